Source: an optimization exercise on an open RTL-to-GDS flow (aim: small area, a short achievable clock period and few clock cycles). Production flows keep margins and buffers that such runs may drop. Where RTL was checked, it was by simulation tests only, not by an equivalence proof against the original. Runs are listed by start time; runs that overlapped did not see each other's results, and the first one shown may already differ from the original design. The series may have gaps, and a smaller design here may also do less where the tests do not look. The RTL of runs 4 and 6 to 8 was laid out without a check of its function.

[flow/config.mk]
export PLATFORM = sky130hd
export DESIGN_NAME = xbee_rx
export DESIGN_NICKNAME = xbee_rx
export VERILOG_FILES = /design/flow/design.v
export SDC_FILE = /design/flow/constraint.sdc
export NUM_CORES = 4
export LEC_CHECK = 0
export CAP_MARGIN = 20
export CORE_MARGIN = 2
export CORE_UTILIZATION = 40
export SLEW_MARGIN = 20
[flow/constraint.sdc]
create_clock -name core_clock -period 6.0 [get_ports {clk}]
set_input_delay 1.2000 -clock core_clock [delete_from_list [all_inputs] [get_ports {clk}]]
set_output_delay 1.2000 -clock core_clock [all_outputs]
set_load 0.01 [all_outputs]
[flow/design.v]
module xbee_rx #(
    parameter RX_CAP = 128            
) (
    input  wire       clk,
    input  wire       rst,            
    input  wire       api_mode,       
    input  wire       in_valid,
    output wire       in_ready,
    input  wire [7:0] in_data,
    output wire       out_valid,
    input  wire       out_ready,
    output wire [7:0] out_data,
    output wire       out_last,
    output wire       out_fault,      
    output wire       out_chk_err     
);
    localparam [7:0] START = 8'h7E;
    localparam [7:0] ESC   = 8'h7D;
    localparam [7:0] XMASK = 8'h20;
    localparam [1:0] S_RECV  = 2'd0,
                     S_EMIT  = 2'd1,
                     S_FAULT = 2'd2;
    reg  [1:0]  state;
    reg         waiting;
    reg         esc_pend;
    reg  [7:0]  cnt;                  
    reg  [15:0] len;                  
    reg  [7:0]  sum;                  
    reg  [7:0]  rxbuf [0:RX_CAP-1];
    reg  [7:0]  rd;
    reg         chk_err;
    wire take = in_valid && in_ready;
    reg         n_waiting, n_esc;
    reg  [7:0]  n_cnt;
    reg  [15:0] n_len;
    reg  [7:0]  n_sum;
    reg  [7:0]  v;
    reg         wr_en;
    reg  [7:0]  wr_addr;
    reg         done, fault, mismatch;
    always @(*) begin
        n_waiting = waiting;
        n_esc     = esc_pend;
        n_cnt     = cnt;
        n_len     = len;
        n_sum     = sum;
        v         = in_data;
        wr_en     = 1'b0;
        wr_addr   = cnt;
        done      = 1'b0;
        fault     = 1'b0;
        mismatch  = 1'b0;
        if (take) begin
            if (in_data == START && (waiting || (api_mode && !esc_pend))) begin
                n_waiting = 1'b0;
                n_esc     = 1'b0;
                n_cnt     = 8'd0;
                n_len     = 16'd0;
                n_sum     = 8'd0;
            end
            if (api_mode && in_data == ESC) begin
                n_esc = 1'b1;
            end else begin
                if (n_esc) begin
                    v     = in_data ^ XMASK;
                    n_esc = 1'b0;
                end
                if (!n_waiting) begin
                    if (n_cnt < RX_CAP) begin
                        wr_en   = 1'b1;
                        wr_addr = n_cnt;
                        n_cnt   = n_cnt + 8'd1;
                        if (n_cnt == 8'd2) begin
                            n_len = {v, 8'h00};
                        end else if (n_cnt == 8'd3) begin
                            n_len = n_len + {8'h00, v};
                        end else if (n_cnt > 8'd3) begin
                            if ({9'd0, n_cnt} < {1'b0, n_len} + 17'd4) begin
                                n_sum = n_sum + v;
                            end else if (n_len != 16'd0 &&
                                         {9'd0, n_cnt} == {1'b0, n_len} + 17'd4) begin
                                done      = 1'b1;
                                mismatch  = (v != (8'hFF - n_sum));
                                n_waiting = 1'b1;
                                n_len     = 16'd0;
                            end
                        end
                    end else begin
                        fault     = 1'b1;
                        n_waiting = 1'b1;
                    end
                end
            end
        end
    end
    always @(posedge clk) begin
        if (wr_en)
            rxbuf[wr_addr] <= v;
    end
    wire out_fire = out_valid && out_ready;
    wire at_last  = (rd == cnt - 8'd1);
    always @(posedge clk) begin
        if (rst) begin
            state    <= S_RECV;
            waiting  <= 1'b1;
            esc_pend <= 1'b0;
            cnt      <= 8'd0;
            len      <= 16'd0;
            sum      <= 8'd0;
            rd       <= 8'd0;
            chk_err  <= 1'b0;
        end else begin
            waiting  <= n_waiting;
            esc_pend <= n_esc;
            cnt      <= n_cnt;
            len      <= n_len;
            sum      <= n_sum;
            case (state)
                S_RECV: begin
                    if (done) begin
                        state   <= S_EMIT;
                        rd      <= 8'd0;
                        chk_err <= mismatch;
                    end else if (fault) begin
                        state   <= S_FAULT;
                    end
                end
                S_EMIT: begin
                    if (out_fire) begin
                        rd <= rd + 8'd1;
                        if (at_last)
                            state <= S_RECV;
                    end
                end
                S_FAULT: begin
                    if (out_fire)
                        state <= S_RECV;
                end
                default: state <= S_RECV;
            endcase
        end
    end
    assign in_ready    = (state == S_RECV);
    assign out_valid   = (state == S_EMIT) || (state == S_FAULT);
    assign out_data    = rxbuf[rd[6:0]];
    assign out_last    = (state == S_FAULT) || at_last;
    assign out_fault   = (state == S_FAULT);
    assign out_chk_err = chk_err;
endmodule
[flow/run.sh]
#!/bin/bash
# synth_recipe.tcl (not shown) runs the flow's synth.tcl, then flattens the netlist and writes it again
# the make line also repeats each setting of config.mk as NAME=value (left out here)
make -C /OpenROAD-flow-scripts/flow DESIGN_CONFIG=/design/flow/config.mk WORK_HOME=/design/flow/orfs CLKGATE_MAP_FILE= SYNTH_SCRIPT=/design/flow/synth_recipe.tcl finish
==> metrics.csv, run 1 <==
metric,value,unit
Syn Std Cell Area,0.0436,mm^2
# H-tree levels,3,
antenna violations before repair,2,
critical path launch point type,flip-flop,
minimum clock period,5.62,ns
Max stage delay on crit path,0.63,ns
wire length per cell,28.1,um
ranking of synthesized cells by area,"edfxtp_1 71%, mux4_2 17%, dfxtp_1 2.4%",
DPL Wire Length,64500,um
vias in the first global route,21900,
largest net degree at the start of global routing,129,
crit path kind,flip-flop to output pin,
CP cell instances,"buf_12, mux4_2, mux4_2, mux4_2, mux2_2, clkdlybuf4s50_1",
status,"complete, no violations",
nets,2279,
Final Max Slew Viols,0,
Worst Path Buf+Inv,2,
Initial DRC Count,2323,
synthesized net count,2213,
final period utilization,0.937,
crit path max-delay cell type,mux4_2,
CP Data Required Time,4.80,ns
top-count cell post-synth,edfxtp_1,
commonest register cell after synthesis,edfxtp_1,
Mapped Cells,2164,
RR Startpoint,waiting,
Hold Crit Endpoint,sum[5],
I/O pin cnt,26,
CTS tree,built,
global route overflow,0,
post-CTS resize count,0,
Total Wirelength,104000,um
share of cells above drive strength 1,0.245,
synth unique cells,67,
Hold/Removal Path Class,flip-flop to flip-flop,
CTS hold repair buffers,0,
worst clock skew,0.0263,ns
Post-synth top cells,"1024 x edfxtp_1, 336 x mux4_2, 177 x nor2_1",
synthesized area per cell,20.2,um^2
final setup vio count,0,
setup repair after global routing missed its margin,false,
row count,121,
Yosys Warn Count,1,
"area leader, netlist",edfxtp_1,
Max Clk Rate,0.178,GHz
Clk Tree Root Cell,clkbuf_16,
IO Port Bufs,25,
Min-Delay Path Depth,1,
Synth Register Bits,1076,
die area,0.112,mm^2
Yosys top cell area share,0.705,
Top delay family on crit path,multiplexers,
"CTS clk-pin slew, worst paths",0.06,ns
Die X,334,um
Post-CTS Setup Inserts,0,
first-pass GRT wire length,153000,um
RR Endpoint,sum[4],
Die Ht,334,um
path depth of the worst reg2reg path,15,
area grow syn2layout,12.3,%
clock latency (worst-skew pair),0.69,ns
CTS Buf Count,106,
drt via density,5.77,
max-cap viol count,0,
clk sinks,1076,
First-pass DRT Iterations,8,
hold_sp,sum[5],
"Hold Vio Cnt, Final",0,
slack of the worst reg-to-reg path,1.59,ns
CP dominant cell by count,mux4_2,
Total Neg Setup Slack,0,ns
Setup crit end kind,output pin,
asr flop ratio synth,0,
"Seq/Total Area, Yosys",0.729,
Critical Path Fanout Max,62,
Post-synth EDFFs,1024,
Worst Path Arrival,4.42,ns
Clock Tree Buf Depth,3,
Core Region,0.109,mm^2
GP Congestion,0.848,
number of remaining DRC errors,0,
GRT Overall Usage,0.188,
ANT nets after route,0,
Initial Utilization,0.402,
slew margin rel.,0.275,
Slew @ Worst Pin,1.09,ns
routed vias,21500,
state kept, by name, indices dropped and copies added, names as in the netlist, 2 cells and up, named ones only:
register,count
cnt,8
rd,8
len,16
sum,8
rxbuf,1024
state,2
worst max path at each step:
stage / start / to / cells past startpoint
floorplan: in_data[0] / flip-flop / 21
global placement: in_data[3] / sum[0] / 16
detailed placement: in_data[6] / sum[4] / 16
CTS: flip-flop / out_data[1] / 6
global route: flip-flop / out_data[1] / 6
finish: flip-flop / out_data[1] / 6
stage by stage:
step                       util  hold slack, ns  instance area, um^2  setup WS, ns  instances
after global routing      0.451           0.520                49000         0.259       3720
after floorplan               -           0.441                43600          1.03       2164
after global placement    0.421           0.457                45700         0.418       3536
final                     0.451           0.479                49000         0.379       3721
after detailed placement  0.421           0.464                45700         0.406       3536
after CTS                 0.451           0.484                49000         0.315       3720
cells in the final DEF, fill, tap and decap left out, types with 16 or more instances in the layout:
| cell type | instances |
|---|---|
| edfxtp_1 | 1024 |
| clkinv_1 | 17 |
| dfxtp_1 | 48 |
| inv_1 | 25 |
| clkdlybuf4s50_1 | 18 |
| buf_4 | 47 |
| xnor2_1 | 22 |
| ha_1 | 34 |
| clkbuf_1 | 27 |
| a21oi_1 | 35 |
| o21ai_0 | 22 |
| mux4_2 | 336 |
| nand2_1 | 74 |
| nand4_1 | 16 |
| clkbuf_16 | 106 |
| nor2_1 | 177 |
| nand3_1 | 31 |
per-layer routing:
layer	share of wire	global-route usage	up-vias
met3	0.062	0.0269	118
met5	0	0	-
met1	0.42	0.263	11500
li1	-	-	9085
met2	0.49	0.309	725
met4	0.021	0.0511	0
area by class of cell:
type | count | area (um^2)
clock buffers | 133 | 2750
inverters | 25 | 93.8
multi-input cells | 944 | 11300
repair buffers | 77 | 773
fillers | 8990 | 59600
well taps | 1414 | 1770
flip-flops and latches | 1076 | 31800
clock inverters | 51 | 522
diodes | 1 | 2.50
logic make-up (layout without fill, tap and decap cells):
family          count (synthesis)  in the layout  share of synthesized area
flops                        1076           1076                      0.729
simple gates                  381            381                     0.0401
mux                           348            348                      0.177
compound gates                145            145                     0.0235
buf+inv                       144            286                     0.0135
fa+ha+maj                      36             36                     0.0107
xor+xnor                       34             34                    0.00683
other cells                     0              1                          0
Testbench counts, summed over its fixed seeds: cycles 53,815.
Power of run 1 is not shown: the default activity estimate is doubtful for this run.
==> run 2, diff against run 1 <==
==> flow/design.v (replaced) <==
module xbee_rx #(
    parameter RX_CAP = 128            
) (
    input  wire       clk,
    input  wire       rst,            
    input  wire       api_mode,       
    input  wire       in_valid,
    output wire       in_ready,
    input  wire [7:0] in_data,
    output wire       out_valid,
    input  wire       out_ready,
    output wire [7:0] out_data,
    output wire       out_last,
    output wire       out_fault,      
    output wire       out_chk_err     
);
    localparam [1:0] P_WAIT = 2'd0, P_HI = 2'd1, P_LO = 2'd2, P_BODY = 2'd3;
    localparam [2:0] R_IDLE = 3'd0, R_HDR = 3'd1, R_H1 = 3'd2, R_H2 = 3'd3,
                     R_BODY = 3'd4;
    reg        rdy;
    reg        bv;                    
    reg  [7:0] b;
    reg        e7, d7;                
    reg        bes;                   
    reg        p7d;                   
    wire take = in_valid & rdy;
    always @(posedge clk) begin
        b  <= in_data;
        e7 <= (in_data == 8'h7E);
        d7 <= (in_data == 8'h7D);
        if (rst) begin
            bv  <= 1'b0;
            p7d <= 1'b0;
        end else begin
            bv <= take;
            if (take) begin
                bes <= p7d;
                p7d <= api_mode & (in_data == 8'h7D);
            end
        end
    end
    reg  [1:0] ph;
    reg        hz;                    
    reg        dl;                    
    reg  [6:0] rc;                    
    reg  [7:0] sum;
    reg  [6:0] len;
    reg  [7:0] wp;                    
    reg  [7:0] fb;                    
    reg        pend;                  
    reg        ce;                    
    reg        we;
    reg  [6:0] wa;
    reg  [7:0] wd;
    reg        cmu;                   
    reg  [7:0] mem [0:RX_CAP-1];
    reg  [7:0] cm;                    
    reg  [7:0] ra;                    
    wire [7:0] v     = b ^ {2'b00, bes, 5'b00000};
    wire       start = bv & e7 & ((ph == P_WAIT) | (api_mode & ~bes));
    wire       escm  = bv & api_mode & d7;
    wire       data  = bv & ~start & ~escm;
    wire       rz    = (rc == 7'd0);
    wire       lo_ok = hz & (v != 8'd0) & (v <= 8'd124);
    wire       s_hi   = data & (ph == P_HI);
    wire       s_lo   = data & (ph == P_LO);
    wire       s_body = data & (ph == P_BODY);
    wire       s_done = s_body & rz & dl;
    wire       s_flt  = s_body & rz & ~dl;
    wire       s_dat  = s_body & ~rz;
    always @(posedge clk) begin
        if (rst) begin
            ph   <= P_WAIT;
            wp   <= 8'd0;
            fb   <= 8'd0;
            pend <= 1'b0;
            we   <= 1'b0;
            cmu  <= 1'b0;
            cm   <= 8'd0;
            rdy  <= 1'b1;
        end else begin
            if (start)
                ph <= P_HI;
            else if (s_hi)
                ph <= P_LO;
            else if (s_lo)
                ph <= P_BODY;
            else if (s_done | s_flt)
                ph <= P_WAIT;
            if (s_hi)
                hz <= (v == 8'd0);
            if (s_lo) begin
                dl  <= lo_ok;
                len <= v[6:0];
                rc  <= lo_ok ? v[6:0] : 7'd125;
            end else if (s_dat) begin
                rc <= rc - 7'd1;
            end
            if (start)
                sum <= 8'd0;
            else if (s_dat)
                sum <= sum + v;
            if (s_done)
                ce <= ((v ^ sum) != 8'hFF);
            pend <= s_done;
            if (pend)
                fb <= wp;
            else if (s_flt)
                fb <= wp + 8'd1;
            if (pend)
                wp <= wp;
            else if (start)
                wp <= fb;
            else if ((s_lo & lo_ok) | (s_dat & dl) | s_done | s_flt)
                wp <= wp + 8'd1;
            we  <= pend | (s_dat & dl) | s_done | s_flt;
            cmu <= pend | s_flt;
            if (pend) begin
                wa <= fb[6:0];
                wd <= {ce, len};
            end else begin
                wa <= wp[6:0];
                wd <= s_flt ? 8'd0 : v;
            end
            if (cmu)
                cm <= fb;
            rdy <= ((wp - ra) <= 8'd125);
        end
    end
    always @(posedge clk) begin
        if (we)
            mem[wa] <= wd;
    end
    reg  [2:0] rs;
    reg  [6:0] oc;                    
    reg        rchk;
    reg        ov, olast, ofault, ochk;
    reg  [7:0] od;
    wire [7:0] rdat  = mem[ra[6:0]];
    wire       avail = (ra != cm);
    wire       oload = ~ov | out_ready;
    wire       ocz   = (oc == 7'd0);
    always @(posedge clk) begin
        if (rst) begin
            rs <= R_IDLE;
            ra <= 8'd0;
            ov <= 1'b0;
        end else begin
            if (rs == R_IDLE) begin
                if (avail) begin
                    oc   <= rdat[6:0];
                    rchk <= rdat[7];
                    ra   <= ra + 8'd1;
                    rs   <= R_HDR;
                end
                if (oload)
                    ov <= 1'b0;
            end else if (oload) begin
                ov     <= 1'b1;
                ochk   <= rchk;
                ofault <= 1'b0;
                olast  <= 1'b0;
                case (rs)
                    R_HDR: begin
                        od <= 8'h7E;
                        if (ocz & ~rchk) begin
                            ofault <= 1'b1;
                            olast  <= 1'b1;
                            rs     <= R_IDLE;
                        end else begin
                            rs <= R_H1;
                        end
                    end
                    R_H1: begin
                        od <= 8'h00;
                        rs <= R_H2;
                    end
                    R_H2: begin
                        od <= {1'b0, oc};
                        rs <= R_BODY;
                    end
                    default: begin
                        od <= rdat;
                        ra <= ra + 8'd1;
                        oc <= oc - 7'd1;
                        if (ocz) begin
                            olast <= 1'b1;
                            rs    <= R_IDLE;
                        end
                    end
                endcase
            end
        end
    end
    assign in_ready    = rdy;
    assign out_valid   = ov;
    assign out_data    = od;
    assign out_last    = olast;
    assign out_fault   = ofault;
    assign out_chk_err = ochk;
endmodule
==> run 2 against run 1 <==
Compared with the run above: final cell count increased by 8.8%; register-to-register slack improved by 0.30 ns; synthesized cell count increased by 10%; critical path depth increased by 2; fmax increased by 37%; die area increased by 4.1%; core utilization about the same; clock skew increased by 0.00097 ns; via count increased by 7.4%; first-iteration DRC count increased by 12%.
==> metrics.csv, run 2 <==
metric,value,unit,change
Slew @ Worst Pin,1.18,ns,+0.0912 ns
share of cells above drive strength 1,0.191,,-0.0540
ANT nets after route,0,,unchanged
ranking of synthesized cells by area,"edfxtp_1 72%, mux4_2 13%, dfxtp_1 2.7%",,
Yosys Warn Count,1,,unchanged
Yosys top cell area share,0.716,,+0.0113
Largest register FFs,1024,,unchanged
Syn Std Cell Area,0.0454,mm^2,+4.2%
hold_ws,0.433,ns,-0.0459 ns
slew margin rel.,0.212,,-0.0627
# H-tree levels,3,,unchanged
"area leader, netlist",edfxtp_1,,
crit path max-delay cell type,dfxtp_4,,
clock latency (worst-skew pair),0.69,ns,about the same
CP dominant cell by count,a22oi_1,,
die area,0.116,mm^2,+4.1%
Post-CTS Setup Inserts,0,,unchanged
routed vias,23100,,+7.4%
largest family of logic cells by synthesized area,multiplexers,,
Post-synth top cells,"1084 x edfxtp_1, 261 x mux4_2, 212 x nor2_1",,
wire length per cell,27.1,um,-3.6%
final setup vio count,0,,unchanged
"Hold Vio Cnt, Final",0,,unchanged
CTS hold repair buffers,0,,unchanged
Clk Tree Root Cell,clkbuf_16,,
area grow syn2layout,11.9,%,
Worst Path Arrival,4.56,ns,+0.14 ns
I/O pin cnt,26,,unchanged
drt via density,5.70,,-1.3%
most frequent cells in the layout,"1084 x edfxtp_1, 261 x mux4_2, 212 x nor2_1, 114 x clkbuf_16, 83 x nand2_1",,
asr flop ratio synth,0,,unchanged
Die X,341,um,+2.0%
GRT Overall Usage,0.188,,about the same
Total Neg Setup Slack,0,ns,unchanged
worst clock skew,0.0273,ns,+0.000968 ns
Die Ht,341,um,+2.0%
row count,123,,+1.7%
post-synthesis compound-gate area fraction,0.0334,,+0.00993
CP cell instances,"buf_4, nor2b_1, a22oi_1, a22oi_1, o221ai_1, a2111oi_2, a31oi_1, o21a_1",,
Diodes inserted,0,,-1
Total Wirelength,110000,um,+4.9%
post-CTS resize count,0,,unchanged
"Seq/Total Area, Yosys",0.743,,+0.0143
minimum clock period,4.11,ns,-1.51 ns
nets,2490,,+9.3%
crit path kind,flip-flop to flip-flop,,
synthesized net count,2424,,+9.5%
CTS Buf Count,112,,+5.7%
Hold Crit Endpoint,bes,,
path depth of the worst reg2reg path,8,,-7
post-layout util,0.451,,about the same
first-pass GRT wire length,160000,um,+4.8%
Post-synth EDFFs,1084,,+5.9%
Max Clk Rate,0.243,GHz,+37%
slack of the worst reg-to-reg path,1.89,ns,+0.30 ns
Setup crit end kind,flip-flop,,
synth unique cells,69,,+3.0%
GP Congestion,0.892,,+5.1%
antenna violations before repair,2,,unchanged
First-pass DRT Iterations,6,,-2
CP Data Required Time,6.44,ns,+1.64 ns
largest net degree at the start of global routing,97,,-25%
setup repair after global routing missed its margin,false,,
hold_sp,p7d,,
Max stage delay on crit path,0.94,ns,+0.31 ns
critical path launch point type,flip-flop,,
RR Endpoint,oc[6],,
Critical Path Fanout Max,43,,-31%
Synth Register Bits,1145,,+6.4%
Hold/Removal Path Class,flip-flop to flip-flop,,
clk sinks,1145,,+6.4%
synthesized area per cell,19.0,um^2,-5.7%
Clock Tree Buf Depth,3,,unchanged
global route overflow,0,,unchanged
xor and xnor area share after synthesis,0.00752,,+0.000689
CTS tree,built,,
Min-Delay Path Depth,0,,-1
Core Region,0.113,mm^2,+3.8%
dpl cells,3841,,+8.6%
Initial Utilization,0.403,,+0.00157
number of remaining DRC errors,0,,unchanged
"CTS clk-pin slew, worst paths",0.06,ns,about the same
"Most flops, register",mem,,
commonest register cell after synthesis,edfxtp_1,,
mux cell area share after synthesis,0.149,,-0.0271
"commonest non-fill, non-tap cell in the layout",edfxtp_1,,
vias in the first global route,23100,,+5.7%
max-cap viol count,0,,unchanged
status,"complete, no violations",,
Final Max Slew Viols,0,,unchanged
Mapped Cells,2390,,+10%
DPL Wire Length,69400,um,+7.6%
adder-cell area share of the yosys netlist,0.00611,,-0.00456
Non-Filler Instances,4050,,+8.8%
Initial DRC Count,2597,,+12%
top-count cell post-synth,edfxtp_1,,
Simple-Gate Fraction of Synth Area,0.0451,,+0.00503
IO Port Bufs,25,,unchanged
final period utilization,0.686,,-0.251
-- run 2: cell types whose count changed after synthesis, moves of 14 or more --
cell | previous run | this run
a22oi_1 | 2 | 33
mux4_2 | 336 | 261
a21oi_1 | 35 | 61
o21ai_0 | 23 | 40
o22ai_1 | 6 | 21
ha_1 | 34 | 19
nor3_1 | 8 | 27
nor2b_1 | 10 | 24
nor2_1 | 177 | 212
mux2i_1 | 2 | 79
edfxtp_1 | 1024 | 1084
-- run 2: cell type report --
cell class	count	area, um^2
repair buffers	72	643
fillers	9498	61800
flip-flops and latches	1145	33800
clock inverters	70	454
well taps	1500	1880
clock buffers	138	2940
inverters	32	120
multi-input cells	1093	11000
-- run 2: metal layers --
metal	vias up	global-route usage	wire, um
li1	9841	-	-
met1	12100	0.260	45800
met2	920	0.302	52400
met3	169	0.0375	8350
met4	0	0.0585	3060
met5	-	0	0
-- run 2: how the worst max path moves through the flow --
stage | startpoint | end | cells after the start
floorplan | flip-flop | oc[0] | 9
global placement | flip-flop | od[6] | 8
detailed placement | flip-flop | oc[6] | 8
CTS | flip-flop | oc[6] | 8
global route | flip-flop | od[3] | 9
finish | flip-flop | oc[6] | 8
-- run 2: worst max-delay path, delay by kind of cell, from the launching register on --
family	cells	cell delay [ns]
AO/OA/AOI/OAI	6	1.76
flip-flops	1	0.94
AND/OR/NAND/NOR	1	0.61
buffers and inverters	1	0.52
-- run 2: logic make-up (layout without fill, tap and decap cells) --
| group | after synthesis | count (layout) |
|---|---|---|
| muxes | 351 | 351 |
| xor gates and xnor gates | 39 | 39 |
| DFF | 1145 | 1145 |
| and+or+nand+nor | 450 | 450 |
| buffers and inverters | 152 | 312 |
| adders and majority gates | 21 | 21 |
| AOI/OAI and AO/OA | 232 | 232 |
-- run 2: through the flow --
step                worst slack [ns]  instance area [um^2]
CTS                             1.95                 50800
finish                          1.89                 50800
global placement                1.95                 47400
detailed placement              1.96                 47400
floorplan                       3.14                 45400
global route                    1.78                 50800
Testbench counts for the RTL of run 2, summed over its fixed seeds: cycles 28,875.
Power of run 2 is not shown: the default activity estimate is doubtful for this run.
==> run 3, diff against run 2 <==
--- a/flow/design.v
+++ b/flow/design.v
@@ -23,11 +23,15 @@
     reg        e7, d7;                
     reg        bes;                   
     reg        p7d;                   
+    reg        mode;                  
+    reg        rr;                    
     wire take = in_valid & rdy;
     always @(posedge clk) begin
-        b  <= in_data;
-        e7 <= (in_data == 8'h7E);
-        d7 <= (in_data == 8'h7D);
+        b    <= in_data;
+        e7   <= (in_data == 8'h7E);
+        d7   <= (in_data == 8'h7D);
+        mode <= api_mode;
+        rr   <= rst;
         if (rst) begin
             bv  <= 1'b0;
             p7d <= 1'b0;
@@ -35,7 +39,7 @@
             bv <= take;
             if (take) begin
                 bes <= p7d;
-                p7d <= api_mode & (in_data == 8'h7D);
+                p7d <= mode & (in_data == 8'h7D);
             end
         end
     end
@@ -57,8 +61,8 @@
     reg  [7:0] cm;                    
     reg  [7:0] ra;                    
     wire [7:0] v     = b ^ {2'b00, bes, 5'b00000};
-    wire       start = bv & e7 & ((ph == P_WAIT) | (api_mode & ~bes));
-    wire       escm  = bv & api_mode & d7;
+    wire       start = bv & e7 & ((ph == P_WAIT) | (mode & ~bes));
+    wire       escm  = bv & mode & d7;
     wire       data  = bv & ~start & ~escm;
     wire       rz    = (rc == 7'd0);
     wire       lo_ok = hz & (v != 8'd0) & (v <= 8'd124);
@@ -69,7 +73,7 @@
     wire       s_flt  = s_body & rz & ~dl;
     wire       s_dat  = s_body & ~rz;
     always @(posedge clk) begin
-        if (rst) begin
+        if (rr) begin
             ph   <= P_WAIT;
             wp   <= 8'd0;
             fb   <= 8'd0;
@@ -77,7 +81,6 @@
             we   <= 1'b0;
             cmu  <= 1'b0;
             cm   <= 8'd0;
-            rdy  <= 1'b1;
         end else begin
             if (start)
                 ph <= P_HI;
@@ -124,8 +127,13 @@
             end
             if (cmu)
                 cm <= fb;
+        end
+    end
+    always @(posedge clk) begin
+        if (rst | rr)
+            rdy <= 1'b1;
+        else
             rdy <= ((wp - ra) <= 8'd125);
-        end
     end
     always @(posedge clk) begin
         if (we)
@@ -136,15 +144,35 @@
     reg        rchk;
     reg        ov, olast, ofault, ochk;
     reg  [7:0] od;
-    wire [7:0] rdat  = mem[ra[6:0]];
+    wire [7:0]  rlo = 8'd1 << ra[2:0];
+    wire [15:0] rhi = 16'd1 << ra[6:3];
+    reg  [7:0]  rg [0:15];
+    reg  [7:0]  rdat;
+    integer gi, wi;
+    always @(*) begin
+        rdat = 8'd0;
+        for (gi = 0; gi < 16; gi = gi + 1) begin
+            rg[gi] = 8'd0;
+            for (wi = 0; wi < 8; wi = wi + 1)
+                rg[gi] = rg[gi] | (mem[gi*8 + wi] & {8{rlo[wi]}});
+            rdat = rdat | (rg[gi] & {8{rhi[gi]}});
+        end
+    end
     wire       avail = (ra != cm);
     wire       oload = ~ov | out_ready;
     wire       ocz   = (oc == 7'd0);
     always @(posedge clk) begin
-        if (rst) begin
+        if (rst | rr) begin
+            ov <= 1'b0;
+        end else if (rs != R_IDLE) begin
+            if (oload)
+                ov <= 1'b1;
+        end else if (oload) begin
+            ov <= 1'b0;
+        end
+        if (rr) begin
             rs <= R_IDLE;
             ra <= 8'd0;
-            ov <= 1'b0;
         end else begin
             if (rs == R_IDLE) begin
                 if (avail) begin
@@ -153,10 +181,7 @@
                     ra   <= ra + 8'd1;
                     rs   <= R_HDR;
                 end
-                if (oload)
-                    ov <= 1'b0;
             end else if (oload) begin
-                ov     <= 1'b1;
                 ochk   <= rchk;
                 ofault <= 1'b0;
                 olast  <= 1'b0;
--- a/flow/config.mk
+++ b/flow/config.mk
@@ -8,4 +8,5 @@
 export CAP_MARGIN = 20
 export CORE_MARGIN = 2
 export CORE_UTILIZATION = 40
+export SETUP_SLACK_MARGIN = 3.6
 export SLEW_MARGIN = 20
==> run 3 against run 2 <==
Compared with the run above: global-route usage grew 4.2 points; final cell count grew 4.6%; largest cell class unchanged; via count rose by 18%; area after synthesis decreased by 3.6%; wire length grew 20%; core utilization rose by 2.7 points; first-iteration DRC count grew 86%; fmax grew 28%; still clean; critical endpoint is now od[6]; register-to-register slack better by 0.90 ns; clock skew increased by 0.0063 ns; sequential share of layout area is 1.7 points lower; non-clock buffer count rose by 96.
==> metrics.csv, run 3 <==
metric,value,unit,change
synthesized net count,2658,,+9.7%
Post-synth top cells,"1084 x edfxtp_1, 241 x a222oi_1, 205 x nor2_1",,
adder-cell area share of the yosys netlist,0.00777,,+0.00166
I/O pin cnt,26,,unchanged
ranking of synthesized cells by area,"edfxtp_1 74%, a222oi_1 5.5%, dfxtp_1 2.6%",,
Clk Tree Root Cell,clkbuf_16,,
GRT Overall Usage,0.229,,+0.0417
Die Ht,335,um,-1.8%
slew margin rel.,0.293,,+0.0813
critical path launch point type,flip-flop,,
Hold Crit Endpoint,bes,,
"area leader, netlist",edfxtp_1,,
worst clock skew,0.0336,ns,+0.00630 ns
"CTS clk-pin slew, worst paths",0.07,ns,about the same
CTS tree,built,,
Setup crit end kind,flip-flop,,
minimum clock period,3.22,ns,-0.897 ns
vias in the first global route,26100,,+13%
First-pass DRT Iterations,9,,+3
mux cell area share after synthesis,0.0224,,-0.127
largest net degree at the start of global routing,95,,-2.1%
DPL Wire Length,71700,um,+3.3%
Critical Path Fanout Max,30,,-30%
"commonest non-fill, non-tap cell in the layout",edfxtp_1,,
drt via density,6.42,,+13%
Syn Std Cell Area,0.0438,mm^2,-3.6%
max-cap viol count,0,,unchanged
die area,0.112,mm^2,-3.6%
CTS Buf Count,111,,-0.89%
Hold/Removal Path Class,flip-flop to flip-flop,,
final period utilization,0.536,,-0.150
most frequent cells in the layout,"1084 x edfxtp_1, 241 x a222oi_1, 116 x clkbuf_16, 114 x nor2_4, 84 x mux2i_1",,
Initial Utilization,0.403,,-0.000555
Setup WS pre-CTS,2.13,ns,+0.177 ns
# H-tree levels,3,,unchanged
synthesized area per cell,16.7,um^2,-12%
final setup vio count,0,,unchanged
wire length per cell,31.2,um,+15%
Yosys Warn Count,2,,+1
CTS hold repair buffers,0,,unchanged
setup repair after global routing missed its margin,true,,
Total Neg Setup Slack,0,ns,unchanged
largest family of logic cells by synthesized area,compound AO/OA/AOI/OAI gates,,
hold_ws,0.448,ns,+0.0144 ns
"Most flops, register",mem,,
"Hold Vio Cnt, Final",0,,unchanged
post-synthesis compound-gate area fraction,0.121,,+0.0880
Worst Path Arrival,3.65,ns,-0.91 ns
Mapped Cells,2619,,+9.6%
hold_sp,p7d,,
Core Region,0.109,mm^2,-3.5%
Largest register FFs,1024,,unchanged
status,"complete, no violations",,
Yosys top cell area share,0.743,,+0.0271
global route overflow,0,,unchanged
RR Startpoint,ra[2],,
"Seq/Total Area, Yosys",0.769,,+0.0258
row count,121,,-1.6%
Slew @ Worst Pin,1.06,ns,-0.118 ns
Min-Delay Path Depth,0,,unchanged
first-pass GRT wire length,188000,um,+17%
Die X,335,um,-1.8%
Initial DRC Count,4821,,+86%
Max Clk Rate,0.311,GHz,+28%
path depth of the worst reg2reg path,9,,+1
commonest register cell after synthesis,edfxtp_1,,
RR Endpoint,od[6],,
top-count cell post-synth,edfxtp_1,,
clock latency (worst-skew pair),0.71,ns,+0.02 ns
antenna violations before repair,5,,+3
xor and xnor area share after synthesis,0.00700,,-0.000516
Setup WS post-layout,2.78,ns,+0.897 ns
Simple-Gate Fraction of Synth Area,0.0522,,+0.00716
routed vias,27200,,+18%
clk sinks,1140,,-0.44%
GP Congestion,0.919,,+3.0%
Total Wirelength,132000,um,+20%
ANT nets after route,0,,unchanged
asr flop ratio synth,0,,unchanged
Clock Tree Buf Depth,3,,unchanged
CP Data Required Time,6.44,ns,about the same
crit path kind,flip-flop to flip-flop,,
Final Max Slew Viols,0,,unchanged
Synth Register Bits,1140,,-0.44%
area grow syn2layout,18.8,%,
Diodes inserted,0,,unchanged
share of cells above drive strength 1,0.206,,+0.0149
Post-synth EDFFs,1084,,unchanged
IO Port Bufs,25,,unchanged
nets,2773,,+11%
synth unique cells,71,,+2.9%
number of remaining DRC errors,0,,unchanged
slack of the worst reg-to-reg path,2.78,ns,+0.90 ns
-- run 3: stage by stage --
stage | util | instances | cell area, um^2
2_1_floorplan | - | 2619 | 43900
3_3_place_gp | 0.420 | 3942 | 45600
3_5_place_dp | 0.420 | 3942 | 45600
4_1_cts | 0.471 | 4207 | 51200
5_1_grt | 0.479 | 4236 | 52000
6_report | 0.479 | 4236 | 52000
-- run 3: how the worst max path moves through the flow --
stage,from,to,slack (ns)
after floorplan,ra[2],oc[4],3.30
after global placement,ra[1],od[6],2.15
after detailed placement,ra[1],od[6],2.13
after CTS,ra[1],od[7],2.98
after global routing,ra[1],oc[6],2.84
final,ra[2],od[6],2.78
-- run 3: cells by family after synthesis --
| family | after synthesis |
|---|---|
| compound gates | 647 |
| xor+xnor | 35 |
| fa+ha+maj | 26 |
| buf+inv | 199 |
| flops | 1140 |
| mux | 97 |
| simple gates | 475 |
-- run 3: final cells by class --
| type | instances | area [um^2] |
|---|---|---|
| repair buffers | 168 | 2190 |
| clock buffers | 143 | 2940 |
| well taps | 1414 | 1770 |
| clock inverters | 58 | 374 |
| multi-input cells | 1281 | 10900 |
| flip-flops and latches | 1140 | 33700 |
| fillers | 8938 | 56700 |
| inverters | 32 | 140 |
-- run 3: metal layers --
metal / up-vias / track usage / share of wire / wire length, um
met4: 0 / 0.0828 / 0.040 / 5210
met2: 1819 / 0.358 / 0.46 / 60600
li1: 11200 / - / - / -
met3: 268 / 0.0385 / 0.12 / 15600
met1: 13900 / 0.325 / 0.38 / 50600
met5: - / 0 / 0 / 0
-- run 3: critical path: stages (launching register included) --
cell and delay [ns]:
dfxtp_4 0.44, buf_4 0.15, buf_6 0.31, nor2b_4 0.23
buf_4 0.24, a221o_1 0.30, o21ai_1 0.19, nand4_1 0.47
nor4_4 0.43, a21oi_1 0.12
-- run 3: timing repair --
item                                     CTS  global route
endpoints found under the setup margin  1051           660
pin swaps                                 70            30
cloned                                    17             4
resized for setup                        422           106
setup buffers                             47            25
Testbench counts for the RTL of run 3, summed over its fixed seeds: cycles 28,875.
Power of run 3 is not shown: the default activity estimate is doubtful for this run.
==> run 4, diff against run 3 <==
--- a/flow/design.v
+++ b/flow/design.v
@@ -142,6 +142,7 @@
     reg  [2:0] rs;
     reg  [6:0] oc;                    
     reg        rchk;
+    reg  [7:0] rq;
     reg        ov, olast, ofault, ochk;
     reg  [7:0] od;
     wire [7:0]  rlo = 8'd1 << ra[2:0];
@@ -161,6 +162,13 @@
     wire       avail = (ra != cm);
     wire       oload = ~ov | out_ready;
     wire       ocz   = (oc == 7'd0);
+    wire       hflt  = (rq == 8'd0);      
+    wire       rload = (rs == R_IDLE) ? avail :
+                       (((rs == R_HDR) & ~hflt) | (rs == R_BODY)) & oload;
+    always @(posedge clk) begin
+        if (rload)
+            rq <= rdat;
+    end
     always @(posedge clk) begin
         if (rst | rr) begin
             ov <= 1'b0;
@@ -176,23 +184,24 @@
         end else begin
             if (rs == R_IDLE) begin
                 if (avail) begin
-                    oc   <= rdat[6:0];
-                    rchk <= rdat[7];
-                    ra   <= ra + 8'd1;
-                    rs   <= R_HDR;
+                    ra <= ra + 8'd1;
+                    rs <= R_HDR;
                 end
             end else if (oload) begin
-                ochk   <= rchk;
                 ofault <= 1'b0;
                 olast  <= 1'b0;
                 case (rs)
                     R_HDR: begin
-                        od <= 8'h7E;
-                        if (ocz & ~rchk) begin
+                        od   <= 8'h7E;
+                        oc   <= rq[6:0];
+                        rchk <= rq[7];
+                        ochk <= rq[7];
+                        if (hflt) begin
                             ofault <= 1'b1;
                             olast  <= 1'b1;
                             rs     <= R_IDLE;
                         end else begin
+                            ra <= ra + 8'd1;
                             rs <= R_H1;
                         end
                     end
@@ -205,12 +214,18 @@
                         rs <= R_BODY;
                     end
                     default: begin
-                        od <= rdat;
-                        ra <= ra + 8'd1;
+                        od <= rq;
                         oc <= oc - 7'd1;
                         if (ocz) begin
                             olast <= 1'b1;
-                            rs    <= R_IDLE;
+                            if (avail) begin
+                                ra <= ra + 8'd1;
+                                rs <= R_HDR;
+                            end else begin
+                                rs <= R_IDLE;
+                            end
+                        end else begin
+                            ra <= ra + 8'd1;
                         end
                     end
                 endcase
--- a/flow/config.mk
+++ b/flow/config.mk
@@ -8,5 +8,5 @@
 export CAP_MARGIN = 20
 export CORE_MARGIN = 2
 export CORE_UTILIZATION = 40
-export SETUP_SLACK_MARGIN = 3.6
+export SETUP_SLACK_MARGIN = 3.4
 export SLEW_MARGIN = 20
==> run 4 against run 3 <==
Compared with the run above: critical path depth up 1; final cell count up 1.7%; worst setup slack got worse by 0.24 ns; sequential share of layout area rose by 1.7 points; wire length decreased by 6.5%; synthesized cell count grew 3.7%; sequential cell count rose by 7; area after synthesis is 0.24% lower; clock-buffer cell count is 13 lower; fmax shrank 6.8%; die area decreased by 0.24%.
==> metrics.csv, run 4 <==
metric,value,unit,change
status,"complete, no violations",,
crit path max-delay cell type,a222oi_1,,
slack of the worst reg-to-reg path,2.55,ns,-0.24 ns
Setup crit end kind,flip-flop,,
Die Ht,334,um,-0.12%
top-count cell post-synth,edfxtp_1,,
Mapped Cells,2716,,+3.7%
slew margin rel.,0.225,,-0.0685
Die X,334,um,-0.12%
RR Startpoint,ra[1],,
Yosys top cell area share,0.750,,+0.00660
path depth of the worst reg2reg path,10,,+1
final period utilization,0.575,,+0.0394
Critical Path Fanout Max,24,,-20%
most frequent cells in the layout,"1091 x edfxtp_1, 324 x a222oi_1, 283 x nand2_1, 115 x clkbuf_16, 90 x nor2_1",,
DPL Wire Length,70200,um,-2.1%
Final Max Slew Viols,0,,unchanged
CTS tree,built,,
I/O pin cnt,26,,unchanged
global route overflow,0,,unchanged
Slew @ Worst Pin,1.16,ns,+0.103 ns
CP Data Required Time,6.44,ns,about the same
hold_sp,p7d,,
routed vias,26900,,-1.1%
IO Port Bufs,25,,unchanged
row count,121,,unchanged
Clk Tree Root Cell,clkbuf_16,,
nets,2837,,+2.3%
CP cell instances,"clkinvlp_4, ha_4, buf_12, buf_6, a222oi_1, nand2_1, a222oi_1, o22ai_2, nor4_4, nand3_1",,
largest net degree at the start of global routing,96,,+1.1%
"Most flops, register",mem,,
area grow syn2layout,16.8,%,
Max stage delay on crit path,0.91,ns,+0.44 ns
# H-tree levels,3,,unchanged
RR Endpoint,rq[2],,
Hold Crit Endpoint,bes,,
drt via density,6.24,,-2.7%
"Seq/Total Area, Yosys",0.776,,+0.00666
Syn Std Cell Area,0.0437,mm^2,-0.24%
Core Region,0.109,mm^2,-0.14%
clk sinks,1147,,+0.61%
clock latency (worst-skew pair),0.72,ns,about the same
Initial Utilization,0.402,,-0.000406
antenna violations before repair,0,,-5
number of remaining DRC errors,0,,unchanged
Clock Tree Buf Depth,3,,unchanged
synthesized area per cell,16.1,um^2,-3.8%
die area,0.112,mm^2,-0.24%
First-pass DRT Iterations,11,,+2
Post-synth EDFFs,1091,,+0.65%
ANT nets after route,0,,unchanged
commonest register cell after synthesis,edfxtp_1,,
Total Neg Setup Slack,0,ns,unchanged
Total Wirelength,123000,um,-6.5%
"CTS clk-pin slew, worst paths",0.07,ns,about the same
layout filler cell count,9065,,+1.4%
Max Clk Rate,0.290,GHz,-6.8%
Min-Delay Path Depth,0,,unchanged
CTS Buf Count,112,,+0.90%
setup repair after global routing missed its margin,true,,
ranking of synthesized cells by area,"edfxtp_1 75%, a222oi_1 7.4%, dfxtp_1 2.6%",,
Synth Register Bits,1147,,+0.61%
Largest register FFs,1024,,unchanged
Initial DRC Count,4554,,-5.5%
Hold/Removal Path Class,flip-flop to flip-flop,,
critical path launch point type,flip-flop,,
first element of the critical path,ra[1],,
worst clock skew,0.0453,ns,+0.0118 ns
"area leader, netlist",edfxtp_1,,
asr flop ratio synth,0,,unchanged
area of the multi-input gates,0.00976,mm^2,-11%
Top delay family on crit path,compound AO/OA/AOI/OAI gates,,
Yosys Warn Count,2,,unchanged
first-pass GRT wire length,179000,um,-4.6%
Worst Path Buf+Inv,3,,unchanged
wire length per cell,28.7,um,-8.0%
register area,0.0339,mm^2,+0.61%
share of cells above drive strength 1,0.163,,-0.0433
final setup vio count,0,,unchanged
crit path kind,flip-flop to flip-flop,,
"commonest non-fill, non-tap cell in the layout",edfxtp_1,,
minimum clock period,3.45,ns,+0.236 ns
GP Congestion,0.884,,-3.8%
synth unique cells,64,,-9.9%
GRT Overall Usage,0.216,,-0.0135
CP dominant cell by count,a222oi_1,,
vias in the first global route,26300,,+0.78%
Post-synth top cells,"1091 x edfxtp_1, 324 x a222oi_1, 285 x nand2_1",,
synthesized net count,2755,,+3.6%
"Hold Vio Cnt, Final",0,,unchanged
max-cap viol count,0,,unchanged
Worst Path Arrival,3.89,ns,+0.24 ns
-- run 4: metal layers --
layer	share of wire	vias to the layer above	global-route usage
li1	-	11400	-
met1	0.39	13600	0.294
met2	0.47	1610	0.343
met3	0.11	239	0.0479
met4	0.032	2	0.0748
met5	0.00057	-	0
-- run 4: worst max-delay path by stage --
stage	end	slack [ns]	cells past startpoint
global route	rq[0]	2.47	11
floorplan	rq[3]	3.41	11
global placement	rq[3]	1.74	10
finish	rq[2]	2.55	10
CTS	rq[3]	2.68	10
detailed placement	rq[3]	1.77	10
-- run 4: area by class of cell --
type                       instances  share of cell area
timing repair buffer             151              0.0349
clock inverter                    77              0.0153
antenna                            1           0.0000491
sequential                      1147               0.665
multi-input combinational       1356               0.191
clock buffer                     130              0.0567
inverter                          30             0.00233
tap                             1414              0.0347
-- run 4: per-stage QoR --
step / hold WS [ns] / setup WS (ns) / util / cells / instance area (um^2)
5_1_grt: 0.451 / 2.47 / 0.470 / 4305 / 51000
2_1_floorplan: 0.408 / 3.41 / - / 2716 / 43700
6_report: 0.426 / 2.55 / 0.470 / 4306 / 51000
3_5_place_dp: 0.420 / 1.77 / 0.419 / 4029 / 45500
4_1_cts: 0.435 / 2.68 / 0.464 / 4278 / 50300
3_3_place_gp: 0.414 / 1.74 / 0.419 / 4028 / 45500
-- run 4: cell families (layout without fill, tap and decap cells) --
group / Yosys count / after routing / share of synthesized area
multiplexers: 24 / 24 / 0.00576
XOR/XNOR: 30 / 30 / 0.00602
AND/OR/NAND/NOR: 656 / 656 / 0.0652
buffers and inverters: 213 / 388 / 0.0199
other: 0 / 1 / 0
flip-flops: 1147 / 1147 / 0.776
AO/OA/AOI/OAI: 620 / 620 / 0.120
adder cells (fa/ha/maj): 26 / 26 / 0.00779
-- run 4: timing repair --
item / 4_1_cts / 5_1_grt
setup buffers: 34 / 22
pin swaps: 56 / 29
gates resized for setup: 164 / 96
endpoints found under the setup margin: 693 / 648
gates cloned: 8 / 2
hold buffers: 0 / 0
Power of run 4 is not shown: the default activity estimate is doubtful for this run.
==> run 5, diff against run 4 <==
==> flow/design.v: back to that of run 3 <==
--- a/flow/config.mk
+++ b/flow/config.mk
@@ -8,5 +8,5 @@
 export CAP_MARGIN = 20
 export CORE_MARGIN = 2
 export CORE_UTILIZATION = 40
-export SETUP_SLACK_MARGIN = 3.4
+export SETUP_SLACK_MARGIN = 3.0
 export SLEW_MARGIN = 20
==> run 5 against run 4 <==
Compared with the run above: still clean on timing, DRC and antenna; register-to-register slack gained 0.23 ns; die area grew 0.24%; cell area is essentially flat; first-iteration DRC count shrank 13%; core utilization is essentially flat; clock skew shrank 0.011 ns; fmax grew 7.2%; via count shrank 1.2%; synthesized cell count shrank 3.6%; worst hold slack gained 0.022 ns; largest cell class unchanged.
==> metrics.csv, run 5 <==
metric,value,unit,change
status,"complete, no violations",,
clock latency (worst-skew pair),0.70,ns,-0.02 ns
"Seq/Total Area, Yosys",0.769,,-0.00666
crit path max-delay cell type,a222oi_1,,
CTS tree,built,,
GP Congestion,0.889,,+0.51%
hold_sp,p7d,,
Worst Path Buf+Inv,2,,-1
CP cell instances,"clkinvlp_4, ha_4, buf_16, a222oi_1, nand2_1, a222oi_1, o2111ai_1, nor4_2, a21oi_1",,
Total Wirelength,129000,um,+4.7%
IO Port Bufs,25,,unchanged
final period utilization,0.537,,-0.0387
First-pass DRT Iterations,9,,-2
share of cells above drive strength 1,0.148,,-0.0145
I/O pin cnt,26,,unchanged
CTS hold repair buffers,0,,unchanged
Critical Path Fanout Max,8,,-67%
CP Data Required Time,6.44,ns,about the same
Top delay family on crit path,compound AO/OA/AOI/OAI gates,,
Final Max Slew Viols,0,,unchanged
routed vias,26600,,-1.2%
uppermost layer routed,met5,,
Initial DRC Count,3941,,-13%
CP dominant cell by count,a222oi_1,,
Setup crit end kind,flip-flop,,
WL met1,50700,um,+5.2%
synthesized area per cell,16.7,um^2,+4.0%
slew margin rel.,0.224,,-0.000600
row count,121,,unchanged
final setup vio count,0,,unchanged
area of the multi-input gates,0.00975,mm^2,about the same
ranking of synthesized cells by area,"edfxtp_1 74%, a222oi_1 5.5%, dfxtp_1 2.6%",,
Hold/Removal Path Class,flip-flop to flip-flop,,
Clk Tree Root Cell,clkbuf_16,,
Non-Filler Instances,4237,,-1.6%
met2 routed WL,60700,um,+5.2%
Yosys top cell area share,0.743,,-0.00660
register area,0.0337,mm^2,-0.63%
critical path launch point type,flip-flop,,
RR Endpoint,od[6],,
Die Ht,335,um,+0.12%
most frequent cells in the layout,"1084 x edfxtp_1, 241 x a222oi_1, 185 x nor2_1, 116 x clkbuf_16",,
Die X,335,um,+0.12%
synth unique cells,71,,+11%
Clock Tree Buf Depth,3,,unchanged
clk sinks,1140,,-0.61%
drt via density,6.27,,+0.43%
Total Neg Setup Slack,0,ns,unchanged
Max Clk Rate,0.311,GHz,+7.2%
number of remaining DRC errors,0,,unchanged
"CTS clk-pin slew, worst paths",0.07,ns,about the same
Synth Register Bits,1140,,-0.61%
Yosys Warn Count,2,,unchanged
Initial Utilization,0.403,,+0.000406
synthesized net count,2658,,-3.5%
Worst Path Arrival,3.66,ns,-0.23 ns
"Most flops, register",mem,,
Max stage delay on crit path,0.78,ns,-0.13 ns
commonest register cell after synthesis,edfxtp_1,,
max-cap viol count,0,,unchanged
top-count cell post-synth,edfxtp_1,,
asr flop ratio synth,0,,unchanged
dpl cells,3953,,-1.9%
die area,0.112,mm^2,+0.24%
DPL Wire Length,71600,um,+2.0%
routed wl met3,13500,um,-0.12%
worst clock skew,0.0340,ns,-0.0113 ns
largest net degree at the start of global routing,89,,-7.3%
"area leader, netlist",edfxtp_1,,
slack of the worst reg-to-reg path,2.78,ns,+0.23 ns
nets,2775,,-2.2%
Core Region,0.109,mm^2,+0.14%
# H-tree levels,3,,unchanged
vias in the first global route,25900,,-1.5%
wire length per cell,30.5,um,+6.4%
ANT nets after route,0,,unchanged
Syn Std Cell Area,0.0438,mm^2,+0.24%
CTS Buf Count,109,,-2.7%
path depth of the worst reg2reg path,9,,-1
"Hold Vio Cnt, Final",0,,unchanged
Hold Crit Endpoint,bes,,
minimum clock period,3.22,ns,-0.232 ns
GRT Overall Usage,0.225,,+0.00857
Post-synth EDFFs,1084,,-0.64%
Post-synth top cells,"1084 x edfxtp_1, 241 x a222oi_1, 205 x nor2_1",,
layout filler cell count,9033,,-0.35%
Min-Delay Path Depth,0,,unchanged
first-pass GRT wire length,184000,um,+2.5%
Mapped Cells,2619,,-3.6%
setup repair after global routing missed its margin,true,,
"commonest non-fill, non-tap cell in the layout",edfxtp_1,,
crit path kind,flip-flop to flip-flop,,
Largest register FFs,1024,,unchanged
antenna violations before repair,8,,+8
RR Startpoint,ra[1],,
global route overflow,0,,unchanged
area grow syn2layout,16.5,%,
Slew @ Worst Pin,1.16,ns,+0.000900 ns
run 5: cell types whose count changed after synthesis, sizes merged, moves of 17 or more:
cell,previous run,this run
nand2b,8,25
nand2,285,85
a22o,16,78
o21ai,48,105
buf,60,93
o22ai,47,8
clkbuf,123,74
a221o,13,34
a222oi,324,241
mux2i,15,89
run 5: worst max path at each step:
stage / to / depth (start not counted) / from
floorplan: oc[1] / 13 / ra[2]
global placement: od[6] / 9 / ra[1]
detailed placement: od[5] / 9 / ra[1]
CTS: oc[6] / 9 / ra[1]
global route: od[1] / 10 / ra[1]
finish: od[6] / 9 / ra[1]
run 5: worst register-to-register path, delay by kind of cell, from the launching register on:
family          cells  cell delay, ns
simple gates        2            0.47
buf+inv             2            0.33
flops               1            0.37
fa+ha+maj           1            0.28
compound gates      4            1.52
run 5: per-stage QoR:
| step | setup WS, ns | util | cell area, um^2 | hold slack, ns |
|---|---|---|---|---|
| 6_report | 2.78 | 0.469 | 51000 | 0.448 |
| 5_1_grt | 2.69 | 0.469 | 51000 | 0.466 |
| 4_1_cts | 2.84 | 0.465 | 50600 | 0.451 |
| 3_5_place_dp | 1.74 | 0.420 | 45700 | 0.437 |
| 3_3_place_gp | 1.81 | 0.420 | 45700 | 0.413 |
| 2_1_floorplan | 3.02 | - | 43800 | 0.408 |
run 5: kinds of logic after synthesis:
group	count (synthesis)	synth area share
mux	97	0.0224
xor+xnor	35	0.00700
simple gates	475	0.0522
buf+inv	199	0.0201
compound gates	647	0.121
flops	1140	0.769
fa+ha+maj	26	0.00777
run 5: cell type report:
type	count	area share
sequential	1140	0.660
clock buffer	138	0.0571
clock inverter	59	0.0111
multi-input combinational	1282	0.191
tap	1414	0.0347
inverter	32	0.00257
timing repair buffer	171	0.0432
antenna	1	0.0000490
run 5: timing repair:
item	4_1_cts	5_1_grt
pin swaps	60	44
gates resized for setup	139	48
gates cloned	15	6
setup buffers	46	19
endpoints found under the setup margin	21	157
run 5: layer usage:
metal  global-route usage  vias to the layer above
met5                    0                        -
met4               0.0837                        4
met3               0.0445                      214
met2                0.358                     1522
met1                0.305                    13700
li1                     -                    11200
Testbench counts for the RTL of run 5, summed over its fixed seeds: cycles 28,875.
Power of run 5 is not shown: the default activity estimate is doubtful for this run.
==> run 6, diff against run 5 <==
--- a/flow/design.v
+++ b/flow/design.v
@@ -142,25 +142,40 @@
     reg  [2:0] rs;
     reg  [6:0] oc;                    
     reg        rchk;
+    reg  [7:0] rq;
+    reg  [4:0] ga;
+    reg  [7:0] g [0:3];
+    reg        avq;                   
     reg        ov, olast, ofault, ochk;
     reg  [7:0] od;
-    wire [7:0]  rlo = 8'd1 << ra[2:0];
-    wire [15:0] rhi = 16'd1 << ra[6:3];
-    reg  [7:0]  rg [0:15];
-    reg  [7:0]  rdat;
-    integer gi, wi;
+    wire [31:0] gsel1 = 32'd1 << ga;
+    reg  [7:0]  s1 [0:3];
+    integer qi, wi;
     always @(*) begin
-        rdat = 8'd0;
-        for (gi = 0; gi < 16; gi = gi + 1) begin
-            rg[gi] = 8'd0;
-            for (wi = 0; wi < 8; wi = wi + 1)
-                rg[gi] = rg[gi] | (mem[gi*8 + wi] & {8{rlo[wi]}});
-            rdat = rdat | (rg[gi] & {8{rhi[gi]}});
-        end
-    end
+        for (qi = 0; qi < 4; qi = qi + 1) begin
+            s1[qi] = 8'd0;
+            for (wi = 0; wi < 32; wi = wi + 1)
+                s1[qi] = s1[qi] | (mem[qi*32 + wi] & {8{gsel1[wi]}});
+        end
+    end
+    wire [7:0] gq    = g[ra[6:5]];
     wire       avail = (ra != cm);
     wire       oload = ~ov | out_ready;
     wire       ocz   = (oc == 7'd0);
+    wire       hflt  = (rq == 8'd0);      
+    wire       adv   = ((rs == R_IDLE) & avq) |
+                       (((rs == R_H2) | ((rs == R_BODY) & ~ocz)) & oload);
+    wire       gload = (rs == R_IDLE) | (rs == R_HDR) | adv;
+    always @(posedge clk) begin
+        if (gload) begin
+            g[0] <= s1[0];
+            g[1] <= s1[1];
+            g[2] <= s1[2];
+            g[3] <= s1[3];
+        end
+        if (adv)
+            rq <= gq;
+    end
     always @(posedge clk) begin
         if (rst | rr) begin
             ov <= 1'b0;
@@ -171,28 +186,34 @@
             ov <= 1'b0;
         end
         if (rr) begin
-            rs <= R_IDLE;
-            ra <= 8'd0;
+            rs  <= R_IDLE;
+            ra  <= 8'd0;
+            ga  <= 5'd0;
+            avq <= 1'b0;
         end else begin
+            avq <= (rs == R_IDLE) & avail & ~avq;
+            if (adv) begin
+                ra <= ra + 8'd1;
+                ga <= ga + 5'd1;
+            end
             if (rs == R_IDLE) begin
-                if (avail) begin
-                    oc   <= rdat[6:0];
-                    rchk <= rdat[7];
-                    ra   <= ra + 8'd1;
-                    rs   <= R_HDR;
-                end
+                if (avq)
+                    rs <= R_HDR;
             end else if (oload) begin
-                ochk   <= rchk;
                 ofault <= 1'b0;
                 olast  <= 1'b0;
                 case (rs)
                     R_HDR: begin
-                        od <= 8'h7E;
-                        if (ocz & ~rchk) begin
+                        od   <= 8'h7E;
+                        oc   <= rq[6:0];
+                        rchk <= rq[7];
+                        ochk <= rq[7];
+                        if (hflt) begin
                             ofault <= 1'b1;
                             olast  <= 1'b1;
                             rs     <= R_IDLE;
                         end else begin
+                            ga <= ga + 5'd1;
                             rs <= R_H1;
                         end
                     end
@@ -205,11 +226,11 @@
                         rs <= R_BODY;
                     end
                     default: begin
-                        od <= rdat;
-                        ra <= ra + 8'd1;
+                        od <= rq;
                         oc <= oc - 7'd1;
                         if (ocz) begin
                             olast <= 1'b1;
+                            ga    <= ra[4:0];
                             rs    <= R_IDLE;
                         end
                     end
--- a/flow/config.mk
+++ b/flow/config.mk
@@ -8,5 +8,5 @@
 export CAP_MARGIN = 20
 export CORE_MARGIN = 2
 export CORE_UTILIZATION = 40
-export SETUP_SLACK_MARGIN = 3.0
+export SETUP_SLACK_MARGIN = 3.4
 export SLEW_MARGIN = 20
==> run 6 against run 5 <==
Compared with the run above: still clean on timing, DRC and antenna; worst hold slack better by 0.0070 ns; sequential share of layout area is 3.9 points lower; cell area is 10% higher; wire length is 37% higher; die area is 4.8% higher; area after synthesis is 4.9% higher; worst setup slack better by 0.22 ns; non-clock buffer count is 163 higher; core utilization is 2.4 points higher; final cell count is 13% higher; clock skew is 0.032 ns higher; synthesized cell count is 9.5% higher.
==> metrics.csv, run 6 <==
metric,value,unit,change
Worst Path Arrival,3.34,ns,-0.32 ns
"CTS clk-pin slew, worst paths",0.06,ns,about the same
asr flop ratio synth,0,,unchanged
crit path kind,flip-flop to flip-flop,,
post-layout util,0.493,,+0.0238
"area leader, netlist",edfxtp_1,,
CTS Buf Count,118,,+8.3%
layout filler cell count,9328,,+3.3%
number of remaining DRC errors,0,,unchanged
Setup crit end kind,flip-flop,,
Initial Utilization,0.402,,-0.000522
register area,0.0350,mm^2,+3.9%
Final Max Slew Viols,0,,unchanged
vias in the first global route,29300,,+13%
Slew @ Worst Pin,1.17,ns,+0.00379 ns
mux cell area share after synthesis,0.0262,,+0.00380
minimum clock period,3.00,ns,-0.216 ns
final setup vio count,0,,unchanged
setup repair after global routing missed its margin,true,,
Synth Register Bits,1185,,+3.9%
drt via density,6.63,,+5.8%
Yosys Warn Count,3,,+1
Area after DPL,0.0485,mm^2,+6.2%
die area,0.118,mm^2,+4.8%
DPL Wire Length,104000,um,+45%
wire length per cell,36.9,um,+21%
CTS hold repair buffers,0,,unchanged
area of the multi-input gates,0.0119,mm^2,+22%
Yosys top cell area share,0.734,,-0.00931
CTS tree,built,,
synthesized area per cell,16.0,um^2,-4.2%
Clk Tree Root Cell,clkbuf_16,,
global route overflow,0,,unchanged
synth unique cells,84,,+18%
Clock Tree Buf Depth,3,,unchanged
biggest regs,"mem x1024, g x32",,
area grow syn2layout,22.6,%,
fin area,0.0563,mm^2,+10%
final period utilization,0.501,,-0.0360
First-pass DRT Iterations,9,,unchanged
GRT Overall Usage,0.289,,+0.0642
Die Ht,343,um,+2.4%
max-cap viol count,0,,unchanged
Simple-Gate Fraction of Synth Area,0.0675,,+0.0152
post-synthesis compound-gate area fraction,0.111,,-0.0106
"Most flops, register",mem,,
ANT nets after route,0,,unchanged
"Hold Vio Cnt, Final",0,,unchanged
Post-synth EDFFs,1123,,+3.6%
row count,124,,+2.5%
Post-synth top cells,"1123 x edfxtp_1, 246 x nor2_1, 192 x a22oi_1",,
# H-tree levels,3,,unchanged
antenna violations before repair,14,,+6
adder-cell area share of the yosys netlist,0.00795,,+0.000181
worst clock skew,0.0658,ns,+0.0318 ns
"Seq/Total Area, Yosys",0.761,,-0.00790
Mapped Cells,2869,,+9.5%
"commonest non-fill, non-tap cell in the layout",edfxtp_1,,
most frequent cells in the layout,"1123 x edfxtp_1, 220 x buf_4, 179 x a22oi_1, 127 x nand2_1, 123 x clkbuf_16",,
Core Region,0.114,mm^2,+5.0%
Max Clk Rate,0.333,GHz,+7.2%
largest net degree at the start of global routing,84,,-5.6%
clock latency (worst-skew pair),0.74,ns,+0.04 ns
largest family of logic cells by synthesized area,compound AO/OA/AOI/OAI gates,,
I/O pin cnt,26,,unchanged
Die X,343,um,+2.4%
CP Data Required Time,6.34,ns,-0.10 ns
Syn Std Cell Area,0.0459,mm^2,+4.9%
Total Neg Setup Slack,0,ns,unchanged
Largest register FFs,1024,,unchanged
status,"complete, no violations",,
xor and xnor area share after synthesis,0.00817,,+0.00117
first-pass GRT wire length,235000,um,+28%
IO Port Bufs,25,,unchanged
ranking of synthesized cells by area,"edfxtp_1 73%, a22oi_1 3.1%, dfxtp_1 2.7%",,
Non-Filler Instances,4782,,+13%
GP Congestion,0.987,,+11%
commonest register cell after synthesis,edfxtp_1,,
synthesized net count,2910,,+9.5%
top-count cell post-synth,edfxtp_1,,
Critical Path Fanout Max,15,,+7
Initial DRC Count,6121,,+55%
dpl cells,4357,,+10%
Total Wirelength,176000,um,+37%
nets,3211,,+16%
Hold/Removal Path Class,flip-flop to flip-flop,,
clk sinks,1185,,+3.9%
critical path launch point type,flip-flop,,
slew margin rel.,0.220,,-0.00437
share of cells above drive strength 1,0.246,,+0.0980
routed vias,31700,,+19%
## run 6: logic make-up (layout without fill, tap and decap cells)
family,after synthesis,in the layout
muxes,105,105
other,0,3
xor gates and xnor gates,42,42
adders and majority gates,28,28
buffers and inverters,190,585
AOI/OAI and AO/OA,663,663
and+or+nand+nor,656,659
DFF,1185,1185
## run 6: final timing paths
| kind | start | cells past startpoint | slack [ns] | to |
|---|---|---|---|---|
| worst min-delay path | p7d | 0 | 0.45 | bes |
| worst min register to register | p7d | 0 | 0.45 | bes |
| worst max-delay path | we | 3 | 3.00 | mem[40][3] |
| worst max register to register | we | 3 | 3.00 | mem[40][3] |
## run 6: area by class of cell
type                       count  share of cell area
antenna                        3            0.000133
tap                         1512              0.0336
clock buffer                 144              0.0549
clock inverter                73              0.0136
timing repair buffer         334              0.0624
multi-input combinational   1497               0.211
inverter                      34             0.00282
sequential                  1185               0.621
## run 6: repair_timing
item | 4_1_cts | 5_1_grt
pin swaps | 40 | 59
setup endpoints to repair | 891 | 864
gates resized for setup | 316 | 155
cloned | 6 | 6
setup buffers | 107 | 86
## run 6: layer usage
| metal | track usage | vias up | routed length [um] |
|---|---|---|---|
| li1 | - | 12200 | - |
| met1 | 0.376 | 15700 | 60100 |
| met2 | 0.424 | 3041 | 74600 |
| met3 | 0.0998 | 731 | 28600 |
| met4 | 0.160 | 22 | 13000 |
| met5 | 0 | - | 182 |
## run 6: metrics by stage
stage | hold WS [ns] | setup slack (ns)
2_1_floorplan | 0.408 | 3.11
3_3_place_gp | 0.420 | 1.89
3_5_place_dp | 0.437 | 1.80
4_1_cts | 0.449 | 3.07
5_1_grt | 0.464 | 3.03
6_report | 0.455 | 3.00
## run 6: worst max-delay path, cell delays in order, from the launching register on
cell and delay (ns):
dfxtp_1 0.65, nor2b_1 0.54, nand2_2 0.56, nor2_2 0.88
Power of run 6 is not shown: the default activity estimate is doubtful for this run.
==> run 7, diff against run 6 <==
--- a/flow/design.v
+++ b/flow/design.v
@@ -53,8 +53,8 @@
     reg  [7:0] fb;                    
     reg        pend;                  
     reg        ce;                    
-    reg        we;
-    reg  [6:0] wa;
+    reg  [7:0] wlo;                   
+    reg  [15:0] whi;                  
     reg  [7:0] wd;
     reg        cmu;                   
     reg  [7:0] mem [0:RX_CAP-1];
@@ -78,7 +78,7 @@
             wp   <= 8'd0;
             fb   <= 8'd0;
             pend <= 1'b0;
-            we   <= 1'b0;
+            wlo  <= 8'd0;
             cmu  <= 1'b0;
             cm   <= 8'd0;
         end else begin
@@ -116,13 +116,14 @@
                 wp <= fb;
             else if ((s_lo & lo_ok) | (s_dat & dl) | s_done | s_flt)
                 wp <= wp + 8'd1;
-            we  <= pend | (s_dat & dl) | s_done | s_flt;
+            wlo <= (pend | (s_dat & dl) | s_done | s_flt) ?
+                   (8'd1 << (pend ? fb[2:0] : wp[2:0])) : 8'd0;
             cmu <= pend | s_flt;
             if (pend) begin
-                wa <= fb[6:0];
+                whi <= 16'd1 << fb[6:3];
                 wd <= {ce, len};
             end else begin
-                wa <= wp[6:0];
+                whi <= 16'd1 << wp[6:3];
                 wd <= s_flt ? 8'd0 : v;
             end
             if (cmu)
@@ -135,9 +136,12 @@
         else
             rdy <= ((wp - ra) <= 8'd125);
     end
-    always @(posedge clk) begin
-        if (we)
-            mem[wa] <= wd;
+    integer wr, wc;
+    always @(posedge clk) begin
+        for (wr = 0; wr < 16; wr = wr + 1)
+            for (wc = 0; wc < 8; wc = wc + 1)
+                if (whi[wr] & wlo[wc])
+                    mem[wr*8 + wc] <= wd;
     end
     reg  [2:0] rs;
     reg  [6:0] oc;                    
==> run 7 against run 6 <==
Compared with the run above: still clean; sequential cell count is 16 higher; final cell count is 1.7% lower; cell area is 2.1% lower; worst hold slack worse by 0.018 ns; clock skew is 0.026 ns lower; worst setup slack better by 0.17 ns; wire length is 5.0% lower; area after synthesis is 1.3% higher; first-iteration DRC count is 13% lower; register-to-register slack better by 0.17 ns; synthesized cell count is 0.94% higher; non-clock buffer count is 124 lower; largest cell class unchanged.
==> metrics.csv, run 7 <==
metric,value,unit,change
Hold Crit Endpoint,bes,,
Max stage delay on crit path,0.47,ns,-0.41 ns
number of remaining DRC errors,0,,unchanged
minimum clock period,2.83,ns,-0.173 ns
wire length per cell,35.7,um,-3.3%
Critical Path Fanout Max,11,,-4
IO Port Bufs,25,,unchanged
share of cells above drive strength 1,0.177,,-0.0689
vias in the first global route,28200,,-3.8%
CP cell instances,"inv_4, ha_4, buf_12, buf_4, buf_4, and4b_4, buf_4, a22oi_2, nand3_1, a2111oi_4, nand4_1",,
CTS Buf Count,117,,-0.85%
I/O pin cnt,26,,unchanged
crit path kind,flip-flop to flip-flop,,
Initial DRC Count,5314,,-13%
top-count cell post-synth,edfxtp_1,,
Post-synth top cells,"1132 x edfxtp_1, 207 x a22oi_1, 165 x nor2_1",,
"Most flops, register",mem,,
Clock Tree Buf Depth,3,,unchanged
RR Endpoint,g[0][0],,
setup repair after global routing missed its margin,true,,
drt via density,6.36,,-4.1%
Mapped Cells,2896,,+0.94%
Max Clk Rate,0.353,GHz,+6.1%
routed vias,29900,,-5.8%
Min-Delay Path Depth,0,,unchanged
"Seq/Total Area, Yosys",0.760,,-0.00129
global route overflow,0,,unchanged
critical path launch point type,flip-flop,,
Largest register FFs,1024,,unchanged
CP dominant cell by count,buf_4,,
crit path max-delay cell type,a2111oi_4,,
CTS tree,built,,
hold_sp,p7d,,
final period utilization,0.472,,-0.0288
Initial Utilization,0.402,,about the same
hold_ws,0.436,ns,-0.0183 ns
"Hold Vio Cnt, Final",0,,unchanged
status,"complete, no violations",,
Total Wirelength,168000,um,-5.0%
Yosys Warn Count,4,,+1
# H-tree levels,3,,unchanged
Synth Register Bits,1201,,+1.4%
clk sinks,1201,,+1.4%
ANT nets after route,0,,unchanged
largest net degree at the start of global routing,95,,+13%
nets,3117,,-2.9%
Die X,345,um,+0.66%
Clk Tree Root Cell,clkbuf_16,,
GRT Overall Usage,0.272,,-0.0165
max-cap viol count,0,,unchanged
synth unique cells,80,,-4.8%
antenna violations before repair,8,,-6
Slew @ Worst Pin,1.18,ns,+0.00879 ns
area grow syn2layout,18.4,%,
Post-synth EDFFs,1132,,+0.80%
slack of the worst reg-to-reg path,3.17,ns,+0.17 ns
Syn Std Cell Area,0.0466,mm^2,+1.3%
asr flop ratio synth,0,,unchanged
first-pass GRT wire length,227000,um,-3.7%
clock latency (worst-skew pair),0.72,ns,-0.02 ns
First-pass DRT Iterations,10,,+1
post-layout util,0.476,,-0.0170
RR Startpoint,ga[1],,
DPL Wire Length,105000,um,+1.4%
most frequent cells in the layout,"1132 x edfxtp_1, 197 x a22oi_1, 134 x nor2_1, 131 x and2_1, 126 x nand2_1",,
commonest register cell after synthesis,edfxtp_1,,
Setup crit end kind,flip-flop,,
Total Neg Setup Slack,0,ns,unchanged
slew margin rel.,0.216,,-0.00401
"area leader, netlist",edfxtp_1,,
Final Max Slew Viols,0,,unchanged
Setup WS pre-CTS,1.46,ns,-0.336 ns
Setup WS post-layout,3.17,ns,+0.173 ns
Die Ht,345,um,+0.66%
biggest regs,"mem x1024, g x32, whi x16",,
CP Data Required Time,6.41,ns,+0.07 ns
Worst Path Arrival,3.24,ns,-0.10 ns
path depth of the worst reg2reg path,11,,+8
Hold/Removal Path Class,flip-flop to flip-flop,,
"CTS clk-pin slew, worst paths",0.07,ns,about the same
final setup vio count,0,,unchanged
ranking of synthesized cells by area,"edfxtp_1 73%, a22oi_1 3.3%, dfxtp_1 3.0%",,
synthesized area per cell,16.1,um^2,+0.40%
"commonest non-fill, non-tap cell in the layout",edfxtp_1,,
Core Region,0.116,mm^2,+1.4%
Yosys top cell area share,0.730,,-0.00394
worst clock skew,0.0396,ns,-0.0262 ns
GP Congestion,0.985,,-0.18%
die area,0.119,mm^2,+1.3%
row count,125,,+0.81%
synthesized net count,2937,,+0.93%
[run 7: worst max-delay path by stage]
| stage | startpoint | to |
|---|---|---|
| 2_1_floorplan | out_ready | g[0][0] |
| 5_1_grt | ga[0] | g[0][0] |
| 3_3_place_gp | ga[0] | g[0][0] |
| 6_report | ga[1] | g[0][0] |
| 3_5_place_dp | ga[0] | g[0][0] |
| 4_1_cts | ga[1] | g[0][0] |
[run 7: cell type report]
class / count / area (um^2)
fill: 9641 / 60600
sequential: 1201 / 35400
multi-input combinational: 1507 / 11300
clock buffer: 129 / 3040
timing repair buffer: 210 / 2350
tap: 1524 / 1910
clock inverter: 86 / 978
inverter: 39 / 176
antenna: 3 / 7.51
[run 7: critical path, delay by kind of cell, from the launching register on]
family,cells,cell delay [ns]
buf+inv,5,0.70
compound gates,2,0.68
simple gates,3,0.60
flops,1,0.38
fa+ha+maj,1,0.18
[run 7: timing repair]
item | 4_1_cts | 5_1_grt
pin swaps | 28 | 45
gates cloned | 4 | 2
gates resized for setup | 177 | 90
setup buffers | 43 | 51
setup endpoints to repair | 80 | 64
hold buffers | 0 | 0
[run 7: kinds of logic after synthesis]
family,synth area share
fa+ha+maj,0.00785
flops,0.760
simple gates,0.0737
compound gates,0.105
xor+xnor,0.00753
mux,0.0280
buf+inv,0.0183
[run 7: metal layers]
metal / share of wire / track usage / wire (um)
met1: 0.36 / 0.356 / 60500
met2: 0.45 / 0.420 / 75200
met3: 0.13 / 0.0748 / 22100
met4: 0.058 / 0.133 / 9790
met5: 0.00027 / 0 / 46
[run 7: stage by stage]
| step | instances | instance area (um^2) |
|---|---|---|
| finish | 4699 | 55100 |
| floorplan | 2896 | 46600 |
| detailed placement | 4380 | 48800 |
| global route | 4696 | 55100 |
| global placement | 4379 | 48800 |
| CTS | 4642 | 54100 |
Power of run 7 is not shown: the default activity estimate is doubtful for this run.
==> run 8, diff against run 7 <==
--- a/flow/config.mk
+++ b/flow/config.mk
@@ -8,5 +8,7 @@
 export CAP_MARGIN = 20
 export CORE_MARGIN = 2
 export CORE_UTILIZATION = 40
-export SETUP_SLACK_MARGIN = 3.4
+export CTS_BUF_LIST = sky130_fd_sc_hd__clkbuf_8
+export CTS_CLUSTER_SIZE = 30
+export SETUP_SLACK_MARGIN = 3.0
 export SLEW_MARGIN = 20
==> run 8 against run 7 <==
Compared with the run above: critical path type unchanged; register-to-register slack lost 0.16 ns; die area is the same; sequential cell count is the same; synthesized cell count is the same; critical path depth shrank 2; still clean on timing, DRC and antenna.
==> metrics.csv, run 8 <==
metric,value,unit,change
Worst Path Buf+Inv,2,,-3
Setup crit end kind,flip-flop,,
"Most flops, register",mem,,
top-count cell post-synth,edfxtp_1,,
Die X,345,um,unchanged
IO Port Bufs,25,,unchanged
CP cell instances,"ha_2, ha_1, buf_6, nand2_2, nor2_2, buf_4, a22oi_1, nand2_1, or4_1",,
# H-tree levels,4,,+1
GP Congestion,0.956,,-3.0%
DPL Wire Length,103000,um,-2.3%
Max stage delay on crit path,0.47,ns,about the same
Slew @ Worst Pin,1.25,ns,+0.0697 ns
final period utilization,0.498,,+0.0260
Syn Std Cell Area,0.0466,mm^2,unchanged
worst clock skew,0.0692,ns,+0.0296 ns
Final Max Slew Viols,0,,unchanged
Top delay family on crit path,simple AND/OR/NAND/NOR gates,,
vias in the first global route,28800,,+2.2%
Max Clk Rate,0.335,GHz,-5.2%
Total Wirelength,164000,um,-2.2%
"CTS clk-pin slew, worst paths",0.06,ns,about the same
crit path kind,flip-flop to flip-flop,,
minimum clock period,2.99,ns,+0.156 ns
setup repair after global routing missed its margin,true,,
wire length per cell,34.6,um,-2.9%
"commonest non-fill, non-tap cell in the layout",edfxtp_1,,
Hold/Removal Path Class,flip-flop to flip-flop,,
area of the multi-input gates,0.0108,mm^2,-4.1%
first element of the critical path,ga[0],,
ranking of synthesized cells by area,"edfxtp_1 73%, a22oi_1 3.3%, dfxtp_1 3.0%",,
share of cells above drive strength 1,0.143,,-0.0347
antenna violations before repair,4,,-4
Die Ht,345,um,unchanged
first-pass GRT wire length,226000,um,-0.39%
largest net degree at the start of global routing,79,,-17%
First-pass DRT Iterations,6,,-4
CTS tree,built,,
most frequent cells in the layout,"1132 x edfxtp_1, 206 x a22oi_1, 194 x clkbuf_8, 140 x nor2_1, 133 x and2_1",,
ANT nets after route,0,,unchanged
biggest regs,"mem x1024, g x32, whi x16",,
Core Region,0.116,mm^2,unchanged
routed wl met3,21800,um,-1.3%
Total Neg Setup Slack,0,ns,unchanged
global route overflow,0,,unchanged
slew margin rel.,0.168,,-0.0476
I/O pin cnt,26,,unchanged
clk sinks,1201,,unchanged
drt via density,6.31,,-0.76%
nets,3101,,-0.51%
synth unique cells,80,,unchanged
WL met1,60100,um,-0.71%
Post-synth EDFFs,1132,,unchanged
Mapped Cells,2896,,unchanged
Critical Path Fanout Max,18,,+7
layout filler cell count,9948,,+3.2%
met2 routed WL,72900,um,-3.1%
row count,125,,unchanged
Clk Tree Root Cell,clkbuf_8,,
max-cap viol count,0,,unchanged
WP depth,9,,-2
critical path launch point type,flip-flop,,
Largest register FFs,1024,,unchanged
Yosys top cell area share,0.730,,unchanged
uppermost layer routed,met5,,
Yosys Warn Count,4,,unchanged
Clock Tree Buf Depth,3,,unchanged
routed vias,29900,,-0.0033%
Post-synth top cells,"1132 x edfxtp_1, 207 x a22oi_1, 165 x nor2_1",,
path depth of the worst reg2reg path,9,,-2
status,"complete, no violations",,
CTS Buf Count,185,,+58%
"Seq/Total Area, Yosys",0.760,,unchanged
CP Data Required Time,6.60,ns,+0.19 ns
RR Startpoint,ga[0],,
GRT Overall Usage,0.270,,-0.00254
commonest register cell after synthesis,edfxtp_1,,
hold_sp,p7d,,
Synth Register Bits,1201,,unchanged
slack of the worst reg-to-reg path,3.01,ns,-0.16 ns
asr flop ratio synth,0,,unchanged
Min-Delay Path Depth,0,,unchanged
synthesized area per cell,16.1,um^2,unchanged
number of remaining DRC errors,0,,unchanged
crit path max-delay cell type,or4_1,,
Worst Path Arrival,3.59,ns,+0.35 ns
die area,0.119,mm^2,unchanged
Initial Utilization,0.402,,unchanged
Initial DRC Count,5241,,-1.4%
"area leader, netlist",edfxtp_1,,
final setup vio count,0,,unchanged
synthesized net count,2937,,unchanged
register area,0.0354,mm^2,about the same
"Hold Vio Cnt, Final",0,,unchanged
clock latency (worst-skew pair),0.90,ns,+0.18 ns
area grow syn2layout,13.9,%,
-- run 8: final timing paths --
| check | end |
|---|---|
| max reg2reg | g[0][4] |
| min | bes |
| max | g[0][4] |
| min reg2reg | bes |
-- run 8: final cells by class --
| type | count | share of cell area |
|---|---|---|
| Antenna cell | 4 | 0.000189 |
| Clock buffer | 194 | 0.0504 |
| Clock inverter | 140 | 0.0174 |
| Inverter | 39 | 0.00281 |
| Multi-Input combinational cell | 1508 | 0.204 |
| Sequential cell | 1201 | 0.668 |
| Tap cell | 1524 | 0.0360 |
| Timing Repair Buffer | 125 | 0.0220 |
-- run 8: cells by family after synthesis --
| logic type | after synthesis | synth area share |
|---|---|---|
| flops | 1201 | 0.760 |
| simple gates | 672 | 0.0737 |
| compound gates | 655 | 0.105 |
| buf+inv | 189 | 0.0183 |
| mux | 111 | 0.0280 |
| xor+xnor | 40 | 0.00753 |
| fa+ha+maj | 28 | 0.00785 |
-- run 8: routing by layer --
| metal | up-vias | global-route usage |
|---|---|---|
| li1 | 12000 | - |
| met1 | 15000 | 0.356 |
| met2 | 2420 | 0.407 |
| met3 | 487 | 0.0744 |
| met4 | 4 | 0.141 |
| met5 | - | 0 |
-- run 8: through the flow --
step	std cells	utilization	worst slack, ns	cell area [um^2]	hold WS, ns
after floorplan	2896	-	3.09	46600	0.408
after global placement	4379	0.421	2.01	48800	0.416
after detailed placement	4381	0.422	1.94	48800	0.422
after CTS	4730	0.457	2.93	52800	0.453
after global routing	4732	0.458	2.94	53000	0.462
final	4735	0.458	3.01	53000	0.447
-- run 8: repair_timing --
item,in CTS,in global routing
cloned,2,1
setup buffers,13,0
setup endpoints to repair,64,45
pin swaps,6,4
hold buffers,0,0
gates resized for setup,67,24
Power of run 8 is not shown: the default activity estimate is doubtful for this run.
==> run 9, diff against run 8 <==
--- a/flow/design.v
+++ b/flow/design.v
@@ -147,12 +147,16 @@
     reg  [6:0] oc;                    
     reg        rchk;
     reg  [7:0] rq;
-    reg  [4:0] ga;
+    reg  [7:0] gal;                   
+    reg  [3:0] gah;                   
     reg  [7:0] g [0:3];
     reg        avq;                   
     reg        ov, olast, ofault, ochk;
     reg  [7:0] od;
-    wire [31:0] gsel1 = 32'd1 << ga;
+    wire [31:0] gsel1 = {{8{gah[3]}} & gal, {8{gah[2]}} & gal,
+                         {8{gah[1]}} & gal, {8{gah[0]}} & gal};
+    wire [7:0]  gal1  = {gal[6:0], gal[7]};
+    wire [3:0]  gah1  = gal[7] ? {gah[2:0], gah[3]} : gah;
     reg  [7:0]  s1 [0:3];
     integer qi, wi;
     always @(*) begin
@@ -192,13 +196,15 @@
         if (rr) begin
             rs  <= R_IDLE;
             ra  <= 8'd0;
-            ga  <= 5'd0;
+            gal <= 8'd1;
+            gah <= 4'd1;
             avq <= 1'b0;
         end else begin
             avq <= (rs == R_IDLE) & avail & ~avq;
             if (adv) begin
                 ra <= ra + 8'd1;
-                ga <= ga + 5'd1;
+                gal <= gal1;
+                gah <= gah1;
             end
             if (rs == R_IDLE) begin
                 if (avq)
@@ -217,7 +223,8 @@
                             olast  <= 1'b1;
                             rs     <= R_IDLE;
                         end else begin
-                            ga <= ga + 5'd1;
+                            gal <= gal1;
+                            gah <= gah1;
                             rs <= R_H1;
                         end
                     end
@@ -234,7 +241,8 @@
                         oc <= oc - 7'd1;
                         if (ocz) begin
                             olast <= 1'b1;
-                            ga    <= ra[4:0];
+                            gal   <= 8'd1 << ra[2:0];
+                            gah   <= 4'd1 << ra[4:3];
                             rs    <= R_IDLE;
                         end
                     end
--- a/flow/config.mk
+++ b/flow/config.mk
@@ -8,7 +8,5 @@
 export CAP_MARGIN = 20
 export CORE_MARGIN = 2
 export CORE_UTILIZATION = 40
-export CTS_BUF_LIST = sky130_fd_sc_hd__clkbuf_8
-export CTS_CLUSTER_SIZE = 30
-export SETUP_SLACK_MARGIN = 3.0
+export SETUP_SLACK_MARGIN = 3.3
 export SLEW_MARGIN = 20
==> run 9 against run 8 <==
Compared with the run above: still clean on timing, DRC and antenna; cell area decreased by 0.59%; register-to-register slack better by 0.22 ns; area after synthesis down 0.36%; clock skew is 0.023 ns lower; final cell count is 4.5% lower; wire length fell by 12%; worst hold slack gained 0.0040 ns; critical path depth fell by 4; critical endpoint is now gah[0].
==> metrics.csv, run 9 <==
metric,value,unit,change
Yosys Warn Count,4,,unchanged
minimum clock period,2.77,ns,-0.219 ns
synthesized area per cell,16.1,um^2,+0.16%
worst clock skew,0.0463,ns,-0.0229 ns
Die Ht,345,um,-0.18%
Die X,345,um,-0.18%
share of cells above drive strength 1,0.102,,-0.0402
biggest regs,"mem x1024, g x32, whi x16",,
path depth of the worst reg2reg path,5,,-4
"Most flops, register",mem,,
top-count cell post-synth,edfxtp_1,,
setup repair after global routing missed its margin,false,,
Slew @ Worst Pin,1.26,ns,+0.0186 ns
antenna violations before repair,8,,+4
"area leader, netlist",edfxtp_1,,
wire length per cell,31.9,um,-8.0%
slew margin rel.,0.156,,-0.0124
Clk Tree Root Cell,clkbuf_16,,
Critical Path Fanout Max,15,,-3
most frequent cells in the layout,"1132 x edfxtp_1, 232 x a22oi_1, 139 x and2_1, 119 x clkbuf_16, 115 x nor2_1",,
Total Neg Setup Slack,0,ns,unchanged
WP depth,5,,-4
GRT Overall Usage,0.240,,-0.0299
I/O pin cnt,26,,unchanged
GP Congestion,0.903,,-5.5%
drt via density,6.32,,+0.19%
die area,0.119,mm^2,-0.36%
nets,2948,,-4.9%
Yosys top cell area share,0.733,,+0.00264
register area,0.0356,mm^2,+0.48%
"CTS clk-pin slew, worst paths",0.07,ns,about the same
Max stage delay on crit path,0.91,ns,+0.44 ns
commonest register cell after synthesis,edfxtp_1,,
CTS hold repair buffers,0,,unchanged
area grow syn2layout,13.6,%,
DPL Wire Length,85300,um,-17%
synthesized net count,2921,,-0.54%
Post-synth EDFFs,1132,,unchanged
Post-synth top cells,"1132 x edfxtp_1, 232 x a22oi_1, 147 x and2_1",,
largest net degree at the start of global routing,95,,+20%
CTS Buf Count,116,,-37%
Area after DPL,0.0484,mm^2,-0.93%
"Hold Vio Cnt, Final",0,,unchanged
area of the multi-input gates,0.0101,mm^2,-6.6%
Final Max Slew Viols,0,,unchanged
fin area,0.0527,mm^2,-0.59%
IO Port Bufs,25,,unchanged
crit path kind,flip-flop to flip-flop,,
synth unique cells,75,,-6.3%
status,"complete, no violations",,
Core Region,0.115,mm^2,-0.93%
max-cap viol count,0,,unchanged
Syn Std Cell Area,0.0464,mm^2,-0.36%
CP cell instances,"clkinvlp_4, nor2_1, a21oi_1, o32a_1, o211ai_1",,
Clock Tree Buf Depth,3,,unchanged
Top delay family on crit path,simple AND/OR/NAND/NOR gates,,
first-pass GRT wire length,204000,um,-9.5%
routed vias,28600,,-4.3%
"commonest non-fill, non-tap cell in the layout",edfxtp_1,,
global route overflow,0,,unchanged
crit path max-delay cell type,nor2_1,,
ANT nets after route,0,,unchanged
Synth Register Bits,1208,,+0.58%
Initial Utilization,0.405,,+0.00233
Setup crit end kind,flip-flop,,
First-pass DRT Iterations,7,,+1
Worst Path Arrival,3.38,ns,-0.21 ns
Min-Delay Path Depth,0,,unchanged
Worst Path Buf+Inv,1,,-1
clk sinks,1208,,+0.58%
"Seq/Total Area, Yosys",0.766,,+0.00577
clock latency (worst-skew pair),0.73,ns,-0.17 ns
ranking of synthesized cells by area,"edfxtp_1 73%, a22oi_1 3.8%, dfxtp_1 3.3%",,
number of remaining DRC errors,0,,unchanged
final setup vio count,0,,unchanged
Diodes inserted,0,,-4
layout filler cell count,9641,,-3.1%
Largest register FFs,1024,,unchanged
Initial DRC Count,4654,,-11%
critical path launch point type,flip-flop,,
Hold/Removal Path Class,flip-flop to flip-flop,,
vias in the first global route,27900,,-3.0%
Max Clk Rate,0.361,GHz,+7.9%
# H-tree levels,3,,-1
final period utilization,0.461,,-0.0366
CP Data Required Time,6.61,ns,about the same
row count,124,,-0.80%
CTS tree,built,,
Mapped Cells,2881,,-0.52%
Total Wirelength,144000,um,-12%
asr flop ratio synth,0,,unchanged
run 9: worst paths after layout:
| path | slack, ns | end | from |
|---|---|---|---|
| worst min register to register | 0.45 | bes | p7d |
| worst min-delay path | 0.45 | bes | p7d |
| worst max register to register | 3.23 | gah[0] | gal[7] |
| worst max-delay path | 3.23 | gah[0] | gal[7] |
run 9: metrics by stage:
step                      instances   util  hold WS [ns]  worst slack, ns
final                          4524  0.460         0.451             3.23
after global routing           4524  0.460         0.464             3.31
after CTS                      4521  0.459         0.451             3.14
after detailed placement       4294  0.422         0.437             2.49
after global placement         4294  0.422         0.414             2.47
after floorplan                2881      -         0.408             3.28
run 9: kinds of logic after synthesis:
family | after synthesis | share of synthesized area
AO/OA/AOI/OAI | 794 | 0.132
XOR/XNOR | 34 | 0.00642
adder cells (fa/ha/maj) | 27 | 0.00761
buffers and inverters | 232 | 0.0194
flip-flops | 1208 | 0.766
multiplexers | 22 | 0.00693
AND/OR/NAND/NOR | 564 | 0.0622
run 9: routing by layer:
layer  global-route usage  vias up  wire (um)
met2                0.381     1988      67500
met3               0.0495      344      16700
met1                0.322    14500      54000
li1                     -    11800          -
met5                    0        -         50
met4               0.0991        8       6110
run 9: timing repair:
item / in CTS / in global routing
endpoints found under the setup margin: 81 / 53
gates resized for setup: 38 / 16
gates cloned: 1 / 0
setup buffers: 4 / 2
pin swaps: 1 / 2
run 9: cell type report:
cell class / count / area share
well taps: 1512 / 0.0359
clock buffers: 140 / 0.0584
multi-input cells: 1442 / 0.191
repair buffers: 96 / 0.0170
flip-flops and latches: 1208 / 0.675
clock inverters: 82 / 0.0191
inverters: 44 / 0.00342
Testbench counts for the RTL of run 9, summed over its fixed seeds: cycles 28,916.
Power of run 9 is not shown: the default activity estimate is doubtful for this run.
==> run 10, diff against run 9 <==
--- a/flow/config.mk
+++ b/flow/config.mk
@@ -8,5 +8,5 @@
 export CAP_MARGIN = 20
 export CORE_MARGIN = 2
 export CORE_UTILIZATION = 40
-export SETUP_SLACK_MARGIN = 3.3
+export SETUP_SLACK_MARGIN = 3.6
 export SLEW_MARGIN = 20
==> run 10 against run 9 <==
Compared with the run above: die area stayed put; worst setup slack gained 0.31 ns; core utilization increased by 1.1 points; via count grew 3.0%; critical path depth grew 1; area after synthesis unchanged; wire length increased by 5.8%; global-route usage increased by 0.99 points.
==> metrics.csv, run 10 <==
metric,value,unit,change
status,"complete, no violations",,
Post-synth top cells,"1132 x edfxtp_1, 232 x a22oi_1, 147 x and2_1",,
nets,3035,,+3.0%
synthesized area per cell,16.1,um^2,unchanged
CTS Buf Count,116,,unchanged
Mapped Cells,2881,,unchanged
I/O pin cnt,26,,unchanged
# H-tree levels,3,,unchanged
DPL Wire Length,85300,um,unchanged
commonest register cell after synthesis,edfxtp_1,,
ranking of synthesized cells by area,"edfxtp_1 73%, a22oi_1 3.8%, dfxtp_1 3.3%",,
antenna violations before repair,6,,-2
Largest register FFs,1024,,unchanged
Syn Std Cell Area,0.0464,mm^2,unchanged
"CTS clk-pin slew, worst paths",0.06,ns,about the same
Clk Tree Root Cell,clkbuf_16,,
IO Port Bufs,25,,unchanged
minimum clock period,2.46,ns,-0.311 ns
Total Wirelength,153000,um,+5.8%
Yosys top cell area share,0.733,,unchanged
area grow syn2layout,16.3,%,
Clock Tree Buf Depth,3,,unchanged
synth unique cells,75,,unchanged
CP Data Required Time,6.41,ns,-0.20 ns
setup repair after global routing missed its margin,true,,
largest net degree at the start of global routing,95,,unchanged
asr flop ratio synth,0,,unchanged
Total Neg Setup Slack,0,ns,unchanged
biggest regs,"mem x1024, g x32, whi x16",,
Worst Path Arrival,2.86,ns,-0.52 ns
global route overflow,0,,unchanged
slew margin rel.,0.128,,-0.0277
"Most flops, register",mem,,
"area leader, netlist",edfxtp_1,,
Initial Utilization,0.405,,unchanged
Final Max Slew Viols,0,,unchanged
GRT Overall Usage,0.250,,+0.00994
Post-synth EDFFs,1132,,unchanged
Max stage delay on crit path,0.66,ns,-0.25 ns
Hold/Removal Path Class,flip-flop to flip-flop,,
final period utilization,0.409,,-0.0519
Initial DRC Count,5108,,+9.8%
routed vias,29400,,+3.0%
Critical Path Fanout Max,7,,-8
crit path max-delay cell type,a222oi_1,,
CTS hold repair buffers,0,,unchanged
Setup crit end kind,flip-flop,,
Yosys Warn Count,4,,unchanged
"commonest non-fill, non-tap cell in the layout",edfxtp_1,,
clk sinks,1208,,unchanged
most frequent cells in the layout,"1132 x edfxtp_1, 232 x a22oi_1, 136 x and2_1, 124 x clkbuf_16",,
share of cells above drive strength 1,0.142,,+0.0400
Synth Register Bits,1208,,unchanged
CP dominant cell by count,a222oi_1,,
Die Ht,345,um,unchanged
"Hold Vio Cnt, Final",0,,unchanged
die area,0.119,mm^2,unchanged
synthesized net count,2921,,unchanged
wire length per cell,33.1,um,+3.8%
Max Clk Rate,0.407,GHz,+13%
GP Congestion,0.903,,unchanged
"Seq/Total Area, Yosys",0.766,,unchanged
final setup vio count,0,,unchanged
ANT nets after route,0,,unchanged
worst clock skew,0.0416,ns,-0.00473 ns
Slew @ Worst Pin,1.30,ns,+0.0371 ns
clock latency (worst-skew pair),0.73,ns,about the same
Die X,345,um,unchanged
top-count cell post-synth,edfxtp_1,,
vias in the first global route,28400,,+1.6%
number of remaining DRC errors,0,,unchanged
max-cap viol count,0,,unchanged
first-pass GRT wire length,211000,um,+3.3%
First-pass DRT Iterations,6,,-1
drt via density,6.39,,+1.0%
CTS tree,built,,
Core Region,0.115,mm^2,unchanged
crit path kind,flip-flop to flip-flop,,
row count,124,,unchanged
CP cell instances,"buf_12, buf_4, a222oi_1, nand3_1, a222oi_1, nand4_1",,
critical path launch point type,flip-flop,,
[run 10: kinds of logic (layout without fill, tap and decap cells)]
kind of cell             count (synthesis)  after routing  synth area share
AO/OA/AOI/OAI                          794            796             0.132
XOR/XNOR                                34             34           0.00642
adder cells (fa/ha/maj)                 27             27           0.00761
buffers and inverters                  232            447            0.0194
flip-flops                            1208           1208             0.766
multiplexers                            22             22           0.00693
other                                    0              1                 0
AND/OR/NAND/NOR                        564            565            0.0622
[run 10: through the flow]
step           instance area, um^2  utilization  instances  setup WS (ns)  hold WS, ns
5_1_grt                      54000        0.471       4611           3.54        0.464
3_5_place_dp                 48400        0.422       4294           2.49        0.437
4_1_cts                      53200        0.464       4559           3.55        0.451
2_1_floorplan                46400            -       2881           3.28        0.408
3_3_place_gp                 48400        0.422       4294           2.47        0.414
6_report                     54000        0.471       4612           3.54        0.447
[run 10: path summary, 6_finish.rpt]
| path | from | to | slack, ns | cells past startpoint |
|---|---|---|---|---|
| max | gal[6] | g[1][1] | 3.54 | 6 |
| min | p7d | bes | 0.45 | 0 |
| max reg2reg | gal[6] | g[1][1] | 3.54 | 6 |
| min reg2reg | p7d | bes | 0.45 | 0 |
[run 10: final cells by class]
cell class                 count  area, um^2
clock inverter                82        1000
inverter                      44         188
clock buffer                 140        3080
fill                        9519       60700
antenna                        1        2.50
multi-input combinational   1444       10300
timing repair buffer         180        1940
timing repair inverter         1        5.00
sequential                  1208       35600
tap                         1512        1890
[run 10: per-layer routing]
| layer | vias to the layer above | routed length [um] | part of all wire | global-route usage |
|---|---|---|---|---|
| li1 | 12000 | - | - | - |
| met3 | 401 | 18400 | 0.12 | 0.0594 |
| met2 | 2125 | 71100 | 0.47 | 0.394 |
| met5 | - | 51 | 0.00033 | 0 |
| met4 | 8 | 7030 | 0.046 | 0.112 |
| met1 | 14900 | 56000 | 0.37 | 0.329 |
[run 10: timing repair]
action                     CTS  global route
setup buffers               37            45
pin swaps                    8            20
setup endpoints to repair  113           166
gates resized for setup    141            46
gates cloned                 6             6
[run 10: critical path, delay by kind of cell (launching register included)]
family / cells / cell delay (ns)
simple gates: 2 / 0.40
flops: 1 / 0.42
buf+inv: 2 / 0.31
compound gates: 2 / 1.01
Power of run 10 is not shown: the default activity estimate is doubtful for this run.
==> run 11, diff against run 10 <==
--- a/flow/config.mk
+++ b/flow/config.mk
@@ -7,6 +7,6 @@
 export LEC_CHECK = 0
 export CAP_MARGIN = 20
 export CORE_MARGIN = 2
-export CORE_UTILIZATION = 40
+export CORE_UTILIZATION = 60
 export SETUP_SLACK_MARGIN = 3.6
 export SLEW_MARGIN = 20
==> run 11 against run 10 <==
Compared with the run above: worst setup slack got worse by 0.060 ns; critical path depth decreased by 2; non-clock buffer count decreased by 22; synthesized cell count unchanged; die area decreased by 33%; fmax decreased by 2.4%.
==> metrics.csv, run 11 <==
metric,value,unit,change
Min-Delay Path Depth,0,,unchanged
Die X,282,um,-18%
Yosys Warn Count,4,,unchanged
synth unique cells,75,,unchanged
CP cell instances,"a222oi_1, nand3_1, a222oi_1, nand4_1",,
clock latency (worst-skew pair),0.69,ns,-0.04 ns
critical path launch point type,flip-flop,,
nets,3009,,-0.86%
synthesized area per cell,16.1,um^2,unchanged
Die Ht,282,um,-18%
vias in the first global route,27700,,-2.2%
Initial DRC Count,5083,,-0.49%
row count,101,,-19%
Setup crit end kind,flip-flop,,
CP dominant cell by count,a222oi_1,,
Mapped Cells,2881,,unchanged
slack of the worst reg-to-reg path,3.48,ns,-0.06 ns
commonest register cell after synthesis,edfxtp_1,,
Clock Tree Buf Depth,3,,unchanged
largest net degree at the start of global routing,105,,+11%
Worst Path Arrival,2.86,ns,about the same
Hold Crit Endpoint,bes,,
CTS tree,built,,
Max stage delay on crit path,0.61,ns,-0.05 ns
most frequent cells in the layout,"1132 x edfxtp_1, 231 x a22oi_1, 135 x and2_1, 119 x clkbuf_16, 116 x nor2_1",,
layout filler cell count,5070,,-47%
clk sinks,1208,,unchanged
GRT busiest layer,met2,,
global route overflow,0,,unchanged
"CTS clk-pin slew, worst paths",0.07,ns,about the same
hold_sp,p7d,,
Critical Path Fanout Max,7,,unchanged
"commonest non-fill, non-tap cell in the layout",edfxtp_1,,
CP Data Required Time,6.34,ns,-0.07 ns
met2 usage,0.562,,+0.168
Synth Register Bits,1208,,unchanged
area grow syn2layout,13.5,%,
RR Startpoint,gal[5],,
setup repair after global routing missed its margin,true,,
number of remaining DRC errors,0,,unchanged
register area,0.0356,mm^2,about the same
Area after DPL,0.0477,mm^2,-1.3%
Total Wirelength,151000,um,-1.3%
synthesized net count,2921,,unchanged
DPL Wire Length,83400,um,-2.1%
Post-synth top cells,"1132 x edfxtp_1, 232 x a22oi_1, 147 x and2_1",,
crit path kind,flip-flop to flip-flop,,
IO Port Bufs,25,,unchanged
max-cap viol count,0,,unchanged
worst clock skew,0.0137,ns,-0.0279 ns
met3 Use GR,0.0976,,+0.0382
status,"complete, no violations",,
dpl cells,3802,,-11%
ranking of synthesized cells by area,"edfxtp_1 73%, a22oi_1 3.8%, dfxtp_1 3.3%",,
"Most flops, register",mem,,
ANT nets after route,0,,unchanged
CTS Buf Count,116,,unchanged
wire length per cell,36.7,um,+11%
minimum clock period,2.52,ns,+0.0600 ns
share of cells above drive strength 1,0.126,,-0.0158
final period utilization,0.419,,+0.0100
Largest register FFs,1024,,unchanged
top-count cell post-synth,edfxtp_1,,
asr flop ratio synth,0,,unchanged
GP Congestion,0.883,,-2.2%
Non-Filler Instances,4102,,-11%
Initial Utilization,0.609,,+0.204
RR Endpoint,g[1][1],,
die area,0.0795,mm^2,-33%
"Seq/Total Area, Yosys",0.766,,unchanged
Final Max Slew Viols,0,,unchanged
path depth of the worst reg2reg path,4,,-2
antenna violations before repair,4,,-2
area of the multi-input gates,0.0102,mm^2,-1.0%
crit path max-delay cell type,a222oi_1,,
biggest regs,"mem x1024, g x32, whi x16",,
slew margin rel.,0.143,,+0.0146
Slew @ Worst Pin,1.28,ns,-0.0176 ns
met1 Use GR,0.533,,+0.204
I/O pin cnt,26,,unchanged
Syn Std Cell Area,0.0464,mm^2,unchanged
final setup vio count,0,,unchanged
routed vias,29500,,+0.21%
first-pass GRT wire length,208000,um,-1.4%
fin area,0.0527,mm^2,-2.4%
Hold/Removal Path Class,flip-flop to flip-flop,,
Max Clk Rate,0.397,GHz,-2.4%
"area leader, netlist",edfxtp_1,,
Clk Tree Root Cell,clkbuf_16,,
GRT Overall Usage,0.376,,+0.126
"Hold Vio Cnt, Final",0,,unchanged
# H-tree levels,3,,unchanged
Yosys top cell area share,0.733,,unchanged
Total Neg Setup Slack,0,ns,unchanged
drt via density,7.19,,+13%
Core Region,0.0762,mm^2,-34%
First-pass DRT Iterations,6,,unchanged
Post-synth EDFFs,1132,,unchanged
## run 11: cell count changes in the layout (fill, tap and decap cells not counted), sizes merged, moves of 2 or more
cell      delta
buf         -22
inv          +2
o21bai       -2
clkinvlp     -4
bufbuf       +3
clkinv       +7
diode        +3
bufinv      -15
## run 11: logic make-up after synthesis
| kind of cell | Yosys count | share of synthesized area |
|---|---|---|
| flip-flops | 1208 | 0.766 |
| AO/OA/AOI/OAI | 794 | 0.132 |
| adder cells (fa/ha/maj) | 27 | 0.00761 |
| buffers and inverters | 232 | 0.0194 |
| multiplexers | 22 | 0.00693 |
| XOR/XNOR | 34 | 0.00642 |
| AND/OR/NAND/NOR | 564 | 0.0622 |
## run 11: repair_timing
action,4_1_cts,5_1_grt
pin swaps,14,17
gates cloned,6,3
gates resized for setup,131,43
setup buffers,39,30
hold buffers,0,0
setup endpoints to repair,327,171
## run 11: worst max-delay path by stage
stage	startpoint	slack [ns]	end
after floorplan	out_ready	3.28	g[0][0]
after global placement	out_ready	2.37	g[1][0]
after detailed placement	out_ready	2.41	g[1][0]
after CTS	gal[5]	3.51	g[1][1]
after global routing	gal[5]	3.46	g[2][6]
final	gal[5]	3.48	g[1][1]
## run 11: final cells by class
cell class / count / area share
inverter: 44 / 0.00349
sequential: 1208 / 0.676
clock buffer: 144 / 0.0575
multi-input combinational: 1441 / 0.193
tap: 1030 / 0.0245
antenna: 4 / 0.000190
clock inverter: 73 / 0.00986
timing repair buffer: 158 / 0.0359
## run 11: routing by layer
| layer | part of all wire | wire [um] |
|---|---|---|
| met1 | 0.37 | 56100 |
| met5 | 0.000086 | 13 |
| met3 | 0.13 | 20200 |
| met2 | 0.45 | 67300 |
| met4 | 0.047 | 7150 |
## run 11: through the flow
step,worst slack (ns),util,hold slack [ns]
floorplan,3.28,-,0.408
global placement,2.37,0.626,0.415
detailed placement,2.41,0.626,0.425
CTS,3.51,0.684,0.441
global route,3.46,0.691,0.452
finish,3.48,0.691,0.429
## run 11: worst max-delay path: cells and delay by family, from the launching register on
family / cells / cell delay, ns
flops: 1 / 0.45
simple gates: 2 / 0.53
compound gates: 2 / 1.18
Power of run 11 is not shown: the default activity estimate is doubtful for this run.
==> run 12, diff against run 11 <==
--- a/flow/design.v
+++ b/flow/design.v
@@ -119,13 +119,6 @@
             wlo <= (pend | (s_dat & dl) | s_done | s_flt) ?
                    (8'd1 << (pend ? fb[2:0] : wp[2:0])) : 8'd0;
             cmu <= pend | s_flt;
-            if (pend) begin
-                whi <= 16'd1 << fb[6:3];
-                wd <= {ce, len};
-            end else begin
-                whi <= 16'd1 << wp[6:3];
-                wd <= s_flt ? 8'd0 : v;
-            end
             if (cmu)
                 cm <= fb;
         end
@@ -135,6 +128,15 @@
             rdy <= 1'b1;
         else
             rdy <= ((wp - ra) <= 8'd125);
+    end
+    always @(posedge clk) begin
+        if (pend) begin
+            whi <= 16'd1 << fb[6:3];
+            wd  <= {ce, len};
+        end else begin
+            whi <= 16'd1 << wp[6:3];
+            wd  <= s_flt ? 8'd0 : v;
+        end
     end
     integer wr, wc;
     always @(posedge clk) begin
--- a/flow/config.mk
+++ b/flow/config.mk
@@ -8,5 +8,6 @@
 export CAP_MARGIN = 20
 export CORE_MARGIN = 2
 export CORE_UTILIZATION = 60
+export GPL_TIMING_DRIVEN = 1
 export SETUP_SLACK_MARGIN = 3.6
 export SLEW_MARGIN = 20
==> run 12 against run 11 <==
Compared with the run above: wire length up 1.6%; clock-buffer cell count increased by 22; critical path depth down 3; worst hold slack better by 0.0082 ns; non-clock buffer count fell by 6; sequential share of layout area fell by 0.50 points; cell area up 0.14%; sequential cell count is the same; via count is 0.23% higher.
==> metrics.csv, run 12 <==
metric,value,unit,change
worst clock skew,0.0238,ns,+0.0101 ns
CTS Buf Count,117,,+0.86%
clock latency (worst-skew pair),0.70,ns,about the same
CP cell instances,and2_1,,
xor and xnor area share after synthesis,0.00645,,+0.0000263
share of cells above drive strength 1,0.135,,+0.00868
area of the multi-input gates,0.0104,mm^2,+1.8%
I/O pin cnt,26,,unchanged
layout filler cell count,5104,,+0.67%
commonest register cell after synthesis,edfxtp_1,,
"area leader, netlist",edfxtp_1,,
Max stage delay on crit path,1.16,ns,+0.55 ns
number of remaining DRC errors,0,,unchanged
final period utilization,0.403,,-0.0167
GP Congestion,0.941,,+6.6%
mux cell area share after synthesis,0.00891,,+0.00198
Yosys top cell area share,0.720,,-0.0126
CTS tree,built,,
ANT nets after route,0,,unchanged
"commonest non-fill, non-tap cell in the layout",edfxtp_1,,
Post-synth EDFFs,1108,,-2.1%
nets,2992,,-0.56%
Mapped Cells,2871,,-0.35%
CTS hold repair buffers,0,,unchanged
most frequent cells in the layout,"1108 x edfxtp_1, 214 x a22oi_1, 154 x a22o_1, 134 x and2_1, 120 x clkbuf_16",,
Top delay family on crit path,flip-flops,,
Total Wirelength,153000,um,+1.6%
synthesized area per cell,16.1,um^2,about the same
status,"complete, no violations",,
adder-cell area share of the yosys netlist,0.00764,,+0.0000311
synthesized net count,2911,,-0.34%
wire length per cell,37.4,um,+1.9%
GRT Overall Usage,0.383,,+0.00717
drt via density,7.23,,+0.55%
crit path max-delay cell type,dfxtp_1,,
largest family of logic cells by synthesized area,compound AO/OA/AOI/OAI gates,,
Critical Path Fanout Max,17,,+10
asr flop ratio synth,0,,unchanged
antenna violations before repair,7,,+3
synth unique cells,76,,+1.3%
Total Neg Setup Slack,0,ns,unchanged
slew margin rel.,0.149,,+0.00621
"Hold Vio Cnt, Final",0,,unchanged
"CTS clk-pin slew, worst paths",0.06,ns,about the same
largest net degree at the start of global routing,95,,-9.5%
die area,0.0792,mm^2,-0.40%
crit path kind,flip-flop to flip-flop,,
First-pass DRT Iterations,8,,+2
Synth Register Bits,1208,,unchanged
Core Region,0.0761,mm^2,-0.17%
CP Data Required Time,6.31,ns,-0.03 ns
biggest regs,"mem x1024, g x32, whi x16",,
Setup crit end kind,flip-flop,,
first-pass GRT wire length,210000,um,+0.93%
Slew @ Worst Pin,1.27,ns,-0.00931 ns
Initial Utilization,0.607,,-0.00147
fin area,0.0527,mm^2,+0.14%
minimum clock period,2.42,ns,-0.100 ns
ranking of synthesized cells by area,"edfxtp_1 72%, dfxtp_1 4.3%, a22oi_1 3.5%",,
clk sinks,1208,,unchanged
"Seq/Total Area, Yosys",0.764,,-0.00207
Area after DPL,0.0475,mm^2,-0.41%
Yosys Warn Count,4,,unchanged
Clock Tree Buf Depth,3,,unchanged
setup repair after global routing missed its margin,true,,
"Most flops, register",mem,,
# H-tree levels,3,,unchanged
vias in the first global route,27800,,+0.29%
routed vias,29600,,+0.23%
row count,101,,unchanged
Hold/Removal Path Class,flip-flop to flip-flop,,
Clk Tree Root Cell,clkbuf_16,,
Worst Path Arrival,2.73,ns,-0.13 ns
max-cap viol count,0,,unchanged
Syn Std Cell Area,0.0462,mm^2,-0.41%
Final Max Slew Viols,0,,unchanged
post-layout util,0.693,,+0.00213
critical path launch point type,flip-flop,,
Max Clk Rate,0.414,GHz,+4.1%
DPL Wire Length,85800,um,+2.9%
Initial DRC Count,5433,,+6.9%
IO Port Bufs,25,,unchanged
post-synthesis compound-gate area fraction,0.133,,+0.00116
top-count cell post-synth,edfxtp_1,,
Post-synth top cells,"1108 x edfxtp_1, 217 x a22oi_1, 154 x a22o_1",,
Die X,281,um,-0.20%
register area,0.0354,mm^2,-0.60%
Largest register FFs,1024,,unchanged
Die Ht,281,um,-0.20%
final setup vio count,0,,unchanged
area grow syn2layout,14.2,%,
Worst Path Buf+Inv,0,,unchanged
Simple-Gate Fraction of Synth Area,0.0606,,-0.00156
global route overflow,0,,unchanged
## run 12: changes by cell type after synthesis, moves of 12 or more
cell      delta
o21ai_1     +12
a22o_1      +42
edfxtp_1    -24
a22oi_1     -15
dfxtp_1     +24
o21ai_0     -13
a21oi_1     -22
nand3_1     -26
## run 12: layout make-up
type | instances | share of cell area
antenna | 3 | 0.000142
sequential | 1208 | 0.670
inverter | 50 | 0.00389
multi-input combinational | 1423 | 0.196
clock buffer | 166 | 0.0615
tap | 1030 | 0.0244
clock inverter | 57 | 0.00985
timing repair buffer | 152 | 0.0333
## run 12: routing by layer
layer | track usage | up-vias | part of all wire
li1 | - | 11800 | -
met4 | 0.178 | 2 | 0.052
met1 | 0.542 | 14900 | 0.37
met3 | 0.0877 | 439 | 0.13
met5 | 0 | - | 0.000059
met2 | 0.572 | 2395 | 0.44
## run 12: worst paths after layout
kind / startpoint / end / slack [ns] / cells past startpoint
hold / removal: p7d / bes / 0.44 / 0
setup reg to reg: wlo[6] / mem[38][6] / 3.58 / 1
hold reg to reg: p7d / bes / 0.44 / 0
setup / recovery: wlo[6] / mem[38][6] / 3.58 / 1
## run 12: kinds of logic (layout without fill, tap and decap cells)
| kind of cell | after synthesis | count (layout) |
|---|---|---|
| muxes | 30 | 30 |
| adders and majority gates | 27 | 27 |
| and+or+nand+nor | 545 | 546 |
| DFF | 1208 | 1208 |
| buffers and inverters | 241 | 425 |
| xor gates and xnor gates | 34 | 34 |
| other | 0 | 3 |
| AOI/OAI and AO/OA | 786 | 786 |
## run 12: timing repair
item,4_1_cts,5_1_grt
endpoints found under the setup margin,141,84
cloned,10,1
gates resized for setup,144,48
setup buffers,39,27
pin swaps,11,17
## run 12: per-stage QoR
stage | worst slack [ns] | hold slack (ns) | std cells
2_1_floorplan | 3.18 | 0.408 | 2871
3_3_place_gp | 2.64 | 0.415 | 3785
3_5_place_dp | 2.59 | 0.427 | 3786
4_1_cts | 3.43 | 0.437 | 4058
5_1_grt | 3.53 | 0.452 | 4087
6_report | 3.58 | 0.437 | 4089
Testbench counts for the RTL of run 12, summed over its fixed seeds: cycles 28,916.
Power of run 12 is not shown: the default activity estimate is doubtful for this run.
==> run 13, diff against run 12 <==
--- a/flow/config.mk
+++ b/flow/config.mk
@@ -7,7 +7,7 @@
 export LEC_CHECK = 0
 export CAP_MARGIN = 20
 export CORE_MARGIN = 2
-export CORE_UTILIZATION = 60
+export CORE_UTILIZATION = 70
 export GPL_TIMING_DRIVEN = 1
-export SETUP_SLACK_MARGIN = 3.6
+export SETUP_SLACK_MARGIN = 3.8
 export SLEW_MARGIN = 20
==> run 13 against run 12 <==
Compared with the run above: critical endpoint is now out_data[1]; clock skew rose by 0.013 ns; sequential cell count did not move; sequential share of layout area fell by 1.0 points; final cell count fell by 2.6%; non-clock buffer count rose by 73; register-to-register slack improved by 0.02 ns; still clean; worst setup slack got worse by 0.0010 ns; clock-buffer cell count fell by 7.
==> metrics.csv, run 13 <==
metric,value,unit,change
Core Region,0.0655,mm^2,-14%
Slew @ Worst Pin,1.33,ns,+0.0520 ns
crit path max-delay cell type,edfxtp_1,,
CP Data Required Time,4.80,ns,-1.51 ns
Total Wirelength,153000,um,-0.31%
# H-tree levels,3,,unchanged
Post-synth top cells,"1108 x edfxtp_1, 217 x a22oi_1, 154 x a22o_1",,
nets,3062,,+2.3%
Mapped Cells,2871,,unchanged
Initial Utilization,0.705,,+0.0979
routed vias,30800,,+4.2%
DPL Wire Length,82300,um,-4.1%
synthesized area per cell,16.1,um^2,unchanged
Hold/Removal Path Class,flip-flop to flip-flop,,
clock latency (worst-skew pair),0.70,ns,about the same
synthesized net count,2911,,unchanged
Worst Path Arrival,1.22,ns,-1.51 ns
"commonest non-fill, non-tap cell in the layout",edfxtp_1,,
GP Congestion,0.945,,+0.43%
max-cap viol count,0,,unchanged
most frequent cells in the layout,"1108 x edfxtp_1, 214 x a22oi_1, 154 x a22o_1, 133 x and2_1, 124 x clkbuf_16",,
status,"complete, no violations",,
"Seq/Total Area, Yosys",0.764,,unchanged
first-pass GRT wire length,205000,um,-2.7%
Die X,261,um,-7.3%
Yosys top cell area share,0.720,,unchanged
"Hold Vio Cnt, Final",0,,unchanged
share of cells above drive strength 1,0.177,,+0.0414
setup repair after global routing missed its margin,true,,
Top delay family on crit path,flip-flops,,
CP cell instances,buf_2,,
row count,94,,-6.9%
slew margin rel.,0.114,,-0.0347
CTS tree,built,,
antenna violations before repair,5,,-2
worst clock skew,0.0370,ns,+0.0132 ns
wire length per cell,38.3,um,+2.3%
largest net degree at the start of global routing,110,,+16%
First-pass DRT Iterations,10,,+2
Max Clk Rate,0.414,GHz,about the same
Syn Std Cell Area,0.0462,mm^2,unchanged
synth unique cells,76,,unchanged
Initial DRC Count,6856,,+26%
crit path kind,flip-flop to output pin,,
ANT nets after route,0,,unchanged
commonest register cell after synthesis,edfxtp_1,,
Non-Filler Instances,3984,,-2.6%
number of remaining DRC errors,0,,unchanged
I/O pin cnt,26,,unchanged
Clock Tree Buf Depth,3,,unchanged
Yosys Warn Count,4,,unchanged
slack of the worst reg-to-reg path,3.60,ns,+0.02 ns
global route overflow,0,,unchanged
hold_ws,0.449,ns,+0.0117 ns
Final Max Slew Viols,0,,unchanged
"Most flops, register",mem,,
ranking of synthesized cells by area,"edfxtp_1 72%, dfxtp_1 4.3%, a22oi_1 3.5%",,
Synth Register Bits,1208,,unchanged
Post-synth EDFFs,1108,,unchanged
dpl cells,3618,,-4.4%
vias in the first global route,28700,,+3.0%
Worst Path Buf+Inv,1,,+1
final period utilization,0.403,,about the same
minimum clock period,2.42,ns,+0.00101 ns
critical path launch point type,flip-flop,,
Setup crit end kind,output pin,,
top-count cell post-synth,edfxtp_1,,
area grow syn2layout,16.0,%,
Total Neg Setup Slack,0,ns,unchanged
asr flop ratio synth,0,,unchanged
"area leader, netlist",edfxtp_1,,
Clk Tree Root Cell,clkbuf_16,,
die area,0.0681,mm^2,-14%
biggest regs,"mem x1024, g x32, whi x16",,
final setup vio count,0,,unchanged
GRT Overall Usage,0.432,,+0.0492
Critical Path Fanout Max,1,,-16
Largest register FFs,1024,,unchanged
drt via density,7.74,,+7.0%
Die Ht,261,um,-7.3%
CTS Buf Count,113,,-3.4%
IO Port Bufs,25,,unchanged
"CTS clk-pin slew, worst paths",0.06,ns,about the same
Max stage delay on crit path,0.39,ns,-0.77 ns
clk sinks,1208,,unchanged
[run 13: cell count changes in the layout (fill, tap and decap cells not counted), sizes merged]
| cell | before | now |
|---|---|---|
| clkbuf | 167 | 170 |
| bufbuf | 9 | 6 |
| o21bai | 5 | 6 |
| dlygate4sd2 | 1 | 0 |
| clkinv | 48 | 49 |
| inv | 45 | 41 |
| bufinv | 9 | 5 |
| diode | 3 | 4 |
| buf | 130 | 197 |
[run 13: repair_timing]
| action | in CTS | in global routing |
|---|---|---|
| setup endpoints to repair | 170 | 145 |
| setup buffers | 74 | 59 |
| gates cloned | 9 | 10 |
| hold buffers | 0 | 0 |
| gates resized for setup | 232 | 114 |
| pin swaps | 32 | 51 |
[run 13: kinds of logic after synthesis]
logic type,share of synthesized area
DFF,0.764
AOI/OAI and AO/OA,0.133
adders and majority gates,0.00764
and+or+nand+nor,0.0606
buffers and inverters,0.0199
muxes,0.00891
xor gates and xnor gates,0.00645
[run 13: path summary, 6_finish.rpt]
path | start | end | cells past startpoint
max reg2reg | gal[2] | g[1][5] | 6
min reg2reg | len[4] | wd[4] | 2
min | len[4] | wd[4] | 2
max | od[1] | out_data[1] | 1
[run 13: final cells by class]
cell class | count | area [um^2]
sequential | 1208 | 35400
fill | 3178 | 11900
multi-input combinational | 1424 | 10800
clock buffer | 159 | 3090
timing repair buffer | 225 | 2660
tap | 864 | 1080
clock inverter | 50 | 374
inverter | 50 | 218
antenna | 4 | 10.0
[run 13: through the flow]
stage | worst slack, ns | cell area (um^2) | util
2_1_floorplan | 3.18 | 46300 | -
3_5_place_dp | 2.17 | 47300 | 0.722
5_1_grt | 3.51 | 53600 | 0.818
4_1_cts | 3.58 | 52300 | 0.798
6_report | 3.58 | 53600 | 0.818
3_3_place_gp | 2.27 | 47300 | 0.722
[run 13: layer usage]
| layer | global-route usage | share of wire | up-vias |
|---|---|---|---|
| met5 | 0 | 0.00028 | - |
| met4 | 0.247 | 0.075 | 4 |
| met3 | 0.119 | 0.17 | 691 |
| met2 | 0.625 | 0.43 | 3243 |
| met1 | 0.602 | 0.32 | 14900 |
| li1 | - | - | 12000 |
Power of run 13 is not shown: the default activity estimate is doubtful for this run.
==> run 14, diff against run 13 <==
--- a/flow/config.mk
+++ b/flow/config.mk
@@ -7,7 +7,6 @@
 export LEC_CHECK = 0
 export CAP_MARGIN = 20
 export CORE_MARGIN = 2
-export CORE_UTILIZATION = 70
-export GPL_TIMING_DRIVEN = 1
+export CORE_UTILIZATION = 60
 export SETUP_SLACK_MARGIN = 3.8
 export SLEW_MARGIN = 20
==> run 14 against run 13 <==
Compared with the run above: worst hold slack worse by 0.0042 ns; final cell count is 4.1% higher; sequential cell count stayed put; worst setup slack better by 0.012 ns; core utilization is 11 points lower; cell area is 0.92% higher; critical path depth stayed put; non-clock buffer count is 13 lower; largest cell class unchanged; highest routed layer unchanged.
==> metrics.csv, run 14 <==
metric,value,unit,change
Synth Register Bits,1208,,unchanged
number of remaining DRC errors,0,,unchanged
# H-tree levels,3,,unchanged
Worst Path Buf+Inv,1,,unchanged
Total Neg Setup Slack,0,ns,unchanged
Yosys top cell area share,0.720,,unchanged
minimum clock period,2.41,ns,-0.0117 ns
"area leader, netlist",edfxtp_1,,
Max Clk Rate,0.416,GHz,+0.49%
setup repair after global routing missed its margin,true,,
first-pass GRT wire length,213000,um,+4.0%
top-count cell post-synth,edfxtp_1,,
synth unique cells,76,,unchanged
Initial Utilization,0.607,,-0.0979
ranking of synthesized cells by area,"edfxtp_1 72%, dfxtp_1 4.3%, a22oi_1 3.5%",,
Core Region,0.0761,mm^2,+16%
ANT nets after route,0,,unchanged
crit path max-delay cell type,edfxtp_1,,
antenna violations before repair,5,,unchanged
slew margin rel.,0.210,,+0.0958
Syn Std Cell Area,0.0462,mm^2,unchanged
Clk Tree Root Cell,clkbuf_16,,
"CTS clk-pin slew, worst paths",0.06,ns,about the same
commonest register cell after synthesis,edfxtp_1,,
row count,101,,+7.4%
synthesized net count,2911,,unchanged
asr flop ratio synth,0,,unchanged
CTS tree,built,,
Largest register FFs,1024,,unchanged
Yosys Warn Count,4,,unchanged
"commonest non-fill, non-tap cell in the layout",edfxtp_1,,
"Hold Vio Cnt, Final",0,,unchanged
Post-synth top cells,"1108 x edfxtp_1, 217 x a22oi_1, 154 x a22o_1",,
critical path launch point type,flip-flop,,
first element of the critical path,od[2],,
Die X,281,um,+7.9%
worst clock skew,0.0316,ns,-0.00538 ns
biggest regs,"mem x1024, g x32, whi x16",,
CP Data Required Time,4.80,ns,about the same
routed vias,30000,,-2.8%
GRT Overall Usage,0.387,,-0.0455
Area after DPL,0.0476,mm^2,+0.62%
Die Ht,281,um,+7.9%
vias in the first global route,28300,,-1.3%
Slew @ Worst Pin,1.18,ns,-0.144 ns
GP Congestion,0.917,,-2.9%
global route overflow,0,,unchanged
First-pass DRT Iterations,8,,-2
die area,0.0792,mm^2,+16%
Setup crit end kind,output pin,,
Hold/Removal Path Class,flip-flop to flip-flop,,
CP cell instances,buf_2,,
area grow syn2layout,17.0,%,
Total Wirelength,155000,um,+1.7%
crit path kind,flip-flop to output pin,,
Post-synth EDFFs,1108,,unchanged
fin area,0.0541,mm^2,+0.92%
Worst setup endpoint,out_data[2],,
share of cells above drive strength 1,0.178,,+0.00178
status,"complete, no violations",,
most frequent cells in the layout,"1108 x edfxtp_1, 208 x a22oi_1, 154 x a22o_1, 131 x and2_1, 129 x clkbuf_16",,
Clock Tree Buf Depth,3,,unchanged
"Most flops, register",mem,,
drt via density,7.23,,-6.6%
path depth of the worst reg2reg path,6,,unchanged
"Seq/Total Area, Yosys",0.764,,unchanged
Mapped Cells,2871,,unchanged
largest net degree at the start of global routing,109,,-0.91%
final period utilization,0.401,,-0.00195
slack of the worst reg-to-reg path,3.66,ns,+0.06 ns
max-cap viol count,0,,unchanged
DPL Wire Length,86500,um,+5.1%
Worst Path Arrival,1.21,ns,about the same
Top delay family on crit path,flip-flops,,
RR Endpoint,g[2][6],,
clk sinks,1208,,unchanged
RR Startpoint,gah[1],,
clock latency (worst-skew pair),0.70,ns,about the same
wire length per cell,37.4,um,-2.3%
WP depth,1,,unchanged
CTS Buf Count,118,,+4.4%
Critical Path Fanout Max,1,,unchanged
nets,3054,,-0.26%
final setup vio count,0,,unchanged
Final Max Slew Viols,0,,unchanged
synthesized area per cell,16.1,um^2,unchanged
CTS hold repair buffers,0,,unchanged
Initial DRC Count,5753,,-16%
IO Port Bufs,25,,unchanged
Max stage delay on crit path,0.37,ns,-0.02 ns
I/O pin cnt,26,,unchanged
[run 14: timing repair]
item / CTS / global route
setup endpoints to repair: 174 / 142
pin swaps: 46 / 84
cloned: 11 / 6
gates resized for setup: 273 / 109
setup buffers: 76 / 41
[run 14: cells by family after synthesis]
kind of cell | share of synthesized area
muxes | 0.00891
AOI/OAI and AO/OA | 0.133
adders and majority gates | 0.00764
buffers and inverters | 0.0199
DFF | 0.764
and+or+nand+nor | 0.0606
xor gates and xnor gates | 0.00645
[run 14: final cells by class]
class                           instances  area [um^2]
Inverter                               50          220
Sequential cell                      1208        35400
Fill cell                            4947        22000
Timing Repair Buffer                  212         2710
Clock buffer                          165         3300
Antenna cell                            3         7.51
Multi-Input combinational cell       1424        10900
Clock inverter                         54          313
Tap cell                             1030         1290
[run 14: worst min-delay path by stage]
stage           start     to  cells past startpoint
3_5_place_dp      p7d    bes                      0
2_1_floorplan     p7d    bes                      0
4_1_cts        len[5]  wd[5]                      2
5_1_grt           p7d    bes                      0
3_3_place_gp      p7d    bes                      0
6_report       len[5]  wd[5]                      2
[run 14: stage by stage]
step                      hold slack (ns)  setup WS (ns)   util  std cells
after global routing                0.458           3.56  0.711       4143
after floorplan                     0.408           3.18      -       2871
final                               0.445           3.59  0.711       4146
after global placement              0.416           2.63  0.625       3788
after detailed placement            0.429           2.65  0.625       3790
after CTS                           0.444           3.57  0.698       4096
[run 14: layer usage]
layer	share of wire	global-route usage	wire length, um
met5	0.00019	0	30
met4	0.055	0.183	8530
met3	0.14	0.101	21600
met2	0.44	0.576	69000
met1	0.36	0.538	56000
[run 14: tightest hold or removal path: stages, from the launching register on]
cell      delay, ns
edfxtp_1       0.32
nand2_1        0.05
o31ai_1        0.05
Power of run 14 is not shown: the default activity estimate is doubtful for this run.
==> run 15, diff against run 14 <==
--- a/flow/config.mk
+++ b/flow/config.mk
@@ -8,5 +8,6 @@
 export CAP_MARGIN = 20
 export CORE_MARGIN = 2
 export CORE_UTILIZATION = 60
-export SETUP_SLACK_MARGIN = 3.8
+export GPL_TIMING_DRIVEN = 1
+export SETUP_SLACK_MARGIN = 4.0
 export SLEW_MARGIN = 20
==> run 15 against run 14 <==
Compared with the run above: fmax decreased by 7.1%; non-clock buffer count up 147; final cell count grew 3.6%; area after synthesis is the same; sequential share of layout area down 3.2 points; sequential cell count stayed put; worst hold slack got worse by 0.0037 ns; global-route usage is 4.0 points higher; register-to-register slack lost 0.25 ns; wire length increased by 9.7%; critical endpoint is now g[1][2]; highest routed layer unchanged.
==> metrics.csv, run 15 <==
metric,value,unit,change
"Most flops, register",mem,,
critical path launch point type,flip-flop,,
synthesized net count,2911,,unchanged
crit path max-delay cell type,a222oi_1,,
slew margin rel.,0.235,,+0.0252
antenna violations before repair,7,,+2
"commonest non-fill, non-tap cell in the layout",edfxtp_1,,
"Hold Vio Cnt, Final",0,,unchanged
final period utilization,0.431,,+0.0306
Yosys top cell area share,0.720,,unchanged
Worst Path Arrival,3.03,ns,+1.82 ns
Max Clk Rate,0.386,GHz,-7.1%
CP cell instances,"buf_6, buf_16, a222oi_1, o211ai_1, or4_1",,
crit path kind,flip-flop to flip-flop,,
minimum clock period,2.59,ns,+0.183 ns
CTS tree,built,,
asr flop ratio synth,0,,unchanged
number of remaining DRC errors,0,,unchanged
clk sinks,1208,,unchanged
"Seq/Total Area, Yosys",0.764,,unchanged
nets,3200,,+4.8%
synthesized area per cell,16.1,um^2,unchanged
Total Wirelength,170000,um,+9.7%
biggest regs,"mem x1024, g x32, whi x16",,
Synth Register Bits,1208,,unchanged
"area leader, netlist",edfxtp_1,,
largest net degree at the start of global routing,96,,-12%
GP Congestion,0.941,,+2.6%
First-pass DRT Iterations,6,,-2
Largest register FFs,1024,,unchanged
Critical Path Fanout Max,5,,+4
GRT Overall Usage,0.427,,+0.0399
Clock Tree Buf Depth,3,,unchanged
Die X,281,um,unchanged
Initial Utilization,0.607,,unchanged
wire length per cell,39.6,um,+5.8%
area grow syn2layout,23.1,%,
Post-synth EDFFs,1108,,unchanged
row count,101,,unchanged
max-cap viol count,0,,unchanged
ANT nets after route,0,,unchanged
commonest register cell after synthesis,edfxtp_1,,
drt via density,7.41,,+2.5%
status,"complete, no violations",,
Max stage delay on crit path,0.90,ns,+0.53 ns
"CTS clk-pin slew, worst paths",0.07,ns,about the same
Clk Tree Root Cell,clkbuf_16,,
Post-synth top cells,"1108 x edfxtp_1, 217 x a22oi_1, 154 x a22o_1",,
Core Region,0.0761,mm^2,unchanged
CTS Buf Count,117,,-0.85%
Mapped Cells,2871,,unchanged
Final Max Slew Viols,0,,unchanged
most frequent cells in the layout,"1108 x edfxtp_1, 183 x a22oi_1, 159 x buf_4, 152 x a22o_1, 132 x and2_1",,
worst clock skew,0.0192,ns,-0.0124 ns
setup repair after global routing missed its margin,true,,
Slew @ Worst Pin,1.15,ns,-0.0363 ns
routed vias,31800,,+6.2%
Setup crit end kind,flip-flop,,
Total Neg Setup Slack,0,ns,unchanged
Top delay family on crit path,compound AO/OA/AOI/OAI gates,,
Yosys Warn Count,4,,unchanged
IO Port Bufs,25,,unchanged
Worst Path Buf+Inv,2,,+1
Syn Std Cell Area,0.0462,mm^2,unchanged
top-count cell post-synth,edfxtp_1,,
die area,0.0792,mm^2,unchanged
I/O pin cnt,26,,unchanged
ranking of synthesized cells by area,"edfxtp_1 72%, dfxtp_1 4.3%, a22oi_1 3.5%",,
global route overflow,0,,unchanged
Hold/Removal Path Class,flip-flop to flip-flop,,
share of cells above drive strength 1,0.253,,+0.0749
final setup vio count,0,,unchanged
CP Data Required Time,6.44,ns,+1.64 ns
DPL Wire Length,87600,um,+1.2%
first-pass GRT wire length,231000,um,+8.7%
# H-tree levels,3,,unchanged
Initial DRC Count,5918,,+2.9%
clock latency (worst-skew pair),0.71,ns,about the same
vias in the first global route,29800,,+5.4%
synth unique cells,76,,unchanged
Die Ht,281,um,unchanged
run 15: cell counts after synthesis:
Identical to the previous run, type by type.
run 15: worst register-to-register path, delay by kind of cell (launching register included):
family	cells	cell delay, ns
DFF	1	0.38
and+or+nand+nor	1	0.55
AOI/OAI and AO/OA	2	1.11
buffers and inverters	2	0.28
run 15: routing by layer:
| metal | track usage | up-vias | part of all wire |
|---|---|---|---|
| met5 | 0 | - | 0.00038 |
| met4 | 0.240 | 10 | 0.071 |
| met3 | 0.154 | 699 | 0.16 |
| met2 | 0.614 | 3092 | 0.43 |
| met1 | 0.568 | 15700 | 0.35 |
| li1 | - | 12300 | - |
run 15: cell type report:
type | count | area (um^2)
flip-flops and latches | 1208 | 35400
clock buffers | 171 | 3250
diodes | 4 | 10.0
multi-input cells | 1424 | 11500
fillers | 4583 | 19200
repair buffers | 359 | 4740
well taps | 1030 | 1290
clock inverters | 51 | 457
inverters | 50 | 215
run 15: logic make-up (layout without fill, tap and decap cells):
logic type                 count (synthesis)  after routing  share of synthesized area
AOI/OAI and AO/OA                        786            786                      0.133
xor gates and xnor gates                  34             34                    0.00645
adders and majority gates                 27             27                    0.00764
buffers and inverters                    241            631                     0.0199
DFF                                     1208           1208                      0.764
muxes                                     30             30                    0.00891
other                                      0              4                          0
and+or+nand+nor                          545            547                     0.0606
run 15: repair_timing:
item                       in CTS  in global routing
pin swaps                     127                112
cloned                         32                  6
resized for setup             421                182
setup endpoints to repair     754                531
setup buffers                 186                 63
hold buffers                    0                  0
run 15: path summary, 6_finish.rpt:
check,startpoint,endpoint,slack (ns),cells past startpoint
min reg2reg,p7d,bes,0.44,0
max reg2reg,gah[3],g[1][2],3.41,5
min,p7d,bes,0.44,0
max,gah[3],g[1][2],3.41,5
run 15: metrics by stage:
| stage | instances | hold WS [ns] | instance area [um^2] | setup slack, ns | utilization |
|---|---|---|---|---|---|
| global placement | 3782 | 0.417 | 47500 | 2.62 | 0.625 |
| floorplan | 2871 | 0.408 | 46300 | 3.18 | - |
| global route | 4293 | 0.458 | 56800 | 3.41 | 0.747 |
| CTS | 4224 | 0.441 | 55400 | 3.57 | 0.728 |
| detailed placement | 3784 | 0.432 | 47600 | 2.60 | 0.625 |
| finish | 4297 | 0.441 | 56900 | 3.41 | 0.747 |
Power of run 15 is not shown: the default activity estimate is doubtful for this run.
==> run 16, diff against run 15 <==
--- a/flow/config.mk
+++ b/flow/config.mk
@@ -9,5 +9,5 @@
 export CORE_MARGIN = 2
 export CORE_UTILIZATION = 60
 export GPL_TIMING_DRIVEN = 1
-export SETUP_SLACK_MARGIN = 4.0
+export SETUP_SLACK_MARGIN = 3.8
 export SLEW_MARGIN = 20
==> run 16 against run 15 <==
Compared with the run above: fmax up 7.6%; final cell count down 3.5%; global-route usage down 4.0 points; register-to-register slack better by 0.25 ns.
==> metrics.csv, run 16 <==
metric,value,unit,change
status,"complete, no violations",,
adder-cell area share of the yosys netlist,0.00764,,unchanged
commonest register cell after synthesis,edfxtp_1,,
DPL Wire Length,86500,um,-1.2%
CP Data Required Time,4.80,ns,-1.64 ns
Die Ht,281,um,unchanged
Clk Tree Root Cell,clkbuf_16,,
Mapped Cells,2871,,unchanged
# H-tree levels,3,,unchanged
ranking of synthesized cells by area,"edfxtp_1 72%, dfxtp_1 4.3%, a22oi_1 3.5%",,
setup repair after global routing missed its margin,true,,
Initial Utilization,0.607,,unchanged
drt via density,7.23,,-2.4%
worst clock skew,0.0316,ns,+0.0124 ns
largest family of logic cells by synthesized area,compound AO/OA/AOI/OAI gates,,
Syn Std Cell Area,0.0462,mm^2,unchanged
die area,0.0792,mm^2,unchanged
row count,101,,unchanged
RR Startpoint,gah[1],,
"Most flops, register",mem,,
Initial DRC Count,5753,,-2.8%
CTS Buf Count,118,,+0.85%
first element of the critical path,od[2],,
Simple-Gate Fraction of Synth Area,0.0606,,unchanged
CTS hold repair buffers,0,,unchanged
global route overflow,0,,unchanged
crit path max-delay cell type,edfxtp_1,,
wire length per cell,37.4,um,-5.5%
post-synthesis compound-gate area fraction,0.133,,unchanged
synth unique cells,76,,unchanged
antenna violations before repair,5,,-2
Hold/Removal Path Class,flip-flop to flip-flop,,
"commonest non-fill, non-tap cell in the layout",edfxtp_1,,
xor and xnor area share after synthesis,0.00645,,unchanged
IO Port Bufs,25,,unchanged
final period utilization,0.401,,-0.0306
asr flop ratio synth,0,,unchanged
Post-synth top cells,"1108 x edfxtp_1, 217 x a22oi_1, 154 x a22o_1",,
Total Wirelength,155000,um,-8.8%
"CTS clk-pin slew, worst paths",0.06,ns,about the same
nets,3054,,-4.6%
GRT Overall Usage,0.387,,-0.0399
final setup vio count,0,,unchanged
first-pass GRT wire length,213000,um,-8.0%
Total Neg Setup Slack,0,ns,unchanged
most frequent cells in the layout,"1108 x edfxtp_1, 208 x a22oi_1, 154 x a22o_1, 131 x and2_1, 129 x clkbuf_16",,
Largest register FFs,1024,,unchanged
clock latency (worst-skew pair),0.70,ns,about the same
minimum clock period,2.41,ns,-0.183 ns
vias in the first global route,28300,,-5.1%
top-count cell post-synth,edfxtp_1,,
mux cell area share after synthesis,0.00891,,unchanged
slew margin rel.,0.210,,-0.0252
CP cell instances,buf_2,,
GP Congestion,0.917,,-2.5%
max-cap viol count,0,,unchanged
post-layout util,0.711,,-0.0367
critical path launch point type,flip-flop,,
share of cells above drive strength 1,0.178,,-0.0749
Slew @ Worst Pin,1.18,ns,+0.0363 ns
I/O pin cnt,26,,unchanged
"area leader, netlist",edfxtp_1,,
"Hold Vio Cnt, Final",0,,unchanged
synthesized area per cell,16.1,um^2,unchanged
Core Region,0.0761,mm^2,unchanged
Clock Tree Buf Depth,3,,unchanged
Yosys top cell area share,0.720,,unchanged
Die X,281,um,unchanged
number of remaining DRC errors,0,,unchanged
hold_ws,0.445,ns,+0.00369 ns
Final Max Slew Viols,0,,unchanged
CTS tree,built,,
crit path kind,flip-flop to output pin,,
"Seq/Total Area, Yosys",0.764,,unchanged
Max stage delay on crit path,0.37,ns,-0.53 ns
clk sinks,1208,,unchanged
routed vias,30000,,-5.8%
Setup crit end kind,output pin,,
Max Clk Rate,0.416,GHz,+7.6%
largest net degree at the start of global routing,109,,+14%
biggest regs,"mem x1024, g x32, whi x16",,
Worst Path Arrival,1.21,ns,-1.82 ns
Post-synth EDFFs,1108,,unchanged
layout filler cell count,4947,,+7.9%
Yosys Warn Count,4,,unchanged
synthesized net count,2911,,unchanged
First-pass DRT Iterations,8,,+2
Synth Register Bits,1208,,unchanged
slack of the worst reg-to-reg path,3.66,ns,+0.25 ns
ANT nets after route,0,,unchanged
Top delay family on crit path,flip-flops,,
Worst Path Buf+Inv,1,,-1
Critical Path Fanout Max,1,,-4
hold_sp,len[5],,
area grow syn2layout,17.0,%,
[run 16: cell counts after synthesis]
No cell type changed its count.
[run 16: layout make-up]
| class | count | area, um^2 | share of cell area |
|---|---|---|---|
| Clock buffer | 165 | 3300 | 0.0610 |
| Clock inverter | 54 | 313 | 0.00579 |
| Multi-Input combinational cell | 1424 | 10900 | 0.201 |
| Inverter | 50 | 220 | 0.00407 |
| Tap cell | 1030 | 1290 | 0.0238 |
| Antenna cell | 3 | 7.51 | 0.000139 |
| Sequential cell | 1208 | 35400 | 0.654 |
| Timing Repair Buffer | 212 | 2710 | 0.0502 |
[run 16: timing repair]
item                       CTS  global route
cloned                      11             6
pin swaps                   46            84
setup endpoints to repair  174           142
setup buffers               76            41
resized for setup          273           109
[run 16: final timing paths]
| check | endpoint | depth (start not counted) |
|---|---|---|
| worst min register to register | wd[5] | 2 |
| worst min-delay path | wd[5] | 2 |
| worst max-delay path | out_data[2] | 1 |
| worst max register to register | g[2][6] | 6 |
[run 16: kinds of logic after synthesis]
family / count (synthesis)
compound gates: 786
xor+xnor: 34
fa+ha+maj: 27
buf+inv: 241
flops: 1208
mux: 30
simple gates: 545
[run 16: per-layer routing]
metal / up-vias / global-route usage / wire, um
met5: - / 0 / 30
met4: 6 / 0.183 / 8530
met3: 477 / 0.101 / 21600
met2: 2478 / 0.576 / 69000
met1: 15000 / 0.538 / 56000
li1: 12000 / - / -
[run 16: stage by stage]
step	area (um^2)	cells	worst slack [ns]
after CTS	53100	4096	3.57
after global placement	47500	3788	2.63
final	54100	4146	3.59
after global routing	54100	4143	3.56
after floorplan	46300	2871	3.18
after detailed placement	47600	3790	2.65
Power of run 16 is not shown: the default activity estimate is doubtful for this run.
==> run 17, diff against run 16 <==
--- a/flow/config.mk
+++ b/flow/config.mk
@@ -8,6 +8,5 @@
 export CAP_MARGIN = 20
 export CORE_MARGIN = 2
 export CORE_UTILIZATION = 60
-export GPL_TIMING_DRIVEN = 1
-export SETUP_SLACK_MARGIN = 3.8
+export SETUP_SLACK_MARGIN = 3.7
 export SLEW_MARGIN = 20
==> run 17 against run 16 <==
Compared with the run above: global-route usage fell by 0.94 points; critical path depth did not move; sequential share of layout area rose by 0.35 points; still clean on timing, DRC and antenna; clock skew rose by 0.0036 ns; clock-buffer cell count fell by 17; synthesized cell count did not move; non-clock buffer count fell by 20; register-to-register slack barely moved; core utilization fell by 0.39 points; largest cell class unchanged; final cell count fell by 0.51%.
==> metrics.csv, run 17 <==
metric,value,unit,change
status,"complete, no violations",,
Hold/Removal Path Class,flip-flop to flip-flop,,
Synth Register Bits,1208,,unchanged
GRT Overall Usage,0.377,,-0.00939
"Hold Vio Cnt, Final",0,,unchanged
I/O pin cnt,26,,unchanged
row count,101,,unchanged
number of remaining DRC errors,0,,unchanged
slew margin rel.,0.233,,+0.0232
clock latency (worst-skew pair),0.70,ns,about the same
Yosys Warn Count,4,,unchanged
Clock Tree Buf Depth,3,,unchanged
most frequent cells in the layout,"1108 x edfxtp_1, 210 x a22oi_1, 154 x a22o_1, 134 x and2_1, 126 x clkbuf_16",,
routed vias,29700,,-0.89%
biggest regs,"mem x1024, g x32, whi x16",,
Syn Std Cell Area,0.0462,mm^2,unchanged
Clk Tree Root Cell,clkbuf_16,,
synth unique cells,76,,unchanged
ANT nets after route,0,,unchanged
"commonest non-fill, non-tap cell in the layout",edfxtp_1,,
Largest register FFs,1024,,unchanged
die area,0.0792,mm^2,unchanged
final period utilization,0.399,,-0.00171
first-pass GRT wire length,208000,um,-2.3%
DPL Wire Length,84800,um,-1.9%
# H-tree levels,3,,unchanged
drt via density,7.20,,-0.39%
Worst Path Arrival,1.20,ns,about the same
minimum clock period,2.40,ns,-0.0102 ns
Die Ht,281,um,unchanged
Setup crit end kind,output pin,,
"CTS clk-pin slew, worst paths",0.06,ns,about the same
area grow syn2layout,16.4,%,
CTS Buf Count,117,,-0.85%
Final Max Slew Viols,0,,unchanged
global route overflow,0,,unchanged
vias in the first global route,27700,,-2.0%
setup repair after global routing missed its margin,true,,
top-count cell post-synth,edfxtp_1,,
Top delay family on crit path,flip-flops,,
First-pass DRT Iterations,8,,unchanged
asr flop ratio synth,0,,unchanged
max-cap viol count,0,,unchanged
CP Data Required Time,4.80,ns,about the same
Post-synth top cells,"1108 x edfxtp_1, 217 x a22oi_1, 154 x a22o_1",,
wire length per cell,36.7,um,-2.0%
"area leader, netlist",edfxtp_1,,
Initial Utilization,0.607,,unchanged
share of cells above drive strength 1,0.169,,-0.00919
Initial DRC Count,5293,,-8.0%
crit path kind,flip-flop to output pin,,
CTS tree,built,,
final setup vio count,0,,unchanged
synthesized net count,2911,,unchanged
Total Wirelength,151000,um,-2.5%
Worst Path Buf+Inv,1,,unchanged
Post-synth EDFFs,1108,,unchanged
crit path max-delay cell type,edfxtp_1,,
ranking of synthesized cells by area,"edfxtp_1 72%, dfxtp_1 4.3%, a22oi_1 3.5%",,
Die X,281,um,unchanged
nets,3032,,-0.72%
IO Port Bufs,25,,unchanged
Slew @ Worst Pin,1.15,ns,-0.0347 ns
Max stage delay on crit path,0.37,ns,about the same
Max Clk Rate,0.417,GHz,+0.43%
Critical Path Fanout Max,1,,unchanged
commonest register cell after synthesis,edfxtp_1,,
"Most flops, register",mem,,
GP Congestion,0.902,,-1.6%
Core Region,0.0761,mm^2,unchanged
largest net degree at the start of global routing,108,,-0.92%
"Seq/Total Area, Yosys",0.764,,unchanged
clk sinks,1208,,unchanged
Total Neg Setup Slack,0,ns,unchanged
CP cell instances,buf_2,,
worst clock skew,0.0352,ns,+0.00363 ns
antenna violations before repair,3,,-2
Mapped Cells,2871,,unchanged
critical path launch point type,flip-flop,,
Yosys top cell area share,0.720,,unchanged
synthesized area per cell,16.1,um^2,unchanged
## run 17: cell types whose count changed in the layout (fill, tap and decap cells not counted), sizes merged, moves of 3 or more
cell      previous run  this run
buf                187       171
bufinv               2        18
clkbuf             170       156
bufbuf               8         2
clkinvlp             4         9
clkinv              51        48
## run 17: final timing paths
kind / from / slack, ns / end / cells after the start
min: len[5] / 0.44 / wd[5] / 2
min reg2reg: len[5] / 0.44 / wd[5] / 2
max: od[1] / 3.60 / out_data[1] / 1
max reg2reg: gah[3] / 3.67 / g[0][7] / 7
## run 17: repair_timing
item / CTS / global route
gates resized for setup: 209 / 110
setup buffers: 52 / 55
hold buffers: 0 / 0
endpoints found under the setup margin: 158 / 106
pin swaps: 27 / 63
gates cloned: 6 / 8
## run 17: kinds of logic (layout without fill, tap and decap cells)
group                    count (synthesis)  count (layout)  synth area share
AND/OR/NAND/NOR                        545             546            0.0606
XOR/XNOR                                34              34           0.00645
AO/OA/AOI/OAI                          786             786             0.133
adder cells (fa/ha/maj)                 27              27           0.00764
buffers and inverters                  241             462            0.0199
multiplexers                            30              30           0.00891
other                                    0               2                 0
flip-flops                            1208            1208             0.764
## run 17: metrics by stage
stage | area (um^2) | cells | worst slack, ns | hold WS (ns) | utilization
2_1_floorplan | 46300 | 2871 | 3.18 | 0.408 | -
3_3_place_gp | 47500 | 3780 | 2.29 | 0.414 | 0.624
3_5_place_dp | 47500 | 3782 | 2.31 | 0.431 | 0.625
4_1_cts | 52700 | 4060 | 3.48 | 0.445 | 0.693
5_1_grt | 53800 | 4123 | 3.56 | 0.454 | 0.707
6_report | 53800 | 4125 | 3.60 | 0.445 | 0.707
## run 17: area by class of cell
class	instances	area (um^2)
Sequential cell	1208	35400
Fill cell	4984	22300
Multi-Input combinational cell	1423	10700
Clock buffer	148	3120
Timing Repair Buffer	192	2220
Tap cell	1030	1290
Clock inverter	72	830
Inverter	50	208
Antenna cell	2	5.00
## run 17: layer usage
layer / up-vias / GRT usage / share of wire
met2: 2334 / 0.568 / 0.45
met1: 15000 / 0.540 / 0.37
met4: 4 / 0.168 / 0.052
li1: 11900 / - / -
met3: 414 / 0.0773 / 0.13
met5: - / 0 / 0.00024
Power of run 17 is not shown: the default activity estimate is doubtful for this run.

## port drivers added, routing unchanged
No port has a modelled driver above. Below, the same layouts with a new extraction and two added sets of constraints.
Step 1: set_driving_cell puts a clkbuf_16 on clk and a buf_2 on each other input, an assumption about the parent block.
Step 2 times the ports against the registers' clock, not the clock port: input delays grow and output delays shrink by t, the midpoint of the rising clock arrivals with the driver on.
a / b / c = ideal / step 1 / step 2; a / b = the first two.
run	shift t [ns]	setup slack, ns	clock arrival spread, ns	slew at the worst register clock pin (ns)
run 1	0.742	0.379 / 0.315 / 0.299	0.028 / 0.028	0.06 / 0.06
run 2	0.745	1.887 / 1.887 / 1.887	0.028 / 0.028	0.06 / 0.06
run 3	0.762	2.784 / 2.784 / 2.784	0.038 / 0.038	0.07 / 0.07
run 4	0.773	2.548 / 2.548 / 2.548	0.046 / 0.046	0.07 / 0.07
run 5	0.757	2.780 / 2.780 / 2.576	0.034 / 0.034	0.07 / 0.07
run 6	0.779	2.996 / 2.996 / 2.759	0.066 / 0.066	0.07 / 0.07
run 7	0.776	3.169 / 3.169 / 2.762	0.040 / 0.040	0.07 / 0.07
run 8	0.935	3.013 / 2.985 / 2.233	0.070 / 0.069	0.07 / 0.07
run 9	0.774	3.232 / 3.232 / 2.690	0.048 / 0.049	0.07 / 0.07
run 10	0.772	3.544 / 3.518 / 2.873	0.050 / 0.049	0.07 / 0.07
run 11	0.742	3.484 / 3.484 / 2.990	0.017 / 0.017	0.07 / 0.07
run 12	0.750	3.584 / 3.538 / 3.012	0.027 / 0.027	0.07 / 0.07
run 13	0.746	3.583 / 3.516 / 3.108	0.040 / 0.040	0.07 / 0.07
run 14	0.754	3.594 / 3.526 / 3.055	0.033 / 0.033	0.07 / 0.07
run 15	0.766	3.411 / 3.411 / 3.075	0.024 / 0.023	0.07 / 0.07
run 16	0.754	3.594 / 3.526 / 3.055	0.033 / 0.033	0.07 / 0.07
run 17	0.752	3.605 / 3.532 / 3.149	0.036 / 0.035	0.07 / 0.07
After both steps setup and hold are still met in every run listed. The setup slack of run 8, which loses most, moves by -0.028 ns with the drivers and by -0.780 ns with both steps.
